From an optimization exercise on the open Yosys and OpenROAD flow, aimed at small area, a short achievable clock period and few clock cycles per item; shortcuts taken in it are not production practice.
Where RTL was checked, it was by simulation tests only, not by an equivalence proof against the original.
Runs are listed by start time; runs that overlapped did not see each other's results, and the first one shown may already differ from the original design.
Not every run is shown, and edits may drop behaviour that the tests do not exercise.
Function not checked in runs 3 to 9 and 12 to 14: the RTL went through the layout flow alone.
The clock port is modelled as an ideal driver; clocking choices that lean on that would not hold on a real chip.
No activity file was given, so power comes from the tool's default toggle rates.

==> config.mk <==
export PLATFORM = sky130hd
export DESIGN_NAME = sleipnir_fr
export DESIGN_NICKNAME = sleipnir_fr
export VERILOG_FILES = /design/flow/design.v
export SDC_FILE = /design/flow/constraint.sdc
export NUM_CORES = 4
export LEC_CHECK = 0
export CAP_MARGIN = 20
export CORE_MARGIN = 2
export CORE_UTILIZATION = 25
export PLACE_DENSITY = 0.38
export SETUP_SLACK_MARGIN = 1.5
export SLEW_MARGIN = 20
==> constraint.sdc <==
create_clock -name core_clock -period 20.0 [get_ports {clk}]
set_input_delay 4.0000 -clock core_clock [delete_from_list [all_inputs] [get_ports {clk}]]
set_output_delay 4.0000 -clock core_clock [all_outputs]
set_load 0.01 [all_outputs]
==> design.v <==
module sleipnir_fr (
    input  wire         clk,
    input  wire         rst,           
    input  wire         in_valid,
    input  wire [7:0]   in_data,
    output wire         in_ready,
    output reg          ev_valid,
    output reg  [2:0]   ev_code,
    output reg  [4:0]   ev_skip,
    output reg  [4:0]   ev_len,
    output reg  [199:0] ev_payload
);
    localparam integer BUF_CAP = 32;
    localparam integer MAX_PAY = 25;    
    localparam [2:0] EV_CKSUM = 3'd0,
                     EV_EMPTY = 3'd1,
                     EV_ACK   = 3'd2,
                     EV_NACK  = 3'd3,
                     EV_FRAME = 3'd4;
    localparam S_IDLE = 1'b0,
               S_SCAN = 1'b1;
    reg [8*BUF_CAP-1:0] buf_q;       
    reg [5:0] cnt_q;
    reg       state_q;
    assign in_ready = (state_q == S_IDLE);
    reg        pre_found;
    reg [4:0]  p;
    reg [15:0] len_field;
    reg [16:0] s;
    reg        trl_found;
    reg [4:0]  t;
    reg [4:0]  m;
    reg [7:0]  x;
    reg        consume;
    reg [5:0]  shift;
    reg [8*BUF_CAP-1:0] pay_all;
    reg [8*MAX_PAY-1:0] pay_mask;
    reg [8*MAX_PAY-1:0] pay;
    reg [2:0]  code;
    integer i;
    always @* begin
        pre_found = 1'b0;
        p = 5'd0;
        for (i = BUF_CAP-2; i >= 0; i = i - 1) begin
            if (i + 1 < cnt_q && buf_q[8*i +: 8] == 8'hA0 && buf_q[8*(i+1) +: 8] == 8'hA1) begin
                pre_found = 1'b1;
                p = i[4:0];
            end
        end
        len_field = 16'd0;
        for (i = 0; i < BUF_CAP-3; i = i + 1)
            if (p == i[4:0])
                len_field = {buf_q[8*(i+2) +: 8], buf_q[8*(i+3) +: 8]};
        s = {12'd0, p} + 17'd5 + {1'b0, len_field};
        trl_found = 1'b0;
        t = 5'd0;
        for (i = BUF_CAP-2; i >= 0; i = i - 1) begin
            if (i + 1 < cnt_q && i >= s && buf_q[8*i +: 8] == 8'h0D && buf_q[8*(i+1) +: 8] == 8'h0A) begin
                trl_found = 1'b1;
                t = i[4:0];
            end
        end
        consume = (cnt_q >= 6'd8) && pre_found && ({1'b0, p} + 6'd4 <= cnt_q) && trl_found;
        m = t - p - 5'd5;
        shift = {1'b0, t} + 6'd2;
        x = 8'd0;
        for (i = 0; i < BUF_CAP; i = i + 1)
            if (i >= p + 4 && i < t)
                x = x ^ buf_q[8*i +: 8];
        pay_all  = buf_q >> {p + 5'd4, 3'b000};
        pay_mask = ~({8*MAX_PAY{1'b1}} << {m, 3'b000});
        pay      = pay_all[8*MAX_PAY-1:0] & pay_mask;
        if (x != 8'd0)
            code = EV_CKSUM;
        else if (m == 5'd0)
            code = EV_EMPTY;
        else if (pay[7:0] == 8'h83)
            code = EV_ACK;
        else if (pay[7:0] == 8'h84)
            code = EV_NACK;
        else
            code = EV_FRAME;
    end
    always @(posedge clk) begin
        if (rst) begin
            cnt_q    <= 6'd0;
            state_q  <= S_IDLE;
            ev_valid <= 1'b0;
        end else begin
            ev_valid <= 1'b0;
            case (state_q)
                S_IDLE: begin
                    if (in_valid) begin
                        if (cnt_q == BUF_CAP) begin
                            buf_q <= {in_data, buf_q[8*BUF_CAP-1:8]};
                        end else begin
                            for (i = 0; i < BUF_CAP; i = i + 1)
                                if (i == cnt_q)
                                    buf_q[8*i +: 8] <= in_data;
                            cnt_q <= cnt_q + 6'd1;
                        end
                        state_q <= S_SCAN;
                    end
                end
                S_SCAN: begin
                    if (consume) begin
                        buf_q    <= buf_q >> {shift, 3'b000};
                        cnt_q    <= cnt_q - shift;
                        ev_valid <= 1'b1;
                        ev_code  <= code;
                        ev_skip  <= p;
                        ev_len   <= m;
                        ev_payload <= pay;
                    end else begin
                        state_q <= S_IDLE;
                    end
                end
            endcase
        end
    end
endmodule
==> run.sh <==
#!/bin/bash
# synth_recipe.tcl (not shown) runs the flow's synth.tcl, then flattens the netlist and writes it again
# the make line also repeats each setting of config.mk as NAME=value (left out here)
make -C /OpenROAD-flow-scripts/flow DESIGN_CONFIG=/design/flow/config.mk WORK_HOME=/design/flow/orfs CLKGATE_MAP_FILE= SYNTH_SCRIPT=/design/flow/synth_recipe.tcl finish
==> impl_summary.log, run 1 <==
INFO  metric drc = 0
INFO  metric worst_skew_pair_later_pin_latency = 0.77 ns
INFO  metric grt_start_max_net_pins = 155
INFO  metric post_synth_inst_count = 8331
INFO  metric netlist_area = 0.0580 mm^2
INFO  metric placeableCoreArea = 0.230 mm^2
INFO  metric synth.net_count = 8386
INFO  metric report.final.slew_viol_count = 0
INFO  metric final_min_period_over_clock_period = 0.912
INFO  metric fin_util = 0.294
INFO  metric status = complete, no violations
INFO  metric ys_ff_latch = 477
INFO  metric comb_power_share = 0.165
INFO  metric synth.top_cells.by_count = sky130_fd_sc_hd__nand2_1 (1397), sky130_fd_sc_hd__a21oi_1 (1025), sky130_fd_sc_hd__nor2_1 (1008)
INFO  metric post_synthesis_share_of_cell_area_spent_on_xor_and_xnor_gates = 0.0407
INFO  metric final_net_count = 8349
INFO  metric via_count = 76713
INFO  metric number_of_global_route_vias_before_repair = 69452
INFO  metric number_of_buffers_inserted_by_port_buffering = 225
INFO  metric power_density = 42.9 mW/mm^2
INFO  metric path_delay_family = simple AND/OR/NAND/NOR gates
INFO  metric grt.overflow.total = 0
INFO  metric hpwl = 414 mm
INFO  metric synth_compound_gate_area_share = 0.263
INFO  metric timing.critical_path.slowest_stage_cell = sky130_fd_sc_hd__nand4_1
INFO  metric switching_share = 0.331
INFO  metric max_clock_freq = 54.8 MHz
INFO  metric totalNegativeSetupSlack = 0 ns
INFO  metric max-clock-path-buffers = 3
INFO  metric synth.mux.area_fraction = 0.0949
INFO  metric ant_nets = 0
INFO  metric worst_path_largest_cell_delay = 1.08 ns
INFO  metric detail_route.first_pass.iterations = 9
INFO  metric fin_worst_skew = 0.0493 ns
INFO  metric drt_wl_total = 550 mm
INFO  metric cts-hold-fix-buffers = 0
INFO  metric yosysMostFrequentCell = sky130_fd_sc_hd__nand2_1
INFO  metric drv_cap = 0
INFO  metric crit_arrival = 18.73 ns
INFO  metric leakagePower = 25.5 nW
INFO  metric synth_simple_gate_area_frac = 0.279
INFO  metric max_slew.worst_pin.slew = 1.32 ns
INFO  metric route.detailed.wl_per_inst = 48.1 um
INFO  metric timing.slew.headroom = 0.116
INFO  metric yosysSeqAreaShare = 0.246
INFO  metric cts.sink_count = 477
INFO  metric grtUsageTotal = 0.447
INFO  metric synth.area.top_cells = sky130_fd_sc_hd__edfxtp_1 (24%), sky130_fd_sc_hd__nand2_1 (9.0%), sky130_fd_sc_hd__a21oi_1 (8.8%), sky130_fd_sc_hd__mux2i_1 (7.2%), sky130_fd_sc_hd__nor2_1 (6.5%)
INFO  metric gp_routability_congestion = 1.11
INFO  metric largest_family_of_logic_cells_by_synthesized_area = simple AND/OR/NAND/NOR gates
INFO  metric layer_with_the_highest_usage = met2
INFO  metric synthesis.area_per_instance = 6.96 um^2
INFO  metric synth-edff-count = 469
INFO  metric hold_path_class = register to register
INFO  metric path_max_fanout = 25
INFO  metric start_kind = register
INFO  metric worstPathBufferInverterCount = 10
INFO  metric cts_repair_resize_count = 0
INFO  metric starting_density_of_the_core = 0.252
INFO  metric met1_usage = 0.540
INFO  metric critPathCaptureType = register
INFO  metric synth-async-reset-ratio = 0
INFO  metric period_minus_slack = 18.24 ns
INFO  metric cts_tree = done
INFO  metric ir_worst_vdd = 0.0564 mV
INFO  metric total_switching_power = 0.000963 W
INFO  metric chipWidth = 486 um
INFO  metric grt_setup_unrepaired = false
INFO  metric die_area = 0.236 mm^2
INFO  metric first_pass_grt_wire_length = 706 mm
INFO  metric seq_power_share = 0.392
INFO  metric clk_pwr_share = 0.443
INFO  metric area_growth = 17.0%
INFO  metric vias_per_cell = 6.71
INFO  metric netlist.area_leader.share = 0.243
INFO  metric cts_root_buf = sky130_fd_sc_hd__clkbuf_16
INFO  metric antenna_found_initial = 92
INFO  metric tritoncts.num_buffers = 69
INFO  metric cts_post_setup_buffers_inserted = 0
INFO  metric setup-violations-final = 0
INFO  metric intPower = 0.00195 W
INFO  metric rows = 176
INFO  metric layout-drive-gt1-share = 0.117
INFO  metric hold_viol_final = 0
INFO  metric die_height = 486 um
INFO  metric synthDistinctLibCells = 118
INFO  metric htree_num_levels = 3
INFO  metric initialDrtViolationCount = 13494
INFO  metric met2_usage = 0.612
INFO  metric floorplan.io_pins = 226
INFO  metric cts.reportedPaths.clkPinSlew = 0.06 ns
INFO  metric synth_top_cell_by_area = sky130_fd_sc_hd__edfxtp_1
INFO  metric synth_top_flop_cell = sky130_fd_sc_hd__edfxtp_1
INFO  metric required = 20.49 ns
INFO  metric cpMostUsedCell = sky130_fd_sc_hd__o21ai_0
INFO  metric grtUsageMet3 = 0.189
INFO  metric worstSetupPathType = register to register
INFO  metric yosys_warnings = 1
INFO  metric yosys.area_share.adder = 0.00988
[stage by stage]
step           hold WS (ns)  std cells  cell area [um^2]  total power (W)  setup slack (ns)
6_report              0.645      11435             67800          0.00291              1.76
3_5_place_dp          0.625      11248             65400          0.00161              2.92
3_3_place_gp          0.636      11244             65300          0.00161             0.936
2_1_floorplan         0.648       8331             58000          0.00136              4.12
4_1_cts               0.642      11372             67600          0.00289              2.85
5_1_grt               0.669      11375             67700          0.00295              1.65
[worst paths after layout]
path | from | to | slack, ns | depth (start not counted)
setup reg to reg | buf_q[146] | ev_code[2] | 1.76 | 57
hold reg to reg | buf_q[225] | buf_q[217] | 0.65 | 2
hold / removal | buf_q[225] | buf_q[217] | 0.65 | 2
setup / recovery | buf_q[146] | ev_code[2] | 1.76 | 57
[cell usage in the layout, fill, tap and decap left out, types with 45 or more instances in the layout]
cell                              Yosys  layout
sky130_fd_sc_hd__xor2_1              56      56
sky130_fd_sc_hd__nor2b_1             57      51
sky130_fd_sc_hd__clkbuf_16            0      71
sky130_fd_sc_hd__nand4_1             81      81
sky130_fd_sc_hd__or4_1               54      54
sky130_fd_sc_hd__o211ai_1            78      78
sky130_fd_sc_hd__edfxtp_1           469     469
sky130_fd_sc_hd__mux2_2             112     112
sky130_fd_sc_hd__diode_2              0      62
sky130_fd_sc_hd__clkdlybuf4s50_1      0     225
sky130_fd_sc_hd__and3_1              75      72
sky130_fd_sc_hd__buf_4               12     520
sky130_fd_sc_hd__xnor2_1             97      93
sky130_fd_sc_hd__nor3_1             165     153
sky130_fd_sc_hd__o21ai_0            613     606
sky130_fd_sc_hd__a31oi_1             80      78
sky130_fd_sc_hd__nor4_1             124     120
sky130_fd_sc_hd__nor2_1            1008     991
sky130_fd_sc_hd__inv_1              105     104
sky130_fd_sc_hd__a22oi_1             56      56
sky130_fd_sc_hd__a211oi_1           159     157
sky130_fd_sc_hd__and2_1              49      49
sky130_fd_sc_hd__o221ai_1            46      45
sky130_fd_sc_hd__a21oi_1           1025    1005
sky130_fd_sc_hd__mux2i_1            418     418
sky130_fd_sc_hd__nand2_1           1397    1392
sky130_fd_sc_hd__nand3_1            307     303
sky130_fd_sc_hd__o22ai_1            121     121
[power groups by stage]
stage          registers [W]  logic [W]  clock network [W]
2_1_floorplan        0.00114   0.000216                  0
3_3_place_gp         0.00116   0.000448                  0
4_1_cts              0.00114   0.000448            0.00130
6_report             0.00114   0.000481            0.00129
5_1_grt              0.00114   0.000480            0.00133
3_5_place_dp         0.00116   0.000447                  0
[layout make-up]
cell class | count | area [um^2]
flip-flops and latches | 477 | 14200
repair buffers | 759 | 6410
fillers | 25368 | 163000
clock buffers | 83 | 1820
inverters | 119 | 457
multi-input cells | 6868 | 40600
well taps | 3026 | 3790
diodes | 62 | 155
clock inverters | 41 | 390
[per-layer routing]
layer | up-vias | routed length, um
met1 | 37907 | 207000
met4 | 44 | 54100
met3 | 1875 | 73900
met2 | 6575 | 214000
met5 | - | 439
li1 | 30312 | -
[flip-flops by register name, summed over array words and instances, names as in the netlist]
name and count:
ev_len 5, ev_payload 200, buf_q 256, ev_valid 1, state_q 1, ev_code 3, cnt_q 6, ev_skip 5
[worst reg2reg max path, delay by kind of cell, from the launching register on]
| kind | cells | cell delay [ns] |
|---|---|---|
| DFF | 1 | 0.36 |
| buffers and inverters | 10 | 3.17 |
| and+or+nand+nor | 16 | 6.08 |
| adders and majority gates | 6 | 1.81 |
| AOI/OAI and AO/OA | 21 | 4.83 |
| xor gates and xnor gates | 4 | 1.71 |
[cell families (layout without fill, tap and decap cells)]
| kind of cell | Yosys count | after routing |
|---|---|---|
| adders and majority gates | 44 | 44 |
| muxes | 533 | 533 |
| other | 0 | 62 |
| buffers and inverters | 986 | 1002 |
| xor gates and xnor gates | 198 | 198 |
| AOI/OAI and AO/OA | 2538 | 2538 |
| and+or+nand+nor | 3555 | 3555 |
| DFF | 477 | 477 |
Testbench counts, summed over its fixed seeds: cycles 66,182, bytes 32,206.
==> run 2, diff against run 1 <==
==> design.v (replaced) <==
module sleipnir_fr (
    input  wire         clk,
    input  wire         rst,           
    input  wire         in_valid,
    input  wire [7:0]   in_data,
    output wire         in_ready,
    output reg          ev_valid,
    output reg  [2:0]   ev_code,
    output reg  [4:0]   ev_skip,
    output reg  [4:0]   ev_len,
    output wire [199:0] ev_payload
);
    reg [255:0] pbuf;
    reg [7:0] inq;       
    reg       inq_v;
    reg       rdy;
    reg [5:0] n;         
    reg [5:0] w;         
    reg [7:0] xr;        
    reg       last_a0;   
    reg       last_0d;   
    reg       pend;      
    reg       rpl;       
    reg [4:0] rp;        
    assign in_ready = rdy;
    wire accept = in_valid & rdy;
    wire [7:0] rbyte = pbuf[{rp, 3'b000} +: 8];
    wire       full_dead = (n == 6'd32) && (w == 6'd32);
    wire       proc  = rpl | (inq_v & ~full_dead);
    wire       start = ~rpl & inq_v & full_dead;
    wire [7:0] c     = rpl ? rbyte : inq;
    wire s_empty = (w == 6'd0);
    wire evict   = (n == 6'd32);           
    wire [5:0] n_inc = evict ? n : n + 6'd1;
    wire is_a1 = (c == 8'hA1);
    wire is_0a = (c == 8'h0A);
    wire new_pre = s_empty & last_a0 & (n != 6'd0) & is_a1;
    wire [7:0] lhi = pbuf[8*2 +: 8];
    wire [7:0] llo = pbuf[8*3 +: 8];
    wire [8:0] need = {1'b0, llo} + 9'd6;
    wire trl = ~s_empty & last_0d & is_0a & (lhi == 8'd0) & ({3'b000, w} >= need);
    wire [7:0] x  = xr ^ 8'h0D;
    wire [4:0] m  = w[4:0] - 5'd6;
    wire [7:0] p0 = pbuf[8*4 +: 8];
    reg  [2:0] code;
    always @* begin
        if (x != 8'd0)          code = 3'd0;
        else if (m == 5'd0)     code = 3'd1;
        else if (p0 == 8'h83)   code = 3'd2;
        else if (p0 == 8'h84)   code = 3'd3;
        else                    code = 3'd4;
    end
    reg [5:0] n_nx, w_nx;
    reg       rpl_nx, inq_v_nx;
    always @* begin
        n_nx = n;
        w_nx = w;
        rpl_nx = rpl;
        if (start) begin
            n_nx = 6'd1;         
            w_nx = 6'd0;
            rpl_nx = 1'b1;
        end else if (proc) begin
            if (s_empty) begin
                n_nx = n_inc;
                if (new_pre) w_nx = 6'd2;
            end else if (trl) begin
                n_nx = 6'd0;
                w_nx = 6'd0;
            end else begin
                n_nx = n_inc;
                w_nx = w + 6'd1;
            end
            if (rpl && rp == 5'd31) rpl_nx = 1'b0;
        end
        inq_v_nx = (inq_v & ~(proc & ~rpl)) | accept;
    end
    always @(posedge clk) begin
        if (rst) begin
            inq_v    <= 1'b0;
            rdy      <= 1'b1;
            n        <= 6'd0;
            w        <= 6'd0;
            last_a0  <= 1'b0;
            pend     <= 1'b0;
            rpl      <= 1'b0;
            ev_valid <= 1'b0;
        end else begin
            n     <= n_nx;
            w     <= w_nx;
            rpl   <= rpl_nx;
            inq_v <= inq_v_nx;
            rdy   <= ~(rpl_nx | (inq_v_nx & (n_nx == 6'd32) & (w_nx == 6'd32)));
            ev_valid <= 1'b0;
            if (start) begin
                last_a0 <= 1'b0;
                rp      <= 5'd2;
            end else if (proc) begin
                rp <= rp + 5'd1;
                if (pend) begin
                    ev_valid <= 1'b1;
                    pend     <= 1'b0;
                end
                if (s_empty) begin
                    last_a0 <= (c == 8'hA0);
                    xr      <= 8'd0;
                    last_0d <= 1'b0;
                end else if (trl) begin
                    last_a0 <= 1'b0;
                    ev_code <= code;
                    ev_skip <= n_inc[4:0] - w[4:0] - 5'd1;
                    ev_len  <= m;
                    if (n >= 6'd7) ev_valid <= 1'b1;
                    else           pend     <= 1'b1;
                end else begin
                    last_0d <= (c == 8'h0D);
                    xr      <= (w < 6'd4) ? 8'd0 : (xr ^ c);
                end
            end
        end
        if (accept) inq <= in_data;
    end
    genvar j;
    generate
        for (j = 2; j < 32; j = j + 1) begin : g_buf
            always @(posedge clk)
                if (proc && w == j)
                    pbuf[8*j +: 8] <= c;
        end
    endgenerate
    always @(posedge clk) pbuf[15:0] <= 16'd0;
    generate
        for (j = 0; j < 25; j = j + 1) begin : g_pay
            assign ev_payload[8*j +: 8] = (j < ev_len) ? pbuf[8*(j+4) +: 8] : 8'd0;
        end
    endgenerate
endmodule
==> run 2 against run 1 <==
Core utilization up 3.7 points; power down 53%; flip-flop and latch count down 184; clock skew down 0.026 ns; global-route usage down 27 points; combinational power down 91%; sequential power down 41%; area after synthesis down 76%; still clean; non-clock buffer count down 509; critical path type is now register to output port; cell count down 82%.
==> impl_summary.log, run 2 <==
INFO  metric final_common_cell = sky130_fd_sc_hd__edfxtp_1
INFO  metric preCtsSetupSlack = 12.84 ns (+9.92 ns)
INFO  metric final_min_period_over_clock_period = 0.367 (-0.545)
INFO  metric largestRegisters = pbuf (240), inq (8), xr (8)
INFO  metric stdcell_count = 2034 (-82%)
INFO  metric totalNegativeSetupSlack = 0 ns (unchanged)
INFO  metric post_synth_inst_count = 1021 (-88%)
INFO  metric met1_layer_wirelength_in_the_final_routing = 24.1 mm (-88%)
INFO  metric worst_skew_pair_later_pin_latency = 0.56 ns (-0.21 ns)
INFO  metric grt.overflow.total = 0 (unchanged)
INFO  metric rr_worst_depth = 10 (-82%)
INFO  metric first_pass_grt_wire_length = 73.9 mm (-90%)
INFO  metric crit-reg2reg-launch = rp[0]
INFO  metric seq_power_share = 0.496 (+0.104)
INFO  metric ys_ff_latch = 293 (-39%)
INFO  metric synth.top_cells.by_count = sky130_fd_sc_hd__edfxtp_1 (275), sky130_fd_sc_hd__and2_1 (114), sky130_fd_sc_hd__nor2b_1 (97)
INFO  metric netlist.area_leader.share = 0.588 (+0.345)
INFO  metric routed_wl_met2 = 23.9 mm (-89%)
INFO  metric cts_repair_resize_count = 0 (unchanged)
INFO  metric required = 16.00 ns (-4.49 ns)
INFO  metric die_height = 241 um (-50%)
INFO  metric critPathCaptureType = output port
INFO  metric antenna_cells_inserted = 0 (-100%)
INFO  metric max_clock_freq = 136 MHz (+150%)
INFO  metric synth_top_flop_cell = sky130_fd_sc_hd__edfxtp_1
INFO  metric final_design_area_no_fill = 0.0183 mm^2 (-73%)
INFO  metric synth.net_count = 1053 (-87%)
INFO  metric switching_share = 0.219 (-0.112)
INFO  metric gp_routability_congestion = 0.796 (-28%)
INFO  metric synthDistinctLibCells = 65 (-45%)
INFO  metric chipWidth = 241 um (-50%)
INFO  metric synth_simple_gate_area_frac = 0.161 (-0.118)
INFO  metric grt_start_max_net_pins = 37 (-76%)
INFO  metric netlist_area = 0.0141 mm^2 (-76%)
INFO  metric timing.slew.headroom = 0.246 (+0.130)
INFO  metric vias_per_cell = 4.71 (-30%)
INFO  metric yosysSeqAreaShare = 0.613 (+0.368)
INFO  metric yosys_warnings = 1 (unchanged)
INFO  metric final_critical_path_setup_slack = 12.66 ns (+10.91 ns)
INFO  metric synth_top_cell_by_area = sky130_fd_sc_hd__edfxtp_1
INFO  metric placeableCoreArea = 0.0553 mm^2 (-76%)
INFO  metric route.detailed.wl_per_inst = 25.9 um (-46%)
INFO  metric synth.mux.area_fraction = 0.105 (+0.0104)
INFO  metric cts_tree = done
INFO  metric crit_arrival = 3.34 ns (-15.39 ns)
INFO  metric via_count = 9573 (-88%)
INFO  metric cts_root_buf = sky130_fd_sc_hd__clkbuf_16
INFO  metric yosysMostFrequentCell = sky130_fd_sc_hd__edfxtp_1
INFO  metric ant_nets = 0 (unchanged)
INFO  metric number_of_global_route_vias_before_repair = 9825 (-86%)
INFO  metric comb_power_share = 0.033 (-0.132)
INFO  metric cts-hold-fix-buffers = 0 (unchanged)
INFO  metric path_max_fanout = 31 (+24%)
INFO  metric period_minus_slack = 7.34 ns (-10.91 ns)
INFO  metric largest_register_ff_count = 240 (-6.3%)
INFO  metric status = complete, no violations
INFO  metric largest_family_of_logic_cells_by_synthesized_area = simple AND/OR/NAND/NOR gates
INFO  metric hold_viol_final = 0 (unchanged)
INFO  metric hpwl = 37.9 mm (-91%)
INFO  metric cts.reportedPaths.clkPinSlew = 0.06 ns (about the same)
INFO  metric yosys.area_share.adder = 0.0192 (+0.00935)
INFO  metric ir_worst_vdd = 0.0450 mV (-20%)
INFO  metric fin_hold_ws = 0.484 ns (-0.162 ns)
INFO  metric setup-violations-final = 0 (unchanged)
INFO  metric post_synthesis_share_of_cell_area_spent_on_xor_and_xnor_gates = 0.0150 (-0.0257)
INFO  metric detail_route.first_pass.iterations = 6 (-3)
INFO  metric power_density = 74.2 mW/mm^2 (+73%)
INFO  metric intPower = 0.00106 W (-45%)
INFO  metric report.final.slew_viol_count = 0 (unchanged)
INFO  metric die_area = 0.0581 mm^2 (-75%)
INFO  metric top_layer = met5
INFO  metric tritoncts.num_buffers = 37 (-46%)
INFO  metric htree_num_levels = 2 (-1)
INFO  metric worstSetupPathType = register to output port
INFO  metric dpl.cell_count = 1969 (-82%)
INFO  metric floorplan.io_pins = 226 (unchanged)
INFO  metric final_net_count = 1293 (-85%)
INFO  metric starting_density_of_the_core = 0.254 (+0.00236)
INFO  metric synth_compound_gate_area_share = 0.0600 (-0.203)
INFO  metric max_slew.worst_pin.slew = 1.12 ns (-0.195 ns)
INFO  metric rows = 86 (-51%)
INFO  metric initialDrtViolationCount = 752 (-94%)
INFO  metric setup.worst_path.start = ev_len[4]
INFO  metric synthesis.area_per_instance = 13.8 um^2 (+98%)
INFO  metric drc = 0 (unchanged)
INFO  metric grt_setup_unrepaired = false
INFO  metric total_switching_power = 0.000298 W (-69%)
INFO  metric most_frequent_cells_in_the_layout = sky130_fd_sc_hd__edfxtp_1 (275), sky130_fd_sc_hd__clkdlybuf4s50_1 (225), sky130_fd_sc_hd__and2_1 (114)
INFO  metric cts_post_setup_buffers_inserted = 0 (unchanged)
INFO  metric timing.rr.end = ev_skip[2]
INFO  metric leakagePower = 6.12 nW (-76%)
INFO  metric drv_cap = 0 (unchanged)
INFO  metric number_of_buffers_inserted_by_port_buffering = 225 (unchanged)
INFO  metric start_kind = register
INFO  metric cts.sink_count = 293 (-39%)
INFO  metric layout-drive-gt1-share = 0.127 (+0.00970)
INFO  metric area_growth = 30.4%
INFO  metric synth-edff-count = 275 (-41%)
INFO  metric antenna_found_initial = 2 (-98%)
INFO  metric critPathCapture = ev_payload[4]
INFO  metric synth-async-reset-ratio = 0 (unchanged)
INFO  metric hold_path_class = register to register
INFO  metric met3_wirelength = 3.28 mm (-96%)
INFO  metric grtUsageTotal = 0.180 (-0.267)
INFO  metric fin_worst_skew = 0.0234 ns (-0.0259 ns)
INFO  metric registers.top_by_ff_count = pbuf
INFO  metric synth.area.top_cells = sky130_fd_sc_hd__edfxtp_1 (59%), sky130_fd_sc_hd__and2_1 (5.1%), sky130_fd_sc_hd__nor2b_1 (4.3%), sky130_fd_sc_hd__mux4_2 (3.8%), sky130_fd_sc_hd__mux2_2 (3.2%)
INFO  metric clk_pwr_share = 0.471 (+0.028)
INFO  metric placedInstanceArea = 0.0172 mm^2 (-74%)
INFO  metric drt_wl_total = 52.8 mm (-90%)
INFO  metric max-clock-path-buffers = 3 (unchanged)
INFO  metric timing.reg2reg.setup_slack = 15.30 ns (+13.54 ns)
[run 2: final cells by class]
class / instances / area (um^2)
repair buffers: 250 / 2440
inverters: 21 / 78.8
clock buffers: 50 / 996
well taps: 748 / 936
multi-input cells: 658 / 5130
clock inverters: 14 / 128
fillers: 5574 / 37000
flip-flops and latches: 293 / 8620
[run 2: worst min path at each step]
stage | from | end | cells after the start
2_1_floorplan | last_a0 | last_a0 | 2
3_3_place_gp | last_a0 | last_a0 | 2
3_5_place_dp | last_a0 | last_a0 | 2
4_1_cts | last_a0 | last_a0 | 2
5_1_grt | last_a0 | last_a0 | 2
6_report | last_a0 | last_a0 | 2
[run 2: cell families (layout without fill, tap and decap cells)]
family / after synthesis / count (layout)
flip-flops: 293 / 293
buffers and inverters: 70 / 335
adder cells (fa/ha/maj): 21 / 21
AO/OA/AOI/OAI: 115 / 115
XOR/XNOR: 24 / 24
multiplexers: 98 / 98
AND/OR/NAND/NOR: 400 / 400
[run 2: through the flow]
stage | total power, W | utilization
final | 0.00136 | 0.331
after global placement | 0.000733 | 0.310
after floorplan | 0.000712 | -
after CTS | 0.00138 | 0.331
after detailed placement | 0.000733 | 0.311
after global routing | 0.00140 | 0.331
[run 2: layer usage]
metal / GRT usage / vias to the layer above
met5: 0 / -
met4: 0.0554 / 2
met3: 0.0368 / 76
met2: 0.279 / 364
met1: 0.253 / 4837
li1: - / 4294
[run 2: power groups by stage]
stage | Clock [W] | Combinational [W] | Sequential (W)
global route | 0.000677 | 0.0000485 | 0.000674
finish | 0.000639 | 0.0000451 | 0.000674
detailed placement | 0 | 0.0000457 | 0.000687
CTS | 0.000657 | 0.0000458 | 0.000674
floorplan | 0 | 0.0000264 | 0.000686
global placement | 0 | 0.0000456 | 0.000687
[run 2: worst max-delay path, stage by stage (launching register included)]
cell	delay, ns
sky130_fd_sc_hd__edfxtp_1	0.79
sky130_fd_sc_hd__or2_2	0.63
sky130_fd_sc_hd__nor3_1	0.72
sky130_fd_sc_hd__nor2b_1	0.12
sky130_fd_sc_hd__clkdlybuf4s50_1	0.51
Testbench counts for the RTL of run 2, summed over its fixed seeds: cycles 34,888, bytes 32,206.
==> run 3, diff against run 2 <==
--- a/design.v
+++ b/design.v
@@ -11,5 +11,7 @@
     output wire [199:0] ev_payload
 );
-    reg [255:0] pbuf;
+    reg [255:0] pbuf_n;
+    wire [255:0] pbuf = ~pbuf_n;
+    reg [24:0] mk_n;     
     reg [7:0] inq;       
     reg       inq_v;
@@ -24,4 +26,5 @@
     reg [4:0] rp;        
     assign in_ready = rdy;
+    integer k;
     wire accept = in_valid & rdy;
     wire [7:0] rbyte = pbuf[{rp, 3'b000} +: 8];
@@ -119,5 +122,9 @@
             end
         end
-        if (accept) inq <= in_data;
+        if (rdy) inq <= in_data;
+    end
+    always @(posedge clk) begin
+        for (k = 0; k < 25; k = k + 1)
+            mk_n[k] <= ~(proc & ~start & ~s_empty & trl & (n >= 6'd7) & (k < m));
     end
     genvar j;
@@ -126,11 +133,11 @@
             always @(posedge clk)
                 if (proc && w == j)
-                    pbuf[8*j +: 8] <= c;
+                    pbuf_n[8*j +: 8] <= ~c;
         end
     endgenerate
-    always @(posedge clk) pbuf[15:0] <= 16'd0;
+    always @(posedge clk) pbuf_n[15:0] <= 16'hFFFF;
     generate
         for (j = 0; j < 25; j = j + 1) begin : g_pay
-            assign ev_payload[8*j +: 8] = (j < ev_len) ? pbuf[8*(j+4) +: 8] : 8'd0;
+            assign ev_payload[8*j +: 8] = ~(pbuf_n[8*(j+4) +: 8] | {8{mk_n[j]}});
         end
     endgenerate
==> run 3 against run 2 <==
Cell count rose by 4.0%; non-clock buffer count up 1; flip-flop and latch count increased by 25; power grew 7.3%; via count grew 3.7%; die area rose by 2.5%; clock skew is 0.0066 ns higher; still clean; setup slack better by 1.4 ns; global-route usage down 0.51 points.
==> impl_summary.log, run 3 <==
INFO  metric report.final.slew_viol_count = 0 (unchanged)
INFO  metric worst_skew_pair_later_pin_latency = 0.57 ns (about the same)
INFO  metric drv_cap = 0 (unchanged)
INFO  metric synth_top_flop_cell = sky130_fd_sc_hd__edfxtp_1
INFO  metric power_density = 77.9 mW/mm^2 (+5.0%)
INFO  metric vias_per_cell = 4.69 (-0.30%)
INFO  metric die_height = 244 um (+1.2%)
INFO  metric cts_post_setup_buffers_inserted = 0 (unchanged)
INFO  metric critPathCaptureType = output port
INFO  metric timing.critical_path.cells = clkdlybuf4s50_1
INFO  metric cts_root_buf = sky130_fd_sc_hd__clkbuf_16
INFO  metric ys_ff_latch = 318 (+8.5%)
INFO  metric tritoncts.num_buffers = 39 (+5.4%)
INFO  metric chipWidth = 244 um (+1.2%)
INFO  metric largestRegisters = pbuf_n (240), mk_n (25)
INFO  metric drc = 0 (unchanged)
INFO  metric synth.area.top_cells = sky130_fd_sc_hd__edfxtp_1 (57%), sky130_fd_sc_hd__nor2_1 (6.8%), sky130_fd_sc_hd__dfxtp_1 (6.0%), sky130_fd_sc_hd__mux4_2 (4.4%), sky130_fd_sc_hd__mux2_2 (2.8%)
INFO  metric max_slew.worst_pin.slew = 1.05 ns (-0.0696 ns)
INFO  metric path_max_fanout = 10 (-68%)
INFO  metric htree_num_levels = 2 (unchanged)
INFO  metric number_of_global_route_vias_before_repair = 10322 (+5.1%)
INFO  metric final_net_count = 1357 (+4.9%)
INFO  metric worst_path_largest_cell_delay = 0.75 ns (-0.04 ns)
INFO  metric grtUsageTotal = 0.175 (-0.00514)
INFO  metric crit-reg2reg-launch = rp[0]
INFO  metric starting_density_of_the_core = 0.251 (-0.00290)
INFO  metric netlist.area_leader.share = 0.573 (-0.0145)
INFO  metric drt_wl_total = 53.0 mm (+0.45%)
INFO  metric number_of_buffers_inserted_by_port_buffering = 225 (unchanged)
INFO  metric worstSetupPathType = register to output port
INFO  metric netlist_area = 0.0144 mm^2 (+2.5%)
INFO  metric synth_top_cell_by_area = sky130_fd_sc_hd__edfxtp_1
INFO  metric grt_start_max_net_pins = 51 (+38%)
INFO  metric area_growth = 30.0%
INFO  metric yosys.area_share.adder = 0.0231 (+0.00386)
INFO  metric fin_hold_ws = 0.464 ns (-0.0195 ns)
INFO  metric largest_register_ff_count = 240 (unchanged)
INFO  metric registers.top_by_ff_count = pbuf_n
INFO  metric floorplan.io_pins = 226 (unchanged)
INFO  metric fin_total_pwr = 0.00146 W (+7.3%)
INFO  metric final_common_cell = sky130_fd_sc_hd__edfxtp_1
INFO  metric hpwl = 38.7 mm (+2.3%)
INFO  metric fin_worst_skew = 0.0300 ns (+0.00663 ns)
INFO  metric cts.sink_count = 318 (+8.5%)
INFO  metric crit_arrival = 1.98 ns (-1.36 ns)
INFO  metric initialDrtViolationCount = 695 (-7.6%)
INFO  metric post_synth_inst_count = 1094 (+7.1%)
INFO  metric synthDistinctLibCells = 78 (+20%)
INFO  metric hp-start = pend
INFO  metric placedInstanceArea = 0.0175 mm^2 (+1.6%)
INFO  metric rows = 88 (+2.3%)
INFO  metric final_design_area_no_fill = 0.0187 mm^2 (+2.2%)
INFO  metric hold_path_class = register to register
INFO  metric timing.critical_path.slowest_stage_cell = sky130_fd_sc_hd__dfxtp_1
INFO  metric synth_simple_gate_area_frac = 0.130 (-0.0311)
INFO  metric worstPathBufferInverterCount = 1 (unchanged)
INFO  metric first_pass_grt_wire_length = 75.6 mm (+2.3%)
INFO  metric preCtsSetupSlack = 13.71 ns (+0.866 ns)
INFO  metric synth.top_cells.by_count = sky130_fd_sc_hd__edfxtp_1 (275), sky130_fd_sc_hd__nor2_1 (260), sky130_fd_sc_hd__nand2_1 (49)
INFO  metric timing.slew.headroom = 0.296 (+0.0500)
INFO  metric route.detailed.wl_per_inst = 25.1 um (-3.4%)
INFO  metric critPathCapture = in_ready
INFO  metric start_kind = register
INFO  metric setup.worst_path.start = rdy
INFO  metric synthesis.area_per_instance = 13.2 um^2 (-4.3%)
INFO  metric fillCellCount = 5751 (+3.2%)
INFO  metric most_frequent_cells_in_the_layout = sky130_fd_sc_hd__edfxtp_1 (275), sky130_fd_sc_hd__nor2_1 (259), sky130_fd_sc_hd__clkdlybuf4s50_1 (225)
INFO  metric cts_tree = done
INFO  metric yosysMostFrequentCell = sky130_fd_sc_hd__edfxtp_1
INFO  metric synth-async-reset-ratio = 0 (unchanged)
INFO  metric max_clock_freq = 167 MHz (+23%)
INFO  metric totalNegativeSetupSlack = 0 ns (unchanged)
INFO  metric yosysSeqAreaShare = 0.633 (+0.0196)
INFO  metric via_count = 9929 (+3.7%)
INFO  metric cts-hold-fix-buffers = 0 (unchanged)
INFO  metric antenna_cells_inserted = 0 (unchanged)
INFO  metric synth.net_count = 1131 (+7.4%)
INFO  metric die_area = 0.0596 mm^2 (+2.5%)
INFO  metric timing.rr.end = mk_n[5]
INFO  metric synth_compound_gate_area_share = 0.0638 (+0.00381)
INFO  metric cts.reportedPaths.clkPinSlew = 0.06 ns (about the same)
INFO  metric hold_viol_final = 0 (unchanged)
INFO  metric synth.mux.area_fraction = 0.0998 (-0.00547)
INFO  metric largest_family_of_logic_cells_by_synthesized_area = simple AND/OR/NAND/NOR gates
INFO  metric post_synthesis_share_of_cell_area_spent_on_xor_and_xnor_gates = 0.0152 (+0.000238)
INFO  metric required = 16.00 ns (about the same)
INFO  metric rr_worst_depth = 10 (unchanged)
INFO  metric grt_setup_unrepaired = false
INFO  metric cts_repair_resize_count = 0 (unchanged)
INFO  metric antenna_found_initial = 1 (-1)
INFO  metric yosys_warnings = 1 (unchanged)
INFO  metric synth-edff-count = 275 (unchanged)
INFO  metric placeableCoreArea = 0.0574 mm^2 (+3.7%)
INFO  metric gp_routability_congestion = 0.802 (+0.72%)
INFO  metric layout-drive-gt1-share = 0.137 (+0.0102)
INFO  metric timing.reg2reg.setup_slack = 14.77 ns (-0.53 ns)
INFO  metric setup-violations-final = 0 (unchanged)
INFO  metric path_delay_family = flip-flops
INFO  metric leakagePower = 6.18 nW (+1.1%)
INFO  metric max-clock-path-buffers = 3 (unchanged)
INFO  metric ant_nets = 0 (unchanged)
INFO  metric period_minus_slack = 5.98 ns (-1.36 ns)
INFO  metric grt.overflow.total = 0 (unchanged)
INFO  metric detail_route.first_pass.iterations = 5 (-1)
INFO  metric status = complete, no violations
INFO  metric ir_worst_vdd = 0.0570 mV (+27%)
INFO  metric timing.critical_path.depth = 1 (-3)
INFO  metric final_min_period_over_clock_period = 0.299 (-0.0681)
INFO  metric final_critical_path_setup_slack = 14.02 ns (+1.36 ns)
-- run 3: worst register-to-register path: cells and delay by family (launching register included) --
| family | cells | cell delay [ns] |
|---|---|---|
| buffers and inverters | 2 | 1.32 |
| AOI/OAI and AO/OA | 3 | 0.84 |
| muxes | 2 | 1.12 |
| DFF | 1 | 0.59 |
| and+or+nand+nor | 3 | 1.17 |
-- run 3: layout make-up --
type / count / area (um^2) / share of cell area
Sequential cell: 318 / 9120 / 0.487
Multi-Input combinational cell: 684 / 4860 / 0.259
Timing Repair Buffer: 251 / 2450 / 0.131
Clock buffer: 55 / 1130 / 0.0603
Tap cell: 765 / 957 / 0.0511
Clock inverter: 17 / 124 / 0.00661
Inverter: 26 / 97.6 / 0.00521
-- run 3: per-stage QoR --
step,util,std cells
floorplan,-,1094
CTS,0.326,2116
detailed placement,0.304,2044
global route,0.326,2116
global placement,0.304,2044
finish,0.326,2116
-- run 3: worst min-delay path by stage --
stage | slack [ns] | endpoint | cells past startpoint
after global placement | 0.44 | pend | 2
final | 0.46 | pend | 2
after CTS | 0.47 | pend | 2
after floorplan | 0.43 | pend | 2
after detailed placement | 0.46 | pend | 2
after global routing | 0.49 | pend | 2
-- run 3: logic make-up after synthesis --
kind of cell,Yosys count
AO/OA/AOI/OAI,124
XOR/XNOR,25
adder cells (fa/ha/maj),26
buffers and inverters,92
flip-flops,318
multiplexers,94
AND/OR/NAND/NOR,415
-- run 3: per-layer routing --
layer / track usage / part of all wire / vias up
met5: 0 / 0 / -
met4: 0.0362 / 0.016 / 0
met3: 0.0305 / 0.045 / 56
met2: 0.292 / 0.48 / 245
met1: 0.239 / 0.46 / 5137
li1: - / - / 4491
-- run 3: power by group --
part	internal, W	total [W]	switching (W)
logic	0.0000147	0.0000455	0.0000308
registers	0.000722	0.000723	0.00000162
clock network	0.000408	0.000690	0.000282
==> run 4, diff against run 3 <==
--- a/design.v
+++ b/design.v
@@ -16,5 +16,6 @@
     reg [7:0] inq;       
     reg       inq_v;
-    reg       rdy;
+    reg       rdy;       
+    reg       hold;      
     reg [5:0] n;         
     reg [5:0] w;         
@@ -27,5 +28,5 @@
     assign in_ready = rdy;
     integer k;
-    wire accept = in_valid & rdy;
+    wire accept = in_valid & ~hold;
     wire [7:0] rbyte = pbuf[{rp, 3'b000} +: 8];
     wire       full_dead = (n == 6'd32) && (w == 6'd32);
@@ -83,4 +84,5 @@
             inq_v    <= 1'b0;
             rdy      <= 1'b1;
+            hold     <= 1'b0;
             n        <= 6'd0;
             w        <= 6'd0;
@@ -95,4 +97,5 @@
             inq_v <= inq_v_nx;
             rdy   <= ~(rpl_nx | (inq_v_nx & (n_nx == 6'd32) & (w_nx == 6'd32)));
+            hold  <=   rpl_nx | (inq_v_nx & (n_nx == 6'd32) & (w_nx == 6'd32));
             ev_valid <= 1'b0;
             if (start) begin
@@ -122,5 +125,5 @@
             end
         end
-        if (rdy) inq <= in_data;
+        if (~hold) inq <= in_data;
     end
     always @(posedge clk) begin
==> flow/run.sh (new file) <==
#!/bin/bash
# Standard layout (standard.sh), with port buffers of buf_2 cells
# instead of the default delay-cell buffers.
export BUFFER_PORTS_ARGS="-buffer_cell sky130_fd_sc_hd__buf_2"
bash standard.sh > standard.log 2>&1
==> standard.sh (new file) <==
#!/bin/bash
# synth_recipe.tcl (not shown) runs the flow's synth.tcl, then flattens the netlist and writes it again
# the make line also repeats each setting of config.mk as NAME=value (left out here)
make -C /OpenROAD-flow-scripts/flow DESIGN_CONFIG=/design/flow/config.mk WORK_HOME=/design/flow/orfs CLKGATE_MAP_FILE= SYNTH_SCRIPT=/design/flow/synth_recipe.tcl "${@:-finish}"
--- a/config.mk
+++ b/config.mk
@@ -8,6 +8,8 @@
 export CAP_MARGIN = 20
 export CORE_MARGIN = 2
-export CORE_UTILIZATION = 25
-export PLACE_DENSITY = 0.38
+export CORE_UTILIZATION = 45
+export CTS_BUF_LIST = sky130_fd_sc_hd__clkbuf_8 sky130_fd_sc_hd__clkbuf_4
+export CTS_CLUSTER_SIZE = 30
+export PLACE_DENSITY = 0.6
 export SETUP_SLACK_MARGIN = 1.5
 export SLEW_MARGIN = 20
removed: run.sh
==> run 4 against run 3 <==
Core utilization increased by 21 points; critical path depth is 1 higher; synthesized cell count increased by 0.27%; worst hold slack better by 0.034 ns; highest routed layer unchanged.
==> impl_summary.log, run 4 <==
INFO  metric fin_worst_skew = 0.0247 ns (-0.00533 ns)
INFO  metric cts_repair_resize_count = 0 (unchanged)
INFO  metric vias_per_cell = 5.73 (+22%)
INFO  metric first_pass_grt_wire_length = 64.6 mm (-15%)
INFO  metric grt_setup_unrepaired = false
INFO  metric grtUsageMet3 = 0.0425 (+0.0120)
INFO  metric timing.slew.headroom = 0.286 (-0.0105)
INFO  metric grt.overflow.total = 0 (unchanged)
INFO  metric cts.reportedPaths.clkPinSlew = 0.06 ns (about the same)
INFO  metric final_net_count = 1361 (+0.29%)
INFO  metric area_growth = 17.7%
INFO  metric registers.top_by_ff_count = pbuf_n
INFO  metric yosys_warnings = 1 (unchanged)
INFO  metric required = 16.00 ns (about the same)
INFO  metric initialDrtViolationCount = 1173 (+69%)
INFO  metric most_frequent_cells_in_the_layout = sky130_fd_sc_hd__edfxtp_1 (275), sky130_fd_sc_hd__nor2_1 (270), sky130_fd_sc_hd__buf_2 (225)
INFO  metric die_height = 182 um (-26%)
INFO  metric path_max_fanout = 8 (-2)
INFO  metric tritoncts.num_buffers = 51 (+31%)
INFO  metric antenna_cells_inserted = 0 (unchanged)
INFO  metric placeableCoreArea = 0.0313 mm^2 (-45%)
INFO  metric cts_tree = done
INFO  metric max-clock-path-buffers = 3 (unchanged)
INFO  metric largest_register_ff_count = 240 (unchanged)
INFO  metric setup-violations-final = 0 (unchanged)
INFO  metric synthesis.area_per_instance = 13.0 um^2 (-1.7%)
INFO  metric ys_ff_latch = 319 (+0.31%)
INFO  metric final_common_cell = sky130_fd_sc_hd__edfxtp_1
INFO  metric cts-hold-fix-buffers = 0 (unchanged)
INFO  metric die_area = 0.0330 mm^2 (-45%)
INFO  metric totalNegativeSetupSlack = 0 ns (unchanged)
INFO  metric layout-drive-gt1-share = 0.298 (+0.161)
INFO  metric layer_with_the_highest_usage = met2
INFO  metric cts_root_buf = sky130_fd_sc_hd__clkbuf_8
INFO  metric crit_arrival = 1.47 ns (-0.51 ns)
INFO  metric detail_route.first_pass.iterations = 7 (+2)
INFO  metric synth.area.top_cells = sky130_fd_sc_hd__edfxtp_1 (58%), sky130_fd_sc_hd__nor2_1 (7.1%), sky130_fd_sc_hd__dfxtp_1 (6.2%), sky130_fd_sc_hd__mux4_2 (5.7%), sky130_fd_sc_hd__mux2_2 (2.2%)
INFO  metric netlist_area = 0.0142 mm^2 (-1.4%)
INFO  metric post_synth_inst_count = 1097 (+0.27%)
INFO  metric yosysMostFrequentCell = sky130_fd_sc_hd__edfxtp_1
INFO  metric hold_path_class = register to register
INFO  metric synth.top_cells.by_count = sky130_fd_sc_hd__edfxtp_1 (275), sky130_fd_sc_hd__nor2_1 (270), sky130_fd_sc_hd__nand2_1 (53)
INFO  metric chipWidth = 182 um (-26%)
INFO  metric number_of_global_route_vias_before_repair = 10064 (-2.5%)
INFO  metric period_minus_slack = 5.47 ns (-0.502 ns)
INFO  metric starting_density_of_the_core = 0.454 (+0.203)
INFO  metric drv_cap = 0 (unchanged)
INFO  metric synth_top_cell_by_area = sky130_fd_sc_hd__edfxtp_1
INFO  metric synth.net_count = 1134 (+0.27%)
INFO  metric ant_nets = 0 (unchanged)
INFO  metric gp_routability_congestion = 0.914 (+14%)
INFO  metric synthDistinctLibCells = 73 (-6.4%)
INFO  metric via_count = 10131 (+2.0%)
INFO  metric final_min_period_over_clock_period = 0.274 (-0.0251)
INFO  metric netlist.area_leader.share = 0.581 (+0.00812)
INFO  metric critPathCaptureType = output port
INFO  metric dpl.cell_count = 1673 (-18%)
INFO  metric hpwl = 31.4 mm (-19%)
INFO  metric synth_top_flop_cell = sky130_fd_sc_hd__edfxtp_1
INFO  metric largestRegisters = pbuf_n (240), mk_n (25)
INFO  metric met2_usage = 0.451 (+0.159)
INFO  metric start_kind = register
INFO  metric met1_usage = 0.361 (+0.122)
INFO  metric worst_skew_pair_later_pin_latency = 0.58 ns (about the same)
INFO  metric worstSetupPathType = register to output port
INFO  metric fin_util = 0.534 (+0.208)
INFO  metric htree_num_levels = 2 (unchanged)
INFO  metric status = complete, no violations
INFO  metric drc = 0 (unchanged)
INFO  metric ir_worst_vdd = 0.0475 mV (-17%)
INFO  metric grt_start_max_net_pins = 52 (+2.0%)
INFO  metric leakagePower = 6.49 nW (+4.9%)
INFO  metric cts.sink_count = 319 (+0.31%)
INFO  metric grtUsageTotal = 0.267 (+0.0917)
INFO  metric hold_viol_final = 0 (unchanged)
INFO  metric route.detailed.wl_per_inst = 25.1 um (+0.11%)
INFO  metric drt_wl_total = 44.4 mm (-16%)
INFO  metric yosysSeqAreaShare = 0.643 (+0.0104)
INFO  metric power_density = 80.2 mW/mm^2 (+3.0%)
INFO  metric synth-async-reset-ratio = 0 (unchanged)
INFO  metric cts_post_setup_buffers_inserted = 0 (unchanged)
INFO  metric max_slew.worst_pin.slew = 1.06 ns (+0.0108 ns)
INFO  metric report.final.slew_viol_count = 0 (unchanged)
INFO  metric floorplan.io_pins = 226 (unchanged)
INFO  metric rows = 65 (-26%)
INFO  metric synth-edff-count = 275 (unchanged)
INFO  metric max_clock_freq = 183 MHz (+9.2%)
INFO  metric antenna_found_initial = 0 (-1)
INFO  metric stdcell_count = 1769 (-16%)
INFO  metric number_of_buffers_inserted_by_port_buffering = 225 (unchanged)
==> run 4: changes by cell type in the layout (fill, tap and decap cells not counted), sizes merged, moves of 6 or more <==
cell,before,now
nor2,262,272
nor3,22,12
buf,26,239
nor4,10,1
clkdlybuf4s50,225,0
clkbuf,55,77
mux2i,20,14
==> run 4: worst paths after layout <==
path / startpoint / endpoint / slack, ns / cells after the start
worst max register to register: rp[0] / hold / 14.82 / 12
worst max-delay path: mk_n[22] / ev_payload[176] / 14.53 / 2
worst min register to register: last_a0 / last_a0 / 0.50 / 2
worst min-delay path: last_a0 / last_a0 / 0.50 / 2
==> run 4: cell families after synthesis <==
logic type | share of synthesized area
simple gates | 0.126
fa+ha+maj | 0.0234
mux | 0.100
compound gates | 0.0595
buf+inv | 0.0310
flops | 0.643
xor+xnor | 0.0173
==> run 4: final cells by class <==
type                       instances  area, um^2
fill                            2738       14600
sequential                       319        9140
multi-input combinational        678        4660
timing repair buffer             239        1230
clock buffer                      77         928
tap                              402         503
clock inverter                    19         141
inverter                          35         131
==> run 4: layer usage <==
layer  wire, um  vias up
met5          0        -
met4       1040        0
met3       3310       72
met2      22000      525
met1      18000     5061
li1           -     4473
==> run 4: through the flow <==
| stage | area (um^2) | power, W | hold slack [ns] | worst slack [ns] |
|---|---|---|---|---|
| 3_3_place_gp | 15600 | 0.000775 | 0.478 | 14.38 |
| 4_1_cts | 16700 | 0.00135 | 0.493 | 14.51 |
| 3_5_place_dp | 15700 | 0.000776 | 0.482 | 14.40 |
| 6_report | 16700 | 0.00134 | 0.498 | 14.53 |
| 2_1_floorplan | 14200 | 0.000761 | 0.453 | 14.19 |
| 5_1_grt | 16700 | 0.00138 | 0.519 | 14.48 |
==> run 4: worst max-delay path, stage by stage, from the launching register on <==
cell and delay, ns:
sky130_fd_sc_hd__dfxtp_1 0.60, sky130_fd_sc_hd__nor2_1 0.13, sky130_fd_sc_hd__buf_2 0.17
==> run 4: report_power, final <==
| group | switching [W] | leakage, nW | total, W | internal [W] |
|---|---|---|---|---|
| sequential | 0.00000132 | 2.83 | 0.000725 | 0.000724 |
| clock | 0.000257 | 0.564 | 0.000580 | 0.000323 |
| combinational | 0.0000265 | 3.09 | 0.0000375 | 0.0000110 |
| total | 0.000285 | 6.49 | 0.00134 | 0.00106 |
==> run 5, diff against run 4 <==
--- a/config.mk
+++ b/config.mk
@@ -8,8 +8,6 @@
 export CAP_MARGIN = 20
 export CORE_MARGIN = 2
-export CORE_UTILIZATION = 45
-export CTS_BUF_LIST = sky130_fd_sc_hd__clkbuf_8 sky130_fd_sc_hd__clkbuf_4
-export CTS_CLUSTER_SIZE = 30
-export PLACE_DENSITY = 0.6
+export CORE_UTILIZATION = 25
+export PLACE_DENSITY = 0.38
 export SETUP_SLACK_MARGIN = 1.5
 export SLEW_MARGIN = 20
==> run 5 against run 4 <==
Global-route usage decreased by 8.8 points; non-clock buffer count unchanged; sequential power about the same; design area increased by 3.5%; wire length increased by 22%; setup slack got worse by 0.082 ns; cell count increased by 18%; via count decreased by 1.6%; fmax decreased by 1.5%; largest cell class unchanged.
==> impl_summary.log, run 5 <==
INFO  metric status = complete, no violations
INFO  metric chipWidth = 242 um (+33%)
INFO  metric drt_wl_total = 54.1 mm (+22%)
INFO  metric start_kind = register
INFO  metric stdcell_count = 2096 (+18%)
INFO  metric timing.critical_path.cells = nor2_1, buf_2
INFO  metric largestRegisters = pbuf_n (240), mk_n (25)
INFO  metric clk_pwr_share = 0.475 (+0.043)
INFO  metric period_minus_slack = 5.56 ns (+0.0819 ns)
INFO  metric synth-async-reset-ratio = 0 (unchanged)
INFO  metric synth.top_cells.by_count = sky130_fd_sc_hd__edfxtp_1 (275), sky130_fd_sc_hd__nor2_1 (270), sky130_fd_sc_hd__nand2_1 (53)
INFO  metric layer_with_the_highest_usage = met2
INFO  metric cts.sink_count = 319 (unchanged)
INFO  metric floorplan.io_pins = 226 (unchanged)
INFO  metric tritoncts.num_buffers = 38 (-25%)
INFO  metric detail_route.first_pass.iterations = 5 (-2)
INFO  metric yosys_warnings = 1 (unchanged)
INFO  metric timing.rr.end = mk_n[22]
INFO  metric required = 16.00 ns (about the same)
INFO  metric worstSetupPathType = register to output port
INFO  metric switching_share = 0.218 (+0.00598)
INFO  metric final_min_period_over_clock_period = 0.278 (+0.00410)
INFO  metric gp_routability_congestion = 0.829 (-9.3%)
INFO  metric grtUsageTotal = 0.179 (-0.0877)
INFO  metric yosysSeqAreaShare = 0.643 (unchanged)
INFO  metric drv_cap = 0 (unchanged)
INFO  metric report.final.slew_viol_count = 0 (unchanged)
INFO  metric hold_path_class = register to register
INFO  metric cts_root_buf = sky130_fd_sc_hd__clkbuf_16
INFO  metric worstPathBufferInverterCount = 1 (unchanged)
INFO  metric cts_tree = done
INFO  metric dpl.cell_count = 2027 (+21%)
INFO  metric ir_worst_vdd = 0.0470 mV (-0.88%)
INFO  metric setup.worst_path.start = mk_n[18]
INFO  metric most_frequent_cells_in_the_layout = sky130_fd_sc_hd__edfxtp_1 (275), sky130_fd_sc_hd__nor2_1 (270), sky130_fd_sc_hd__buf_2 (225)
INFO  metric comb_power_share = 0.027 (about the same)
INFO  metric ant_nets = 0 (unchanged)
INFO  metric synth_top_flop_cell = sky130_fd_sc_hd__edfxtp_1
INFO  metric number_of_buffers_inserted_by_port_buffering = 225 (unchanged)
INFO  metric synthesis.area_per_instance = 13.0 um^2 (unchanged)
INFO  metric max-clock-path-buffers = 3 (unchanged)
INFO  metric totalNegativeSetupSlack = 0 ns (unchanged)
INFO  metric worst_skew_pair_later_pin_latency = 0.56 ns (-0.02 ns)
INFO  metric antenna_found_initial = 0 (unchanged)
INFO  metric total_switching_power = 0.000318 W (+11%)
INFO  metric cts-hold-fix-buffers = 0 (unchanged)
INFO  metric placeableCoreArea = 0.0563 mm^2 (+80%)
INFO  metric layout-drive-gt1-share = 0.279 (-0.0186)
INFO  metric leakagePower = 6.54 nW (+0.73%)
INFO  metric max_slew.worst_pin.slew = 1.01 ns (-0.0511 ns)
INFO  metric path_max_fanout = 8 (unchanged)
INFO  metric hpwl = 39.2 mm (+25%)
INFO  metric final_critical_path_setup_slack = 14.44 ns (-0.0819 ns)
INFO  metric rr_worst_depth = 11 (-1)
INFO  metric crit-reg2reg-launch = rp[0]
INFO  metric met1_usage = 0.238 (-0.123)
INFO  metric timing.reg2reg.setup_slack = 14.89 ns (+0.07 ns)
INFO  metric worst_hold_path.endpoint = last_a0
INFO  metric cts_post_setup_buffers_inserted = 0 (unchanged)
INFO  metric grt_start_max_net_pins = 53 (+1.9%)
INFO  metric registers.top_by_ff_count = pbuf_n
INFO  metric synth_top_cell_by_area = sky130_fd_sc_hd__edfxtp_1
INFO  metric ys_ff_latch = 319 (unchanged)
INFO  metric preCtsSetupSlack = 14.38 ns (-0.0204 ns)
INFO  metric setup-violations-final = 0 (unchanged)
INFO  metric synthDistinctLibCells = 73 (unchanged)
INFO  metric drc = 0 (unchanged)
INFO  metric cts.reportedPaths.clkPinSlew = 0.06 ns (about the same)
INFO  metric largest_register_ff_count = 240 (unchanged)
INFO  metric final_net_count = 1348 (-0.96%)
INFO  metric antenna_cells_inserted = 0 (unchanged)
INFO  metric grt_setup_unrepaired = false
INFO  metric netlist_area = 0.0142 mm^2 (unchanged)
INFO  metric cts_repair_resize_count = 0 (unchanged)
INFO  metric grtUsageMet3 = 0.0286 (-0.0139)
INFO  metric fin_hold_ws = 0.481 ns (-0.0173 ns)
INFO  metric synth.area.top_cells = sky130_fd_sc_hd__edfxtp_1 (58%), sky130_fd_sc_hd__nor2_1 (7.1%), sky130_fd_sc_hd__dfxtp_1 (6.2%), sky130_fd_sc_hd__mux4_2 (5.7%), sky130_fd_sc_hd__mux2_2 (2.2%)
INFO  metric met2_usage = 0.294 (-0.158)
INFO  metric critPathCaptureType = output port
INFO  metric synth-edff-count = 275 (unchanged)
INFO  metric fin_worst_skew = 0.0339 ns (+0.00914 ns)
INFO  metric netlist.area_leader.share = 0.581 (unchanged)
INFO  metric route.detailed.wl_per_inst = 25.8 um (+3.0%)
INFO  metric vias_per_cell = 4.76 (-17%)
INFO  metric synth.net_count = 1134 (unchanged)
INFO  metric path_delay_family = flip-flops
INFO  metric hold-path-cell-count = 2 (unchanged)
INFO  metric intPower = 0.00114 W (+7.6%)
INFO  metric timing.slew.headroom = 0.323 (+0.0375)
INFO  metric die_height = 242 um (+33%)
INFO  metric worst_path_largest_cell_delay = 0.65 ns (+0.05 ns)
INFO  metric timing.critical_path.slowest_stage_cell = sky130_fd_sc_hd__dfxtp_1
INFO  metric seq_power_share = 0.498 (-0.042)
INFO  metric final_common_cell = sky130_fd_sc_hd__edfxtp_1
INFO  metric post_synth_inst_count = 1097 (unchanged)
INFO  metric die_area = 0.0588 mm^2 (+78%)
INFO  metric crit_arrival = 1.56 ns (+0.09 ns)
INFO  metric rows = 87 (+34%)
INFO  metric power_density = 84.0 mW/mm^2 (+4.7%)
INFO  metric htree_num_levels = 2 (unchanged)
INFO  metric number_of_global_route_vias_before_repair = 10251 (+1.9%)
INFO  metric fillCellCount = 5823 (+110%)
INFO  metric hold_viol_final = 0 (unchanged)
INFO  metric initialDrtViolationCount = 669 (-43%)
INFO  metric area_growth = 21.9%
INFO  metric fin_total_pwr = 0.00146 W (+8.4%)
INFO  metric via_count = 9968 (-1.6%)
INFO  metric hp-start = last_a0
INFO  metric max_clock_freq = 180 MHz (-1.5%)
INFO  metric grt.overflow.total = 0 (unchanged)
INFO  metric starting_density_of_the_core = 0.253 (-0.201)
INFO  metric yosysMostFrequentCell = sky130_fd_sc_hd__edfxtp_1
INFO  metric first_pass_grt_wire_length = 75.2 mm (+16%)
run 5: cell count changes in the layout (fill, tap and decap cells not counted), moves of 2 or more:
| cell | before | now |
|---|---|---|
| sky130_fd_sc_hd__clkbuf_1 | 0 | 4 |
| sky130_fd_sc_hd__clkbuf_16 | 0 | 39 |
| sky130_fd_sc_hd__clkbuf_4 | 21 | 0 |
| sky130_fd_sc_hd__clkbuf_8 | 56 | 2 |
| sky130_fd_sc_hd__clkinv_1 | 14 | 12 |
| sky130_fd_sc_hd__clkinv_2 | 4 | 6 |
| sky130_fd_sc_hd__clkinv_8 | 0 | 2 |
| sky130_fd_sc_hd__inv_1 | 29 | 32 |
run 5: worst max path at each step:
stage | slack, ns | cells past startpoint | end
after floorplan | 14.19 | 3 | ev_code[0]
after global placement | 14.41 | 2 | xr[4]
after detailed placement | 14.38 | 2 | xr[4]
after CTS | 14.39 | 2 | ev_payload[144]
after global routing | 14.39 | 2 | ev_payload[106]
final | 14.44 | 2 | ev_payload[144]
run 5: worst reg2reg max path, delay by kind of cell, from the launching register on:
| family | cells | cell delay, ns |
|---|---|---|
| DFF | 1 | 0.44 |
| buffers and inverters | 2 | 1.27 |
| AOI/OAI and AO/OA | 4 | 0.97 |
| muxes | 1 | 0.76 |
| and+or+nand+nor | 4 | 1.57 |
run 5: per-layer routing:
| layer | vias to the layer above | part of all wire |
|---|---|---|
| met3 | 79 | 0.046 |
| met4 | 0 | 0.034 |
| met5 | - | 0 |
| li1 | 4441 | - |
| met2 | 302 | 0.48 |
| met1 | 5146 | 0.44 |
run 5: layout make-up:
cell class                 count  area [um^2]  area share
multi-input combinational    678         4650       0.268
clock inverter                24          210      0.0121
timing repair buffer         239         1230      0.0711
tap                          756          946      0.0546
inverter                      35          131     0.00758
sequential                   319         9140       0.527
clock buffer                  45         1020      0.0588
run 5: cell families (layout without fill, tap and decap cells):
group                    Yosys count  after routing  share of synthesized area
AND/OR/NAND/NOR                  415            415                      0.126
flip-flops                       319            319                      0.643
AO/OA/AOI/OAI                    121            121                     0.0595
buffers and inverters            100            343                     0.0310
multiplexers                      88             88                      0.100
XOR/XNOR                          28             28                     0.0173
adder cells (fa/ha/maj)           26             26                     0.0234
run 5: power by group through the flow:
stage          sequential, W  clock, W  combinational [W]
2_1_floorplan       0.000738         0          0.0000223
3_3_place_gp        0.000739         0          0.0000402
3_5_place_dp        0.000739         0          0.0000398
4_1_cts             0.000725  0.000705          0.0000403
5_1_grt             0.000725  0.000730          0.0000429
6_report            0.000725  0.000691          0.0000399
run 5: metrics by stage:
stage          utilization  area, um^2
2_1_floorplan            -       14200
3_3_place_gp         0.286       16100
3_5_place_dp         0.286       16100
4_1_cts              0.308       17300
5_1_grt              0.308       17300
6_report             0.308       17300
==> run 6, diff against run 5 <==
==> flow/run.sh (replaced) <==
#!/bin/bash
set -euo pipefail
export BUFFER_PORTS_ARGS="-buffer_cell sky130_fd_sc_hd__buf_2"
sed 's/SETUP_SLACK_MARGIN=[^ ]*/SETUP_SLACK_MARGIN=15.3/' standard.sh > flow_std.sh
bash flow_std.sh > standard.log 2>&1
--- a/config.mk
+++ b/config.mk
@@ -8,6 +8,8 @@
 export CAP_MARGIN = 20
 export CORE_MARGIN = 2
-export CORE_UTILIZATION = 25
-export PLACE_DENSITY = 0.38
+export CORE_UTILIZATION = 45
+export CTS_BUF_LIST = sky130_fd_sc_hd__clkbuf_8 sky130_fd_sc_hd__clkbuf_4
+export CTS_CLUSTER_SIZE = 30
+export PLACE_DENSITY = 0.6
 export SETUP_SLACK_MARGIN = 1.5
 export SLEW_MARGIN = 20
==> run 6 against run 5 <==
Core utilization up 28 points; highest routed layer unchanged; die area down 44%; via count up 5.8%; synthesized cell count unchanged; clock power down about 20%; largest power group unchanged; critical path type unchanged; largest cell class unchanged; sequential power down 0.6%; sequential share of layout area down 2.8 points; clock-buffer cell count up 39.
==> impl_summary.log, run 6 <==
INFO  metric top_layer = met4
INFO  metric placeableCoreArea = 0.0313 mm^2 (-44%)
INFO  metric synth-async-reset-ratio = 0 (unchanged)
INFO  metric fin_hold_ws = 0.491 ns (+0.00988 ns)
INFO  metric layout-drive-gt1-share = 0.460 (+0.180)
INFO  metric path_max_fanout = 8 (unchanged)
INFO  metric worstPathBufferInverterCount = 1 (unchanged)
INFO  metric totalNegativeSetupSlack = 0 ns (unchanged)
INFO  metric synth_top_flop_cell = sky130_fd_sc_hd__edfxtp_1
INFO  metric chipWidth = 182 um (-25%)
INFO  metric crit_arrival = 1.29 ns (-0.27 ns)
INFO  metric intPower = 0.00104 W (-9.0%)
INFO  metric synth.mux.area_fraction = 0.100 (unchanged)
INFO  metric hold_path_class = register to register
INFO  metric netlist.area_leader.share = 0.581 (unchanged)
INFO  metric yosysSeqAreaShare = 0.643 (unchanged)
INFO  metric final_common_cell = sky130_fd_sc_hd__edfxtp_1
INFO  metric hpwl = 31.1 mm (-21%)
INFO  metric number_of_global_route_vias_before_repair = 10153 (-0.96%)
INFO  metric worstSetupPathType = register to output port
INFO  metric power_density = 71.0 mW/mm^2 (-15%)
INFO  metric largestRegisters = pbuf_n (240), mk_n (25)
INFO  metric synth_compound_gate_area_share = 0.0595 (unchanged)
INFO  metric synth.net_count = 1134 (unchanged)
INFO  metric grtUsageTotal = 0.266 (+0.0869)
INFO  metric cts-hold-fix-buffers = 0 (unchanged)
INFO  metric via_count = 10542 (+5.8%)
INFO  metric die_height = 182 um (-25%)
INFO  metric yosys.area_share.adder = 0.0234 (unchanged)
INFO  metric antenna_cells_inserted = 0 (unchanged)
INFO  metric synthesis.area_per_instance = 13.0 um^2 (unchanged)
INFO  metric drv_cap = 0 (unchanged)
INFO  metric max-clock-path-buffers = 3 (unchanged)
INFO  metric leakagePower = 7.02 nW (+7.4%)
INFO  metric timing.critical_path.cells = nor2_2, buf_2
INFO  metric vias_per_cell = 5.63 (+18%)
INFO  metric worst_skew_pair_later_pin_latency = 0.58 ns (+0.02 ns)
INFO  metric path_delay_family = flip-flops
INFO  metric htree_num_levels = 2 (unchanged)
INFO  metric post_synth_inst_count = 1097 (unchanged)
INFO  metric initialDrtViolationCount = 983 (+47%)
INFO  metric timing.rr.end = hold
INFO  metric yosys_warnings = 1 (unchanged)
INFO  metric start_kind = register
INFO  metric final_net_count = 1468 (+8.9%)
INFO  metric yosysMostFrequentCell = sky130_fd_sc_hd__edfxtp_1
INFO  metric timing.reg2reg.setup_slack = 15.64 ns (+0.75 ns)
INFO  metric critPathCaptureType = output port
INFO  metric fillCellCount = 2520 (-57%)
INFO  metric area_growth = 30.0%
INFO  metric final_min_period_over_clock_period = 0.264 (-0.0134)
INFO  metric seq_power_share = 0.550 (+0.052)
INFO  metric clk_pwr_share = 0.421 (-0.054)
INFO  metric fin_worst_skew = 0.0311 ns (-0.00273 ns)
INFO  metric drc = 0 (unchanged)
INFO  metric max_slew.worst_pin.slew = 1.08 ns (+0.0695 ns)
INFO  metric post_synthesis_share_of_cell_area_spent_on_xor_and_xnor_gates = 0.0173 (unchanged)
INFO  metric grt_setup_unrepaired = true
INFO  metric hold_viol_final = 0 (unchanged)
INFO  metric setup-violations-final = 0 (unchanged)
INFO  metric synth_top_cell_by_area = sky130_fd_sc_hd__edfxtp_1
INFO  metric netlist_area = 0.0142 mm^2 (unchanged)
INFO  metric route.detailed.wl_per_inst = 24.0 um (-6.9%)
INFO  metric synth.area.top_cells = sky130_fd_sc_hd__edfxtp_1 (58%), sky130_fd_sc_hd__nor2_1 (7.1%), sky130_fd_sc_hd__dfxtp_1 (6.2%), sky130_fd_sc_hd__mux4_2 (5.7%), sky130_fd_sc_hd__mux2_2 (2.2%)
INFO  metric first_pass_grt_wire_length = 64.5 mm (-14%)
INFO  metric cts_tree = done
INFO  metric registers.top_by_ff_count = pbuf_n
INFO  metric cts.sink_count = 319 (unchanged)
INFO  metric synth_simple_gate_area_frac = 0.126 (unchanged)
INFO  metric synth.top_cells.by_count = sky130_fd_sc_hd__edfxtp_1 (275), sky130_fd_sc_hd__nor2_1 (270), sky130_fd_sc_hd__nand2_1 (53)
INFO  metric grt_start_max_net_pins = 52 (-1.9%)
INFO  metric synth-edff-count = 275 (unchanged)
INFO  metric cts_root_buf = sky130_fd_sc_hd__clkbuf_8
INFO  metric routed_wl_met2 = 22.1 mm (-15%)
INFO  metric crit-reg2reg-launch = rp[0]
INFO  metric report.final.slew_viol_count = 0 (unchanged)
INFO  metric rows = 65 (-25%)
INFO  metric worst_path_largest_cell_delay = 0.50 ns (-0.15 ns)
INFO  metric detail_route.first_pass.iterations = 5 (unchanged)
INFO  metric switching_share = 0.211 (-0.00706)
INFO  metric die_area = 0.0330 mm^2 (-44%)
INFO  metric worst_hold_path.endpoint = last_a0
INFO  metric number_of_buffers_inserted_by_port_buffering = 225 (unchanged)
INFO  metric tritoncts.num_buffers = 50 (+32%)
INFO  metric antenna_found_initial = 0 (unchanged)
INFO  metric total_switching_power = 0.000277 W (-13%)
INFO  metric hold-path-cell-count = 2 (unchanged)
INFO  metric required = 16.00 ns (about the same)
INFO  metric ys_ff_latch = 319 (unchanged)
INFO  metric gp_routability_congestion = 0.906 (+9.3%)
INFO  metric grt.overflow.total = 0 (unchanged)
INFO  metric ant_nets = 0 (unchanged)
INFO  metric largest_register_ff_count = 240 (unchanged)
INFO  metric drt_wl_total = 45.0 mm (-17%)
INFO  metric rr_worst_depth = 11 (unchanged)
INFO  metric ir_worst_vdd = 0.0475 mV (+0.97%)
INFO  metric synthDistinctLibCells = 73 (unchanged)
INFO  metric status = complete, no violations
INFO  metric met3_wirelength = 2.93 mm (+19%)
INFO  metric cts.reportedPaths.clkPinSlew = 0.06 ns (about the same)
INFO  metric max_clock_freq = 189 MHz (+5.1%)
INFO  metric timing.critical_path.slowest_stage_cell = sky130_fd_sc_hd__dfxtp_4
INFO  metric most_frequent_cells_in_the_layout = sky130_fd_sc_hd__edfxtp_1 (275), sky130_fd_sc_hd__buf_2 (177), sky130_fd_sc_hd__nor2_1 (143)
INFO  metric largest_family_of_logic_cells_by_synthesized_area = simple AND/OR/NAND/NOR gates
INFO  metric comb_power_share = 0.029 (+0.002)
INFO  metric hp-start = last_a0
INFO  metric floorplan.io_pins = 226 (unchanged)
INFO  metric met1_layer_wirelength_in_the_final_routing = 18.4 mm (-23%)
INFO  metric fin_total_pwr = 0.00131 W (-9.9%)
INFO  metric period_minus_slack = 5.29 ns (-0.268 ns)
INFO  metric starting_density_of_the_core = 0.454 (+0.201)
INFO  metric timing.slew.headroom = 0.275 (-0.0487)
==> run 6: metal layers <==
| metal | up-vias | track usage |
|---|---|---|
| li1 | 4689 | - |
| met1 | 5298 | 0.358 |
| met2 | 468 | 0.445 |
| met3 | 87 | 0.0401 |
| met4 | 0 | 0.0901 |
| met5 | - | 0 |
==> run 6: logic make-up (layout without fill, tap and decap cells) <==
family | Yosys count | count (layout)
and+or+nand+nor | 415 | 415
DFF | 319 | 319
AOI/OAI and AO/OA | 121 | 121
buffers and inverters | 100 | 474
muxes | 88 | 88
xor gates and xnor gates | 28 | 28
adders and majority gates | 26 | 26
==> run 6: worst max path at each step <==
stage                 from             end  slack [ns]  cells past startpoint
2_1_floorplan          rst      ev_code[0]       14.92                      3
3_3_place_gp      in_valid             rdy       14.74                      9
3_5_place_dp           rst      ev_skip[3]       14.70                      2
4_1_cts           mk_n[11]  ev_payload[93]       14.70                      2
5_1_grt        pbuf_n[105]  ev_payload[73]       14.68                      2
6_report          mk_n[11]  ev_payload[89]       14.71                      2
==> run 6: layout make-up <==
| cell class | count | area (um^2) | share of cell area |
|---|---|---|---|
| Clock buffer | 84 | 962 | 0.0521 |
| Timing Repair Buffer | 347 | 2360 | 0.128 |
| Tap cell | 402 | 503 | 0.0272 |
| Inverter | 35 | 135 | 0.00731 |
| Clock inverter | 8 | 47.5 | 0.00257 |
| Sequential cell | 319 | 9230 | 0.500 |
| Multi-Input combinational cell | 678 | 5230 | 0.283 |
==> run 6: what timing repair did <==
item	CTS	global route
pin swaps	65	45
setup buffers	66	43
hold endpoints to repair	0	0
endpoints found under the setup margin	229	234
resized for setup	180	100
==> run 6: worst reg2reg max path: stages (launching register included) <==
cell	delay [ns]
sky130_fd_sc_hd__edfxtp_1	0.35
sky130_fd_sc_hd__buf_4	0.64
sky130_fd_sc_hd__mux4_2	0.66
sky130_fd_sc_hd__nand2_1	0.15
sky130_fd_sc_hd__o21ai_0	0.16
sky130_fd_sc_hd__o21ai_1	0.46
sky130_fd_sc_hd__clkinvlp_4	0.70
sky130_fd_sc_hd__nand4b_1	0.37
sky130_fd_sc_hd__o31ai_1	0.16
sky130_fd_sc_hd__a21oi_1	0.20
sky130_fd_sc_hd__a31oi_1	0.11
sky130_fd_sc_hd__a31o_2	0.28
==> run 6: power by group through the flow <==
stage	Sequential, W	Clock [W]	Combinational [W]
finish	0.000721	0.000553	0.0000385
global route	0.000721	0.000584	0.0000409
CTS	0.000722	0.000557	0.0000373
detailed placement	0.000739	0	0.0000371
global placement	0.000739	0	0.0000368
floorplan	0.000738	0	0.0000233
==> run 6: metrics by stage <==
step            util  cells  worst slack, ns  area, um^2
2_1_floorplan      -   1097            14.92       14300
3_3_place_gp   0.500   1671            14.74       15700
3_5_place_dp   0.500   1671            14.70       15700
4_1_cts        0.567   1829            14.70       17800
5_1_grt        0.590   1873            14.68       18500
6_report       0.590   1873            14.71       18500
==> run 7, diff against run 6 <==
==> flow/run.sh (replaced) <==
#!/bin/bash
set -euo pipefail
export BUFFER_PORTS_ARGS="-buffer_cell sky130_fd_sc_hd__buf_2"
sed 's/SETUP_SLACK_MARGIN=[^ ]*/SETUP_SLACK_MARGIN=14.8/' standard.sh > flow_std.sh
bash flow_std.sh > standard.log 2>&1
==> run 7 against run 6 <==
Synthesized cell count stayed put; register-to-register slack worse by 0.58 ns; flip-flop and latch count stayed put; clock power is 9.4% higher; first-iteration DRC count is 13% higher; area after synthesis stayed put; power is 3.9% higher; die area stayed put.
==> impl_summary.log, run 7 <==
INFO  metric status = complete, no violations
INFO  metric multi_input_comb_area = 0.00518 mm^2 (-1.1%)
INFO  metric final_critical_path_setup_slack = 14.67 ns (-0.0373 ns)
INFO  metric max_clock_freq = 188 MHz (-0.70%)
INFO  metric totalNegativeSetupSlack = 0 ns (unchanged)
INFO  metric dpl.cell_count = 1674 (+0.18%)
INFO  metric critPathCaptureType = output port
INFO  metric grt_setup_unrepaired = true
INFO  metric cts.sink_count = 319 (unchanged)
INFO  metric synth_simple_gate_area_frac = 0.126 (unchanged)
INFO  metric fin_util = 0.586 (-0.00376)
INFO  metric worst_hold_path.endpoint = last_a0
INFO  metric crit-reg2reg-launch = rp[1]
INFO  metric largestRegisters = pbuf_n (240), mk_n (25)
INFO  metric synthesis.area_per_instance = 13.0 um^2 (unchanged)
INFO  metric hp-start = last_a0
INFO  metric gp_routability_congestion = 0.920 (+1.5%)
INFO  metric crit_arrival = 1.33 ns (+0.04 ns)
INFO  metric first_pass_grt_wire_length = 66.1 mm (+2.4%)
INFO  metric timing.rr.end = hold
INFO  metric period_minus_slack = 5.33 ns (+0.0373 ns)
INFO  metric hold_path_class = register to register
INFO  metric synth_top_flop_cell = sky130_fd_sc_hd__edfxtp_1
INFO  metric synth.mux.area_fraction = 0.100 (unchanged)
INFO  metric antenna_found_initial = 0 (unchanged)
INFO  metric netlist.area_leader.share = 0.581 (unchanged)
INFO  metric synth.top_cells.by_count = sky130_fd_sc_hd__edfxtp_1 (275), sky130_fd_sc_hd__nor2_1 (270), sky130_fd_sc_hd__nand2_1 (53)
INFO  metric worst_skew_pair_later_pin_latency = 0.59 ns (about the same)
INFO  metric worstSetupPathType = register to output port
INFO  metric grt.overflow.total = 0 (unchanged)
INFO  metric synth_top_cell_by_area = sky130_fd_sc_hd__edfxtp_1
INFO  metric max_slew.worst_pin.slew = 1.15 ns (+0.0694 ns)
INFO  metric ant_nets = 0 (unchanged)
INFO  metric post_synthesis_share_of_cell_area_spent_on_xor_and_xnor_gates = 0.0173 (unchanged)
INFO  metric fillCellCount = 2511 (-0.36%)
INFO  metric timing.reg2reg.setup_slack = 15.06 ns (-0.58 ns)
INFO  metric setup.worst_path.start = mk_n[9]
INFO  metric preCtsSetupSlack = 14.67 ns (-0.0355 ns)
INFO  metric required = 16.00 ns (about the same)
INFO  metric timing.slew.headroom = 0.233 (-0.0414)
INFO  metric cts_tree = done
INFO  metric hold-path-cell-count = 2 (unchanged)
INFO  metric vias_per_cell = 5.74 (+2.1%)
INFO  metric registers.top_by_ff_count = pbuf_n
INFO  metric via_count = 10697 (+1.5%)
INFO  metric detail_route.first_pass.iterations = 7 (+2)
INFO  metric rr_worst_depth = 11 (unchanged)
INFO  metric cts-hold-fix-buffers = 0 (unchanged)
INFO  metric synth-async-reset-ratio = 0 (unchanged)
INFO  metric stdcell_count = 1862 (-0.59%)
INFO  metric chipWidth = 182 um (unchanged)
INFO  metric leakagePower = 6.97 nW (-0.62%)
INFO  metric final-seq-area = 0.00923 mm^2 (about the same)
INFO  metric final_net_count = 1456 (-0.82%)
INFO  metric drv_cap = 0 (unchanged)
INFO  metric ys_ff_latch = 319 (unchanged)
INFO  metric synth-edff-count = 275 (unchanged)
INFO  metric synth.area.top_cells = sky130_fd_sc_hd__edfxtp_1 (58%), sky130_fd_sc_hd__nor2_1 (7.1%), sky130_fd_sc_hd__dfxtp_1 (6.2%), sky130_fd_sc_hd__mux4_2 (5.7%), sky130_fd_sc_hd__mux2_2 (2.2%)
INFO  metric cts.reportedPaths.clkPinSlew = 0.08 ns (+0.02 ns)
INFO  metric yosysSeqAreaShare = 0.643 (unchanged)
INFO  metric htree_num_levels = 2 (unchanged)
INFO  metric power_density = 74.3 mW/mm^2 (+4.6%)
INFO  metric drc = 0 (unchanged)
INFO  metric netlist_area = 0.0142 mm^2 (unchanged)
INFO  metric post_synth_inst_count = 1097 (unchanged)
INFO  metric yosysMostFrequentCell = sky130_fd_sc_hd__edfxtp_1
INFO  metric route.detailed.wl_per_inst = 24.7 um (+2.8%)
INFO  metric rows = 65 (unchanged)
INFO  metric largest_family_of_logic_cells_by_synthesized_area = simple AND/OR/NAND/NOR gates
INFO  metric drt_wl_total = 46.0 mm (+2.2%)
INFO  metric initialDrtViolationCount = 1110 (+13%)
INFO  metric floorplan.io_pins = 226 (unchanged)
INFO  metric fin_worst_skew = 0.0388 ns (+0.00766 ns)
INFO  metric layout-drive-gt1-share = 0.444 (-0.0157)
INFO  metric grtUsageTotal = 0.271 (+0.00535)
INFO  metric largest_register_ff_count = 240 (unchanged)
INFO  metric antenna_cells_inserted = 0 (unchanged)
INFO  metric placeableCoreArea = 0.0313 mm^2 (unchanged)
INFO  metric report.final.slew_viol_count = 0 (unchanged)
INFO  metric hpwl = 31.2 mm (+0.52%)
INFO  metric area_growth = 29.2%
INFO  metric number_of_buffers_inserted_by_port_buffering = 225 (unchanged)
INFO  metric synthDistinctLibCells = 73 (unchanged)
INFO  metric hold_viol_final = 0 (unchanged)
INFO  metric number_of_global_route_vias_before_repair = 10413 (+2.6%)
INFO  metric starting_density_of_the_core = 0.454 (unchanged)
INFO  metric yosys_warnings = 1 (unchanged)
INFO  metric grt_start_max_net_pins = 39 (-25%)
INFO  metric synth_compound_gate_area_share = 0.0595 (unchanged)
INFO  metric final_common_cell = sky130_fd_sc_hd__edfxtp_1
INFO  metric cts_root_buf = sky130_fd_sc_hd__clkbuf_8
INFO  metric tritoncts.num_buffers = 50 (unchanged)
INFO  metric final_min_period_over_clock_period = 0.266 (+0.00186)
INFO  metric setup-violations-final = 0 (unchanged)
INFO  metric max-clock-path-buffers = 3 (unchanged)
INFO  metric synth.net_count = 1134 (unchanged)
INFO  metric start_kind = register
INFO  metric die_height = 182 um (unchanged)
INFO  metric most_frequent_cells_in_the_layout = sky130_fd_sc_hd__edfxtp_1 (275), sky130_fd_sc_hd__buf_2 (185), sky130_fd_sc_hd__nor2_1 (149)
INFO  metric yosys.area_share.adder = 0.0234 (unchanged)
INFO  metric ir_worst_vdd = 0.0436 mV (-8.1%)
INFO  metric die_area = 0.0330 mm^2 (unchanged)
INFO  metric path_max_fanout = 8 (unchanged)
-- run 7: cell counts after synthesis --
Identical to the previous run, type by type.
-- run 7: metrics by stage --
stage | power, W | hold WS (ns) | cell area (um^2)
final | 0.00136 | 0.482 | 18400
after global routing | 0.00140 | 0.510 | 18400
after CTS | 0.00137 | 0.479 | 17800
after detailed placement | 0.000776 | 0.470 | 15700
after global placement | 0.000775 | 0.472 | 15700
after floorplan | 0.000761 | 0.454 | 14200
-- run 7: logic make-up (layout without fill, tap and decap cells) --
kind of cell | count (synthesis) | in the layout
compound gates | 121 | 121
xor+xnor | 28 | 28
simple gates | 415 | 415
mux | 88 | 88
buf+inv | 100 | 463
flops | 319 | 319
fa+ha+maj | 26 | 26
-- run 7: where the power goes --
group | leakage (nW) | internal, W | switching (W)
Sequential | 2.83 | 0.000720 | 0.00000171
Clock | 0.583 | 0.000348 | 0.000257
Combinational | 3.56 | 0.0000113 | 0.0000263
Total | 6.97 | 0.00108 | 0.000285
-- run 7: how the worst max path moves through the flow --
stage	to	slack [ns]
2_1_floorplan	last_0d	14.82
3_5_place_dp	ev_len[3]	14.67
5_1_grt	ev_payload[37]	14.62
6_report	ev_payload[73]	14.67
3_3_place_gp	ev_skip[2]	14.69
4_1_cts	ev_payload[74]	14.69
-- run 7: per-layer routing --
layer  routed length [um]  track usage  vias to the layer above  share of wire
li1                     -            -                     4665              -
met1                18600        0.363                     5420           0.40
met2                22600        0.452                      531           0.49
met3                 3200       0.0421                       81          0.070
met4                 1570       0.0985                        0          0.034
met5                    0            0                        -              0
-- run 7: layout make-up --
cell class / instances / area share
clock inverters: 15 / 0.00975
well taps: 402 / 0.0274
multi-input cells: 678 / 0.282
clock buffers: 78 / 0.0506
inverters: 35 / 0.00716
flip-flops and latches: 319 / 0.503
repair buffers: 335 / 0.120
-- run 7: repair_timing --
item                                    4_1_cts  5_1_grt
gates resized for setup                     174       81
endpoints found under the setup margin      200      200
setup buffers                                63       32
pin swaps                                    62       42
cloned                                        0        0
-- run 7: critical path, cell delays in order, from the launching register on --
cell	delay (ns)
sky130_fd_sc_hd__dfxtp_4	0.42
sky130_fd_sc_hd__nor2_4	0.16
sky130_fd_sc_hd__buf_2	0.16
==> run 8, diff against run 7 <==
--- a/design.v
+++ b/design.v
@@ -114,7 +114,4 @@
                 end else if (trl) begin
                     last_a0 <= 1'b0;
-                    ev_code <= code;
-                    ev_skip <= n_inc[4:0] - w[4:0] - 5'd1;
-                    ev_len  <= m;
                     if (n >= 6'd7) ev_valid <= 1'b1;
                     else           pend     <= 1'b1;
@@ -126,4 +123,9 @@
         end
         if (~hold) inq <= in_data;
+    end
+    always @(posedge clk) begin
+        ev_code <= pend ? {2'b00, x == 8'd0} : code;
+        ev_skip <= pend ? 5'd0 : n_inc[4:0] - w[4:0] - 5'd1;
+        ev_len  <= pend ? 5'd0 : m;
     end
     always @(posedge clk) begin
==> flow/run.sh (replaced) <==
#!/bin/bash
# The standard layout (standard.sh), with port buffers of buf_1 cells
# instead of the default delay-cell buffers (clkdlybuf4s50_1), which are
# larger and slower.  Every other step, and the SDC, are the standard flow's.
set -euo pipefail
export BUFFER_PORTS_ARGS="-buffer_cell sky130_fd_sc_hd__buf_1"
bash standard.sh > standard.log 2>&1
--- a/config.mk
+++ b/config.mk
@@ -9,6 +9,7 @@
 export CORE_MARGIN = 2
 export CORE_UTILIZATION = 45
-export CTS_BUF_LIST = sky130_fd_sc_hd__clkbuf_8 sky130_fd_sc_hd__clkbuf_4
-export CTS_CLUSTER_SIZE = 30
+export CTS_BUF_LIST = sky130_fd_sc_hd__clkbuf_16
+export CTS_CLUSTER_DIAMETER = 100
+export CTS_CLUSTER_SIZE = 25
 export PLACE_DENSITY = 0.6
 export SETUP_SLACK_MARGIN = 1.5
==> run 8 against run 7 <==
Worst hold slack improved by 0.079 ns; wire length shrank 10%; via count down 8.2%; critical endpoint is now ev_payload[65]; power is 18% lower; still clean on timing, DRC and antenna; clock-buffer cell count down 61; highest routed layer unchanged.
==> impl_summary.log, run 8 <==
INFO  metric status = complete, no violations
INFO  metric worst_path_largest_cell_delay = 0.64 ns (+0.22 ns)
INFO  metric netlist_area = 0.0143 mm^2 (+0.28%)
INFO  metric crit-reg2reg-launch = rp[0]
INFO  metric cts.reportedPaths.clkPinSlew = 0.10 ns (+0.02 ns)
INFO  metric start_kind = register
INFO  metric timing.rr.end = mk_n[20]
INFO  metric cts-hold-fix-buffers = 0 (unchanged)
INFO  metric setup-violations-final = 0 (unchanged)
INFO  metric yosysMostFrequentCell = sky130_fd_sc_hd__nor2_1
INFO  metric cts_repair_resize_count = 0 (-100%)
INFO  metric report.final.slew_viol_count = 0 (unchanged)
INFO  metric drv_cap = 0 (unchanged)
INFO  metric max_clock_freq = 182 MHz (-2.9%)
INFO  metric drt_wl_total = 41.3 mm (-10%)
INFO  metric timing.critical_path.cells = nor2_1, buf_1
INFO  metric area_growth = 11.8%
INFO  metric first_pass_grt_wire_length = 60.6 mm (-8.3%)
INFO  metric placeableCoreArea = 0.0314 mm^2 (+0.26%)
INFO  metric antenna_found_initial = 0 (unchanged)
INFO  metric leakagePower = 5.36 nW (-23%)
INFO  metric worst_skew_pair_later_pin_latency = 0.52 ns (-0.07 ns)
INFO  metric largestRegisters = pbuf_n (240), mk_n (25)
INFO  metric worstSetupPathType = register to output port
INFO  metric detail_route.first_pass.iterations = 5 (-2)
INFO  metric hold_path_class = register to register
INFO  metric grt_start_max_net_pins = 40 (+2.6%)
INFO  metric synth_top_cell_by_area = sky130_fd_sc_hd__edfxtp_1
INFO  metric ir_worst_vdd = 0.0499 mV (+14%)
INFO  metric setup.worst_path.start = mk_n[8]
INFO  metric layout-drive-gt1-share = 0.0747 (-0.369)
INFO  metric timing.reg2reg.setup_slack = 14.79 ns (-0.27 ns)
INFO  metric die_height = 182 um (+0.14%)
INFO  metric timing.critical_path.slowest_stage_cell = sky130_fd_sc_hd__dfxtp_1
INFO  metric starting_density_of_the_core = 0.454 (about the same)
INFO  metric registers.top_by_ff_count = pbuf_n
INFO  metric cts_post_setup_buffers_inserted = 0 (-100%)
INFO  metric initialDrtViolationCount = 949 (-15%)
INFO  metric htree_num_levels = 1 (-1)
INFO  metric number_of_global_route_vias_before_repair = 9534 (-8.4%)
INFO  metric synth.area.top_cells = sky130_fd_sc_hd__edfxtp_1 (55%), sky130_fd_sc_hd__dfxtp_1 (8.0%), sky130_fd_sc_hd__nor2_1 (7.2%), sky130_fd_sc_hd__mux4_1 (3.7%), sky130_fd_sc_hd__mux2i_1 (3.2%)
INFO  metric fin_hold_ws = 0.561 ns (+0.0789 ns)
INFO  metric route.detailed.wl_per_inst = 24.3 um (-1.8%)
INFO  metric die_area = 0.0331 mm^2 (+0.28%)
INFO  metric yosys_warnings = 1 (unchanged)
INFO  metric gp_routability_congestion = 0.844 (-8.2%)
INFO  metric synth_top_flop_cell = sky130_fd_sc_hd__edfxtp_1
INFO  metric placedInstanceArea = 0.0155 mm^2 (-1.4%)
INFO  metric synth.top_cells.by_count = sky130_fd_sc_hd__nor2_1 (272), sky130_fd_sc_hd__edfxtp_1 (262), sky130_fd_sc_hd__dfxtp_1 (57)
INFO  metric grtUsageTotal = 0.247 (-0.0239)
INFO  metric synth-edff-count = 262 (-4.7%)
INFO  metric antenna_cells_inserted = 0 (unchanged)
INFO  metric synth-async-reset-ratio = 0 (unchanged)
INFO  metric critPathCaptureType = output port
INFO  metric totalNegativeSetupSlack = 0 ns (unchanged)
INFO  metric final_common_cell = sky130_fd_sc_hd__nor2_1
INFO  metric max-clock-path-buffers = 3 (unchanged)
INFO  metric cts.sink_count = 319 (unchanged)
INFO  metric synth.net_count = 1130 (-0.35%)
INFO  metric yosysSeqAreaShare = 0.632 (-0.0109)
INFO  metric critPathCapture = ev_payload[65]
INFO  metric cts_tree = done
INFO  metric final_design_area_no_fill = 0.0159 mm^2 (-13%)
INFO  metric floorplan.io_pins = 226 (unchanged)
INFO  metric crit_arrival = 1.48 ns (+0.15 ns)
INFO  metric grt.overflow.total = 0 (unchanged)
INFO  metric ys_ff_latch = 319 (unchanged)
INFO  metric final_net_count = 1326 (-8.9%)
INFO  metric drc = 0 (unchanged)
INFO  metric power_density = 70.6 mW/mm^2 (-5.0%)
INFO  metric path_max_fanout = 8 (unchanged)
INFO  metric synthDistinctLibCells = 78 (+6.8%)
INFO  metric chipWidth = 182 um (+0.14%)
INFO  metric cts_root_buf = sky130_fd_sc_hd__clkbuf_16
INFO  metric ant_nets = 0 (unchanged)
INFO  metric max_slew.worst_pin.slew = 1.07 ns (-0.0845 ns)
INFO  metric tritoncts.num_buffers = 16 (-68%)
INFO  metric rows = 65 (unchanged)
INFO  metric required = 16.00 ns (about the same)
INFO  metric netlist.area_leader.share = 0.552 (-0.0290)
INFO  metric fin_worst_skew = 0.0207 ns (-0.0181 ns)
INFO  metric hpwl = 29.3 mm (-6.3%)
INFO  metric period_minus_slack = 5.48 ns (+0.158 ns)
INFO  metric via_count = 9820 (-8.2%)
INFO  metric timing.critical_path.depth = 2 (unchanged)
INFO  metric largest_register_ff_count = 240 (unchanged)
INFO  metric number_of_buffers_inserted_by_port_buffering = 225 (unchanged)
INFO  metric rr_worst_depth = 12 (+1)
INFO  metric synthesis.area_per_instance = 13.0 um^2 (+0.65%)
INFO  metric timing.slew.headroom = 0.280 (+0.0473)
INFO  metric final_min_period_over_clock_period = 0.274 (+0.00792)
INFO  metric vias_per_cell = 5.77 (+0.49%)
INFO  metric grt_setup_unrepaired = false
INFO  metric worstPathBufferInverterCount = 1 (unchanged)
INFO  metric hold_viol_final = 0 (unchanged)
INFO  metric most_frequent_cells_in_the_layout = sky130_fd_sc_hd__nor2_1 (272), sky130_fd_sc_hd__edfxtp_1 (262), sky130_fd_sc_hd__buf_1 (225)
INFO  metric path_delay_family = flip-flops
INFO  metric post_synth_inst_count = 1093 (-0.36%)
run 8: cell types whose count changed after synthesis, moves of 7 or more:
cell	change
sky130_fd_sc_hd__dfxtp_1	+13
sky130_fd_sc_hd__mux4_2	-21
sky130_fd_sc_hd__mux2i_1	+32
sky130_fd_sc_hd__inv_1	-14
sky130_fd_sc_hd__nand2_1	-9
sky130_fd_sc_hd__o22ai_1	+14
sky130_fd_sc_hd__edfxtp_1	-13
sky130_fd_sc_hd__o21ai_1	-9
sky130_fd_sc_hd__mux2_2	-17
sky130_fd_sc_hd__mux4_1	+17
sky130_fd_sc_hd__mux2_1	-7
run 8: cell families (layout without fill, tap and decap cells):
logic type,Yosys count,after routing,synth area share
and+or+nand+nor,418,418,0.130
DFF,319,319,0.632
AOI/OAI and AO/OA,127,127,0.0637
muxes,92,92,0.102
buffers and inverters,85,291,0.0329
adders and majority gates,26,26,0.0234
xor gates and xnor gates,26,26,0.0160
run 8: how the worst min path moves through the flow:
stage	cells after the start	to	slack, ns	startpoint
finish	1	ev_code[1]	0.56	pbuf_n[39]
global route	2	last_a0	0.58	last_a0
CTS	2	last_a0	0.56	last_a0
detailed placement	2	last_a0	0.54	last_a0
global placement	2	last_a0	0.53	last_a0
floorplan	1	ev_len[2]	0.43	pend
run 8: cell type report:
class	instances	area [um^2]
fill	2801	15500
sequential	319	9010
multi-input combinational	689	4900
timing repair buffer	243	980
tap	402	503
clock buffer	17	425
inverter	20	75.1
clock inverter	11	43.8
run 8: through the flow:
step / setup slack, ns / util / total power (W) / instances
6_report: 14.52 / 0.508 / 0.00113 / 1701
3_5_place_dp: 14.26 / 0.492 / 0.000780 / 1673
5_1_grt: 14.49 / 0.508 / 0.00116 / 1701
4_1_cts: 14.53 / 0.507 / 0.00113 / 1701
3_3_place_gp: 14.35 / 0.492 / 0.000779 / 1673
2_1_floorplan: 14.70 / - / 0.000763 / 1093
run 8: worst register-to-register path: cells and delay by family, from the launching register on:
kind | cells | cell delay [ns]
AO/OA/AOI/OAI | 2 | 0.83
buffers and inverters | 3 | 1.51
flip-flops | 1 | 0.37
multiplexers | 2 | 0.68
AND/OR/NAND/NOR | 5 | 1.72
run 8: power breakdown:
group	internal (W)	switching, W	total [W]
logic	0.0000142	0.0000291	0.0000432
clock network	0.000156	0.000204	0.000360
registers	0.000720	0.00000203	0.000722
total	0.000890	0.000235	0.00113
run 8: routing by layer:
layer	wire (um)	GRT usage
met1	17800	0.357
met2	19900	0.406
met4	730	0.0539
met3	2830	0.0301
met5	0	0
==> run 9, diff against run 8 <==
--- a/config.mk
+++ b/config.mk
@@ -11,5 +11,5 @@
 export CTS_BUF_LIST = sky130_fd_sc_hd__clkbuf_16
 export CTS_CLUSTER_DIAMETER = 100
-export CTS_CLUSTER_SIZE = 25
+export CTS_CLUSTER_SIZE = 30
 export PLACE_DENSITY = 0.6
 export SETUP_SLACK_MARGIN = 1.5
==> run 9 against run 8 <==
Still clean on timing, DRC and antenna; area after synthesis unchanged; core utilization down 0.16 points; clock power down 5%; largest cell class unchanged; highest routed layer unchanged.
==> impl_summary.log, run 9 <==
INFO  metric multi_input_comb_area = 0.00490 mm^2 (unchanged)
INFO  metric critPathCaptureType = output port
INFO  metric gp_routability_congestion = 0.844 (unchanged)
INFO  metric largestRegisters = pbuf_n (240), mk_n (25)
INFO  metric max-clock-path-buffers = 3 (unchanged)
INFO  metric leakagePower = 5.32 nW (-0.76%)
INFO  metric report.final.slew_viol_count = 0 (unchanged)
INFO  metric antenna_cells_inserted = 0 (unchanged)
INFO  metric max_slew.worst_pin.slew = 1.07 ns (+0.00309 ns)
INFO  metric cts_tree = done
INFO  metric drv_cap = 0 (unchanged)
INFO  metric totalNegativeSetupSlack = 0 ns (unchanged)
INFO  metric via_count = 9810 (-0.10%)
INFO  metric die_area = 0.0331 mm^2 (unchanged)
INFO  metric power_density = 69.7 mW/mm^2 (-1.2%)
INFO  metric ant_nets = 0 (unchanged)
INFO  metric route.detailed.wl_per_inst = 24.4 um (+0.34%)
INFO  metric number_of_global_route_vias_before_repair = 9521 (-0.14%)
INFO  metric final_net_count = 1324 (-0.15%)
INFO  metric timing.slew.headroom = 0.278 (-0.00209)
INFO  metric synthesis.area_per_instance = 13.0 um^2 (unchanged)
INFO  metric hold_viol_final = 0 (unchanged)
INFO  metric floorplan.io_pins = 226 (unchanged)
INFO  metric ys_ff_latch = 319 (unchanged)
INFO  metric cts.sink_count = 319 (unchanged)
INFO  metric timing.critical_path.cells = nor2_1, buf_1
INFO  metric first_pass_grt_wire_length = 60.5 mm (-0.18%)
INFO  metric rows = 65 (unchanged)
INFO  metric hold_path_class = register to register
INFO  metric worst_path_largest_cell_delay = 0.62 ns (-0.02 ns)
INFO  metric htree_num_levels = 1 (unchanged)
INFO  metric area_growth = 11.5%
INFO  metric number_of_buffers_inserted_by_port_buffering = 225 (unchanged)
INFO  metric ir_worst_vdd = 0.0619 mV (+24%)
INFO  metric setup-violations-final = 0 (unchanged)
INFO  metric worstSetupPathType = register to output port
INFO  metric timing.critical_path.slowest_stage_cell = sky130_fd_sc_hd__dfxtp_1
INFO  metric fin_worst_skew = 0.0343 ns (+0.0137 ns)
INFO  metric grt.overflow.total = 0 (unchanged)
INFO  metric grt_setup_unrepaired = false
INFO  metric most_frequent_cells_in_the_layout = sky130_fd_sc_hd__nor2_1 (272), sky130_fd_sc_hd__edfxtp_1 (262), sky130_fd_sc_hd__buf_1 (225)
INFO  metric registers.top_by_ff_count = pbuf_n
INFO  metric tritoncts.num_buffers = 14 (-2)
INFO  metric yosysSeqAreaShare = 0.632 (unchanged)
INFO  metric layout-drive-gt1-share = 0.0741 (-0.000542)
INFO  metric synthDistinctLibCells = 78 (unchanged)
INFO  metric synth.top_cells.by_count = sky130_fd_sc_hd__nor2_1 (272), sky130_fd_sc_hd__edfxtp_1 (262), sky130_fd_sc_hd__dfxtp_1 (57)
INFO  metric yosysMostFrequentCell = sky130_fd_sc_hd__nor2_1
INFO  metric path_delay_family = flip-flops
INFO  metric path_max_fanout = 8 (unchanged)
INFO  metric start_kind = register
INFO  metric yosys_warnings = 1 (unchanged)
INFO  metric detail_route.first_pass.iterations = 5 (unchanged)
INFO  metric grt_start_max_net_pins = 40 (unchanged)
INFO  metric worstPathBufferInverterCount = 1 (unchanged)
INFO  metric placedInstanceArea = 0.0155 mm^2 (unchanged)
INFO  metric initialDrtViolationCount = 1040 (+9.6%)
INFO  metric preCtsSetupSlack = 14.26 ns (unchanged)
INFO  metric final_min_period_over_clock_period = 0.274 (-0.000380)
INFO  metric period_minus_slack = 5.48 ns (-0.00760 ns)
INFO  metric synth.area.top_cells = sky130_fd_sc_hd__edfxtp_1 (55%), sky130_fd_sc_hd__dfxtp_1 (8.0%), sky130_fd_sc_hd__nor2_1 (7.2%), sky130_fd_sc_hd__mux4_1 (3.7%), sky130_fd_sc_hd__mux2i_1 (3.2%)
INFO  metric crit_arrival = 1.48 ns (about the same)
INFO  metric final_common_cell = sky130_fd_sc_hd__nor2_1
INFO  metric netlist_area = 0.0143 mm^2 (unchanged)
INFO  metric synth_top_cell_by_area = sky130_fd_sc_hd__edfxtp_1
INFO  metric worst_skew_pair_later_pin_latency = 0.52 ns (about the same)
INFO  metric synth_top_flop_cell = sky130_fd_sc_hd__edfxtp_1
INFO  metric cts-hold-fix-buffers = 0 (unchanged)
INFO  metric cts.reportedPaths.clkPinSlew = 0.12 ns (+0.02 ns)
INFO  metric hpwl = 29.3 mm (unchanged)
INFO  metric final-seq-area = 0.00901 mm^2 (unchanged)
INFO  metric netlist.area_leader.share = 0.552 (unchanged)
INFO  metric die_height = 182 um (unchanged)
INFO  metric required = 16.00 ns (about the same)
INFO  metric cts_post_setup_buffers_inserted = 0 (unchanged)
INFO  metric antenna_found_initial = 0 (unchanged)
INFO  metric drc = 0 (unchanged)
INFO  metric synth.net_count = 1130 (unchanged)
INFO  metric final_critical_path_setup_slack = 14.52 ns (+0.00760 ns)
INFO  metric chipWidth = 182 um (unchanged)
INFO  metric fillCellCount = 2811 (+0.36%)
INFO  metric cts_repair_resize_count = 0 (unchanged)
INFO  metric vias_per_cell = 5.78 (+0.13%)
INFO  metric status = complete, no violations
INFO  metric synth-async-reset-ratio = 0 (unchanged)
INFO  metric synth-edff-count = 262 (unchanged)
INFO  metric final_design_area_no_fill = 0.0159 mm^2 (-0.32%)
INFO  metric post_synth_inst_count = 1093 (unchanged)
INFO  metric max_clock_freq = 183 MHz (+0.14%)
INFO  metric grtUsageTotal = 0.247 (about the same)
INFO  metric drt_wl_total = 41.3 mm (about the same)
INFO  metric cts_root_buf = sky130_fd_sc_hd__clkbuf_16
INFO  metric placeableCoreArea = 0.0314 mm^2 (unchanged)
INFO  metric starting_density_of_the_core = 0.454 (unchanged)
INFO  metric largest_register_ff_count = 240 (unchanged)
==> run 9: cell counts after synthesis <==
No cell type changed its count.
==> run 9: final cells by class <==
| class | count | area share |
|---|---|---|
| sequential | 319 | 0.567 |
| multi-input combinational | 689 | 0.308 |
| timing repair buffer | 243 | 0.0617 |
| tap | 402 | 0.0317 |
| clock buffer | 15 | 0.0236 |
| inverter | 20 | 0.00473 |
| clock inverter | 9 | 0.00268 |
==> run 9: logic make-up after synthesis <==
kind of cell               after synthesis  synth area share
muxes                                   92             0.102
xor gates and xnor gates                26            0.0160
DFF                                    319             0.632
AOI/OAI and AO/OA                      127            0.0637
buffers and inverters                   85            0.0329
and+or+nand+nor                        418             0.130
adders and majority gates               26            0.0234
==> run 9: routing by layer <==
layer,vias to the layer above,global-route usage,wire length [um]
met5,-,0,0
met4,0,0.0603,911
met3,57,0.0321,2970
met2,428,0.403,19600
met1,4930,0.355,17800
li1,4395,-,-
==> run 9: final timing paths <==
check,from,end,slack (ns),depth (start not counted)
min reg2reg,last_a0,last_a0,0.56,2
min,last_a0,last_a0,0.56,2
max reg2reg,rp[0],mk_n[20],14.84,12
max,mk_n[9],ev_payload[73],14.52,2
==> run 9: power by group <==
part	total, W	internal [W]	switching [W]	leakage (nW)
clock	0.000343	0.000139	0.000203	0.226
combinational	0.0000432	0.0000142	0.0000290	2.26
sequential	0.000722	0.000720	0.00000202	2.83
total	0.00111	0.000873	0.000234	5.32
==> run 9: worst register-to-register path, delay by kind of cell, from the launching register on <==
kind,cells,cell delay (ns)
AND/OR/NAND/NOR,5,1.68
buffers and inverters,3,1.52
AO/OA/AOI/OAI,2,0.81
multiplexers,2,0.65
flip-flops,1,0.37
==> run 9: stage by stage <==
stage	total power [W]	utilization	cells	hold WS [ns]
floorplan	0.000763	-	1093	0.432
global placement	0.000779	0.492	1673	0.531
detailed placement	0.000780	0.492	1673	0.537
global route	0.00114	0.506	1697	0.579
finish	0.00111	0.506	1697	0.558
CTS	0.00111	0.506	1697	0.560
==> run 10, diff against run 9 <==
--- a/design.v
+++ b/design.v
@@ -29,5 +29,9 @@
     integer k;
     wire accept = in_valid & ~hold;
+    reg       p2z, p2a0;
+    reg [4:0] p3v;
+    reg       p3a0, p3a1;
     wire [7:0] rbyte = pbuf[{rp, 3'b000} +: 8];
+    wire pre23 = p2a0 & p3a1;
     wire       full_dead = (n == 6'd32) && (w == 6'd32);
     wire       proc  = rpl | (inq_v & ~full_dead);
@@ -40,8 +44,6 @@
     wire is_0a = (c == 8'h0A);
     wire new_pre = s_empty & last_a0 & (n != 6'd0) & is_a1;
-    wire [7:0] lhi = pbuf[8*2 +: 8];
-    wire [7:0] llo = pbuf[8*3 +: 8];
-    wire [8:0] need = {1'b0, llo} + 9'd6;
-    wire trl = ~s_empty & last_0d & is_0a & (lhi == 8'd0) & ({3'b000, w} >= need);
+    wire [5:0] need = {1'b0, p3v} + 6'd6;
+    wire trl = ~s_empty & last_0d & is_0a & p2z & (w >= need);
     wire [7:0] x  = xr ^ 8'h0D;
     wire [4:0] m  = w[4:0] - 5'd6;
@@ -62,6 +64,6 @@
         rpl_nx = rpl;
         if (start) begin
-            n_nx = 6'd1;         
-            w_nx = 6'd0;
+            n_nx = 6'd3;         
+            w_nx = pre23 ? 6'd2 : 6'd0;
             rpl_nx = 1'b1;
         end else if (proc) begin
@@ -100,6 +102,7 @@
             ev_valid <= 1'b0;
             if (start) begin
-                last_a0 <= 1'b0;
-                rp      <= 5'd2;
+                last_a0 <= p3a0;
+                last_0d <= 1'b0;
+                rp      <= 5'd4;
             end else if (proc) begin
                 rp <= rp + 5'd1;
@@ -135,5 +138,5 @@
     genvar j;
     generate
-        for (j = 2; j < 32; j = j + 1) begin : g_buf
+        for (j = 4; j < 32; j = j + 1) begin : g_buf
             always @(posedge clk)
                 if (proc && w == j)
@@ -141,5 +144,16 @@
         end
     endgenerate
-    always @(posedge clk) pbuf_n[15:0] <= 16'hFFFF;
+    always @(posedge clk) pbuf_n[31:0] <= 32'hFFFFFFFF;
+    always @(posedge clk) begin
+        if (proc && w == 6'd2) begin
+            p2z  <= (c == 8'h00);
+            p2a0 <= (c == 8'hA0);
+        end
+        if (proc && w == 6'd3) begin
+            p3v  <= (c[7:5] == 3'd0) ? c[4:0] : 5'd31;
+            p3a0 <= (c == 8'hA0);
+            p3a1 <= (c == 8'hA1);
+        end
+    end
     generate
         for (j = 0; j < 25; j = j + 1) begin : g_pay
--- a/config.mk
+++ b/config.mk
@@ -11,5 +11,5 @@
 export CTS_BUF_LIST = sky130_fd_sc_hd__clkbuf_16
 export CTS_CLUSTER_DIAMETER = 100
-export CTS_CLUSTER_SIZE = 30
+export CTS_CLUSTER_SIZE = 25
 export PLACE_DENSITY = 0.6
 export SETUP_SLACK_MARGIN = 1.5
==> run 10 against run 9 <==
Area after synthesis shrank 2.6%; global-route usage shrank 0.35 points; core utilization grew 0.14 points; clock-buffer cell count grew 2; clock skew shrank 0.0098 ns; combinational power is essentially flat; highest routed layer is now met5; first-iteration DRC count shrank 0.19%.
==> impl_summary.log, run 10 <==
INFO  metric synth.area.top_cells = sky130_fd_sc_hd__edfxtp_1 (55%), sky130_fd_sc_hd__dfxtp_1 (8.2%), sky130_fd_sc_hd__nor2_1 (7.7%), sky130_fd_sc_hd__mux4_2 (5.2%), sky130_fd_sc_hd__mux2i_1 (2.5%)
INFO  metric worstSetupPathType = register to output port
INFO  metric placeableCoreArea = 0.0305 mm^2 (-2.8%)
INFO  metric cts_root_buf = sky130_fd_sc_hd__clkbuf_16
INFO  metric intPower = 0.000875 W (+0.24%)
INFO  metric final_min_period_over_clock_period = 0.270 (-0.00397)
INFO  metric synth.net_count = 1133 (+0.27%)
INFO  metric grt_start_max_net_pins = 45 (+13%)
INFO  metric fin_hold_ws = 0.509 ns (-0.0490 ns)
INFO  metric cts_tree = done
INFO  metric preCtsSetupSlack = 14.52 ns (+0.263 ns)
INFO  metric cts_post_setup_buffers_inserted = 0 (unchanged)
INFO  metric post_synth_inst_count = 1096 (+0.27%)
INFO  metric hold_path_class = register to register
INFO  metric most_frequent_cells_in_the_layout = sky130_fd_sc_hd__nor2_1 (285), sky130_fd_sc_hd__edfxtp_1 (255), sky130_fd_sc_hd__buf_1 (225)
INFO  metric period_minus_slack = 5.40 ns (-0.0794 ns)
INFO  metric worst_skew_pair_later_pin_latency = 0.53 ns (about the same)
INFO  metric synth-async-reset-ratio = 0 (unchanged)
INFO  metric largestRegisters = pbuf_n (224), mk_n (25)
INFO  metric first_pass_grt_wire_length = 59.9 mm (-0.97%)
INFO  metric synthDistinctLibCells = 73 (-6.4%)
INFO  metric placedInstanceArea = 0.0150 mm^2 (-3.1%)
INFO  metric detail_route.first_pass.iterations = 5 (unchanged)
INFO  metric start_kind = register
INFO  metric drv_cap = 0 (unchanged)
INFO  metric setup-violations-final = 0 (unchanged)
INFO  metric antenna_found_initial = 1 (+1)
INFO  metric fillCellCount = 2736 (-2.7%)
INFO  metric antenna_cells_inserted = 0 (unchanged)
INFO  metric floorplan.io_pins = 226 (unchanged)
INFO  metric drc = 0 (unchanged)
INFO  metric area_growth = 11.5% (about the same)
INFO  metric number_of_global_route_vias_before_repair = 9514 (-0.074%)
INFO  metric totalNegativeSetupSlack = 0 ns (unchanged)
INFO  metric tritoncts.num_buffers = 16 (+2)
INFO  metric fin_worst_skew = 0.0245 ns (-0.00983 ns)
INFO  metric required = 16.00 ns (about the same)
INFO  metric grt.overflow.total = 0 (unchanged)
INFO  metric vias_per_cell = 5.74 (-0.63%)
INFO  metric gp_routability_congestion = 0.858 (+1.6%)
INFO  metric die_area = 0.0323 mm^2 (-2.5%)
INFO  metric synthesis.area_per_instance = 12.7 um^2 (-2.8%)
INFO  metric registers.top_by_ff_count = pbuf_n
INFO  metric grtUsageTotal = 0.244 (-0.00353)
INFO  metric starting_density_of_the_core = 0.455 (+0.00117)
INFO  metric clk_pwr_share = 0.326 (+0.017)
INFO  metric report.final.slew_viol_count = 0 (unchanged)
INFO  metric ant_nets = 0 (unchanged)
INFO  metric number_of_buffers_inserted_by_port_buffering = 225 (unchanged)
INFO  metric synth.top_cells.by_count = sky130_fd_sc_hd__nor2_1 (286), sky130_fd_sc_hd__edfxtp_1 (255), sky130_fd_sc_hd__nand2_1 (63)
INFO  metric die_height = 180 um (-1.3%)
INFO  metric critPathCaptureType = output port
INFO  metric max_slew.worst_pin.slew = 1.07 ns (+0.000157 ns)
INFO  metric chipWidth = 180 um (-1.3%)
INFO  metric route.detailed.wl_per_inst = 23.7 um (-2.6%)
INFO  metric largest_register_ff_count = 224 (-6.7%)
INFO  metric hold_viol_final = 0 (unchanged)
INFO  metric ir_worst_vdd = 0.0549 mV (-11%)
INFO  metric cts.sink_count = 312 (-2.2%)
INFO  metric comb_power_share = 0.039 (about the same)
INFO  metric via_count = 9737 (-0.74%)
INFO  metric htree_num_levels = 1 (unchanged)
INFO  metric status = complete, no violations
INFO  metric path_max_fanout = 8 (unchanged)
INFO  metric yosysSeqAreaShare = 0.634 (+0.00149)
INFO  metric drt_wl_total = 40.2 mm (-2.8%)
INFO  metric final_common_cell = sky130_fd_sc_hd__nor2_1
INFO  metric synth_top_cell_by_area = sky130_fd_sc_hd__edfxtp_1
INFO  metric final_design_area_no_fill = 0.0155 mm^2 (-2.5%)
INFO  metric cts_repair_resize_count = 0 (unchanged)
INFO  metric switching_share = 0.212 (+0.000341)
INFO  metric yosysMostFrequentCell = sky130_fd_sc_hd__nor2_1
INFO  metric netlist_area = 0.0139 mm^2 (-2.6%)
INFO  metric timing.slew.headroom = 0.286 (+0.00816)
INFO  metric final_net_count = 1326 (+0.15%)
INFO  metric max-clock-path-buffers = 3 (unchanged)
INFO  metric total_switching_power = 0.000235 W (+0.45%)
INFO  metric initialDrtViolationCount = 1038 (-0.19%)
INFO  metric ys_ff_latch = 312 (-2.2%)
INFO  metric netlist.area_leader.share = 0.551 (-0.000613)
INFO  metric leakagePower = 5.23 nW (-1.8%)
INFO  metric seq_power_share = 0.635 (-0.017)
INFO  metric final_critical_path_setup_slack = 14.60 ns (+0.0794 ns)
INFO  metric layout-drive-gt1-share = 0.0639 (-0.0102)
INFO  metric hpwl = 28.6 mm (-2.3%)
INFO  metric crit_arrival = 1.40 ns (-0.08 ns)
INFO  metric cts.reportedPaths.clkPinSlew = 0.10 ns (-0.02 ns)
INFO  metric power_density = 71.7 mW/mm^2 (+2.9%)
INFO  metric cts-hold-fix-buffers = 0 (unchanged)
INFO  metric yosys_warnings = 1 (unchanged)
INFO  metric max_clock_freq = 185 MHz (+1.5%)
INFO  metric synth_top_flop_cell = sky130_fd_sc_hd__edfxtp_1
INFO  metric grt_setup_unrepaired = false
INFO  metric rows = 64 (-1.5%)
INFO  metric synth-edff-count = 255 (-2.7%)
[run 10: cell count changes after synthesis, moves of 9 or more]
cell / before / now
sky130_fd_sc_hd__mux2_2: 11 / 2
sky130_fd_sc_hd__mux4_1: 20 / 9
sky130_fd_sc_hd__o22ai_1: 16 / 7
sky130_fd_sc_hd__o21ai_0: 17 / 29
sky130_fd_sc_hd__mux2i_1: 46 / 34
sky130_fd_sc_hd__nand2_1: 44 / 63
sky130_fd_sc_hd__mux4_2: 15 / 32
sky130_fd_sc_hd__nor2_1: 272 / 286
[run 10: kinds of logic after synthesis]
family,Yosys count,share of synthesized area
muxes,77,0.0951
DFF,312,0.634
xor gates and xnor gates,26,0.0164
and+or+nand+nor,449,0.142
buffers and inverters,90,0.0324
adders and majority gates,26,0.0240
AOI/OAI and AO/OA,116,0.0567
[run 10: layout make-up]
| type | count | area [um^2] | share of cell area |
|---|---|---|---|
| clock buffers | 17 | 425 | 0.0275 |
| clock inverters | 11 | 53.8 | 0.00348 |
| inverters | 25 | 93.8 | 0.00606 |
| multi-input cells | 694 | 4640 | 0.300 |
| flip-flops and latches | 312 | 8800 | 0.568 |
| well taps | 396 | 495 | 0.0320 |
| repair buffers | 240 | 975 | 0.0630 |
[run 10: final timing paths]
path | startpoint | end | slack, ns | cells after the start
hold reg to reg | last_a0 | last_a0 | 0.51 | 2
setup reg to reg | rp[0] | mk_n[14] | 15.00 | 11
hold / removal | last_a0 | last_a0 | 0.51 | 2
setup / recovery | mk_n[12] | ev_payload[98] | 14.60 | 2
[run 10: critical path: stages, from the launching register on]
cell                      delay [ns]
sky130_fd_sc_hd__dfxtp_1        0.57
sky130_fd_sc_hd__nor2_1         0.14
sky130_fd_sc_hd__buf_1          0.16
[run 10: metrics by stage]
stage               std cells  total power, W   util
finish                   1695         0.00111  0.507
global route             1695         0.00114  0.507
CTS                      1693         0.00112  0.506
detailed placement       1665        0.000763  0.491
global placement         1665        0.000763  0.491
floorplan                1096        0.000748      -
[run 10: power by group through the flow]
stage / sequential (W) / combinational, W / clock, W
finish: 0.000705 / 0.0000435 / 0.000362
global route: 0.000706 / 0.0000465 / 0.000384
CTS: 0.000705 / 0.0000428 / 0.000367
detailed placement: 0.000720 / 0.0000427 / 0
global placement: 0.000720 / 0.0000423 / 0
floorplan: 0.000720 / 0.0000272 / 0
[run 10: routing by layer]
metal	wire length (um)	track usage	vias up
met1	17300	0.346	4797
met2	18200	0.383	536
met4	1170	0.0709	2
met3	3460	0.0476	61
met5	13	0	-
li1	-	-	4341
Testbench counts for the RTL of run 10, summed over its fixed seeds: cycles 34,716, bytes 32,206.
==> run 11, diff against run 10 <==
--- a/config.mk
+++ b/config.mk
@@ -8,9 +8,9 @@
 export CAP_MARGIN = 20
 export CORE_MARGIN = 2
-export CORE_UTILIZATION = 45
+export CORE_UTILIZATION = 60
 export CTS_BUF_LIST = sky130_fd_sc_hd__clkbuf_16
 export CTS_CLUSTER_DIAMETER = 100
 export CTS_CLUSTER_SIZE = 25
-export PLACE_DENSITY = 0.6
+export PLACE_DENSITY = 0.75
 export SETUP_SLACK_MARGIN = 1.5
 export SLEW_MARGIN = 20
==> run 11 against run 10 <==
Sequential share of layout area increased by 0.66 points; synthesized cell count stayed put; flip-flop and latch count unchanged; register-to-register slack better by 0.06 ns; via count rose by 1.4%; critical endpoint is now ev_payload[191]; largest cell class unchanged; largest power group unchanged.
==> impl_summary.log, run 11 <==
INFO  metric status = complete, no violations
INFO  metric synth.area.top_cells = sky130_fd_sc_hd__edfxtp_1 (55%), sky130_fd_sc_hd__dfxtp_1 (8.2%), sky130_fd_sc_hd__nor2_1 (7.7%), sky130_fd_sc_hd__mux4_2 (5.2%), sky130_fd_sc_hd__mux2i_1 (2.5%)
INFO  metric top_layer = met4
INFO  metric htree_num_levels = 1 (unchanged)
INFO  metric vias_per_cell = 6.26 (+8.9%)
INFO  metric yosys.area_share.adder = 0.0240 (unchanged)
INFO  metric start_kind = register
INFO  metric worst_skew_pair_later_pin_latency = 0.51 ns (-0.02 ns)
INFO  metric cts_root_buf = sky130_fd_sc_hd__clkbuf_16
INFO  metric die_height = 156 um (-13%)
INFO  metric power_density = 72.2 mW/mm^2 (+0.56%)
INFO  metric final_common_cell = sky130_fd_sc_hd__nor2_1
INFO  metric synth.net_count = 1133 (unchanged)
INFO  metric ys_ff_latch = 312 (unchanged)
INFO  metric rows = 55 (-14%)
INFO  metric post_synthesis_share_of_cell_area_spent_on_xor_and_xnor_gates = 0.0164 (unchanged)
INFO  metric synth-edff-count = 255 (unchanged)
INFO  metric timing.slew.headroom = 0.268 (-0.0188)
INFO  metric drt_wl_total = 38.5 mm (-4.2%)
INFO  metric max-clock-path-buffers = 3 (unchanged)
INFO  metric path_max_fanout = 8 (unchanged)
INFO  metric die_area = 0.0244 mm^2 (-24%)
INFO  metric worstPathBufferInverterCount = 1 (unchanged)
INFO  metric leakagePower = 5.19 nW (-0.64%)
INFO  metric largest_register_ff_count = 224 (unchanged)
INFO  metric drv_cap = 0 (unchanged)
INFO  metric synthDistinctLibCells = 73 (unchanged)
INFO  metric met1_layer_wirelength_in_the_final_routing = 15.2 mm (-12%)
INFO  metric netlist_area = 0.0139 mm^2 (unchanged)
INFO  metric required = 16.00 ns (about the same)
INFO  metric final-seq-area = 0.00880 mm^2 (unchanged)
INFO  metric setup-violations-final = 0 (unchanged)
INFO  metric first_pass_grt_wire_length = 56.8 mm (-5.2%)
INFO  metric synth.top_cells.by_count = sky130_fd_sc_hd__nor2_1 (286), sky130_fd_sc_hd__edfxtp_1 (255), sky130_fd_sc_hd__nand2_1 (63)
INFO  metric cts.reportedPaths.clkPinSlew = 0.10 ns (about the same)
INFO  metric hpwl = 26.6 mm (-6.9%)
INFO  metric area_growth = 10.2%
INFO  metric crit-reg2reg-launch = rp[2]
INFO  metric path_delay_family = flip-flops
INFO  metric final_critical_path_setup_slack = 14.62 ns (+0.0149 ns)
INFO  metric grt_start_max_net_pins = 68 (+51%)
INFO  metric cts.sink_count = 312 (unchanged)
INFO  metric synth.mux.area_fraction = 0.0951 (unchanged)
INFO  metric final_min_period_over_clock_period = 0.269 (-0.000745)
INFO  metric cts_tree = done
INFO  metric yosys_warnings = 1 (unchanged)
INFO  metric timing.reg2reg.setup_slack = 15.06 ns (+0.06 ns)
INFO  metric tritoncts.num_buffers = 16 (unchanged)
INFO  metric grtUsageTotal = 0.315 (+0.0714)
INFO  metric initialDrtViolationCount = 1497 (+44%)
INFO  metric route.detailed.wl_per_inst = 24.4 um (+2.9%)
INFO  metric routed_wl_met2 = 17.6 mm (-3.7%)
INFO  metric number_of_global_route_vias_before_repair = 9347 (-1.8%)
INFO  metric starting_density_of_the_core = 0.611 (+0.156)
INFO  metric synthesis.area_per_instance = 12.7 um^2 (unchanged)
INFO  metric synth_simple_gate_area_frac = 0.142 (unchanged)
INFO  metric ant_nets = 0 (unchanged)
INFO  metric grt_setup_unrepaired = false
INFO  metric floorplan.io_pins = 226 (unchanged)
INFO  metric largest_family_of_logic_cells_by_synthesized_area = simple AND/OR/NAND/NOR gates
INFO  metric synth_compound_gate_area_share = 0.0567 (unchanged)
INFO  metric registers.top_by_ff_count = pbuf_n
INFO  metric cts_post_setup_buffers_inserted = 0 (unchanged)
INFO  metric number_of_buffers_inserted_by_port_buffering = 225 (unchanged)
INFO  metric preCtsSetupSlack = 14.44 ns (-0.0850 ns)
INFO  metric synth_top_cell_by_area = sky130_fd_sc_hd__edfxtp_1
INFO  metric yosysSeqAreaShare = 0.634 (unchanged)
INFO  metric placeableCoreArea = 0.0227 mm^2 (-26%)
INFO  metric grt.overflow.total = 0 (unchanged)
INFO  metric crit_arrival = 1.38 ns (-0.02 ns)
INFO  metric layout-drive-gt1-share = 0.0626 (-0.00125)
INFO  metric multi_input_comb_area = 0.00464 mm^2 (+0.11%)
INFO  metric antenna_found_initial = 0 (-1)
INFO  metric critPathCaptureType = output port
INFO  metric via_count = 9874 (+1.4%)
INFO  metric totalNegativeSetupSlack = 0 ns (unchanged)
INFO  metric hold-path-cell-count = 2 (unchanged)
INFO  metric synth-async-reset-ratio = 0 (unchanged)
INFO  metric worst_path_largest_cell_delay = 0.43 ns (-0.14 ns)
INFO  metric ir_worst_vdd = 0.0686 mV (+25%)
INFO  metric period_minus_slack = 5.38 ns (-0.0149 ns)
INFO  metric yosysMostFrequentCell = sky130_fd_sc_hd__nor2_1
INFO  metric cts_repair_resize_count = 0 (unchanged)
INFO  metric timing.critical_path.slowest_stage_cell = sky130_fd_sc_hd__dfxtp_1
INFO  metric worst_hold_path.endpoint = last_a0
INFO  metric detail_route.first_pass.iterations = 5 (unchanged)
INFO  metric most_frequent_cells_in_the_layout = sky130_fd_sc_hd__nor2_1 (285), sky130_fd_sc_hd__edfxtp_1 (255), sky130_fd_sc_hd__buf_1 (225)
INFO  metric max_clock_freq = 186 MHz (+0.28%)
INFO  metric final_net_count = 1321 (-0.38%)
INFO  metric post_synth_inst_count = 1096 (unchanged)
INFO  metric largestRegisters = pbuf_n (224), mk_n (25)
INFO  metric timing.rr.end = mk_n[4]
INFO  metric hp-start = last_a0
INFO  metric hold_viol_final = 0 (unchanged)
INFO  metric setup.worst_path.start = mk_n[23]
INFO  metric met3_wirelength = 4.40 mm (+27%)
INFO  metric worstSetupPathType = register to output port
INFO  metric cts-hold-fix-buffers = 0 (unchanged)
INFO  metric antenna_cells_inserted = 0 (unchanged)
INFO  metric max_slew.worst_pin.slew = 1.10 ns (+0.0294 ns)
INFO  metric fin_worst_skew = 0.0237 ns (-0.000783 ns)
INFO  metric hold_path_class = register to register
INFO  metric rr_worst_depth = 9 (-2)
INFO  metric synth_top_flop_cell = sky130_fd_sc_hd__edfxtp_1
INFO  metric report.final.slew_viol_count = 0 (unchanged)
INFO  metric timing.critical_path.cells = nor2_1, buf_1
INFO  metric drc = 0 (unchanged)
INFO  metric gp_routability_congestion = 0.952 (+11%)
INFO  metric fillCellCount = 1679 (-39%)
INFO  metric netlist.area_leader.share = 0.551 (unchanged)
INFO  metric chipWidth = 156 um (-13%)
run 11: worst max-delay path by stage:
stage,endpoint,depth (start not counted),slack [ns]
after floorplan,xr[0],2,14.77
after global placement,xr[3],3,14.49
after detailed placement,xr[3],3,14.44
after CTS,ev_payload[62],2,14.64
after global routing,ev_payload[191],2,14.58
final,ev_payload[191],2,14.62
run 11: through the flow:
| step | std cells | utilization | hold slack (ns) | power, W | area (um^2) |
|---|---|---|---|---|---|
| after floorplan | 1096 | - | 0.431 | 0.000748 | 13900 |
| after global placement | 1550 | 0.652 | 0.475 | 0.000761 | 14800 |
| after detailed placement | 1550 | 0.652 | 0.499 | 0.000762 | 14800 |
| after CTS | 1577 | 0.673 | 0.516 | 0.00110 | 15300 |
| after global routing | 1578 | 0.674 | 0.549 | 0.00113 | 15300 |
| final | 1578 | 0.674 | 0.522 | 0.00110 | 15300 |
run 11: area by class of cell:
| type | count | area share |
|---|---|---|
| Timing Repair Buffer | 235 | 0.0614 |
| Sequential cell | 312 | 0.575 |
| Clock inverter | 10 | 0.00302 |
| Inverter | 25 | 0.00613 |
| Clock buffer | 17 | 0.0278 |
| Tap cell | 285 | 0.0233 |
| Multi-Input combinational cell | 694 | 0.303 |
run 11: worst min-delay path, cell delays in order (launching register included):
cell,delay (ns)
sky130_fd_sc_hd__dfxtp_1,0.34
sky130_fd_sc_hd__mux2i_1,0.07
sky130_fd_sc_hd__nor2_1,0.09
run 11: power breakdown:
group          switching, W  total [W]  internal [W]
logic             0.0000288  0.0000428     0.0000141
clock network      0.000199   0.000356      0.000157
registers        0.00000211   0.000706      0.000704
run 11: routing by layer:
layer,up-vias,global-route usage
li1,4327,-
met1,4761,0.456
met2,699,0.485
met3,87,0.0633
met4,0,0.108
met5,-,0
run 11: kinds of logic after synthesis:
logic type	after synthesis
adders and majority gates	26
DFF	312
muxes	77
and+or+nand+nor	449
AOI/OAI and AO/OA	116
buffers and inverters	90
xor gates and xnor gates	26
==> run 12, diff against run 11 <==
--- a/design.v
+++ b/design.v
@@ -26,4 +26,7 @@
     reg       rpl;       
     reg [4:0] rp;        
+    reg [4:0] rend;      
+    reg [5:0] dz;        
+    reg       frz;       
     assign in_ready = rdy;
     integer k;
@@ -45,7 +48,14 @@
     wire new_pre = s_empty & last_a0 & (n != 6'd0) & is_a1;
     wire [5:0] need = {1'b0, p3v} + 6'd6;
-    wire trl = ~s_empty & last_0d & is_0a & p2z & (w >= need);
+    wire trl = ~frz & ~s_empty & last_0d & is_0a & p2z & (w >= need);
+    wire [5:0] dz_aft  = dz - {5'd0, evict & (dz != 6'd0)};
+    wire       dz_left = (dz_aft != 6'd0);
+    wire       thaw = proc & ~start & frz & ~dz_left;
+    wire       dead_in = ~rpl & ~frz & (dz == 6'd0) & (w == 6'd3) &
+                         (~p2z | (c[7:5] != 3'd0) | (c[4:0] > 5'd25));
+    wire       pre_in  = p2a0 & is_a1;     
+    wire [4:0] v  = frz ? rp - 5'd1 : w[4:0];
     wire [7:0] x  = xr ^ 8'h0D;
-    wire [4:0] m  = w[4:0] - 5'd6;
+    wire [4:0] m  = v - 5'd6;
     wire [7:0] p0 = pbuf[8*4 +: 8];
     reg  [2:0] code;
@@ -57,9 +67,11 @@
         else                    code = 3'd4;
     end
-    reg [5:0] n_nx, w_nx;
-    reg       rpl_nx, inq_v_nx;
+    reg [5:0] n_nx, w_nx, dz_nx;
+    reg       rpl_nx, inq_v_nx, frz_nx;
     always @* begin
         n_nx = n;
         w_nx = w;
+        dz_nx = dz;
+        frz_nx = frz;
         rpl_nx = rpl;
         if (start) begin
@@ -68,15 +80,33 @@
             rpl_nx = 1'b1;
         end else if (proc) begin
-            if (s_empty) begin
+            dz_nx = dz_aft;
+            if (frz) begin
+                n_nx = n_inc;
+                w_nx = w + 6'd1;
+                if (thaw) begin
+                    n_nx = 6'd0;
+                    w_nx = 6'd0;
+                    frz_nx = 1'b0;
+                    rpl_nx = 1'b1;
+                end
+            end else if (s_empty) begin
                 n_nx = n_inc;
                 if (new_pre) w_nx = 6'd2;
-            end else if (trl) begin
+            end else if (trl & ~dz_left) begin
                 n_nx = 6'd0;
                 w_nx = 6'd0;
+            end else if (trl) begin
+                n_nx = n_inc;
+                w_nx = w + 6'd1;
+                frz_nx = 1'b1;
+            end else if (dead_in) begin
+                n_nx = n_inc;
+                w_nx = pre_in ? 6'd2 : 6'd0;
+                dz_nx = n_inc - 6'd3;
             end else begin
                 n_nx = n_inc;
                 w_nx = w + 6'd1;
             end
-            if (rpl && rp == 5'd31) rpl_nx = 1'b0;
+            if (rpl && rp == rend) rpl_nx = 1'b0;
         end
         inq_v_nx = (inq_v & ~(proc & ~rpl)) | accept;
@@ -92,6 +122,10 @@
             pend     <= 1'b0;
             rpl      <= 1'b0;
+            dz       <= 6'd0;
+            frz      <= 1'b0;
             ev_valid <= 1'b0;
         end else begin
+            dz    <= dz_nx;
+            frz   <= frz_nx;
             n     <= n_nx;
             w     <= w_nx;
@@ -105,18 +139,30 @@
                 last_0d <= 1'b0;
                 rp      <= 5'd4;
+                rend    <= 5'd31;
             end else if (proc) begin
-                rp <= rp + 5'd1;
+                if (rpl) rp <= rp + 5'd1;
                 if (pend) begin
                     ev_valid <= 1'b1;
                     pend     <= 1'b0;
                 end
-                if (s_empty) begin
+                if (frz) begin
+                    if (thaw) begin
+                        ev_valid <= 1'b1;
+                        rend     <= w[4:0];
+                        last_a0  <= 1'b0;
+                    end
+                end else if (s_empty) begin
                     last_a0 <= (c == 8'hA0);
                     xr      <= 8'd0;
                     last_0d <= 1'b0;
-                end else if (trl) begin
+                end else if (trl & ~dz_left) begin
                     last_a0 <= 1'b0;
                     if (n >= 6'd7) ev_valid <= 1'b1;
                     else           pend     <= 1'b1;
+                end else if (trl) begin
+                    rp <= w[4:0] + 5'd1;       
+                end else if (dead_in) begin
+                    last_a0 <= (c == 8'hA0) & ~pre_in;
+                    last_0d <= 1'b0;
                 end else begin
                     last_0d <= (c == 8'h0D);
@@ -134,5 +180,5 @@
     always @(posedge clk) begin
         for (k = 0; k < 25; k = k + 1)
-            mk_n[k] <= ~(proc & ~start & ~s_empty & trl & (n >= 6'd7) & (k < m));
+            mk_n[k] <= ~(((proc & ~start & ~s_empty & trl & ~dz_left & (n >= 6'd7)) | thaw) & (k < m));
     end
     genvar j;
--- a/config.mk
+++ b/config.mk
@@ -8,9 +8,9 @@
 export CAP_MARGIN = 20
 export CORE_MARGIN = 2
-export CORE_UTILIZATION = 60
+export CORE_UTILIZATION = 45
 export CTS_BUF_LIST = sky130_fd_sc_hd__clkbuf_16
 export CTS_CLUSTER_DIAMETER = 100
 export CTS_CLUSTER_SIZE = 25
-export PLACE_DENSITY = 0.75
+export PLACE_DENSITY = 0.6
 export SETUP_SLACK_MARGIN = 1.5
 export SLEW_MARGIN = 20
==> run 12 against run 11 <==
Clock power is 7.0% higher; clock-buffer cell count stayed put; die area is 42% higher; design area is 8.6% higher; synthesized cell count is 13% higher; register-to-register slack better by 0.03 ns; power is 6.8% higher; area after synthesis is 7.7% higher; combinational power is about 50% higher; fmax is 0.77% lower; sequential share of layout area is 2.8 points lower; first-iteration DRC count is 24% lower; largest cell class unchanged; largest power group unchanged; highest routed layer is now met5.
==> impl_summary.log, run 12 <==
INFO  metric status = complete, no violations
INFO  metric cts_post_setup_buffers_inserted = 0 (unchanged)
INFO  metric grt.overflow.total = 0 (unchanged)
INFO  metric worst_path_largest_cell_delay = 0.58 ns (+0.15 ns)
INFO  metric drc = 0 (unchanged)
INFO  metric cts.sink_count = 324 (+3.8%)
INFO  metric synth.mux.area_fraction = 0.0870 (-0.00804)
INFO  metric synth-edff-count = 260 (+2.0%)
INFO  metric die_height = 186 um (+19%)
INFO  metric fillCellCount = 2934 (+75%)
INFO  metric tritoncts.num_buffers = 17 (+1)
INFO  metric routed_wl_met2 = 22.4 mm (+28%)
INFO  metric power_density = 71.0 mW/mm^2 (-1.7%)
INFO  metric ys_ff_latch = 324 (+3.8%)
INFO  metric number_of_global_route_vias_before_repair = 10387 (+11%)
INFO  metric synth_simple_gate_area_frac = 0.146 (+0.00435)
INFO  metric yosys_warnings = 1 (unchanged)
INFO  metric multi_input_comb_area = 0.00539 mm^2 (+16%)
INFO  metric layout-drive-gt1-share = 0.0758 (+0.0132)
INFO  metric netlist.area_leader.share = 0.522 (-0.0293)
INFO  metric route.detailed.wl_per_inst = 24.4 um (about the same)
INFO  metric floorplan.io_pins = 226 (unchanged)
INFO  metric grt_setup_unrepaired = false
INFO  metric synthDistinctLibCells = 81 (+11%)
INFO  metric via_count = 10986 (+11%)
INFO  metric first_pass_grt_wire_length = 65.7 mm (+16%)
INFO  metric synth_top_flop_cell = sky130_fd_sc_hd__edfxtp_1
INFO  metric largest_family_of_logic_cells_by_synthesized_area = simple AND/OR/NAND/NOR gates
INFO  metric top_layer = met5
INFO  metric final_common_cell = sky130_fd_sc_hd__nor2_1
INFO  metric grt_start_max_net_pins = 57 (-16%)
INFO  metric starting_density_of_the_core = 0.458 (-0.153)
INFO  metric totalNegativeSetupSlack = 0 ns (unchanged)
INFO  metric crit_arrival = 1.42 ns (+0.04 ns)
INFO  metric max-clock-path-buffers = 3 (unchanged)
INFO  metric drt_wl_total = 45.9 mm (+19%)
INFO  metric fin_worst_skew = 0.0220 ns (-0.00173 ns)
INFO  metric yosysMostFrequentCell = sky130_fd_sc_hd__nor2_1
INFO  metric area_growth = 11.2%
INFO  metric rr_worst_depth = 13 (+4)
INFO  metric cts-hold-fix-buffers = 0 (unchanged)
INFO  metric ir_worst_vdd = 0.0536 mV (-22%)
INFO  metric cts.reportedPaths.clkPinSlew = 0.10 ns (about the same)
INFO  metric htree_num_levels = 1 (unchanged)
INFO  metric synth_compound_gate_area_share = 0.0781 (+0.0214)
INFO  metric worstSetupPathType = register to output port
INFO  metric fin_util = 0.510 (-0.164)
INFO  metric post_synthesis_share_of_cell_area_spent_on_xor_and_xnor_gates = 0.0246 (+0.00820)
INFO  metric timing.slew.headroom = 0.289 (+0.0218)
INFO  metric detail_route.first_pass.iterations = 6 (+1)
INFO  metric die_area = 0.0347 mm^2 (+42%)
INFO  metric initialDrtViolationCount = 1139 (-24%)
INFO  metric max_clock_freq = 184 MHz (-0.77%)
INFO  metric ant_nets = 0 (unchanged)
INFO  metric timing.critical_path.cells = nor2_1, buf_1
INFO  metric final_min_period_over_clock_period = 0.271 (+0.00208)
INFO  metric yosysSeqAreaShare = 0.608 (-0.0258)
INFO  metric worst_skew_pair_later_pin_latency = 0.53 ns (+0.02 ns)
INFO  metric largestRegisters = pbuf_n (224), mk_n (25)
INFO  metric hold-path-cell-count = 2 (unchanged)
INFO  metric start_kind = register
INFO  metric critPathCaptureType = output port
INFO  metric final_net_count = 1466 (+11%)
INFO  metric vias_per_cell = 5.84 (-6.6%)
INFO  metric synth_top_cell_by_area = sky130_fd_sc_hd__edfxtp_1
INFO  metric path_max_fanout = 8 (unchanged)
INFO  metric placeableCoreArea = 0.0326 mm^2 (+44%)
INFO  metric cts_tree = done
INFO  metric met1_layer_wirelength_in_the_final_routing = 18.8 mm (+23%)
INFO  metric hold_viol_final = 0 (unchanged)
INFO  metric leakagePower = 5.58 nW (+7.5%)
INFO  metric antenna_found_initial = 2 (+2)
INFO  metric number_of_buffers_inserted_by_port_buffering = 225 (unchanged)
INFO  metric max_slew.worst_pin.slew = 1.06 ns (-0.0377 ns)
INFO  metric netlist_area = 0.0150 mm^2 (+7.7%)
INFO  metric synth.top_cells.by_count = sky130_fd_sc_hd__nor2_1 (297), sky130_fd_sc_hd__edfxtp_1 (260), sky130_fd_sc_hd__dfxtp_1 (64)
INFO  metric synthesis.area_per_instance = 12.0 um^2 (-5.0%)
INFO  metric final-seq-area = 0.00909 mm^2 (+3.3%)
INFO  metric gp_routability_congestion = 0.897 (-5.7%)
INFO  metric timing.critical_path.slowest_stage_cell = sky130_fd_sc_hd__dfxtp_1
INFO  metric grtUsageTotal = 0.259 (-0.0564)
INFO  metric chipWidth = 186 um (+19%)
INFO  metric hold_path_class = register to register
INFO  metric antenna_cells_inserted = 0 (unchanged)
INFO  metric largest_register_ff_count = 224 (unchanged)
INFO  metric period_minus_slack = 5.42 ns (+0.0416 ns)
INFO  metric registers.top_by_ff_count = pbuf_n
INFO  metric rows = 66 (+20%)
INFO  metric post_synth_inst_count = 1242 (+13%)
INFO  metric cts_root_buf = sky130_fd_sc_hd__clkbuf_16
INFO  metric synth-async-reset-ratio = 0 (unchanged)
INFO  metric report.final.slew_viol_count = 0 (unchanged)
INFO  metric required = 16.00 ns (about the same)
INFO  metric hpwl = 32.4 mm (+22%)
INFO  metric most_frequent_cells_in_the_layout = sky130_fd_sc_hd__nor2_1 (296), sky130_fd_sc_hd__edfxtp_1 (260), sky130_fd_sc_hd__buf_1 (225)
INFO  metric cts_repair_resize_count = 0 (unchanged)
INFO  metric setup-violations-final = 0 (unchanged)
INFO  metric yosys.area_share.adder = 0.0239 (-0.0000372)
INFO  metric synth.area.top_cells = sky130_fd_sc_hd__edfxtp_1 (52%), sky130_fd_sc_hd__dfxtp_1 (8.6%), sky130_fd_sc_hd__nor2_1 (7.5%), sky130_fd_sc_hd__mux4_2 (5.3%), sky130_fd_sc_hd__ha_1 (2.3%)
INFO  metric met3_wirelength = 3.38 mm (-23%)
INFO  metric synth.net_count = 1281 (+13%)
INFO  metric drv_cap = 0 (unchanged)
[run 12: cell count changes after synthesis, sizes merged, moves of 9 or more]
cell / delta
mux2: +19
nand3: +12
and3: +11
clkbuf: +11
nor2: +11
a21oi: +9
mux2i: -9
xor2: +9
[run 12: logic make-up after synthesis]
logic type / count (synthesis)
simple gates: 494
flops: 324
compound gates: 164
buf+inv: 108
mux: 82
xor+xnor: 42
fa+ha+maj: 28
[run 12: where the power goes]
part / switching, W / internal (W) / leakage (nW)
sequential: 0.00000388 / 0.000731 / 2.88
combinational: 0.0000440 / 0.0000201 / 2.42
clock: 0.000220 / 0.000161 / 0.278
total: 0.000268 / 0.000911 / 5.58
[run 12: final cells by class]
type	count	share of cell area
Sequential cell	324	0.547
Multi-Input combinational cell	810	0.324
Timing Repair Buffer	242	0.0585
Tap cell	442	0.0333
Clock buffer	17	0.0256
Inverter	32	0.00723
Clock inverter	13	0.00459
[run 12: critical path: cells and delay by family (launching register included)]
family,cells,cell delay [ns]
and+or+nand+nor,1,0.16
buffers and inverters,1,0.16
DFF,1,0.58
[run 12: layer usage]
layer  track usage  vias up
li1              -     4877
met1         0.353     5508
met2         0.433      512
met3        0.0356       87
met4        0.0784        2
met5             0        -
[run 12: through the flow]
stage / worst slack [ns] / instances / hold slack, ns / power [W] / area, um^2
after floorplan: 14.51 / 1242 / 0.431 / 0.000789 / 15000
after global placement: 14.72 / 1850 / 0.483 / 0.000813 / 16100
after detailed placement: 14.72 / 1850 / 0.494 / 0.000813 / 16100
after CTS: 14.55 / 1880 / 0.509 / 0.00118 / 16600
after global routing: 14.51 / 1880 / 0.529 / 0.00122 / 16600
final: 14.58 / 1880 / 0.505 / 0.00118 / 16600
[run 12: final timing paths]
path | start | end | slack [ns]
setup / recovery | mk_n[21] | ev_payload[169] | 14.58
hold / removal | dz[1] | dz[1] | 0.50
setup reg to reg | rp[0] | hold | 15.09
hold reg to reg | dz[1] | dz[1] | 0.50
==> run 13, diff against run 12 <==
--- a/design.v
+++ b/design.v
@@ -26,5 +26,4 @@
     reg       rpl;       
     reg [4:0] rp;        
-    reg [4:0] rend;      
     reg [5:0] dz;        
     reg       frz;       
@@ -50,10 +49,10 @@
     wire trl = ~frz & ~s_empty & last_0d & is_0a & p2z & (w >= need);
     wire [5:0] dz_aft  = dz - {5'd0, evict & (dz != 6'd0)};
-    wire       dz_left = (dz_aft != 6'd0);
+    wire       dz_left = ~rpl & (dz_aft != 6'd0);
     wire       thaw = proc & ~start & frz & ~dz_left;
     wire       dead_in = ~rpl & ~frz & (dz == 6'd0) & (w == 6'd3) &
-                         (~p2z | (c[7:5] != 3'd0) | (c[4:0] > 5'd25));
-    wire       pre_in  = p2a0 & is_a1;     
-    wire [4:0] v  = frz ? rp - 5'd1 : w[4:0];
+                         (~p2z | (c[7:5] != 3'd0) | (c[4:0] > 5'd25)) &
+                         ~(p2a0 & is_a1) & (c != 8'hA0);
+    wire [4:0] v  = frz ? rp : w[4:0];
     wire [7:0] x  = xr ^ 8'h0D;
     wire [4:0] m  = v - 5'd6;
@@ -79,4 +78,5 @@
             w_nx = pre23 ? 6'd2 : 6'd0;
             rpl_nx = 1'b1;
+            dz_nx = 6'd31;
         end else if (proc) begin
             dz_nx = dz_aft;
@@ -89,4 +89,5 @@
                     frz_nx = 1'b0;
                     rpl_nx = 1'b1;
+                    dz_nx = w;           
                 end
             end else if (s_empty) begin
@@ -102,5 +103,5 @@
             end else if (dead_in) begin
                 n_nx = n_inc;
-                w_nx = pre_in ? 6'd2 : 6'd0;
+                w_nx = 6'd0;
                 dz_nx = n_inc - 6'd3;
             end else begin
@@ -108,5 +109,8 @@
                 w_nx = w + 6'd1;
             end
-            if (rpl && rp == rend) rpl_nx = 1'b0;
+            if (rpl && rp == dz[4:0]) begin
+                rpl_nx = 1'b0;
+                dz_nx = 6'd0;
+            end
         end
         inq_v_nx = (inq_v & ~(proc & ~rpl)) | accept;
@@ -139,7 +143,6 @@
                 last_0d <= 1'b0;
                 rp      <= 5'd4;
-                rend    <= 5'd31;
             end else if (proc) begin
-                if (rpl) rp <= rp + 5'd1;
+                if (rpl | thaw) rp <= rp + 5'd1;
                 if (pend) begin
                     ev_valid <= 1'b1;
@@ -149,5 +152,4 @@
                     if (thaw) begin
                         ev_valid <= 1'b1;
-                        rend     <= w[4:0];
                         last_a0  <= 1'b0;
                     end
@@ -161,8 +163,7 @@
                     else           pend     <= 1'b1;
                 end else if (trl) begin
-                    rp <= w[4:0] + 5'd1;       
+                    rp <= w[4:0];              
                 end else if (dead_in) begin
-                    last_a0 <= (c == 8'hA0) & ~pre_in;
-                    last_0d <= 1'b0;
+                    last_a0 <= 1'b0;
                 end else begin
                     last_0d <= (c == 8'h0D);
==> run 13 against run 12 <==
Critical path type unchanged; combinational power decreased by 2%; area after synthesis decreased by 0.18%; still clean; wire length decreased by 0.65%; clock-buffer cell count unchanged; largest power group unchanged; first-iteration DRC count increased by 11%; design area decreased by 0.67%; power decreased by 2.9%.
==> impl_summary.log, run 13 <==
INFO  metric synthDistinctLibCells = 90 (+11%)
INFO  metric netlist_area = 0.0149 mm^2 (-0.18%)
INFO  metric setup-violations-final = 0 (unchanged)
INFO  metric route.detailed.wl_per_inst = 24.2 um (-1.0%)
INFO  metric fin_total_pwr = 0.00115 W (-2.9%)
INFO  metric synthesis.area_per_instance = 12.0 um^2 (-0.58%)
INFO  metric cts_root_buf = sky130_fd_sc_hd__clkbuf_16
INFO  metric required = 16.00 ns (about the same)
INFO  metric report.final.slew_viol_count = 0 (unchanged)
INFO  metric max_clock_freq = 184 MHz (-0.36%)
INFO  metric critPathCaptureType = output port
INFO  metric cts_post_setup_buffers_inserted = 0 (unchanged)
INFO  metric yosysMostFrequentCell = sky130_fd_sc_hd__nor2_1
INFO  metric synth.top_cells.by_count = sky130_fd_sc_hd__nor2_1 (318), sky130_fd_sc_hd__edfxtp_1 (255), sky130_fd_sc_hd__dfxtp_1 (64), sky130_fd_sc_hd__nand2_1 (64), sky130_fd_sc_hd__mux2i_1 (50)
INFO  metric number_of_global_route_vias_before_repair = 10202 (-1.8%)
INFO  metric grt.overflow.total = 0 (unchanged)
INFO  metric final_min_period_over_clock_period = 0.272 (+0.000980)
INFO  metric power_density = 69.4 mW/mm^2 (-2.2%)
INFO  metric ir_worst_vdd = 0.0629 mV (+17%)
INFO  metric number_of_buffers_inserted_by_port_buffering = 225 (unchanged)
INFO  metric area_growth = 10.6%
INFO  metric hold_viol_final = 0 (unchanged)
INFO  metric path_delay_family = flip-flops
INFO  metric leakagePower = 5.54 nW (-0.76%)
INFO  metric drv_cap = 0 (unchanged)
INFO  metric initialDrtViolationCount = 1260 (+11%)
INFO  metric start_kind = register
INFO  metric largest_register_ff_count = 224 (unchanged)
INFO  metric timing.critical_path.slowest_stage_cell = sky130_fd_sc_hd__dfxtp_1
INFO  metric synth_top_flop_cell = sky130_fd_sc_hd__edfxtp_1
INFO  metric via_count = 10825 (-1.5%)
INFO  metric die_area = 0.0346 mm^2 (-0.17%)
INFO  metric synth-edff-count = 255 (-1.9%)
INFO  metric timing.slew.headroom = 0.348 (+0.0584)
INFO  metric rows = 66 (unchanged)
INFO  metric grt_setup_unrepaired = false
INFO  metric synth-async-reset-ratio = 0 (unchanged)
INFO  metric registers.top_by_ff_count = pbuf_n
INFO  metric timing.critical_path.cells = nor2_1, buf_1
INFO  metric worstPathBufferInverterCount = 1 (unchanged)
INFO  metric vias_per_cell = 5.74 (-1.8%)
INFO  metric grt_start_max_net_pins = 46 (-19%)
INFO  metric yosys_warnings = 1 (unchanged)
INFO  metric layout-drive-gt1-share = 0.0588 (-0.0170)
INFO  metric drc = 0 (unchanged)
INFO  metric totalNegativeSetupSlack = 0 ns (unchanged)
INFO  metric starting_density_of_the_core = 0.458 (-0.000806)
INFO  metric htree_num_levels = 1 (unchanged)
INFO  metric cts-hold-fix-buffers = 0 (unchanged)
INFO  metric antenna_cells_inserted = 0 (unchanged)
INFO  metric antenna_found_initial = 1 (-1)
INFO  metric yosysSeqAreaShare = 0.599 (-0.00899)
INFO  metric placeableCoreArea = 0.0326 mm^2 (unchanged)
INFO  metric worst_skew_pair_later_pin_latency = 0.51 ns (-0.02 ns)
INFO  metric most_frequent_cells_in_the_layout = sky130_fd_sc_hd__nor2_1 (317), sky130_fd_sc_hd__edfxtp_1 (255), sky130_fd_sc_hd__buf_1 (225)
INFO  metric crit_arrival = 1.44 ns (+0.02 ns)
INFO  metric fin_hold_ws = 0.474 ns (-0.0307 ns)
INFO  metric max-clock-path-buffers = 3 (unchanged)
INFO  metric worst_path_largest_cell_delay = 0.61 ns (+0.03 ns)
INFO  metric cts.reportedPaths.clkPinSlew = 0.09 ns (about the same)
INFO  metric die_height = 186 um (about the same)
INFO  metric netlist.area_leader.share = 0.513 (-0.00914)
INFO  metric synth.area.top_cells = sky130_fd_sc_hd__edfxtp_1 (51%), sky130_fd_sc_hd__dfxtp_1 (8.6%), sky130_fd_sc_hd__nor2_1 (8.0%), sky130_fd_sc_hd__mux2i_1 (3.4%), sky130_fd_sc_hd__mux4_2 (3.2%)
INFO  metric hpwl = 32.5 mm (+0.46%)
INFO  metric ant_nets = 0 (unchanged)
INFO  metric cts_repair_resize_count = 0 (unchanged)
INFO  metric grtUsageTotal = 0.258 (about the same)
INFO  metric fillCellCount = 2989 (+1.9%)
INFO  metric synth.net_count = 1287 (+0.47%)
INFO  metric drt_wl_total = 45.6 mm (-0.65%)
INFO  metric status = complete, no violations
INFO  metric detail_route.first_pass.iterations = 5 (-1)
INFO  metric post_synth_inst_count = 1247 (+0.40%)
INFO  metric path_max_fanout = 8 (unchanged)
INFO  metric final_common_cell = sky130_fd_sc_hd__nor2_1
INFO  metric final_net_count = 1475 (+0.61%)
INFO  metric tritoncts.num_buffers = 16 (-1)
INFO  metric cts_tree = done
INFO  metric synth_top_cell_by_area = sky130_fd_sc_hd__edfxtp_1
INFO  metric worstSetupPathType = register to output port
INFO  metric first_pass_grt_wire_length = 65.5 mm (-0.18%)
INFO  metric fin_worst_skew = 0.0192 ns (-0.00279 ns)
INFO  metric largestRegisters = pbuf_n (224), mk_n (25)
INFO  metric hold_path_class = register to register
INFO  metric gp_routability_congestion = 0.921 (+2.7%)
INFO  metric max_slew.worst_pin.slew = 0.977 ns (-0.0840 ns)
INFO  metric chipWidth = 186 um (about the same)
INFO  metric cts.sink_count = 319 (-1.5%)
INFO  metric ys_ff_latch = 319 (-1.5%)
INFO  metric period_minus_slack = 5.44 ns (+0.0196 ns)
INFO  metric floorplan.io_pins = 226 (unchanged)
==> run 13: changes by cell type in the layout (fill, tap and decap cells not counted), moves of 11 or more <==
cell                      previous run  this run
sky130_fd_sc_hd__mux2_2             19         0
sky130_fd_sc_hd__mux4_1              1        12
sky130_fd_sc_hd__mux2i_1            25        50
sky130_fd_sc_hd__nor2_1            296       317
sky130_fd_sc_hd__mux4_2             35        21
sky130_fd_sc_hd__a21oi_1            34        47
sky130_fd_sc_hd__and3_1             17         3
==> run 13: power by group <==
group          switching [W]  total (W)  internal, W
clock               0.000204   0.000360     0.000156
combinational      0.0000425  0.0000630    0.0000205
sequential        0.00000401   0.000723     0.000719
total               0.000250    0.00115     0.000896
==> run 13: area by class of cell <==
| type | instances | area (um^2) | area share |
|---|---|---|---|
| repair buffers | 245 | 995 | 0.0602 |
| well taps | 442 | 553 | 0.0335 |
| multi-input cells | 820 | 5430 | 0.329 |
| clock buffers | 17 | 425 | 0.0258 |
| flip-flops and latches | 319 | 8940 | 0.541 |
| clock inverters | 11 | 46.3 | 0.00280 |
| inverters | 33 | 124 | 0.00750 |
==> run 13: worst min-delay path: stages, from the launching register on <==
cell                      delay (ns)
sky130_fd_sc_hd__dfxtp_1        0.33
sky130_fd_sc_hd__inv_1          0.05
sky130_fd_sc_hd__a21oi_1        0.05
==> run 13: cell families after synthesis <==
family | share of synthesized area
compound gates | 0.0899
xor+xnor | 0.0241
fa+ha+maj | 0.0248
buf+inv | 0.0386
flops | 0.599
mux | 0.0863
simple gates | 0.138
==> run 13: worst paths after layout <==
path         cells past startpoint              to  slack (ns)    start
max                              2  ev_payload[32]       14.56  mk_n[4]
min reg2reg                      2         last_a0        0.47  last_a0
max reg2reg                     12             rdy       14.76    rp[1]
min                              2         last_a0        0.47  last_a0
==> run 13: layer usage <==
metal,vias up,GRT usage,wire length (um)
li1,4893,-,-
met2,554,0.392,20000
met4,0,0.0687,1070
met5,-,0,0
met3,66,0.0631,4510
met1,5312,0.374,20000
==> run 13: metrics by stage <==
| step | worst slack [ns] | area [um^2] | instances | util |
|---|---|---|---|---|
| 6_report | 14.56 | 16500 | 1887 | 0.506 |
| 5_1_grt | 14.33 | 16500 | 1887 | 0.506 |
| 4_1_cts | 14.55 | 16500 | 1887 | 0.506 |
| 3_5_place_dp | 14.62 | 16000 | 1859 | 0.492 |
| 3_3_place_gp | 14.66 | 16000 | 1859 | 0.492 |
| 2_1_floorplan | 14.49 | 14900 | 1247 | - |
==> run 14, diff against run 13 <==
==> design.v (replaced) <==
module sleipnir_fr (
    input  wire         clk,
    input  wire         rst,           
    input  wire         in_valid,
    input  wire [7:0]   in_data,
    output wire         in_ready,
    output reg          ev_valid,
    output reg  [2:0]   ev_code,
    output reg  [4:0]   ev_skip,
    output reg  [4:0]   ev_len,
    output wire [199:0] ev_payload
);
    reg [255:0] pbuf_n;
    wire [255:0] pbuf = ~pbuf_n;
    reg [24:0] mk_n;     
    reg [7:0] inq;       
    reg       inq_v;
    reg       rdy;       
    reg       hold;      
    reg [5:0] n;         
    reg [5:0] w;         
    reg [7:0] xr;        
    reg       last_a0;   
    reg       last_0d;   
    reg       pend;      
    reg       rpl;       
    reg [4:0] rp;        
    assign in_ready = rdy;
    integer k;
    reg [4:0] rp_nx;
    wire accept = in_valid & ~hold;
    reg       p2z, p2a0;
    reg [4:0] p3v;
    reg       p3a0, p3a1;
    reg  [7:0] rbyte;
    always @* begin
        rbyte = {8{rp == 5'd29}} & pbuf[8*29 +: 8] |
                {8{rp == 5'd30}} & pbuf[8*30 +: 8] |
                {8{rp == 5'd31}} & pbuf[8*31 +: 8];
        for (k = 0; k < 25; k = k + 1)
            rbyte = rbyte | ev_payload[8*k +: 8];
    end
    wire pre23 = p2a0 & p3a1;
    wire       full_dead = (n == 6'd32) && (w == 6'd32);
    wire       proc  = rpl ? ~ev_valid : (inq_v & ~full_dead);
    wire       start = ~rpl & inq_v & full_dead;
    wire [7:0] c     = rpl ? rbyte : inq;
    wire s_empty = (w == 6'd0);
    wire evict   = (n == 6'd32);           
    wire [5:0] n_inc = evict ? n : n + 6'd1;
    wire is_a1 = (c == 8'hA1);
    wire is_0a = (c == 8'h0A);
    wire new_pre = s_empty & last_a0 & (n != 6'd0) & is_a1;
    wire [5:0] need = {1'b0, p3v} + 6'd6;
    wire trl = ~s_empty & last_0d & is_0a & p2z & (w >= need);
    wire [7:0] x  = xr ^ 8'h0D;
    wire [4:0] m  = w[4:0] - 5'd6;
    wire [7:0] p0 = pbuf[8*4 +: 8];
    reg  [2:0] code;
    always @* begin
        if (x != 8'd0)          code = 3'd0;
        else if (m == 5'd0)     code = 3'd1;
        else if (p0 == 8'h83)   code = 3'd2;
        else if (p0 == 8'h84)   code = 3'd3;
        else                    code = 3'd4;
    end
    reg [5:0] n_nx, w_nx;
    reg       rpl_nx, inq_v_nx;
    always @* begin
        n_nx = n;
        w_nx = w;
        rpl_nx = rpl;
        if (start) begin
            n_nx = 6'd3;         
            w_nx = pre23 ? 6'd2 : 6'd0;
            rpl_nx = 1'b1;
        end else if (proc) begin
            if (s_empty) begin
                n_nx = n_inc;
                if (new_pre) w_nx = 6'd2;
            end else if (trl) begin
                n_nx = 6'd0;
                w_nx = 6'd0;
            end else begin
                n_nx = n_inc;
                w_nx = w + 6'd1;
            end
            if (rpl && rp == 5'd31) rpl_nx = 1'b0;
        end
        inq_v_nx = (inq_v & ~(proc & ~rpl)) | accept;
        rp_nx = start ? 5'd4 : (proc & rpl) ? rp + 5'd1 : rp;
    end
    always @(posedge clk) begin
        if (rst) begin
            inq_v    <= 1'b0;
            rdy      <= 1'b1;
            hold     <= 1'b0;
            n        <= 6'd0;
            w        <= 6'd0;
            last_a0  <= 1'b0;
            pend     <= 1'b0;
            rpl      <= 1'b0;
            ev_valid <= 1'b0;
        end else begin
            n     <= n_nx;
            w     <= w_nx;
            rpl   <= rpl_nx;
            rp    <= rp_nx;
            inq_v <= inq_v_nx;
            rdy   <= ~(rpl_nx | (inq_v_nx & (n_nx == 6'd32) & (w_nx == 6'd32)));
            hold  <=   rpl_nx | (inq_v_nx & (n_nx == 6'd32) & (w_nx == 6'd32));
            ev_valid <= 1'b0;
            if (start) begin
                last_a0 <= p3a0;
                last_0d <= 1'b0;
            end else if (proc) begin
                if (pend) begin
                    ev_valid <= 1'b1;
                    pend     <= 1'b0;
                end
                if (s_empty) begin
                    last_a0 <= (c == 8'hA0);
                    xr      <= 8'd0;
                    last_0d <= 1'b0;
                end else if (trl) begin
                    last_a0 <= 1'b0;
                    if (n >= 6'd7) ev_valid <= 1'b1;
                    else           pend     <= 1'b1;
                end else begin
                    last_0d <= (c == 8'h0D);
                    xr      <= (w < 6'd4) ? 8'd0 : (xr ^ c);
                end
            end
        end
        if (~hold) inq <= in_data;
    end
    always @(posedge clk) begin
        ev_code <= pend ? {2'b00, x == 8'd0} : code;
        ev_skip <= pend ? 5'd0 : n_inc[4:0] - w[4:0] - 5'd1;
        ev_len  <= pend ? 5'd0 : m;
    end
    wire ev_now = proc & ~start & ((~s_empty & trl & (n >= 6'd7)) | pend);
    always @(posedge clk) begin
        for (k = 0; k < 25; k = k + 1)
            mk_n[k] <= ~(ev_now ? (~pend & (k < m)) : (rpl_nx & (rp_nx == k + 4)));
    end
    genvar j;
    generate
        for (j = 4; j < 32; j = j + 1) begin : g_buf
            always @(posedge clk)
                if (proc && w == j)
                    pbuf_n[8*j +: 8] <= ~c;
        end
    endgenerate
    always @(posedge clk) pbuf_n[31:0] <= 32'hFFFFFFFF;
    always @(posedge clk) begin
        if (proc && w == 6'd2) begin
            p2z  <= (c == 8'h00);
            p2a0 <= (c == 8'hA0);
        end
        if (proc && w == 6'd3) begin
            p3v  <= (c[7:5] == 3'd0) ? c[4:0] : 5'd31;
            p3a0 <= (c == 8'hA0);
            p3a1 <= (c == 8'hA1);
        end
    end
    generate
        for (j = 0; j < 25; j = j + 1) begin : g_pay
            assign ev_payload[8*j +: 8] = ~(pbuf_n[8*(j+4) +: 8] | {8{mk_n[j]}});
        end
    endgenerate
endmodule
==> run 14 against run 13 <==
Flip-flop and latch count down 7; combinational power is 45% lower; critical endpoint is now ev_payload[56]; critical path depth is the same; sequential power shrank 2%; power down 4.0%; non-clock buffer count down 5; clock power about the same; clock skew grew 0.0061 ns; register-to-register slack improved by 0.66 ns; critical path type unchanged; first-iteration DRC count is 35% lower; design area down 10%.
==> impl_summary.log, run 14 <==
INFO  metric hold_path_class = register to register
INFO  metric hp-start = last_a0
INFO  metric grt_setup_unrepaired = false
INFO  metric gp_routability_congestion = 0.930 (+0.98%)
INFO  metric worst_hold_path.endpoint = last_a0
INFO  metric cts.reportedPaths.clkPinSlew = 0.09 ns (about the same)
INFO  metric yosys_warnings = 1 (unchanged)
INFO  metric first_pass_grt_wire_length = 56.9 mm (-13%)
INFO  metric yosysMostFrequentCell = sky130_fd_sc_hd__nor2_1
INFO  metric worst_skew_pair_later_pin_latency = 0.52 ns (about the same)
INFO  metric worst_path_largest_cell_delay = 0.48 ns (-0.13 ns)
INFO  metric synth.mux.area_fraction = 0.000756 (-0.0856)
INFO  metric max_slew.worst_pin.slew = 1.03 ns (+0.0536 ns)
INFO  metric drt_wl_total = 39.5 mm (-13%)
INFO  metric fillCellCount = 2653 (-11%)
INFO  metric synth.net_count = 1135 (-12%)
INFO  metric largest_family_of_logic_cells_by_synthesized_area = simple AND/OR/NAND/NOR gates
INFO  metric route.detailed.wl_per_inst = 23.3 um (-3.6%)
INFO  metric crit_arrival = 1.66 ns (+0.22 ns)
INFO  metric timing.critical_path.cells = nor2_1, buf_1
INFO  metric grt_start_max_net_pins = 52 (+13%)
INFO  metric start_kind = register
INFO  metric via_count = 9481 (-12%)
INFO  metric hold_viol_final = 0 (unchanged)
INFO  metric cts_tree = done
INFO  metric layout-drive-gt1-share = 0.0505 (-0.00833)
INFO  metric multi_input_comb_area = 0.00403 mm^2 (-26%)
INFO  metric post_synth_inst_count = 1096 (-12%)
INFO  metric netlist_area = 0.0132 mm^2 (-11%)
INFO  metric max-clock-path-buffers = 3 (unchanged)
INFO  metric fin_hold_ws = 0.514 ns (+0.0399 ns)
INFO  metric synthDistinctLibCells = 63 (-30%)
INFO  metric critPathCaptureType = output port
INFO  metric placeableCoreArea = 0.0289 mm^2 (-12%)
INFO  metric synth-edff-count = 255 (unchanged)
INFO  metric synth-async-reset-ratio = 0 (unchanged)
INFO  metric worstSetupPathType = register to output port
INFO  metric drv_cap = 0 (unchanged)
INFO  metric yosysSeqAreaShare = 0.664 (+0.0656)
INFO  metric period_minus_slack = 5.66 ns (+0.212 ns)
INFO  metric final_min_period_over_clock_period = 0.283 (+0.0106)
INFO  metric drc = 0 (unchanged)
INFO  metric number_of_global_route_vias_before_repair = 8905 (-13%)
INFO  metric worstPathBufferInverterCount = 1 (unchanged)
INFO  metric vias_per_cell = 5.60 (-2.4%)
INFO  metric final_common_cell = sky130_fd_sc_hd__nor2_1
INFO  metric required = 16.00 ns (about the same)
INFO  metric die_height = 176 um (-5.7%)
INFO  metric starting_density_of_the_core = 0.459 (+0.00128)
INFO  metric report.final.slew_viol_count = 0 (unchanged)
INFO  metric registers.top_by_ff_count = pbuf_n
INFO  metric cts-hold-fix-buffers = 0 (unchanged)
INFO  metric preCtsSetupSlack = 14.53 ns (-0.0857 ns)
INFO  metric yosys.area_share.adder = 0.0270 (+0.00221)
INFO  metric totalNegativeSetupSlack = 0 ns (unchanged)
INFO  metric final_critical_path_setup_slack = 14.34 ns (-0.212 ns)
INFO  metric timing.reg2reg.setup_slack = 15.42 ns (+0.66 ns)
INFO  metric hpwl = 28.7 mm (-12%)
INFO  metric dpl.cell_count = 1663 (-11%)
INFO  metric stdcell_count = 1693 (-10%)
INFO  metric cts.sink_count = 312 (-2.2%)
INFO  metric timing.slew.headroom = 0.310 (-0.0374)
INFO  metric grt.overflow.total = 0 (unchanged)
INFO  metric power_density = 74.1 mW/mm^2 (+6.8%)
INFO  metric path_max_fanout = 8 (unchanged)
INFO  metric tritoncts.num_buffers = 16 (unchanged)
INFO  metric htree_num_levels = 1 (unchanged)
INFO  metric floorplan.io_pins = 226 (unchanged)
INFO  metric cts_repair_resize_count = 0 (unchanged)
INFO  metric antenna_found_initial = 2 (+1)
INFO  metric rr_worst_depth = 15 (+3)
INFO  metric chipWidth = 176 um (-5.7%)
INFO  metric leakagePower = 4.95 nW (-11%)
INFO  metric post_synthesis_share_of_cell_area_spent_on_xor_and_xnor_gates = 0.0179 (-0.00620)
INFO  metric synth_top_cell_by_area = sky130_fd_sc_hd__edfxtp_1
INFO  metric synth_top_flop_cell = sky130_fd_sc_hd__edfxtp_1
INFO  metric number_of_buffers_inserted_by_port_buffering = 225 (unchanged)
INFO  metric final-seq-area = 0.00880 mm^2 (-1.6%)
INFO  metric synth.area.top_cells = sky130_fd_sc_hd__edfxtp_1 (58%), sky130_fd_sc_hd__dfxtp_1 (8.6%), sky130_fd_sc_hd__nor2_1 (7.5%), sky130_fd_sc_hd__ha_1 (2.6%), sky130_fd_sc_hd__nor4_1 (2.0%)
INFO  metric path_delay_family = simple AND/OR/NAND/NOR gates
INFO  metric cts_post_setup_buffers_inserted = 0 (unchanged)
INFO  metric largestRegisters = pbuf_n (224), mk_n (25)
INFO  metric synth_simple_gate_area_frac = 0.198 (+0.0607)
INFO  metric timing.critical_path.slowest_stage_cell = sky130_fd_sc_hd__nor2_1
INFO  metric fin_worst_skew = 0.0253 ns (+0.00614 ns)
INFO  metric rows = 62 (-6.1%)
INFO  metric ir_worst_vdd = 0.0430 mV (-32%)
INFO  metric status = complete, no violations
INFO  metric fin_total_pwr = 0.00110 W (-4.0%)
INFO  metric timing.rr.end = mk_n[0]
INFO  metric cts_root_buf = sky130_fd_sc_hd__clkbuf_16
INFO  metric area_growth = 12.0%
INFO  metric setup-violations-final = 0 (unchanged)
INFO  metric initialDrtViolationCount = 822 (-35%)
INFO  metric synthesis.area_per_instance = 12.1 um^2 (+0.94%)
INFO  metric detail_route.first_pass.iterations = 5 (unchanged)
INFO  metric final_net_count = 1336 (-9.4%)
INFO  metric crit-reg2reg-launch = rp[0]
INFO  metric synth.top_cells.by_count = sky130_fd_sc_hd__nor2_1 (266), sky130_fd_sc_hd__edfxtp_1 (255), sky130_fd_sc_hd__dfxtp_1 (57)
INFO  metric synth_compound_gate_area_share = 0.0600 (-0.0299)
INFO  metric most_frequent_cells_in_the_layout = sky130_fd_sc_hd__nor2_1 (266), sky130_fd_sc_hd__edfxtp_1 (255), sky130_fd_sc_hd__buf_1 (225)
INFO  metric hold-path-cell-count = 2 (unchanged)
INFO  metric largest_register_ff_count = 224 (unchanged)
INFO  metric netlist.area_leader.share = 0.578 (+0.0652)
INFO  metric ant_nets = 0 (unchanged)
INFO  metric grtUsageTotal = 0.250 (-0.00822)
INFO  metric die_area = 0.0308 mm^2 (-11%)
INFO  metric ys_ff_latch = 312 (-2.2%)
INFO  metric max_clock_freq = 177 MHz (-3.7%)
run 14: changes by cell type in the layout (fill, tap and decap cells not counted), moves of 14 or more:
cell	previous run	this run
sky130_fd_sc_hd__nor2_1	317	266
sky130_fd_sc_hd__mux2i_1	50	1
sky130_fd_sc_hd__nor4_1	4	42
sky130_fd_sc_hd__nor2b_1	7	36
sky130_fd_sc_hd__nor3_1	12	37
sky130_fd_sc_hd__nand2_1	64	42
sky130_fd_sc_hd__mux4_2	21	0
sky130_fd_sc_hd__and3_1	3	18
sky130_fd_sc_hd__nand4_1	6	21
sky130_fd_sc_hd__xnor2_1	23	9
run 14: routing by layer:
layer,track usage,vias up,share of wire
met4,0.0582,0,0.018
met3,0.0368,42,0.075
li1,-,4356,-
met5,0,-,0
met2,0.411,437,0.47
met1,0.354,4646,0.43
run 14: final cells by class:
type,count,area share
Sequential cell,312,0.593
Timing Repair Buffer,240,0.0645
Tap cell,384,0.0324
Clock inverter,11,0.00337
Antenna cell,2,0.000337
Multi-Input combinational cell,704,0.272
Clock buffer,17,0.0287
Inverter,23,0.00582
run 14: cells by family after synthesis:
| kind of cell | after synthesis |
|---|---|
| adders and majority gates | 28 |
| xor gates and xnor gates | 27 |
| muxes | 1 |
| AOI/OAI and AO/OA | 121 |
| DFF | 312 |
| and+or+nand+nor | 527 |
| buffers and inverters | 80 |
run 14: worst max path at each step:
stage,depth (start not counted),end,from
floorplan,2,xr[0],rst
global placement,6,rdy,rst
detailed placement,6,rdy,rst
CTS,2,ev_payload[56],mk_n[7]
global route,2,ev_payload[56],mk_n[7]
finish,2,ev_payload[56],mk_n[7]
run 14: through the flow:
step,instance area [um^2],utilization
3_3_place_gp,14300,0.497
5_1_grt,14800,0.514
2_1_floorplan,13200,-
6_report,14800,0.514
3_5_place_dp,14300,0.497
4_1_cts,14800,0.514
run 14: worst register-to-register path: stages (launching register included):
cell                       delay, ns
sky130_fd_sc_hd__edfxtp_1       0.49
sky130_fd_sc_hd__ha_1           0.25
sky130_fd_sc_hd__and3_1         0.14
sky130_fd_sc_hd__ha_1           0.28
sky130_fd_sc_hd__buf_4          0.23
sky130_fd_sc_hd__nor2b_1        0.15
sky130_fd_sc_hd__nor4_1         0.35
sky130_fd_sc_hd__nand4_1        0.33
sky130_fd_sc_hd__o22ai_2        0.21
sky130_fd_sc_hd__and3_1         0.41
sky130_fd_sc_hd__and4_1         0.55
sky130_fd_sc_hd__and2b_1        0.20
sky130_fd_sc_hd__o21a_1         0.10
sky130_fd_sc_hd__buf_4          0.40
sky130_fd_sc_hd__o21ai_0        0.21
sky130_fd_sc_hd__o31a_1         0.17
run 14: power by group:
part / switching (W) / internal (W) / total (W)
Clock: 0.000202 / 0.000157 / 0.000359
Combinational: 0.0000245 / 0.00000995 / 0.0000344
Sequential: 0.00000199 / 0.000704 / 0.000706
Total: 0.000229 / 0.000871 / 0.00110
==> run 15, diff against run 14 <==
--- a/design.v
+++ b/design.v
@@ -42,5 +42,5 @@
     end
     wire pre23 = p2a0 & p3a1;
-    wire       full_dead = (n == 6'd32) && (w == 6'd32);
+    wire       full_dead = w[5];           
     wire       proc  = rpl ? ~ev_valid : (inq_v & ~full_dead);
     wire       start = ~rpl & inq_v & full_dead;
@@ -52,8 +52,8 @@
     wire is_0a = (c == 8'h0A);
     wire new_pre = s_empty & last_a0 & (n != 6'd0) & is_a1;
-    wire [5:0] need = {1'b0, p3v} + 6'd6;
-    wire trl = ~s_empty & last_0d & is_0a & p2z & (w >= need);
+    wire [4:0] m  = w[4:0] - 5'd6;
+    wire w_ge6 = w[5] | w[4] | w[3] | (w[2] & w[1]);
+    wire trl = w_ge6 & last_0d & is_0a & p2z & (m >= p3v);
     wire [7:0] x  = xr ^ 8'h0D;
-    wire [4:0] m  = w[4:0] - 5'd6;
     wire [7:0] p0 = pbuf[8*4 +: 8];
     reg  [2:0] code;
@@ -108,6 +108,6 @@
             rp    <= rp_nx;
             inq_v <= inq_v_nx;
-            rdy   <= ~(rpl_nx | (inq_v_nx & (n_nx == 6'd32) & (w_nx == 6'd32)));
-            hold  <=   rpl_nx | (inq_v_nx & (n_nx == 6'd32) & (w_nx == 6'd32));
+            rdy   <= ~(rpl_nx | (inq_v_nx & w_nx[5]));
+            hold  <=   rpl_nx | (inq_v_nx & w_nx[5]);
             ev_valid <= 1'b0;
             if (start) begin
@@ -137,5 +137,5 @@
     always @(posedge clk) begin
         ev_code <= pend ? {2'b00, x == 8'd0} : code;
-        ev_skip <= pend ? 5'd0 : n_inc[4:0] - w[4:0] - 5'd1;
+        ev_skip <= pend ? 5'd0 : evict ? ~w[4:0] : n[4:0] - w[4:0];
         ev_len  <= pend ? 5'd0 : m;
     end
==> run 15 against run 14 <==
Sequential share of layout area hardly changed; sequential power hardly changed; fmax is 1.5% higher; cell count is 1.7% lower; clock power hardly changed; area after synthesis is 0.86% lower; first-iteration DRC count is 12% higher; global-route usage is 0.65 points higher; still clean; synthesized cell count is 3.1% lower; largest power group unchanged.
==> impl_summary.log, run 15 <==
INFO  metric most_frequent_cells_in_the_layout = sky130_fd_sc_hd__nor2_1 (269), sky130_fd_sc_hd__edfxtp_1 (255), sky130_fd_sc_hd__buf_1 (225)
INFO  metric cts.sink_count = 312 (unchanged)
INFO  metric layout-drive-gt1-share = 0.0539 (+0.00337)
INFO  metric max_clock_freq = 179 MHz (+1.5%)
INFO  metric path_max_fanout = 8 (unchanged)
INFO  metric number_of_global_route_vias_before_repair = 8837 (-0.76%)
INFO  metric placeableCoreArea = 0.0287 mm^2 (-0.54%)
INFO  metric vias_per_cell = 5.61 (+0.11%)
INFO  metric hold_viol_final = 0 (unchanged)
INFO  metric grt_setup_unrepaired = false
INFO  metric synth.area.top_cells = sky130_fd_sc_hd__edfxtp_1 (58%), sky130_fd_sc_hd__dfxtp_1 (8.7%), sky130_fd_sc_hd__nor2_1 (7.7%), sky130_fd_sc_hd__ha_1 (2.4%), sky130_fd_sc_hd__nor4_1 (2.1%)
INFO  metric worst_path_largest_cell_delay = 0.45 ns (-0.03 ns)
INFO  metric synth_top_flop_cell = sky130_fd_sc_hd__edfxtp_1
INFO  metric placedInstanceArea = 0.0144 mm^2 (about the same)
INFO  metric route.detailed.wl_per_inst = 24.0 um (+3.0%)
INFO  metric status = complete, no violations
INFO  metric rr_worst_depth = 12 (-3)
INFO  metric registers.top_by_ff_count = pbuf_n
INFO  metric yosysMostFrequentCell = sky130_fd_sc_hd__nor2_1
INFO  metric tritoncts.num_buffers = 16 (unchanged)
INFO  metric timing.rr.end = mk_n[16]
INFO  metric max-clock-path-buffers = 3 (unchanged)
INFO  metric dpl.cell_count = 1638 (-1.5%)
INFO  metric floorplan.io_pins = 226 (unchanged)
INFO  metric netlist_area = 0.0131 mm^2 (-0.86%)
INFO  metric report.final.slew_viol_count = 0 (unchanged)
INFO  metric cts-hold-fix-buffers = 0 (unchanged)
INFO  metric synth-edff-count = 255 (unchanged)
INFO  metric chipWidth = 175 um (-0.42%)
INFO  metric critPathCaptureType = output port
INFO  metric area_growth = 12.9%
INFO  metric detail_route.first_pass.iterations = 5 (unchanged)
INFO  metric fillCellCount = 2601 (-2.0%)
INFO  metric gp_routability_congestion = 0.947 (+1.8%)
INFO  metric period_minus_slack = 5.57 ns (-0.0833 ns)
INFO  metric fin_worst_skew = 0.0180 ns (-0.00731 ns)
INFO  metric initialDrtViolationCount = 921 (+12%)
INFO  metric antenna_found_initial = 0 (-2)
INFO  metric via_count = 9334 (-1.6%)
INFO  metric final_min_period_over_clock_period = 0.279 (-0.00416)
INFO  metric worst_skew_pair_later_pin_latency = 0.51 ns (about the same)
INFO  metric first_pass_grt_wire_length = 58.0 mm (+1.8%)
INFO  metric cts_root_buf = sky130_fd_sc_hd__clkbuf_16
INFO  metric grtUsageTotal = 0.257 (+0.00647)
INFO  metric die_height = 175 um (-0.42%)
INFO  metric grt.overflow.total = 0 (unchanged)
INFO  metric timing.critical_path.cells = nor2_1, buf_1
INFO  metric final_design_area_no_fill = 0.0148 mm^2 (about the same)
INFO  metric starting_density_of_the_core = 0.457 (-0.00149)
INFO  metric synthesis.area_per_instance = 12.4 um^2 (+2.3%)
INFO  metric number_of_buffers_inserted_by_port_buffering = 225 (unchanged)
INFO  metric final_common_cell = sky130_fd_sc_hd__nor2_1
INFO  metric synth-async-reset-ratio = 0 (unchanged)
INFO  metric final_net_count = 1309 (-2.0%)
INFO  metric hold_path_class = register to register
INFO  metric setup.worst_path.start = mk_n[15]
INFO  metric worstSetupPathType = register to output port
INFO  metric yosysSeqAreaShare = 0.670 (+0.00576)
INFO  metric drt_wl_total = 40.0 mm (+1.3%)
INFO  metric cts_post_setup_buffers_inserted = 0 (unchanged)
INFO  metric synth.top_cells.by_count = sky130_fd_sc_hd__nor2_1 (269), sky130_fd_sc_hd__edfxtp_1 (255), sky130_fd_sc_hd__nand2_1 (60)
INFO  metric hpwl = 29.1 mm (+1.5%)
INFO  metric totalNegativeSetupSlack = 0 ns (unchanged)
INFO  metric drv_cap = 0 (unchanged)
INFO  metric stdcell_count = 1665 (-1.7%)
INFO  metric max_slew.worst_pin.slew = 1.01 ns (-0.0190 ns)
INFO  metric largest_register_ff_count = 224 (unchanged)
INFO  metric start_kind = register
INFO  metric drc = 0 (unchanged)
INFO  metric timing.critical_path.slowest_stage_cell = sky130_fd_sc_hd__dfxtp_1
INFO  metric post_synth_inst_count = 1062 (-3.1%)
INFO  metric cts_repair_resize_count = 0 (unchanged)
INFO  metric ir_worst_vdd = 0.0398 mV (-7.5%)
INFO  metric ys_ff_latch = 312 (unchanged)
INFO  metric netlist.area_leader.share = 0.583 (+0.00501)
INFO  metric setup-violations-final = 0 (unchanged)
INFO  metric largestRegisters = pbuf_n (224), mk_n (25)
INFO  metric cts.reportedPaths.clkPinSlew = 0.10 ns (about the same)
INFO  metric timing.reg2reg.setup_slack = 15.23 ns (-0.19 ns)
INFO  metric grt_start_max_net_pins = 36 (-31%)
INFO  metric synth.net_count = 1099 (-3.2%)
INFO  metric critPathCapture = ev_payload[120]
INFO  metric yosys_warnings = 1 (unchanged)
INFO  metric crit_arrival = 1.57 ns (-0.09 ns)
INFO  metric die_area = 0.0306 mm^2 (-0.84%)
INFO  metric leakagePower = 4.88 nW (-1.4%)
INFO  metric cts_tree = done
INFO  metric required = 16.00 ns (about the same)
INFO  metric power_density = 74.0 mW/mm^2 (-0.18%)
INFO  metric crit-reg2reg-launch = rp[0]
INFO  metric synth_top_cell_by_area = sky130_fd_sc_hd__edfxtp_1
INFO  metric ant_nets = 0 (unchanged)
INFO  metric htree_num_levels = 1 (unchanged)
INFO  metric synthDistinctLibCells = 67 (+6.3%)
INFO  metric antenna_cells_inserted = 0 (-2)
INFO  metric timing.slew.headroom = 0.323 (+0.0127)
INFO  metric rows = 62 (unchanged)
==> run 15: changes by cell type in the layout (fill, tap and decap cells not counted), moves of 8 or more <==
cell	delta
sky130_fd_sc_hd__mux2i_1	+13
sky130_fd_sc_hd__o22ai_1	+8
sky130_fd_sc_hd__and3_1	-9
sky130_fd_sc_hd__mux2_2	+11
sky130_fd_sc_hd__and2_1	+11
sky130_fd_sc_hd__nor3_1	-24
sky130_fd_sc_hd__a2111o_1	+8
sky130_fd_sc_hd__o21ai_0	-10
sky130_fd_sc_hd__nand2_1	+18
sky130_fd_sc_hd__nor2b_1	-17
sky130_fd_sc_hd__a21oi_1	-19
==> run 15: worst min-delay path by stage <==
| stage | startpoint | end | cells after the start |
|---|---|---|---|
| after CTS | last_a0 | last_a0 | 2 |
| final | last_a0 | last_a0 | 2 |
| after global routing | last_a0 | last_a0 | 2 |
| after global placement | last_a0 | last_a0 | 2 |
| after floorplan | last_a0 | last_a0 | 2 |
| after detailed placement | last_a0 | last_a0 | 2 |
==> run 15: area by class of cell <==
class / count / area [um^2] / area share
inverters: 29 / 109 / 0.00734
flip-flops and latches: 312 / 8800 / 0.594
well taps: 384 / 480 / 0.0324
multi-input cells: 673 / 4010 / 0.270
clock inverters: 10 / 47.5 / 0.00321
repair buffers: 240 / 957 / 0.0646
clock buffers: 17 / 425 / 0.0287
==> run 15: logic make-up after synthesis <==
family,Yosys count,share of synthesized area
and+or+nand+nor,499,0.180
DFF,312,0.670
AOI/OAI and AO/OA,105,0.0640
buffers and inverters,77,0.0281
adders and majority gates,26,0.0254
muxes,25,0.0201
xor gates and xnor gates,18,0.0120
==> run 15: through the flow <==
stage,util,total power [W],worst slack [ns],hold slack [ns]
6_report,0.516,0.00110,14.43,0.482
5_1_grt,0.516,0.00112,14.41,0.505
4_1_cts,0.516,0.00110,14.42,0.481
3_5_place_dp,0.500,0.000755,14.53,0.466
3_3_place_gp,0.500,0.000754,14.56,0.452
2_1_floorplan,-,0.000739,15.15,0.435
==> run 15: layer usage <==
metal | part of all wire | GRT usage | wire (um) | vias to the layer above
met3 | 0.065 | 0.0320 | 2580 | 60
met1 | 0.43 | 0.356 | 17100 | 4593
li1 | - | - | - | 4271
met5 | 0 | 0 | 0 | -
met2 | 0.48 | 0.426 | 19200 | 410
met4 | 0.029 | 0.0764 | 1150 | 0
==> run 15: report_power, final <==
part	leakage (nW)	internal [W]	total (W)	switching (W)
Sequential	2.77	0.000704	0.000706	0.00000247
Clock	0.261	0.000157	0.000357	0.000200
Combinational	1.85	0.00000904	0.0000339	0.0000248
==> run 15: critical path: cells and delay by family, from the launching register on <==
kind                   cells  cell delay [ns]
flip-flops                 1             0.45
AND/OR/NAND/NOR            1             0.41
buffers and inverters      1             0.20
Testbench counts for the RTL of run 15, summed over its fixed seeds: cycles 34,799, bytes 32,206.
==> run 16, diff against run 15 <==
--- a/config.mk
+++ b/config.mk
@@ -8,9 +8,9 @@
 export CAP_MARGIN = 20
 export CORE_MARGIN = 2
-export CORE_UTILIZATION = 45
+export CORE_UTILIZATION = 60
 export CTS_BUF_LIST = sky130_fd_sc_hd__clkbuf_16
 export CTS_CLUSTER_DIAMETER = 100
 export CTS_CLUSTER_SIZE = 25
-export PLACE_DENSITY = 0.6
+export PLACE_DENSITY = 0.75
 export SETUP_SLACK_MARGIN = 1.5
 export SLEW_MARGIN = 20
==> run 16 against run 15 <==
Still clean on timing, DRC and antenna; non-clock buffer count fell by 2; setup slack improved by 0.020 ns; clock skew fell by 0.0012 ns; synthesized cell count did not move; clock-buffer cell count did not move; design area fell by 0.91%; core utilization rose by 16 points; combinational power fell by 5%; flip-flop and latch count did not move; power fell by 0.69%; die area fell by 24%; critical path type unchanged; largest cell class unchanged; largest power group unchanged.
==> impl_summary.log, run 16 <==
INFO  metric synth.area.top_cells = sky130_fd_sc_hd__edfxtp_1 (58%), sky130_fd_sc_hd__dfxtp_1 (8.7%), sky130_fd_sc_hd__nor2_1 (7.7%), sky130_fd_sc_hd__ha_1 (2.4%), sky130_fd_sc_hd__nor4_1 (2.1%)
INFO  metric first_pass_grt_wire_length = 55.2 mm (-4.7%)
INFO  metric route.detailed.wl_per_inst = 23.6 um (-1.6%)
INFO  metric synth_simple_gate_area_frac = 0.180 (unchanged)
INFO  metric grtUsageTotal = 0.313 (+0.0566)
INFO  metric initialDrtViolationCount = 1098 (+19%)
INFO  metric ys_ff_latch = 312 (unchanged)
INFO  metric totalNegativeSetupSlack = 0 ns (unchanged)
INFO  metric yosysSeqAreaShare = 0.670 (unchanged)
INFO  metric synth-async-reset-ratio = 0 (unchanged)
INFO  metric path_max_fanout = 8 (unchanged)
INFO  metric cts_post_setup_buffers_inserted = 0 (unchanged)
INFO  metric cts.sink_count = 312 (unchanged)
INFO  metric cts_tree = done
INFO  metric htree_num_levels = 1 (unchanged)
INFO  metric number_of_buffers_inserted_by_port_buffering = 225 (unchanged)
INFO  metric registers.top_by_ff_count = pbuf_n
INFO  metric most_frequent_cells_in_the_layout = sky130_fd_sc_hd__nor2_1 (269), sky130_fd_sc_hd__edfxtp_1 (255), sky130_fd_sc_hd__buf_1 (225)
INFO  metric max_slew.worst_pin.slew = 0.971 ns (-0.0410 ns)
INFO  metric power_density = 74.1 mW/mm^2 (+0.23%)
INFO  metric antenna_found_initial = 0 (unchanged)
INFO  metric layout-drive-gt1-share = 0.0523 (-0.00152)
INFO  metric timing.slew.headroom = 0.351 (+0.0274)
INFO  metric cts.reportedPaths.clkPinSlew = 0.10 ns (about the same)
INFO  metric max_clock_freq = 180 MHz (+0.35%)
INFO  metric drc = 0 (unchanged)
INFO  metric drv_cap = 0 (unchanged)
INFO  metric tritoncts.num_buffers = 16 (unchanged)
INFO  metric fin_util = 0.679 (+0.163)
INFO  metric synth_compound_gate_area_share = 0.0640 (unchanged)
INFO  metric hold_path_class = register to register
INFO  metric yosys.area_share.adder = 0.0254 (unchanged)
INFO  metric die_area = 0.0231 mm^2 (-24%)
INFO  metric synthesis.area_per_instance = 12.4 um^2 (unchanged)
INFO  metric post_synthesis_share_of_cell_area_spent_on_xor_and_xnor_gates = 0.0120 (unchanged)
INFO  metric crit_arrival = 1.55 ns (-0.02 ns)
INFO  metric switching_share = 0.202 (-0.00515)
INFO  metric leakagePower = 4.88 nW (about the same)
INFO  metric final_min_period_over_clock_period = 0.278 (-0.000975)
INFO  metric synth.mux.area_fraction = 0.0201 (unchanged)
INFO  metric hold_viol_final = 0 (unchanged)
INFO  metric fin_hold_ws = 0.532 ns (+0.0496 ns)
INFO  metric report.final.slew_viol_count = 0 (unchanged)
INFO  metric worst_skew_pair_later_pin_latency = 0.50 ns (about the same)
INFO  metric netlist_area = 0.0131 mm^2 (unchanged)
INFO  metric cts-hold-fix-buffers = 0 (unchanged)
INFO  metric yosys_warnings = 1 (unchanged)
INFO  metric ant_nets = 0 (unchanged)
INFO  metric final_common_cell = sky130_fd_sc_hd__nor2_1
INFO  metric synth-edff-count = 255 (unchanged)
INFO  metric netlist.area_leader.share = 0.583 (unchanged)
INFO  metric grt_setup_unrepaired = false
INFO  metric synth_top_cell_by_area = sky130_fd_sc_hd__edfxtp_1
INFO  metric seq_power_share = 0.648 (+0.004)
INFO  metric ir_worst_vdd = 0.0876 mV (+120%)
INFO  metric worstSetupPathType = register to output port
INFO  metric post_synth_inst_count = 1062 (unchanged)
INFO  metric period_minus_slack = 5.55 ns (-0.0195 ns)
INFO  metric cts_repair_resize_count = 0 (unchanged)
INFO  metric drt_wl_total = 36.8 mm (-7.8%)
INFO  metric status = complete, no violations
INFO  metric chipWidth = 152 um (-13%)
INFO  metric grt_start_max_net_pins = 36 (unchanged)
INFO  metric largest_family_of_logic_cells_by_synthesized_area = simple AND/OR/NAND/NOR gates
INFO  metric yosysMostFrequentCell = sky130_fd_sc_hd__nor2_1
INFO  metric required = 16.00 ns (about the same)
INFO  metric antenna_cells_inserted = 0 (unchanged)
INFO  metric synth.net_count = 1099 (unchanged)
INFO  metric area_growth = 11.9%
INFO  metric grt.overflow.total = 0 (unchanged)
INFO  metric rows = 54 (-13%)
INFO  metric clk_pwr_share = 0.322 (-0.003)
INFO  metric via_count = 9563 (+2.5%)
INFO  metric total_switching_power = 0.000220 W (-3.2%)
INFO  metric critPathCaptureType = output port
INFO  metric floorplan.io_pins = 226 (unchanged)
INFO  metric gp_routability_congestion = 0.971 (+2.5%)
INFO  metric synth_top_flop_cell = sky130_fd_sc_hd__edfxtp_1
INFO  metric fillCellCount = 1627 (-37%)
INFO  metric placeableCoreArea = 0.0216 mm^2 (-25%)
INFO  metric setup-violations-final = 0 (unchanged)
INFO  metric vias_per_cell = 6.13 (+9.3%)
INFO  metric hpwl = 26.6 mm (-8.4%)
INFO  metric final_net_count = 1307 (-0.15%)
INFO  metric max-clock-path-buffers = 3 (unchanged)
INFO  metric synth.top_cells.by_count = sky130_fd_sc_hd__nor2_1 (269), sky130_fd_sc_hd__edfxtp_1 (255), sky130_fd_sc_hd__nand2_1 (60)
INFO  metric number_of_global_route_vias_before_repair = 8931 (+1.1%)
INFO  metric largestRegisters = pbuf_n (224), mk_n (25)
INFO  metric synthDistinctLibCells = 67 (unchanged)
INFO  metric intPower = 0.000869 W (about the same)
INFO  metric detail_route.first_pass.iterations = 5 (unchanged)
INFO  metric starting_density_of_the_core = 0.607 (+0.150)
INFO  metric cts_root_buf = sky130_fd_sc_hd__clkbuf_16
INFO  metric comb_power_share = 0.030 (about the same)
INFO  metric largest_register_ff_count = 224 (unchanged)
INFO  metric fin_worst_skew = 0.0169 ns (-0.00116 ns)
INFO  metric start_kind = register
INFO  metric die_height = 152 um (-13%)
## run 16: path summary, 6_finish.rpt
check / start / end / slack, ns / depth (start not counted)
worst max-delay path: mk_n[11] / ev_payload[91] / 14.45 / 2
worst min register to register: last_a0 / last_a0 / 0.53 / 2
worst min-delay path: last_a0 / last_a0 / 0.53 / 2
worst max register to register: rp[0] / mk_n[16] / 15.31 / 12
## run 16: cells by family after synthesis
family                     count (synthesis)
and+or+nand+nor                          499
DFF                                      312
AOI/OAI and AO/OA                        105
buffers and inverters                     77
adders and majority gates                 26
muxes                                     25
xor gates and xnor gates                  18
## run 16: final cells by class
cell class	instances	area, um^2	share of cell area
clock buffers	17	425	0.0290
clock inverters	11	53.8	0.00366
inverters	29	109	0.00741
multi-input cells	673	4010	0.273
flip-flops and latches	312	8800	0.599
well taps	280	350	0.0239
repair buffers	238	942	0.0641
## run 16: layer usage
metal,track usage,vias up,share of wire,wire [um]
met1,0.444,4646,0.40,14600
met5,0,-,0,0
met4,0.0895,0,0.027,1010
li1,-,4272,-,-
met2,0.517,577,0.48,17700
met3,0.0396,68,0.097,3570
## run 16: worst max-delay path, cell delays in order (launching register included)
cell and delay [ns]:
sky130_fd_sc_hd__dfxtp_1 0.45, sky130_fd_sc_hd__nor2_1 0.41, sky130_fd_sc_hd__buf_1 0.20
## run 16: stage by stage
stage | cell area [um^2] | power (W) | setup WS, ns | instances
6_report | 14700 | 0.00109 | 14.45 | 1560
5_1_grt | 14700 | 0.00112 | 14.44 | 1560
4_1_cts | 14700 | 0.00109 | 14.48 | 1560
3_5_place_dp | 14200 | 0.000753 | 14.56 | 1532
3_3_place_gp | 14200 | 0.000752 | 14.58 | 1532
2_1_floorplan | 13100 | 0.000739 | 15.15 | 1062
## run 16: power groups by stage
stage / Clock (W) / Combinational [W] / Sequential [W]
detailed placement: 0 / 0.0000317 / 0.000721
finish: 0.000351 / 0.0000323 / 0.000706
global placement: 0 / 0.0000312 / 0.000721
CTS: 0.000355 / 0.0000318 / 0.000706
floorplan: 0 / 0.0000182 / 0.000721
global route: 0.000376 / 0.0000350 / 0.000707
==> run 17, diff against run 16 <==
==> flow/run.sh (replaced) <==
#!/bin/bash
# The standard layout (standard.sh) with two changes to how it is made:
#  - port buffers are buf_1 cells instead of the default delay-cell buffers
#    (clkdlybuf4s50_1), which are larger and slower;
#  - after clock tree synthesis, the resizer sizes up (no buffering) the
#    cells of the slowest paths (size.tcl), then the standard flow goes on.
# The SDC, the clock tree and every other step are the standard flow's.
set -euo pipefail
export BUFFER_PORTS_ARGS="-buffer_cell sky130_fd_sc_hd__buf_1"
bash standard.sh cts > standard_cts.log 2>&1
openroad -no_init -exit flow/size.tcl > size.log 2>&1
bash standard.sh > standard_finish.log 2>&1
==> flow/size.tcl (new file) <==
# Size up the cells on the slowest paths after CTS (sizing and pin swaps
# only: no buffers, no cloning), then legalize and save the CTS result.
set res orfs/results/sky130hd/sleipnir_fr/base
set plat $::env(FLOW_HOME)/platforms/sky130hd
read_db $res/4_cts.odb
read_liberty $plat/lib/sky130_fd_sc_hd__tt_025C_1v80.lib
read_sdc $res/4_cts.sdc
source $plat/setRC.tcl
set_dont_use {sky130_fd_sc_hd__probe_p_8 sky130_fd_sc_hd__probec_p_8 sky130_fd_sc_hd__lpflow_*}
set_propagated_clock [all_clocks]
estimate_parasitics -placement
report_worst_slack -max
repair_timing -setup -setup_margin 14.55 -sequence "sizeup,swap" -skip_last_gasp -verbose
detailed_placement
check_placement
estimate_parasitics -placement
report_worst_slack -max
write_db $res/4_cts.odb
--- a/config.mk
+++ b/config.mk
@@ -8,9 +8,9 @@
 export CAP_MARGIN = 20
 export CORE_MARGIN = 2
-export CORE_UTILIZATION = 60
+export CORE_UTILIZATION = 70
 export CTS_BUF_LIST = sky130_fd_sc_hd__clkbuf_16
 export CTS_CLUSTER_DIAMETER = 100
 export CTS_CLUSTER_SIZE = 25
-export PLACE_DENSITY = 0.75
+export PLACE_DENSITY = 0.85
 export SETUP_SLACK_MARGIN = 1.5
 export SLEW_MARGIN = 20
==> run 17 against run 16 <==
First-iteration DRC count rose by 15%; synthesized cell count is the same; sequential power about the same; design area down 0.26%; critical path type unchanged; largest cell class unchanged; largest power group unchanged; highest routed layer unchanged.
==> impl_summary.log, run 17 <==
INFO  metric post_synth_inst_count = 1062 (unchanged)
INFO  metric cts_post_setup_buffers_inserted = 0 (unchanged)
INFO  metric cts-hold-fix-buffers = 0 (unchanged)
INFO  metric worst_hold_path.endpoint = last_a0
INFO  metric synth-async-reset-ratio = 0 (unchanged)
INFO  metric cts_repair_resize_count = 0 (unchanged)
INFO  metric gp_routability_congestion = 0.977 (+0.71%)
INFO  metric status = complete, no violations
INFO  metric largestRegisters = pbuf_n (224), mk_n (25)
INFO  metric final_min_period_over_clock_period = 0.275 (-0.00297)
INFO  metric power_density = 74.5 mW/mm^2 (+0.45%)
INFO  metric fin_util = 0.788 (+0.109)
INFO  metric yosysMostFrequentCell = sky130_fd_sc_hd__nor2_1
INFO  metric area_growth = 11.6%
INFO  metric max-clock-path-buffers = 3 (unchanged)
INFO  metric placeableCoreArea = 0.0186 mm^2 (-14%)
INFO  metric rr_worst_depth = 12 (unchanged)
INFO  metric rows = 50 (-7.4%)
INFO  metric tritoncts.num_buffers = 16 (unchanged)
INFO  metric yosysSeqAreaShare = 0.670 (unchanged)
INFO  metric synth.net_count = 1099 (unchanged)
INFO  metric synth_top_cell_by_area = sky130_fd_sc_hd__edfxtp_1
INFO  metric grt_start_max_net_pins = 36 (unchanged)
INFO  metric netlist_area = 0.0131 mm^2 (unchanged)
INFO  metric number_of_buffers_inserted_by_port_buffering = 225 (unchanged)
INFO  metric synth-edff-count = 255 (unchanged)
INFO  metric drv_cap = 0 (unchanged)
INFO  metric route.detailed.wl_per_inst = 25.1 um (+6.3%)
INFO  metric totalNegativeSetupSlack = 0 ns (unchanged)
INFO  metric max_clock_freq = 182 MHz (+1.1%)
INFO  metric via_count = 9844 (+2.9%)
INFO  metric most_frequent_cells_in_the_layout = sky130_fd_sc_hd__nor2_1 (265), sky130_fd_sc_hd__edfxtp_1 (255), sky130_fd_sc_hd__buf_1 (225)
INFO  metric synthDistinctLibCells = 67 (unchanged)
INFO  metric antenna_found_initial = 0 (unchanged)
INFO  metric cts.reportedPaths.clkPinSlew = 0.10 ns (about the same)
INFO  metric period_minus_slack = 5.49 ns (-0.0594 ns)
INFO  metric grtUsageTotal = 0.381 (+0.0674)
INFO  metric preCtsSetupSlack = 14.57 ns (+0.0115 ns)
INFO  metric stdcell_count = 1515 (-2.9%)
INFO  metric required = 16.00 ns (about the same)
INFO  metric netlist.area_leader.share = 0.583 (unchanged)
INFO  metric comb_power_share = 0.030 (about the same)
INFO  metric final_common_cell = sky130_fd_sc_hd__nor2_1
INFO  metric cts.sink_count = 312 (unchanged)
INFO  metric layout-drive-gt1-share = 0.0570 (+0.00464)
INFO  metric total_switching_power = 0.000222 W (+0.92%)
INFO  metric detail_route.first_pass.iterations = 5 (unchanged)
INFO  metric crit-reg2reg-launch = rp[0]
INFO  metric timing.rr.end = mk_n[16]
INFO  metric worst_skew_pair_later_pin_latency = 0.51 ns (about the same)
INFO  metric hold_viol_final = 0 (unchanged)
INFO  metric die_height = 141 um (-7.2%)
INFO  metric chipWidth = 141 um (-7.2%)
INFO  metric critPathCaptureType = output port
INFO  metric die_area = 0.0199 mm^2 (-14%)
INFO  metric dpl.cell_count = 1487 (-2.9%)
INFO  metric registers.top_by_ff_count = pbuf_n
INFO  metric ys_ff_latch = 312 (unchanged)
INFO  metric cts_root_buf = sky130_fd_sc_hd__clkbuf_16
INFO  metric number_of_global_route_vias_before_repair = 9244 (+3.5%)
INFO  metric start_kind = register
INFO  metric clk_pwr_share = 0.323 (about the same)
INFO  metric leakagePower = 4.89 nW (about the same)
INFO  metric hold-path-cell-count = 2 (unchanged)
INFO  metric grt_setup_unrepaired = false
INFO  metric switching_share = 0.203 (+0.00148)
INFO  metric cts_tree = done
INFO  metric intPower = 0.000869 W (about the same)
INFO  metric drt_wl_total = 38.0 mm (+3.3%)
INFO  metric seq_power_share = 0.647 (about the same)
INFO  metric ir_worst_vdd = 0.0936 mV (+6.8%)
INFO  metric synth.top_cells.by_count = sky130_fd_sc_hd__nor2_1 (269), sky130_fd_sc_hd__edfxtp_1 (255), sky130_fd_sc_hd__nand2_1 (60)
INFO  metric crit_arrival = 1.49 ns (-0.06 ns)
INFO  metric floorplan.io_pins = 226 (unchanged)
INFO  metric initialDrtViolationCount = 1266 (+15%)
INFO  metric ant_nets = 0 (unchanged)
INFO  metric grt.overflow.total = 0 (unchanged)
INFO  metric worstSetupPathType = register to output port
INFO  metric timing.reg2reg.setup_slack = 15.24 ns (-0.07 ns)
INFO  metric vias_per_cell = 6.50 (+6.0%)
INFO  metric report.final.slew_viol_count = 0 (unchanged)
INFO  metric max_slew.worst_pin.slew = 0.950 ns (-0.0207 ns)
INFO  metric htree_num_levels = 1 (unchanged)
INFO  metric path_max_fanout = 8 (unchanged)
INFO  metric final_net_count = 1308 (+0.077%)
INFO  metric starting_density_of_the_core = 0.707 (+0.0994)
INFO  metric yosys_warnings = 1 (unchanged)
INFO  metric synth.area.top_cells = sky130_fd_sc_hd__edfxtp_1 (58%), sky130_fd_sc_hd__dfxtp_1 (8.7%), sky130_fd_sc_hd__nor2_1 (7.7%), sky130_fd_sc_hd__ha_1 (2.4%), sky130_fd_sc_hd__nor4_1 (2.1%)
INFO  metric final_critical_path_setup_slack = 14.51 ns (+0.0594 ns)
INFO  metric synth_top_flop_cell = sky130_fd_sc_hd__edfxtp_1
INFO  metric antenna_cells_inserted = 0 (unchanged)
INFO  metric drc = 0 (unchanged)
INFO  metric setup-violations-final = 0 (unchanged)
INFO  metric first_pass_grt_wire_length = 56.1 mm (+1.5%)
INFO  metric synthesis.area_per_instance = 12.4 um^2 (unchanged)
INFO  metric hpwl = 27.0 mm (+1.5%)
INFO  metric largest_register_ff_count = 224 (unchanged)
INFO  metric timing.slew.headroom = 0.364 (+0.0139)
INFO  metric fin_worst_skew = 0.0240 ns (+0.00710 ns)
INFO  metric hold_path_class = register to register
INFO  metric hp-start = last_a0
INFO  metric fillCellCount = 1105 (-32%)
-- run 17: cell count changes in the layout (fill, tap and decap cells not counted), sizes merged --
cell and change:
buf +1
-- run 17: power by group through the flow --
| stage | sequential [W] | clock, W | combinational, W |
|---|---|---|---|
| global placement | 0.000721 | 0 | 0.0000306 |
| global route | 0.000707 | 0.000374 | 0.0000349 |
| CTS | 0.000706 | 0.000353 | 0.0000317 |
| finish | 0.000706 | 0.000353 | 0.0000322 |
| detailed placement | 0.000721 | 0 | 0.0000314 |
| floorplan | 0.000721 | 0 | 0.0000182 |
-- run 17: worst max path at each step --
stage,start,to,slack (ns),depth (start not counted)
floorplan,rst,xr[0],15.15,2
global placement,rst,w[0],14.62,5
detailed placement,rst,w[0],14.57,5
CTS,mk_n[3],ev_payload[24],14.48,2
global route,mk_n[16],ev_payload[133],14.51,2
finish,mk_n[16],ev_payload[133],14.51,2
-- run 17: critical path: stages (launching register included) --
cell and delay (ns):
sky130_fd_sc_hd__dfxtp_1 0.62, sky130_fd_sc_hd__nor2_1 0.20, sky130_fd_sc_hd__buf_1 0.17
-- run 17: routing by layer --
layer  vias up  part of all wire  global-route usage
met1      4638              0.36               0.519
met2       830              0.48               0.625
met3       116              0.13              0.0625
met4         0             0.043               0.149
li1       4260                 -                   -
met5         -                 0                   0
-- run 17: area by class of cell --
cell class | count | area [um^2] | area share
multi-input combinational | 673 | 4020 | 0.274
timing repair buffer | 239 | 950 | 0.0648
clock buffer | 17 | 425 | 0.0290
tap | 234 | 293 | 0.0200
sequential | 312 | 8800 | 0.601
inverter | 29 | 109 | 0.00743
clock inverter | 11 | 53.8 | 0.00367
-- run 17: logic make-up (layout without fill, tap and decap cells) --
family          after synthesis  in the layout  share of synthesized area
flops                       312            312                      0.670
xor+xnor                     18             18                     0.0120
fa+ha+maj                    26             26                     0.0254
compound gates              105            105                     0.0640
simple gates                499            499                      0.180
buf+inv                      77            296                     0.0281
mux                          25             25                     0.0201
-- run 17: through the flow --
stage	hold WS [ns]	cell area, um^2	power (W)
final	0.512	14600	0.00109
after global routing	0.515	14600	0.00112
after CTS	0.506	14600	0.00109
after detailed placement	0.493	14100	0.000752
after global placement	0.491	14100	0.000751
after floorplan	0.435	13100	0.000739
==> run 18, diff against run 17 <==
==> flow/run.sh (replaced) <==
#!/bin/bash
# The standard layout (standard.sh), with port buffers of buf_1 cells
# instead of the default delay-cell buffers (clkdlybuf4s50_1), which are
# larger and slower.  Every other step, and the SDC, are the standard flow's.
set -euo pipefail
export BUFFER_PORTS_ARGS="-buffer_cell sky130_fd_sc_hd__buf_1"
bash standard.sh > standard.log 2>&1
removed: flow/size.tcl
==> run 18 against run 17 <==
Cell count unchanged; global-route usage about the same; largest cell class unchanged; via count increased by 0.67%; power increased by 0.16%; non-clock buffer count unchanged; clock-buffer cell count unchanged; largest power group unchanged; die area unchanged; core utilization decreased by 0.061 points.
==> impl_summary.log, run 18 <==
INFO  metric crit-reg2reg-launch = rp[0]
INFO  metric via_count = 9910 (+0.67%)
INFO  metric max_clock_freq = 182 MHz (about the same)
INFO  metric antenna_found_initial = 0 (unchanged)
INFO  metric number_of_global_route_vias_before_repair = 9248 (+0.043%)
INFO  metric ant_nets = 0 (unchanged)
INFO  metric preCtsSetupSlack = 14.57 ns (unchanged)
INFO  metric timing.critical_path.cells = nor2_1, buf_1
INFO  metric worst_skew_pair_later_pin_latency = 0.51 ns (about the same)
INFO  metric final_critical_path_setup_slack = 14.50 ns (-0.00400 ns)
INFO  metric starting_density_of_the_core = 0.707 (unchanged)
INFO  metric status = complete, no violations
INFO  metric synth-edff-count = 255 (unchanged)
INFO  metric number_of_buffers_inserted_by_port_buffering = 225 (unchanged)
INFO  metric drt_wl_total = 38.1 mm (about the same)
INFO  metric totalNegativeSetupSlack = 0 ns (unchanged)
INFO  metric most_frequent_cells_in_the_layout = sky130_fd_sc_hd__nor2_1 (269), sky130_fd_sc_hd__edfxtp_1 (255), sky130_fd_sc_hd__buf_1 (225)
INFO  metric period_minus_slack = 5.50 ns (+0.00400 ns)
INFO  metric largestRegisters = pbuf_n (224), mk_n (25)
INFO  metric htree_num_levels = 1 (unchanged)
INFO  metric worstSetupPathType = register to output port
INFO  metric required = 16.00 ns (about the same)
INFO  metric yosys_warnings = 1 (unchanged)
INFO  metric worstPathBufferInverterCount = 1 (unchanged)
INFO  metric final_net_count = 1308 (unchanged)
INFO  metric grt_start_max_net_pins = 36 (unchanged)
INFO  metric hpwl = 27.0 mm (unchanged)
INFO  metric netlist.area_leader.share = 0.583 (unchanged)
INFO  metric ys_ff_latch = 312 (unchanged)
INFO  metric max_slew.worst_pin.slew = 0.939 ns (-0.0106 ns)
INFO  metric largest_register_ff_count = 224 (unchanged)
INFO  metric gp_routability_congestion = 0.977 (unchanged)
INFO  metric final_design_area_no_fill = 0.0146 mm^2 (about the same)
INFO  metric timing.reg2reg.setup_slack = 15.24 ns (about the same)
INFO  metric max-clock-path-buffers = 3 (unchanged)
INFO  metric post_synth_inst_count = 1062 (unchanged)
INFO  metric cts_root_buf = sky130_fd_sc_hd__clkbuf_16
INFO  metric synthesis.area_per_instance = 12.4 um^2 (unchanged)
INFO  metric hold_viol_final = 0 (unchanged)
INFO  metric rows = 50 (unchanged)
INFO  metric crit_arrival = 1.50 ns (about the same)
INFO  metric hp-start = last_a0
INFO  metric cts_repair_resize_count = 0 (unchanged)
INFO  metric tritoncts.num_buffers = 16 (unchanged)
INFO  metric placeableCoreArea = 0.0186 mm^2 (unchanged)
INFO  metric cts_post_setup_buffers_inserted = 0 (unchanged)
INFO  metric final_common_cell = sky130_fd_sc_hd__nor2_1
INFO  metric start_kind = register
INFO  metric ir_worst_vdd = 0.0936 mV (about the same)
INFO  metric setup-violations-final = 0 (unchanged)
INFO  metric synth.area.top_cells = sky130_fd_sc_hd__edfxtp_1 (58%), sky130_fd_sc_hd__dfxtp_1 (8.7%), sky130_fd_sc_hd__nor2_1 (7.7%), sky130_fd_sc_hd__ha_1 (2.4%), sky130_fd_sc_hd__nor4_1 (2.1%)
INFO  metric critPathCaptureType = output port
INFO  metric timing.critical_path.slowest_stage_cell = sky130_fd_sc_hd__dfxtp_1
INFO  metric leakagePower = 4.89 nW (about the same)
INFO  metric worst_path_largest_cell_delay = 0.44 ns (-0.18 ns)
INFO  metric layout-drive-gt1-share = 0.0531 (-0.00390)
INFO  metric synthDistinctLibCells = 67 (unchanged)
INFO  metric die_height = 141 um (unchanged)
INFO  metric registers.top_by_ff_count = pbuf_n
INFO  metric report.final.slew_viol_count = 0 (unchanged)
INFO  metric cts.sink_count = 312 (unchanged)
INFO  metric detail_route.first_pass.iterations = 5 (unchanged)
INFO  metric path_delay_family = flip-flops
INFO  metric cts-hold-fix-buffers = 0 (unchanged)
INFO  metric netlist_area = 0.0131 mm^2 (unchanged)
INFO  metric die_area = 0.0199 mm^2 (unchanged)
INFO  metric vias_per_cell = 6.54 (+0.67%)
INFO  metric synth-async-reset-ratio = 0 (unchanged)
INFO  metric final_min_period_over_clock_period = 0.275 (about the same)
INFO  metric drv_cap = 0 (unchanged)
INFO  metric stdcell_count = 1515 (unchanged)
INFO  metric synth_top_cell_by_area = sky130_fd_sc_hd__edfxtp_1
INFO  metric synth.top_cells.by_count = sky130_fd_sc_hd__nor2_1 (269), sky130_fd_sc_hd__edfxtp_1 (255), sky130_fd_sc_hd__nand2_1 (60)
INFO  metric yosysSeqAreaShare = 0.670 (unchanged)
INFO  metric cts.reportedPaths.clkPinSlew = 0.10 ns (about the same)
INFO  metric synth.net_count = 1099 (unchanged)
INFO  metric synth_top_flop_cell = sky130_fd_sc_hd__edfxtp_1
INFO  metric initialDrtViolationCount = 1366 (+7.9%)
INFO  metric hold_path_class = register to register
INFO  metric placedInstanceArea = 0.0141 mm^2 (unchanged)
INFO  metric floorplan.io_pins = 226 (unchanged)
INFO  metric dpl.cell_count = 1487 (unchanged)
INFO  metric grt.overflow.total = 0 (unchanged)
INFO  metric cts_tree = done
INFO  metric path_max_fanout = 8 (unchanged)
INFO  metric grt_setup_unrepaired = false
INFO  metric area_growth = 11.5% (about the same)
INFO  metric fin_total_pwr = 0.00109 W (+0.16%)
INFO  metric yosysMostFrequentCell = sky130_fd_sc_hd__nor2_1
INFO  metric fillCellCount = 1107 (+0.18%)
INFO  metric first_pass_grt_wire_length = 56.1 mm (about the same)
INFO  metric chipWidth = 141 um (unchanged)
INFO  metric drc = 0 (unchanged)
INFO  metric power_density = 74.7 mW/mm^2 (+0.24%)
INFO  metric setup.worst_path.start = mk_n[11]
INFO  metric fin_worst_skew = 0.0259 ns (+0.00191 ns)
INFO  metric route.detailed.wl_per_inst = 25.1 um (about the same)
INFO  metric timing.slew.headroom = 0.371 (+0.00708)
INFO  metric antenna_cells_inserted = 0 (unchanged)
INFO  metric grtUsageTotal = 0.381 (about the same)
[run 18: cells by family after synthesis]
family | count (synthesis) | share of synthesized area
AO/OA/AOI/OAI | 105 | 0.0640
XOR/XNOR | 18 | 0.0120
adder cells (fa/ha/maj) | 26 | 0.0254
buffers and inverters | 77 | 0.0281
flip-flops | 312 | 0.670
multiplexers | 25 | 0.0201
AND/OR/NAND/NOR | 499 | 0.180
[run 18: layout make-up]
| type | instances | area, um^2 | share of cell area |
|---|---|---|---|
| flip-flops and latches | 312 | 8800 | 0.601 |
| multi-input cells | 673 | 4010 | 0.274 |
| repair buffers | 239 | 950 | 0.0649 |
| clock buffers | 17 | 425 | 0.0291 |
| well taps | 234 | 293 | 0.0200 |
| inverters | 29 | 109 | 0.00744 |
| clock inverters | 11 | 53.8 | 0.00368 |
[run 18: stage by stage]
stage | utilization | hold WS, ns
finish | 0.788 | 0.516
floorplan | - | 0.435
detailed placement | 0.761 | 0.493
global route | 0.788 | 0.515
global placement | 0.761 | 0.491
CTS | 0.787 | 0.506
[run 18: final timing paths]
kind | end | cells after the start
setup / recovery | ev_payload[94] | 2
hold / removal | last_a0 | 2
setup reg to reg | mk_n[16] | 12
hold reg to reg | last_a0 | 2
[run 18: where the power goes]
group | total (W) | switching, W | internal [W] | leakage (nW)
logic | 0.0000324 | 0.0000236 | 0.00000879 | 1.84
clock network | 0.000354 | 0.000197 | 0.000157 | 0.270
registers | 0.000706 | 0.00000268 | 0.000704 | 2.77
[run 18: tightest hold or removal path, cell delays in order (launching register included)]
cell and delay (ns):
sky130_fd_sc_hd__dfxtp_1 0.32, sky130_fd_sc_hd__inv_1 0.09, sky130_fd_sc_hd__a211oi_1 0.08
[run 18: routing by layer]
| metal | up-vias | track usage | part of all wire |
|---|---|---|---|
| met2 | 771 | 0.626 | 0.47 |
| met3 | 120 | 0.0632 | 0.12 |
| li1 | 4262 | - | - |
| met5 | - | 0 | 0 |
| met1 | 4757 | 0.518 | 0.37 |
| met4 | 0 | 0.149 | 0.045 |

## afterwards: timing with drivers on the ports
How much do the figures lean on ideal ports? The routed layouts below were timed once more, with nothing changed but the port constraints.
Step 1 (the two cells are an assumption about what drives the block):
set clk [get_ports {clk}]
set_driving_cell -lib_cell sky130_fd_sc_hd__clkbuf_16 $clk
set_driving_cell -lib_cell sky130_fd_sc_hd__buf_2 [delete_from_list [all_inputs] $clk]
Step 2 also shifts input and output timing later by t, the mid clock arrival at the registers, as if the neighbouring blocks saw the same clock.
Three values: no drivers, after step 1, after step 2; two values: the first two.
run	t (ns)	slack for setup (ns)	slew at the worst register clock pin (ns)	worst data-port slew with drivers (ns)
run 1	0.841	1.756 / 1.756 / 1.756	0.07 / 0.07	0.06
run 2	0.596	12.662 / 12.610 / 13.206	0.06 / 0.06	0.07
run 3	0.609	14.024 / 13.966 / 14.033	0.06 / 0.06	0.04
run 4	0.615	14.526 / 14.478 / 14.651	0.07 / 0.07	0.03
run 5	0.604	14.444 / 14.388 / 14.638	0.06 / 0.06	0.04
run 6	0.605	14.712 / 14.668 / 14.758	0.07 / 0.07	0.04
run 7	0.613	14.674 / 14.628 / 14.634	0.08 / 0.08	0.03
run 8	0.557	14.516 / 14.465 / 14.552	0.11 / 0.11	0.04
run 9	0.558	14.523 / 14.471 / 14.624	0.12 / 0.12	0.04
run 10	0.562	14.603 / 14.553 / 14.746	0.11 / 0.11	0.08
run 11	0.547	14.618 / 14.570 / 14.684	0.10 / 0.10	0.06
run 12	0.567	14.576 / 14.525 / 14.736	0.11 / 0.11	0.03
run 13	0.553	14.557 / 14.507 / 14.614	0.11 / 0.11	0.03
run 14	0.555	14.345 / 14.292 / 14.488	0.10 / 0.10	0.09
run 15	0.550	14.428 / 14.376 / 14.483	0.10 / 0.10	0.03
run 16	0.540	14.447 / 14.403 / 14.573	0.10 / 0.10	0.03
run 17	0.547	14.507 / 14.458 / 14.552	0.10 / 0.10	0.03
run 18	0.545	14.503 / 14.454 / 14.549	0.10 / 0.10	0.03
After both steps every run listed still meets setup and hold. The setup slack of run 7, which loses most, moves by -0.046 ns with the drivers and by -0.040 ns with both steps.
